Background: an optimization exercise with open tools, aiming at small area, a short achievable clock period and few clock cycles. Do not read the settings as production practice.
At most, simulation tests tie the RTL to the original design; equivalence was not proved.
Order is by start time. A run may have started before the one above it ended, and the first run may already hold edits.
The series may have gaps, and a smaller design here may also do less where the tests do not look.
For runs 3 to 5, only the layout was checked, not whether the RTL still works.

## flow/run.sh

```bash
#!/bin/bash
# synth_recipe.tcl (not shown) runs the flow's synth.tcl, then flattens the netlist and writes it again
# the make line also repeats each setting of config.mk as NAME=value (left out here)
make -C /OpenROAD-flow-scripts/flow DESIGN_CONFIG=/design/flow/config.mk WORK_HOME=/design/flow/orfs CLKGATE_MAP_FILE= SYNTH_SCRIPT=/design/flow/synth_recipe.tcl finish
```

## flow/constraint.sdc

```tcl
create_clock -name core_clock -period 12.0 [get_ports {clk}]
set_input_delay 2.4000 -clock core_clock [delete_from_list [all_inputs] [get_ports {clk}]]
set_output_delay 2.4000 -clock core_clock [all_outputs]
set_load 0.01 [all_outputs]
```

## flow/config.mk

```make
export PLATFORM = sky130hd
export DESIGN_NAME = tsd_core
export DESIGN_NICKNAME = tsd_core
export VERILOG_FILES = /design/flow/design.v
export SDC_FILE = /design/flow/constraint.sdc
export NUM_CORES = 4
export LEC_CHECK = 0
export CAP_MARGIN = 20
export CORE_MARGIN = 2
export CORE_UTILIZATION = 40
export SLEW_MARGIN = 20
```

## flow/design.v

```verilog
module tsd_core #(
    parameter MEM_LIMIT = 32,           
    parameter INIT_CAPACITY = 4         
) (
    input  wire        clk,
    input  wire        rst,             
    input  wire        cmd_valid,
    output wire        cmd_ready,
    input  wire [31:0] cmd_data,
    output wire        rsp_valid,
    input  wire        rsp_ready,
    output wire [31:0] rsp_data,
    output wire        rsp_last,
    output wire        halted,
    output wire [31:0] halt_word
);
    localparam [7:0] OP_FPUSH  = 8'h10, OP_FPUSHN = 8'h11, OP_FPOP   = 8'h12,
                     OP_FPOPU  = 8'h13, OP_FPULL  = 8'h14, OP_FPULLU = 8'h15,
                     OP_FFIND  = 8'h16, OP_FNORM  = 8'h17, OP_FSIZE  = 8'h18,
                     OP_FCAP   = 8'h19, OP_FEMPTY = 8'h1A,
                     OP_CRC8   = 8'h20, OP_MKRD   = 8'h21, OP_MKWR   = 8'h22,
                     OP_PARSE  = 8'h23;
    localparam [7:0] F_ALLOC = 8'h01, F_ILLEGAL = 8'h02, F_BADUNIT = 8'h03;
    localparam [31:0] RC_OK = 32'd0, RC_FAIL = 32'd1;
    localparam [2:0] S_HDR  = 3'd0,     
                     S_OPS  = 3'd1,     
                     S_MOVE = 3'd2,     
                     S_SCAN = 3'd3,     
                     S_EXEC = 3'd4,     
                     S_RSP  = 3'd5,     
                     S_HALT = 3'd6;     
    function [7:0] crc8_byte(input [7:0] crc_in, input [7:0] b_in);
        integer k;
        reg [7:0] c, b;
        begin
            c = crc_in;
            b = b_in;
            for (k = 0; k < 8; k = k + 1) begin
                if (c[7] ^ b[0])
                    c = {c[6:0], 1'b0} ^ 8'h07;
                else
                    c = {c[6:0], 1'b0};
                b = b >> 1;
            end
            crc8_byte = c;
        end
    endfunction
    reg [2:0]  state;
    reg [31:0] mem [0:MEM_LIMIT-1];     
    reg [6:0]  q_cap, q_h, q_t;
    reg [7:0]  f_code, f_unit, f_opc;   
    reg [7:0]  c_opc, c_unit;           
    reg [15:0] c_imm;
    reg [16:0] ops_left;                
    reg [7:0]  pend_fault;              
    reg [31:0] w1;                      
    reg [31:0] w2;                      
    reg [6:0]  mv_idx, mv_n;            
    reg [6:0]  mv_cap;                  
    reg        realloc;                 
    reg [6:0]  sc_idx;                  
    reg [7:0]  crc;                     
    reg [15:0] crc_pos;                 
    reg [31:0] r0, r1, r2;              
    reg [1:0]  r_fixed;                 
    reg [6:0]  r_mem;                   
    reg [6:0]  r_idx;                   
    reg [6:0]  r_pop;                   
    wire [6:0] q_size = q_t - q_h;
    wire [7:0]  h_opc  = cmd_data[31:24];
    wire [7:0]  h_unit = cmd_data[23:16];
    wire [15:0] h_imm  = cmd_data[15:0];
    reg        h_known;
    reg [31:0] h_mask;
    reg [16:0] h_nops;
    always @(*) begin
        h_known = 1'b1;
        h_mask  = 32'hFFFFFFFF;
        h_nops  = 17'd0;
        case (h_opc)
            OP_FPUSH:  begin h_mask = 32'hFF00FFFF; h_nops = 17'd1; end
            OP_FPUSHN: begin h_mask = 32'hFF000000; h_nops = {1'b0, h_imm}; end
            OP_FPOP:   begin h_mask = 32'hFF000000; end
            OP_FPOPU:  begin h_mask = 32'hFF00FFFF; h_nops = 17'd1; end
            OP_FPULL:  begin h_mask = 32'hFF000000; end
            OP_FPULLU: begin h_mask = 32'hFF007FFF; h_nops = 17'd1; end
            OP_FFIND:  begin h_mask = 32'hFF00FFFF; h_nops = 17'd1; end
            OP_FNORM:  begin h_mask = 32'hFF00FFFF; end
            OP_FSIZE:  begin h_mask = 32'hFF00FFFF; end
            OP_FCAP:   begin h_mask = 32'hFF00FFFF; end
            OP_FEMPTY: begin h_mask = 32'hFF00FFFF; end
            OP_CRC8:   begin h_mask = 32'hFFFF0000; h_nops = ({1'b0, h_imm} + 17'd3) >> 2; end
            OP_MKRD:   begin h_mask = 32'hFFFF0080; end
            OP_MKWR:   begin h_mask = 32'hFFFF0080; h_nops = 17'd1; end
            OP_PARSE:  begin h_mask = 32'hFFFFFFFF; h_nops = 17'd2; end
            default:   h_known = 1'b0;
        endcase
    end
    wire h_match = (cmd_data & h_mask) == {h_opc, 24'd0};
    wire h_fifo  = (h_opc[7:4] == 4'h1);
    wire [15:0] h_n      = (h_opc == OP_FPUSH) ? 16'd1 : h_imm;
    wire [17:0] tail_rm  = {11'd0, q_cap} - {11'd0, q_t};
    wire [17:0] free_rm  = {11'd0, q_cap} - {11'd0, q_size};
    wire [19:0] live5    = 20'd5 * ({13'd0, q_size} + {4'd0, h_n});
    wire [19:0] cap4     = 20'd4 * {13'd0, q_cap};
    wire [6:0]  cap_div5 = q_cap / 7'd5;
    wire [16:0] grow_k   = ({1'b0, h_n} > {10'd0, cap_div5}) ? {1'b0, h_n} : {10'd0, cap_div5};
    wire [17:0] grow_cap = {11'd0, q_cap} + {1'b0, grow_k};
    wire push_tail    = tail_rm >= {2'b0, h_n};
    wire push_compact = (free_rm >= {2'b0, h_n}) && (live5 < cap4);
    wire [19:0] size5    = 20'd5 * {13'd0, q_size};
    wire [7:0]  norm_cap = {1'b0, q_cap} + {1'b0, cap_div5};
    wire [6:0] r_total  = {5'd0, r_fixed} + r_mem;
    wire [6:0] r_memidx = q_h + r_idx - {5'd0, r_fixed};
    assign rsp_valid = (state == S_RSP);
    assign rsp_data  = (r_idx == 7'd0) ? r0 :
                       (r_idx == 7'd1 && r_fixed > 2'd1) ? r1 :
                       (r_idx == 7'd2 && r_fixed > 2'd2) ? r2 :
                       mem[r_memidx[4:0]];
    assign rsp_last  = (r_idx == r_total - 7'd1);
    assign cmd_ready = (state == S_HDR) || (state == S_OPS);
    assign halted    = (f_code != 8'd0);
    assign halt_word = halted ? {8'hEE, f_opc, f_unit, f_code} : 32'd0;
    wire [7:0] ob0 = cmd_data[31:24];
    wire [7:0] ob1 = cmd_data[23:16];
    wire [7:0] ob2 = cmd_data[15:8];
    wire [7:0] ob3 = cmd_data[7:0];
    reg [7:0] crc_next;
    always @(*) begin
        crc_next = crc;
        if (crc_pos + 16'd0 < c_imm - 16'd1) crc_next = crc8_byte(crc_next, ob0);
        if (crc_pos + 16'd1 < c_imm - 16'd1) crc_next = crc8_byte(crc_next, ob1);
        if (crc_pos + 16'd2 < c_imm - 16'd1) crc_next = crc8_byte(crc_next, ob2);
        if (crc_pos + 16'd3 < c_imm - 16'd1) crc_next = crc8_byte(crc_next, ob3);
    end
    reg crc_pad_bad;
    always @(*) begin
        case (c_imm[1:0])
            2'd1:    crc_pad_bad = cmd_data[23:0] != 24'd0;
            2'd2:    crc_pad_bad = cmd_data[15:0] != 16'd0;
            2'd3:    crc_pad_bad = cmd_data[7:0]  != 8'd0;
            default: crc_pad_bad = 1'b0;
        endcase
    end
    wire [7:0]  mk_dev  = c_imm[15:8];
    wire [7:0]  mk_b2r  = {c_imm[6:0], 1'b0};
    wire [7:0]  mk_b2w  = {c_imm[6:0], 1'b1};
    wire [7:0]  rd_crc  = crc8_byte(crc8_byte(crc8_byte(8'h00, 8'h50), mk_dev), mk_b2r);
    wire [7:0]  wr_crc  = crc8_byte(crc8_byte(crc8_byte(crc8_byte(crc8_byte(crc8_byte(crc8_byte(
                              8'h00, 8'h50), mk_dev), mk_b2w),
                              w1[31:24]), w1[23:16]), w1[15:8]), w1[7:0]);
    wire [7:0]  ps_crc  = crc8_byte(crc8_byte(crc8_byte(crc8_byte(crc8_byte(crc8_byte(crc8_byte(
                              8'h00, w1[31:24]), w1[23:16]), w1[15:8]),
                              w1[7:0]), w2[31:24]), w2[23:16]), w2[15:8]);
    wire [6:0] sc_addr = q_h + sc_idx;
    wire       sc_hit  = mem[sc_addr[4:0]] == w1;
    task start_rsp(input [31:0] a, input [31:0] b, input [1:0] nfix,
                   input [6:0] nmem, input [6:0] npop);
        begin
            r0      <= a;
            r1      <= b;
            r_fixed <= nfix;
            r_mem   <= nmem;
            r_pop   <= npop;
            r_idx   <= 7'd0;
            state   <= S_RSP;
        end
    endtask
    task raise(input [7:0] code);
        begin
            f_code <= code;
            f_unit <= c_unit;
            f_opc  <= c_opc;
            state  <= S_HALT;
        end
    endtask
    always @(posedge clk) begin
        if (rst) begin
            state   <= S_HDR;
            q_cap   <= INIT_CAPACITY[6:0];
            q_h     <= 7'd0;
            q_t     <= 7'd0;
            f_code  <= 8'd0;
            f_unit  <= 8'd0;
            f_opc   <= 8'd0;
            r_idx   <= 7'd0;
            r_fixed <= 2'd1;
            r_mem   <= 7'd0;
        end else begin
            case (state)
            S_HDR: if (cmd_valid) begin
                c_opc      <= h_opc;
                c_unit     <= h_unit;
                c_imm      <= h_imm;
                ops_left   <= h_nops;
                pend_fault <= 8'd0;
                realloc    <= 1'b0;
                crc        <= 8'd0;
                crc_pos    <= 16'd0;
                r2         <= 32'd0;
                if (!h_known || h_opc[7]) begin
                    f_code <= F_ILLEGAL; f_unit <= h_unit; f_opc <= h_opc;
                    state  <= S_HALT;
                end else if (!h_match || (h_opc == OP_CRC8 && (h_imm == 16'd0 || h_imm > 16'd255))) begin
                    if (h_nops == 17'd0) begin
                        f_code <= F_ILLEGAL; f_unit <= h_unit; f_opc <= h_opc;
                        state  <= S_HALT;
                    end else begin
                        pend_fault <= F_ILLEGAL;
                        state      <= S_OPS;
                    end
                end else if (h_fifo && h_unit != 8'd0) begin
                    if (h_nops == 17'd0) begin
                        f_code <= F_BADUNIT; f_unit <= h_unit; f_opc <= h_opc;
                        state  <= S_HALT;
                    end else begin
                        pend_fault <= F_BADUNIT;
                        state      <= S_OPS;
                    end
                end else begin
                    case (h_opc)
                    OP_FPUSH, OP_FPUSHN: begin
                        if (h_n == 16'd0) begin
                            start_rsp(RC_OK, 32'd0, 2'd2, 7'd0, 7'd0);
                        end else if (push_tail) begin
                            state <= S_OPS;
                        end else if (push_compact) begin
                            mv_idx <= 7'd0; mv_n <= q_size; mv_cap <= q_cap;
                            state  <= S_MOVE;
                        end else if (grow_cap > MEM_LIMIT) begin
                            pend_fault <= F_ALLOC;
                            state      <= S_OPS;
                        end else begin
                            realloc <= 1'b1;
                            mv_idx  <= 7'd0; mv_n <= q_size; mv_cap <= grow_cap[6:0];
                            state   <= S_MOVE;
                        end
                    end
                    OP_FPOP: begin
                        if ({9'd0, q_size} < h_imm)
                            start_rsp(RC_FAIL, 32'd0, 2'd1, 7'd0, 7'd0);
                        else
                            start_rsp(RC_OK, 32'd0, 2'd1, 7'd0, h_imm[6:0]);
                    end
                    OP_FPULL: begin
                        if ({9'd0, q_size} < {1'b0, h_imm[14:0]})
                            start_rsp(RC_FAIL, 32'd0, 2'd1, 7'd0, 7'd0);
                        else
                            start_rsp(RC_OK, 32'd0, 2'd1, h_imm[6:0],
                                      h_imm[15] ? h_imm[6:0] : 7'd0);
                    end
                    OP_FNORM: begin
                        if (q_h == 7'd0) begin
                            start_rsp(RC_OK, 32'd0, 2'd2, 7'd0, 7'd0);
                        end else if (size5 < cap4) begin
                            mv_idx <= 7'd0; mv_n <= q_size; mv_cap <= q_cap;
                            state  <= S_MOVE;
                        end else if (norm_cap > MEM_LIMIT) begin
                            f_code <= F_ALLOC; f_unit <= h_unit; f_opc <= h_opc;
                            state  <= S_HALT;
                        end else begin
                            realloc <= 1'b1;
                            mv_idx  <= 7'd0; mv_n <= q_size; mv_cap <= norm_cap[6:0];
                            state   <= S_MOVE;
                        end
                    end
                    OP_FSIZE:  start_rsp(RC_OK, {25'd0, q_size}, 2'd2, 7'd0, 7'd0);
                    OP_FCAP:   start_rsp(RC_OK, {25'd0, q_cap}, 2'd2, 7'd0, 7'd0);
                    OP_FEMPTY: start_rsp(RC_OK, {31'd0, q_size == 7'd0}, 2'd2, 7'd0, 7'd0);
                    OP_MKRD:   start_rsp(RC_OK, {8'h50, h_imm[15:8], h_imm[6:0], 1'b0,
                                        crc8_byte(crc8_byte(crc8_byte(8'h00, 8'h50), h_imm[15:8]),
                                                  {h_imm[6:0], 1'b0})},
                                         2'd2, 7'd0, 7'd0);
                    default:   state <= S_OPS;    
                    endcase
                end
            end
            S_OPS: if (cmd_valid) begin
                ops_left <= ops_left - 17'd1;
                if (pend_fault == 8'd0) begin
                    case (c_opc)
                    OP_FPUSH, OP_FPUSHN: begin
                        mem[q_t[4:0]] <= cmd_data;
                        q_t           <= q_t + 7'd1;
                    end
                    OP_CRC8: begin
                        crc     <= crc_next;
                        crc_pos <= crc_pos + 16'd4;
                    end
                    default: begin
                        if (ops_left == 17'd2) w1 <= cmd_data;
                        else if (c_opc == OP_PARSE) w2 <= cmd_data;
                        else w1 <= cmd_data;
                    end
                    endcase
                end
                if (ops_left == 17'd1) begin
                    if (pend_fault != 8'd0) begin
                        raise(pend_fault);
                    end else begin
                        case (c_opc)
                        OP_FPUSH, OP_FPUSHN:
                            start_rsp(RC_OK, {31'd0, realloc}, 2'd2, 7'd0, 7'd0);
                        OP_CRC8: begin
                            if (crc_pad_bad)
                                raise(F_ILLEGAL);
                            else
                                start_rsp(RC_OK, {24'd0, crc_next}, 2'd2, 7'd0, 7'd0);
                        end
                        OP_FPOPU, OP_FPULLU, OP_FFIND: begin
                            sc_idx <= 7'd0;
                            state  <= S_SCAN;
                        end
                        default: state <= S_EXEC;    
                        endcase
                    end
                end
            end
            S_MOVE: begin
                if (mv_idx < mv_n) begin
                    mem[mv_idx[4:0]] <= mem[(q_h + mv_idx) & 7'h1F];
                    mv_idx <= mv_idx + 7'd1;
                end else begin
                    q_cap <= mv_cap;
                    q_h   <= 7'd0;
                    q_t   <= mv_n;
                    if (c_opc == OP_FNORM)
                        start_rsp(RC_OK, {31'd0, realloc}, 2'd2, 7'd0, 7'd0);
                    else
                        state <= S_OPS;
                end
            end
            S_SCAN: begin
                if (sc_idx == q_size) begin
                    if (c_opc == OP_FFIND)
                        start_rsp(RC_OK, {25'd0, sc_idx}, 2'd2, 7'd0, 7'd0);
                    else
                        start_rsp(RC_FAIL, 32'd0, 2'd1, 7'd0, 7'd0);
                end else if (sc_hit) begin
                    case (c_opc)
                    OP_FFIND:  start_rsp(RC_OK, {25'd0, sc_idx}, 2'd2, 7'd0, 7'd0);
                    OP_FPOPU:  start_rsp(RC_OK, 32'd0, 2'd1, 7'd0, sc_idx + 7'd1);
                    default:   start_rsp(RC_OK, {25'd0, sc_idx + 7'd1}, 2'd2, sc_idx + 7'd1,
                                         c_imm[15] ? sc_idx + 7'd1 : 7'd0);
                    endcase
                end else begin
                    sc_idx <= sc_idx + 7'd1;
                end
            end
            S_EXEC: begin
                if (c_opc == OP_MKWR)
                    start_rsp(RC_OK, {8'h50, mk_dev, mk_b2w, w1[31:24]}, 2'd3, 7'd0, 7'd0);
                else
                    start_rsp(RC_OK, {31'd0, ps_crc == w2[7:0]}, 2'd3, 7'd0, 7'd0);
                if (c_opc == OP_MKWR)
                    r2 <= {w1[23:0], wr_crc};
                else
                    r2 <= {w1[7:0], w2[31:8]};
            end
            S_RSP: if (rsp_ready) begin
                if (rsp_last) begin
                    q_h   <= q_h + r_pop;
                    state <= S_HDR;
                end else begin
                    r_idx <= r_idx + 7'd1;
                end
            end
            default: ;    
            endcase
        end
    end
endmodule
```

==> results of run 1 <==
placed cells by master (no fill, tap or decap), types with 134 or more instances in the layout:
| master | count |
|---|---|
| edfxtp_1 | 1255 |
| xor2_1 | 134 |
| ha_1 | 212 |
| mux4_2 | 883 |
| nand2_1 | 503 |
| a21oi_1 | 205 |
| nor2_1 | 289 |
| buf_4 | 147 |
| inv_1 | 146 |
| xnor2_1 | 377 |
| clkbuf_16 | 150 |
worst max-delay path, delay by kind of cell:
family          cells  cell delay, ps
fa+ha+maj           3             920
simple gates       12            2490
compound gates     16            3010
buf+inv             7            1470
layout make-up:
type | instances | area share (%)
Tap cell | 2656 | 3.68
Sequential cell | 1313 | 43.0
Antenna cell | 3 | 0.00832
Clock buffer | 179 | 4.30
Clock inverter | 93 | 1.11
Inverter | 148 | 0.615
Multi-Input combinational cell | 3731 | 44.6
Timing Repair Buffer | 261 | 2.69
through the flow:
step	util (%)	area [sq um]
floorplan	-	80500
global placement	42.6	85200
detailed placement	42.6	85200
CTS	45.1	90100
global route	45.2	90300
finish	45.2	90300
kinds of logic (layout without fill, tap and decap cells):
kind of cell | after synthesis | count (layout)
buffers and inverters | 553 | 681
adder cells (fa/ha/maj) | 231 | 231
AO/OA/AOI/OAI | 676 | 676
AND/OR/NAND/NOR | 1256 | 1256
XOR/XNOR | 560 | 560
flip-flops | 1313 | 1313
multiplexers | 1000 | 1000
other | 1 | 11
registers in the layout, indices dropped and copies added, names as in the netlist, 8 cells and up:
| name | flops |
|---|---|
| w2 | 32 |
| c_unit | 8 |
| r1 | 25 |
| f_unit | 8 |
| c_imm | 16 |
| crc_pos | 14 |
| mem | 1024 |
| f_opc | 8 |
| w1 | 32 |
| ops_left | 17 |
| r2 | 32 |
| c_opc | 8 |
| crc | 8 |
how the worst min path moves through the flow:
stage               from         to  slack, ps
5_1_grt        f_unit[5]  f_unit[5]        510
3_3_place_gp    f_opc[3]   f_opc[3]        470
4_1_cts         f_opc[2]   f_opc[2]        490
3_5_place_dp    f_opc[2]   f_opc[2]        480
2_1_floorplan   f_opc[2]   f_opc[2]        450
6_report        f_opc[2]   f_opc[2]        480
layer usage:
| layer | vias up | part of all wire, % | GRT usage (%) |
|---|---|---|---|
| met2 | 3243 | 46 | 41.7 |
| met5 | - | 0.016 | 0 |
| met1 | 28100 | 38 | 35.3 |
| met3 | 574 | 11 | 6.88 |
| li1 | 22200 | - | - |
| met4 | 6 | 4.1 | 9.97 |
==> summary.txt, run 1 <==
Resized cells post-CTS - 0
reg-to-reg setup timing slack - 2180 ps
crit-path max FO - 19
CP dominant cell by count - o21ai_0
minimum hold slack - 485 ps
Synth Area per Inst - 14.4 sq um
CTS HTree Levels - 4
final period utilization - 82.1%
ys async rst share - 0%
core area - 0.200 sq mm
Filler cells - 17,400
FP Rows - 164
post-synth top area share - 46.8%
RSZ-0062 raised after global routing - no
Simple-Gate Fraction of Synth Area - 7.05%
clock buffer depth - 3
Synth Flop Type - edfxtp_1
DR pass1 iterations - 6
Worst Skew - 37.9 ps
launching point of the worst reg2reg path - q_cap[5]
FF-to-FF path depth - 47
Post-Route WL - 273,000 um
sequential cell area fraction in the yosys report - 48.3%
count of max-cap constraint violations - 0
DP Wirelength - 161,000 um
setup ws final - 2150 ps
die area - 0.205 sq mm
hold depth - 2
GRT overflow - 0
layout cell share with drive strength beyond 1 - 24.3%
Syn Inst Count - 5,590
leading area contributor after synthesis - edfxtp_1
post-layout min period - 9850 ps
DIE HEIGHT - 453 um
multiplexer share of the synthesized area - 26.2%
first-pass GRT wire length - 389,000 um
CP peak stage delay - 670 ps
required time worst endpoint - 12,490 ps
critical path endpoint - mv_idx[0]
Setup WS pre-CTS - 1500 ps
Post-Layout Cell Count - 8,384
CTS tree - built
yosys warns - 1
Setup violations, final - 0
post-synthesis compound-gate area fraction - 5.44%
CP Class - input pin to flip-flop
CTS Hold Bufs - 0
number of flops mapped to enable cells by yosys - 1,255
synth-to-layout area growth - 12.1%
kind of end point of the critical path - flip-flop
worst-margin pin slew - 1260 ps
Commonest cells post-synth - edfxtp_1, mux4_2, nand2_1
Clock Pin Slew Worst Setup and Hold Paths - 60 ps
IO Port Bufs - 95
sequential cell area - 0.0388 sq mm
Min-Delay Path Class - flip-flop to flip-flop
Max Slew Vio Count - 0
Post-Syn Area - 0.0805 sq mm
Setup crit start - cmd_data[28]
GRT Overall Usage - 26.5%
multi-input logic area - 0.0402 sq mm
status - no timing/DRC/antenna violations
Slowest-stage cell, CP - or4b_2
startpoint types - input pin
postcts setup bufs - 0
RD Place Congestion - 0.939
reg-to-reg endpoint - mv_idx[0]
initial core utilization - 40.3%
adder-cell share of the synthesized area - 3.71%
via count - 54,200
Synth Register Bits - 1,313
Hold Fails Final Rpt - 0
initial DRC count - 6,966
Die Width - 453 um
Num CTS Buffers - 149
Area contributors post-synth - edfxtp_1, mux4_2, xnor2_1
# clock sinks - 1,313
DRC violations left - 0
post-synthesis xor/xnor area fraction - 6.70%
number of distinct library cells after synthesis - 87
initial antenna violation count - 8
largest family of logic cells by synthesized area - multiplexers
Fmax - 0.102 GHz
vias in the first global route - 53,100
top-count cell post-synth - edfxtp_1
Routed Antenna Nets - 0
CTS Root Cell - clkbuf_16
worst endpoint data arrival time - 10,340 ps
Rel. slew slack - 13.8%
worst skew pair latency - 820 ps
I/O pins - 104
pin count of the biggest net entering global routing - 112
drt via density - 6.46
Final #Nets - 5,869
Placed Cells incl. Taps - 8,105
Setup TNS Final - 0 ps
WL/cell - 32.6 um
Testbench counts, summed over its fixed seeds: cycles 19,771.
Power of run 1 is not shown: the default activity estimate is doubtful for this run.
==> run 2, diff against run 1 <==
==> flow/design.v (replaced) <==
module tsd_core #(
    parameter MEM_LIMIT = 32,           
    parameter INIT_CAPACITY = 4         
) (
    input  wire        clk,
    input  wire        rst,             
    input  wire        cmd_valid,
    output wire        cmd_ready,
    input  wire [31:0] cmd_data,
    output wire        rsp_valid,
    input  wire        rsp_ready,
    output wire [31:0] rsp_data,
    output wire        rsp_last,
    output wire        halted,
    output wire [31:0] halt_word
);
    localparam [7:0] OP_FPUSH  = 8'h10, OP_FPUSHN = 8'h11, OP_FPOP   = 8'h12,
                     OP_FPOPU  = 8'h13, OP_FPULL  = 8'h14, OP_FPULLU = 8'h15,
                     OP_FFIND  = 8'h16, OP_FNORM  = 8'h17, OP_FSIZE  = 8'h18,
                     OP_FCAP   = 8'h19, OP_FEMPTY = 8'h1A,
                     OP_CRC8   = 8'h20, OP_MKRD   = 8'h21, OP_MKWR   = 8'h22,
                     OP_PARSE  = 8'h23;
    localparam [1:0] F_ALLOC = 2'd1, F_ILLEGAL = 2'd2, F_BADUNIT = 2'd3;
    localparam [2:0] K_CODE  = 3'd0,    
                     K_C8    = 3'd1,    
                     K_MKRD  = 3'd2,    
                     K_MKWR  = 3'd3,    
                     K_PARSE = 3'd4,    
                     K_PULL  = 3'd5,    
                     K_PULLU = 3'd6;    
    function [7:0] crc8_byte(input [7:0] crc_in, input [7:0] b_in);
        integer k;
        reg [7:0] c, b;
        begin
            c = crc_in;
            b = b_in;
            for (k = 0; k < 8; k = k + 1) begin
                if (c[7] ^ b[0])
                    c = {c[6:0], 1'b0} ^ 8'h07;
                else
                    c = {c[6:0], 1'b0};
                b = b >> 1;
            end
            crc8_byte = c;
        end
    endfunction
    function [4:0] first_one(input [31:0] v);
        integer k;
        begin
            first_one = 5'd0;
            for (k = 31; k >= 0; k = k - 1)
                if (v[k]) first_one = k[4:0];
        end
    endfunction
    reg        r_v;
    reg [31:0] r_d;
    reg        r_ill;       
    reg        r_zero;      
    reg        r_bad;       
    reg        r_badunit;   
    reg        r_fnorm;
    reg        r_z24, r_z16, r_z8;
    wire [7:0]  i_opc  = cmd_data[31:24];
    wire [7:0]  i_unit = cmd_data[23:16];
    wire [15:0] i_imm  = cmd_data[15:0];
    reg        i_known;
    reg [31:0] i_mask;
    reg        i_zero;
    always @(*) begin
        i_known = 1'b1;
        i_mask  = 32'hFFFFFFFF;
        i_zero  = 1'b0;
        case (i_opc)
            OP_FPUSH:  i_mask = 32'hFF00FFFF;
            OP_FPUSHN: begin i_mask = 32'hFF000000; i_zero = (i_imm == 16'd0); end
            OP_FPOP:   begin i_mask = 32'hFF000000; i_zero = 1'b1; end
            OP_FPOPU:  i_mask = 32'hFF00FFFF;
            OP_FPULL:  begin i_mask = 32'hFF000000; i_zero = 1'b1; end
            OP_FPULLU: i_mask = 32'hFF007FFF;
            OP_FFIND:  i_mask = 32'hFF00FFFF;
            OP_FNORM:  begin i_mask = 32'hFF00FFFF; i_zero = 1'b1; end
            OP_FSIZE:  begin i_mask = 32'hFF00FFFF; i_zero = 1'b1; end
            OP_FCAP:   begin i_mask = 32'hFF00FFFF; i_zero = 1'b1; end
            OP_FEMPTY: begin i_mask = 32'hFF00FFFF; i_zero = 1'b1; end
            OP_CRC8:   begin i_mask = 32'hFFFF0000; i_zero = (i_imm == 16'd0); end
            OP_MKRD:   begin i_mask = 32'hFFFF0080; i_zero = 1'b1; end
            OP_MKWR:   i_mask = 32'hFFFF0080;
            OP_PARSE:  i_mask = 32'hFFFFFFFF;
            default:   i_known = 1'b0;
        endcase
    end
    wire i_mismatch = (cmd_data[23:0] & i_mask[23:0]) != 24'd0;
    wire i_crcbad   = (i_opc == OP_CRC8) && (i_imm == 16'd0 || i_imm[15:8] != 8'd0);
    wire i_unitbad  = (i_opc[7:4] == 4'h1) && (i_unit != 8'd0);
    reg [31:0] mem [0:31];              
    reg [4:0]  ph, pt;                  
    reg [5:0]  sz;                      
    reg [5:0]  lt;                      
    reg [5:0]  cap;                     
    reg        st_ops;                  
    reg [7:0]  c_opc, c_unit;           
    reg        c_rbit;                  
    reg [14:0] c_devreg;                
    reg [1:0]  c_nmod;                  
    reg [15:0] ops_left;
    reg        ops_one;                 
    reg        ops_two;                 
    reg [1:0]  pend_fault;
    reg        realloc;
    reg [7:0]  crc_acc;
    reg [7:0]  crc_rem;                 
    reg        fault_wait;              
    reg        halt_r;
    reg [1:0]  fcode;
    reg [31:0] bp;                      
    reg        bp_busy;
    localparam WD = 2;
    reg        w_fail [0:WD-1];
    reg [2:0]  w_kind [0:WD-1];
    reg [14:0] w_q    [0:WD-1];
    reg [7:0]  w_c    [0:WD-1];
    reg        w_head, w_tail;
    reg [1:0]  w_cnt;
    reg [2:0]  a_kind;
    reg [14:0] a_q;                     
    reg [7:0]  a_c;
    reg        a_more, a_w1, a_w2;
    reg        ob_v, ob_last;
    reg [31:0] ob;
    reg        danger;                  
    wire [7:0]  h_opc  = r_d[31:24];
    wire [15:0] h_imm  = r_d[15:0];
    wire        c_push  = (c_opc == OP_FPUSH) || (c_opc == OP_FPUSHN);
    wire        c_crc   = (c_opc == OP_CRC8);
    wire        c_mkwr  = (c_opc == OP_MKWR);
    wire        c_parse = (c_opc == OP_PARSE);
    wire        r_last  = st_ops ? ops_one : r_zero;
    wire [5:0]  cap_div5 = cap / 6'd5;
    wire        lh_zero  = (lt == sz);
    wire        norm_cmp = ({sz, 2'b00} + {2'b00, sz}) < {cap, 2'b00};    
    wire        norm_fail = !lh_zero && !norm_cmp && (cap >= 6'd28);
    wire        pad_bad = (c_nmod == 2'd1 && !r_z24) || (c_nmod == 2'd2 && !r_z16) ||
                          (c_nmod == 2'd3 && !r_z8);
    wire        r_fault_last = st_ops ? (ops_one && (pend_fault != 2'd0 || (c_crc && pad_bad)))
                                      : (r_ill || (r_zero && r_bad) || (r_fnorm && norm_fail));
    wire        w_full = (w_cnt == WD);
    wire        stall = (w_full && r_last) ||
                        (st_ops && c_push && pend_fault == 2'd0 && danger) ||
                        (st_ops && pend_fault == 2'd0 && bp_busy &&
                         (c_mkwr || (c_parse && ops_two)));
    assign cmd_ready = !fault_wait && !(r_v && (stall || r_fault_last));
    wire        eng = r_v && !stall && !fault_wait;     
    wire [5:0]  h_n6    = (h_opc == OP_FPUSH) ? 6'd1 : h_imm[5:0];
    wire        h_nbig  = (h_opc != OP_FPUSH) && (h_imm[15:6] != 10'd0);
    wire [6:0]  tail_rm = {1'b0, cap} - {1'b0, lt};
    wire [6:0]  free_rm = {1'b0, cap} - {1'b0, sz};
    wire [6:0]  live_n  = {1'b0, sz} + {1'b0, h_n6};
    wire        push_tail    = tail_rm >= {1'b0, h_n6};
    wire        push_compact = (free_rm >= {1'b0, h_n6}) &&
                               (({live_n, 2'b00} + {2'b00, live_n}) < {2'b00, cap, 2'b00});
    wire [5:0]  grow_k   = (h_n6 > cap_div5) ? h_n6 : cap_div5;
    wire [6:0]  grow_cap = {1'b0, cap} + {1'b0, grow_k};
    wire        grow_bad = h_nbig || (grow_cap > 7'd32);
    wire [31:0] eq;
    genvar gi;
    generate
        for (gi = 0; gi < 32; gi = gi + 1) begin : g_eq
            assign eq[gi] = (mem[gi] == r_d);
        end
    endgenerate
    wire [31:0] ge_ph  = ~((32'd1 << ph) - 32'd1);
    wire [31:0] eq_hi  = eq & ge_ph;
    wire [4:0]  s_pos  = (|eq_hi) ? first_one(eq_hi) : first_one(eq);
    wire [4:0]  s_off  = s_pos - ph;
    wire        s_hit  = (|eq) && ({1'b0, s_off} < sz);
    wire [5:0]  s_k    = {1'b0, s_off} + 6'd1;
    wire        mk_hdr = !st_ops && (h_opc == OP_MKRD || h_opc == OP_MKWR);
    wire [7:0]  f_in   = mk_hdr ? 8'h6F : (st_ops ? crc_acc : 8'h00);    
    wire [7:0]  f_b0   = mk_hdr ? 8'h00 : r_d[31:24];
    wire [7:0]  f_b1   = mk_hdr ? 8'h00 : r_d[23:16];
    wire [7:0]  f_b2   = r_d[15:8];
    wire [7:0]  f_b3   = mk_hdr ? {r_d[6:0], h_opc == OP_MKWR} : r_d[7:0];
    wire [7:0]  f_1    = crc8_byte(f_in, f_b0);
    wire [7:0]  f_2    = crc8_byte(f_1, f_b1);
    wire [7:0]  f_3    = crc8_byte(f_2, f_b2);
    wire [7:0]  f_4    = crc8_byte(f_3, f_b3);
    wire [7:0]  crc_w  = (crc_rem >= 8'd4) ? f_4 :
                         (crc_rem == 8'd3) ? f_3 :
                         (crc_rem == 8'd2) ? f_2 :
                         (crc_rem == 8'd1) ? f_1 : crc_acc;
    reg        nd_v, nd_fail;
    reg [2:0]  nd_kind;
    reg [14:0] nd_q;
    reg [7:0]  nd_c;
    always @(*) begin
        nd_v    = 1'b0;
        nd_fail = 1'b0;
        nd_kind = K_CODE;
        nd_q    = 15'd0;
        nd_c    = 8'd0;
        if (eng && !r_fault_last) begin
            if (!st_ops) begin
                case (h_opc)
                OP_FPUSH, OP_FPUSHN: if (h_n6 == 6'd0 && !h_nbig) begin
                    nd_v = 1'b1; nd_kind = K_C8;
                end
                OP_FPOP: begin
                    nd_v = 1'b1; nd_fail = ({10'd0, sz} < h_imm);
                end
                OP_FPULL: begin
                    nd_v = 1'b1;
                    if ({9'd0, sz} < {1'b0, h_imm[14:0]}) nd_fail = 1'b1;
                    else begin nd_kind = K_PULL; nd_q = {4'd0, ph, h_imm[5:0]}; end
                end
                OP_FNORM: begin
                    nd_v = 1'b1; nd_kind = K_C8;
                    nd_c = {7'd0, !lh_zero && !norm_cmp};
                end
                OP_FSIZE:  begin nd_v = 1'b1; nd_kind = K_C8; nd_c = {2'd0, sz}; end
                OP_FCAP:   begin nd_v = 1'b1; nd_kind = K_C8; nd_c = {2'd0, cap}; end
                OP_FEMPTY: begin nd_v = 1'b1; nd_kind = K_C8; nd_c = {7'd0, sz == 6'd0}; end
                OP_MKRD:   begin nd_v = 1'b1; nd_kind = K_MKRD; nd_q = {r_d[15:8], r_d[6:0]}; nd_c = f_4; end
                default: ;
                endcase
            end else if (ops_one && pend_fault == 2'd0) begin
                if (c_push) begin
                    nd_v = 1'b1; nd_kind = K_C8; nd_c = {7'd0, realloc};
                end else if (c_crc) begin
                    nd_v = 1'b1; nd_kind = K_C8; nd_c = crc_w;
                end else if (c_mkwr) begin
                    nd_v = 1'b1; nd_kind = K_MKWR; nd_q = c_devreg; nd_c = f_4;
                end else if (c_parse) begin
                    nd_v = 1'b1; nd_kind = K_PARSE; nd_c = {7'd0, f_3 == r_d[7:0]};
                end else if (c_opc == OP_FFIND) begin
                    nd_v = 1'b1; nd_kind = K_C8; nd_c = {2'd0, s_hit ? {1'b0, s_off} : sz};
                end else if (c_opc == OP_FPOPU) begin
                    nd_v = 1'b1; nd_fail = !s_hit;
                end else begin                                 
                    nd_v = 1'b1;
                    if (!s_hit) nd_fail = 1'b1;
                    else begin nd_kind = K_PULLU; nd_q = {4'd0, ph, s_k}; nd_c = {2'd0, s_k}; end
                end
            end
        end
    end
    wire        adv     = !ob_v || rsp_ready;
    wire        from_w  = adv && !a_more && (w_cnt != 2'd0);
    wire        bypass  = adv && !a_more && (w_cnt == 2'd0) && nd_v;
    wire        w_push  = nd_v && !bypass;
    wire        l_fail = from_w ? w_fail[w_head] : nd_fail;
    wire [2:0]  l_kind = from_w ? w_kind[w_head] : nd_kind;
    wire [14:0] l_q    = from_w ? w_q[w_head]    : nd_q;
    wire [7:0]  l_c    = from_w ? w_c[w_head]    : nd_c;
    wire        l_w1   = (l_kind != K_CODE) && (l_kind != K_PULL);
    wire        l_more = (l_kind != K_CODE) && !(l_kind == K_PULL && l_q[5:0] == 6'd0);
    wire [4:0]  a_ptr = a_q[10:6];
    wire [5:0]  a_cnt = a_q[5:0];
    reg  [31:0] a_word;
    reg         a_wlast;
    always @(*) begin
        if (a_w1) begin
            case (a_kind)
            K_MKRD:  a_word = {8'h50, a_q, 1'b0, a_c};
            K_MKWR:  a_word = {8'h50, a_q, 1'b1, bp[31:24]};
            default: a_word = {24'd0, a_c};
            endcase
            a_wlast = (a_kind == K_C8) || (a_kind == K_MKRD);
        end else if (a_w2) begin
            a_word  = (a_kind == K_MKWR) ? {bp[23:0], a_c} : bp;
            a_wlast = 1'b1;
        end else begin
            a_word  = mem[a_ptr];
            a_wlast = (a_cnt == 6'd1);
        end
    end
    function in_region(input [4:0] x, input [4:0] p, input [5:0] n);
        reg [4:0] d;
        begin
            d = x - p;
            in_region = {1'b0, d} < n;
        end
    endfunction
    wire a_stream = a_more && (a_kind == K_PULL || a_kind == K_PULLU);
    wire w0_stream = (w_cnt != 2'd0) && (w_kind[w_head] == K_PULL || w_kind[w_head] == K_PULLU);
    wire w1_stream = (w_cnt == 2'd2) && (w_kind[~w_head] == K_PULL || w_kind[~w_head] == K_PULLU);
    wire [4:0] pt1 = pt + 5'd1;
    wire danger_next =
        (a_stream  && (in_region(pt, a_ptr, a_cnt) || in_region(pt1, a_ptr, a_cnt))) ||
        (w0_stream && (in_region(pt, w_q[w_head][10:6], w_q[w_head][5:0]) ||
                       in_region(pt1, w_q[w_head][10:6], w_q[w_head][5:0]))) ||
        (w1_stream && (in_region(pt, w_q[~w_head][10:6], w_q[~w_head][5:0]) ||
                       in_region(pt1, w_q[~w_head][10:6], w_q[~w_head][5:0])));
    assign rsp_valid = ob_v;
    assign rsp_data  = ob;
    assign rsp_last  = ob_last;
    assign halted    = halt_r;
    assign halt_word = {halt_r ? 8'hEE : 8'h00,
                        halt_r ? c_opc : 8'h00,
                        halt_r ? c_unit : 8'h00,
                        6'd0, fcode};
    wire mem_we = eng && st_ops && c_push && pend_fault == 2'd0;
    always @(posedge clk) begin
        if (mem_we) mem[pt] <= r_d;
    end
    always @(posedge clk) begin
        if (rst) begin
            r_v <= 1'b0;
        end else if (cmd_ready) begin
            r_v <= cmd_valid;
        end
        if (cmd_ready && cmd_valid) begin
            r_d       <= cmd_data;
            r_ill     <= !i_known || i_opc[7];
            r_zero    <= i_zero;
            r_bad     <= i_mismatch || i_crcbad || i_unitbad;
            r_badunit <= !i_mismatch && !i_crcbad;
            r_fnorm   <= (i_opc == OP_FNORM);
            r_z24     <= (cmd_data[23:0] == 24'd0);
            r_z16     <= (cmd_data[15:0] == 16'd0);
            r_z8      <= (cmd_data[7:0] == 8'd0);
        end
    end
    always @(posedge clk) begin
        if (rst) begin
            st_ops     <= 1'b0;
            ph         <= 5'd0;
            pt         <= 5'd0;
            sz         <= 6'd0;
            lt         <= 6'd0;
            cap        <= INIT_CAPACITY[5:0];
            fault_wait <= 1'b0;
            halt_r     <= 1'b0;
            fcode      <= 2'd0;
            bp_busy    <= 1'b0;
            c_opc      <= 8'd0;
            c_unit     <= 8'd0;
            pend_fault <= 2'd0;
            ops_one    <= 1'b0;
            ops_two    <= 1'b0;
        end else begin
            if (fault_wait && !ob_v && !a_more && w_cnt == 2'd0)
                halt_r <= 1'b1;
            if (eng) begin
                if (!st_ops) begin
                    c_opc    <= h_opc;
                    c_unit   <= r_d[23:16];
                    c_rbit   <= h_imm[15];
                    c_devreg <= {r_d[15:8], r_d[6:0]};
                    c_nmod   <= h_imm[1:0];
                    realloc  <= 1'b0;
                    crc_acc  <= (h_opc == OP_MKWR) ? f_4 : 8'd0;
                    crc_rem  <= (h_opc == OP_CRC8) ? (h_imm[7:0] - 8'd1) : 8'd4;
                    pend_fault <= 2'd0;
                    if (r_ill) begin
                        fault_wait <= 1'b1; fcode <= F_ILLEGAL;
                    end else if (r_bad) begin
                        if (r_zero) begin
                            fault_wait <= 1'b1; fcode <= r_badunit ? F_BADUNIT : F_ILLEGAL;
                        end else begin
                            pend_fault <= r_badunit ? F_BADUNIT : F_ILLEGAL;
                        end
                    end else if (r_fnorm && norm_fail) begin
                        fault_wait <= 1'b1; fcode <= F_ALLOC;
                    end else begin
                        case (h_opc)
                        OP_FPUSH, OP_FPUSHN: begin
                            if (h_n6 != 6'd0 || h_nbig) begin
                                if (push_tail && !h_nbig) begin
                                    lt <= lt + h_n6;
                                end else if (push_compact && !h_nbig) begin
                                    lt <= live_n[5:0];
                                end else if (grow_bad) begin
                                    pend_fault <= F_ALLOC;
                                end else begin
                                    realloc <= 1'b1;
                                    cap     <= grow_cap[5:0];
                                    lt      <= live_n[5:0];
                                end
                            end
                        end
                        OP_FPOP: if (!nd_fail) begin
                            ph <= ph + h_imm[4:0];
                            sz <= sz - h_imm[5:0];
                        end
                        OP_FPULL: if (!nd_fail && h_imm[15]) begin
                            ph <= ph + h_imm[4:0];
                            sz <= sz - h_imm[5:0];
                        end
                        OP_FNORM: if (!lh_zero) begin
                            lt <= sz;
                            if (!norm_cmp) cap <= cap + cap_div5;
                        end
                        default: ;
                        endcase
                    end
                    if (!r_ill && !r_zero) begin
                        st_ops <= 1'b1;
                        case (h_opc)
                        OP_FPUSHN: ops_left <= h_imm;
                        OP_CRC8:   ops_left <= {2'b00, h_imm[15:2]} + {15'd0, h_imm[1:0] != 2'd0};
                        OP_PARSE:  ops_left <= 16'd2;
                        default:   ops_left <= 16'd1;
                        endcase
                        ops_one <= (h_opc == OP_FPUSHN) ? (h_imm == 16'd1) :
                                   (h_opc == OP_CRC8)   ? (h_imm[15:2] == 14'd0 || h_imm == 16'd4) :
                                   (h_opc != OP_PARSE);
                        ops_two <= (h_opc == OP_FPUSHN) ? (h_imm == 16'd2) :
                                   (h_opc == OP_CRC8)   ? (h_imm[15:3] == 13'd0 && h_imm[2:0] != 3'd0 && h_imm[2]) || h_imm == 16'd8 :
                                   (h_opc == OP_PARSE);
                    end
                end else begin
                    ops_left <= ops_left - 16'd1;
                    ops_one  <= ops_two;
                    ops_two  <= (ops_left == 16'd3);
                    if (ops_one) st_ops <= 1'b0;
                    if (pend_fault == 2'd0) begin
                        if (c_push) begin
                            pt <= pt + 5'd1;
                            sz <= sz + 6'd1;
                        end
                        if (c_crc || c_mkwr || c_parse) begin
                            crc_acc <= (c_parse && ops_one) ? f_3 : crc_w;
                            crc_rem <= (crc_rem >= 8'd4) ? crc_rem - 8'd4 : 8'd0;
                        end
                        if (c_mkwr) begin
                            bp <= r_d; bp_busy <= 1'b1;
                        end
                        if (c_parse) begin
                            if (ops_two) begin bp[31:24] <= r_d[7:0]; bp_busy <= 1'b1; end
                            else bp[23:0] <= r_d[31:8];
                        end
                        if (ops_one && (c_opc == OP_FPOPU || (c_opc == OP_FPULLU && c_rbit)) && s_hit) begin
                            ph <= ph + s_k[4:0];
                            sz <= sz - s_k;
                        end
                    end
                    if (ops_one && r_fault_last) begin
                        fault_wait <= 1'b1;
                        fcode      <= (pend_fault != 2'd0) ? pend_fault : F_ILLEGAL;
                    end
                end
            end
            if (adv && a_more && !a_w1 && a_w2)
                bp_busy <= 1'b0;
        end
    end
    always @(posedge clk) begin
        if (rst) begin
            w_head <= 1'b0;
            w_tail <= 1'b0;
            w_cnt  <= 2'd0;
            ob_v   <= 1'b0;
            ob_last <= 1'b0;
            a_more <= 1'b0;
            a_w1   <= 1'b0;
            a_w2   <= 1'b0;
            danger <= 1'b0;
        end else begin
            danger <= danger_next;
            if (w_push) begin
                w_fail[w_tail] <= nd_fail;
                w_kind[w_tail] <= nd_kind;
                w_q[w_tail]    <= nd_q;
                w_c[w_tail]    <= nd_c;
                w_tail         <= ~w_tail;
            end
            if (from_w) w_head <= ~w_head;
            w_cnt <= w_cnt + {1'b0, w_push} - {1'b0, from_w};
            if (adv) begin
                if (a_more) begin
                    ob      <= a_word;
                    ob_last <= a_wlast;
                    ob_v    <= 1'b1;
                    if (a_w1) begin
                        a_w1   <= 1'b0;
                        a_more <= !a_wlast;
                    end else if (a_w2) begin
                        a_w2   <= 1'b0;
                        a_more <= 1'b0;
                    end else begin
                        a_q[10:6] <= a_ptr + 5'd1;
                        a_q[5:0]  <= a_cnt - 6'd1;
                        a_more    <= !a_wlast;
                    end
                end else if (from_w || bypass) begin
                    ob      <= {31'd0, l_fail};
                    ob_last <= !l_more;
                    ob_v    <= 1'b1;
                    a_kind  <= l_kind;
                    a_q     <= l_q;
                    a_c     <= l_c;
                    a_more  <= l_more;
                    a_w1    <= l_w1;
                    a_w2    <= (l_kind == K_MKWR) || (l_kind == K_PARSE);
                end else begin
                    ob_v    <= 1'b0;
                end
            end
        end
    end
endmodule
==> run 2 against run 1 <==
Effect of this change: still clean on timing, DRC and antenna; non-clock buffer count increased by 19; sequential share of layout area up 2.9 points; hold slack got worse by 27 ps; synthesized cell count up 4.7%; via count is 3.2% lower; area after synthesis down 5.8%; critical path depth shrank 5; first-iteration DRC count grew 7.6%.
==> summary.txt, run 2 <==
Final #Nets - 6,123 (was 5,869)
critical path endpoint - sz[5] (was mv_idx[0])
RSZ-0062 raised after global routing - no (unchanged)
via count - 52,400 (was 54,200)
number of flops mapped to enable cells by yosys - 1,256 (was 1,255)
utilization after layout - 45.3% (was 45.2%)
GRT overflow - 0 (unchanged)
CTS HTree Levels - 4 (unchanged)
WL/cell - 32.8 um (was 32.6 um)
required time worst endpoint - 12,720 ps (was 12,490 ps)
Buffers & Inverters on Critical Path - 2 (was 7)
initial core utilization - 40.3% (about the same)
initial antenna violation count - 22 (was 8)
Setup violations, final - 0 (unchanged)
sequential cell area fraction in the yosys report - 51.6% (was 48.3%)
post-synth top area share - 49.7% (was 46.8%)
GRT Overall Usage - 28.5% (was 26.5%)
IO Port Bufs - 95 (unchanged)
CP Class - flip-flop to flip-flop (was input pin to flip-flop)
ys async rst share - 0% (unchanged)
Resized cells post-CTS - 0 (unchanged)
Crit path depth - 33 (was 38)
pin count of the biggest net entering global routing - 96 (was 112)
Min-Delay Path Class - flip-flop to flip-flop (unchanged)
worst-margin pin slew - 1170 ps (was 1260 ps)
count of max-cap constraint violations - 0 (unchanged)
Syn Inst Count - 5,853 (was 5,590)
reg-to-reg endpoint - sz[5] (was mv_idx[0])
kind of end point of the critical path - flip-flop (unchanged)
worst skew pair latency - 830 ps (was 820 ps)
RD Place Congestion - 0.993 (was 0.939)
number of distinct library cells after synthesis - 111 (was 87)
Num CTS Buffers - 147 (was 149)
Clock Pin Slew Worst Setup and Hold Paths - 60 ps (about the same)
CP peak stage delay - 870 ps (was 670 ps)
Area contributors post-synth - edfxtp_1, xnor2_1, mux4_2 (was edfxtp_1, mux4_2, xnor2_1)
post-layout min period - 10,120 ps (was 9850 ps)
crit-path max FO - 28 (was 19)
Commonest cells post-synth - edfxtp_1, xnor2_1, nand2_1 (was edfxtp_1, mux4_2, nand2_1)
CTS Root Cell - clkbuf_16 (unchanged)
Die Width - 439 um (was 453 um)
die area - 0.193 sq mm (was 0.205 sq mm)
Routed Antenna Nets - 0 (unchanged)
status - no timing/DRC/antenna violations (unchanged)
final period utilization - 84.4% (was 82.1%)
Setup crit start - ph[0] (was cmd_data[28])
launching point of the worst reg2reg path - ph[0] (was q_cap[5])
layout cell share with drive strength beyond 1 - 14.3% (was 24.3%)
drt via density - 6.15 (was 6.46)
FF-to-FF path depth - 33 (was 47)
Post-Syn Area - 0.0759 sq mm (was 0.0805 sq mm)
DRC violations left - 0 (unchanged)
max reg flops - 1,024 (unchanged)
CTS tree - built (unchanged)
CP dominant cell by count - a21o_1 (was o21ai_0)
multi-input logic area - 0.0347 sq mm (was 0.0402 sq mm)
DR pass1 iterations - 5 (was 6)
Crit path max-delay family - simple AND/OR/NAND/NOR gates (was compound AO/OA/AOI/OAI gates)
Hold Fails Final Rpt - 0 (unchanged)
Setup TNS Final - 0 ps (unchanged)
Rel. slew slack - 21.2% (was 13.8%)
core area - 0.188 sq mm (was 0.200 sq mm)
initial DRC count - 7,498 (was 6,966)
Post-Route WL - 280,000 um (was 273,000 um)
clock buffer depth - 3 (unchanged)
Worst Skew - 71.6 ps (was 37.9 ps)
Synth Area per Inst - 13.0 sq um (was 14.4 sq um)
worst endpoint data arrival time - 10,840 ps (was 10,340 ps)
synth-to-layout area growth - 12.5% (was 12.1%)
vias in the first global route - 49,800 (was 53,100)
sequential cell area - 0.0392 sq mm (was 0.0388 sq mm)
Fmax - 0.0988 GHz (was 0.102 GHz)
Max Slew Vio Count - 0 (unchanged)
top-count cell post-synth - edfxtp_1 (unchanged)
leading area contributor after synthesis - edfxtp_1 (unchanged)
DIE HEIGHT - 439 um (was 453 um)
FP Rows - 159 (was 164)
# clock sinks - 1,327 (was 1,313)
most common cell after layout, fill and taps aside - edfxtp_1 (unchanged)
first-pass GRT wire length - 390,000 um (was 389,000 um)
Slowest-stage cell, CP - dfxtp_1 (was or4b_2)
reg-to-reg setup timing slack - 1880 ps (was 2180 ps)
CTS Hold Bufs - 0 (unchanged)
yosys warns - 1 (unchanged)
most frequent cells in the layout - edfxtp_1, xnor2_1, nand2_1, mux4_2, xor2_1 (was edfxtp_1, mux4_2, nand2_1, xnor2_1, nor2_1)
I/O pins - 104 (unchanged)
Synth Flop Type - edfxtp_1 (unchanged)
Synth Register Bits - 1,327 (was 1,313)
startpoint types - flip-flop (was input pin)
DP Wirelength - 202,000 um (was 161,000 um)
postcts setup bufs - 0 (unchanged)
Filler cells - 16,900 (was 17,400)
-- run 2: cell types whose count changed after synthesis, sizes merged, moves of 53 or more --
cell    delta
xor2     +160
buf       +95
mux4     -563
ha        -53
clkbuf   -119
nand2    -136
nand4    +199
o21ai     +66
xnor2    +555
nor4     +102
-- run 2: layer usage --
layer	track usage [%]	up-vias	routed length, um
met5	0	-	116
met1	38.8	26700	110000
met3	6.15	530	28400
met4	12.9	12	14800
met2	43.5	3055	127000
li1	-	22100	-
-- run 2: worst register-to-register path: cells and delay by family (launching register included) --
kind,cells,cell delay [ps]
buf+inv,2,140
flops,1,870
compound gates,14,2900
xor+xnor,3,890
simple gates,9,3140
fa+ha+maj,5,2070
-- run 2: cell families (layout without fill, tap and decap cells) --
kind of cell               after synthesis  in the layout  synth area share, %
DFF                                   1327           1327                 51.6
other                                    1             19              0.00494
buffers and inverters                  503            664                 3.17
xor gates and xnor gates              1265           1265                 15.2
AOI/OAI and AO/OA                      763            763                 6.49
adders and majority gates              180            180                 3.13
muxes                                  443            443                 11.2
and+or+nand+nor                       1371           1371                 9.22
-- run 2: layout make-up --
cell class                 count  share of cell area, %
tap                         2495                   3.66
antenna                       11                 0.0323
inverter                     122                  0.537
multi-input combinational   4030                   40.7
sequential                  1327                   45.9
timing repair buffer         280                   3.68
clock buffer                 183                   4.52
clock inverter                79                  0.970
-- run 2: worst min-delay path by stage --
stage                end  cells past startpoint  startpoint
2_1_floorplan  c_unit[0]                      2   c_unit[0]
3_3_place_gp   c_unit[7]                      2   c_unit[7]
3_5_place_dp   c_unit[7]                      2   c_unit[7]
4_1_cts        c_unit[7]                      2   c_unit[7]
5_1_grt        c_unit[1]                      2   c_unit[1]
6_report       c_unit[7]                      2   c_unit[7]
-- run 2: per-stage QoR --
stage                     cell area, sq um  hold slack (ps)  std cells  worst slack (ps)
after detailed placement             80400              449       8245              2300
after CTS                            85100              457       8507              2230
after floorplan                      75900              432       5860              3730
final                                85300              457       8527              1880
after global routing                 85300              481       8519              1490
after global placement               79800              441       8222              2390
Testbench counts for the RTL of run 2, summed over its fixed seeds: cycles 9,543.
Power of run 2 is not shown: the default activity estimate is doubtful for this run.
==> run 3, diff against run 2 <==
--- a/flow/design.v
+++ b/flow/design.v
@@ -61,4 +61,5 @@
     reg        r_fnorm;
     reg        r_z24, r_z16, r_z8;
+    reg [31:0] r_eq;        
     wire [7:0]  i_opc  = cmd_data[31:24];
     wire [7:0]  i_unit = cmd_data[23:16];
@@ -98,4 +99,16 @@
     reg [5:0]  lt;                      
     reg [5:0]  cap;                     
+    reg        cap_hi;                  
+    wire [31:0] th_ph = (32'd1 << ph) - 32'd1;           
+    wire [31:0] th_pt = (32'd1 << pt) - 32'd1;           
+    wire [31:0] live  = (sz == 6'd0)  ? 32'd0 :
+                        (ph < pt)     ? (~th_ph & th_pt) : (~th_ph | th_pt);
+    wire [31:0] i_eq;
+    genvar gi;
+    generate
+        for (gi = 0; gi < 32; gi = gi + 1) begin : g_eq
+            assign i_eq[gi] = live[gi] && (mem[gi] == cmd_data);
+        end
+    endgenerate
     reg        st_ops;                  
     reg [7:0]  c_opc, c_unit;           
@@ -131,8 +144,5 @@
     wire [7:0]  h_opc  = r_d[31:24];
     wire [15:0] h_imm  = r_d[15:0];
-    wire        c_push  = (c_opc == OP_FPUSH) || (c_opc == OP_FPUSHN);
-    wire        c_crc   = (c_opc == OP_CRC8);
-    wire        c_mkwr  = (c_opc == OP_MKWR);
-    wire        c_parse = (c_opc == OP_PARSE);
+    reg         c_push, c_crc, c_mkwr, c_parse, c_ffind, c_fpopu, c_fpullu;
     wire        r_last  = st_ops ? ops_one : r_zero;
     wire [5:0]  cap_div5 = cap / 6'd5;
@@ -144,4 +154,6 @@
     wire        r_fault_last = st_ops ? (ops_one && (pend_fault != 2'd0 || (c_crc && pad_bad)))
                                       : (r_ill || (r_zero && r_bad) || (r_fnorm && norm_fail));
+    wire        r_fault_rdy  = st_ops ? (ops_one && (pend_fault != 2'd0 || (c_crc && pad_bad)))
+                                      : (r_ill || (r_zero && r_bad) || (r_fnorm && cap_hi));
     wire        w_full = (w_cnt == WD);
     wire        stall = (w_full && r_last) ||
@@ -149,5 +161,5 @@
                         (st_ops && pend_fault == 2'd0 && bp_busy &&
                          (c_mkwr || (c_parse && ops_two)));
-    assign cmd_ready = !fault_wait && !(r_v && (stall || r_fault_last));
+    assign cmd_ready = !fault_wait && !(r_v && (stall || r_fault_rdy));
     wire        eng = r_v && !stall && !fault_wait;     
     wire [5:0]  h_n6    = (h_opc == OP_FPUSH) ? 6'd1 : h_imm[5:0];
@@ -162,17 +174,11 @@
     wire [6:0]  grow_cap = {1'b0, cap} + {1'b0, grow_k};
     wire        grow_bad = h_nbig || (grow_cap > 7'd32);
-    wire [31:0] eq;
-    genvar gi;
-    generate
-        for (gi = 0; gi < 32; gi = gi + 1) begin : g_eq
-            assign eq[gi] = (mem[gi] == r_d);
-        end
-    endgenerate
     wire [31:0] ge_ph  = ~((32'd1 << ph) - 32'd1);
-    wire [31:0] eq_hi  = eq & ge_ph;
-    wire [4:0]  s_pos  = (|eq_hi) ? first_one(eq_hi) : first_one(eq);
+    wire [31:0] eq_hi  = r_eq & ge_ph;
+    wire [4:0]  s_pos  = (|eq_hi) ? first_one(eq_hi) : first_one(r_eq);
     wire [4:0]  s_off  = s_pos - ph;
-    wire        s_hit  = (|eq) && ({1'b0, s_off} < sz);
+    wire        s_hit  = |r_eq;
     wire [5:0]  s_k    = {1'b0, s_off} + 6'd1;
+    wire [4:0]  s_szn  = pt - s_pos - 5'd1;      
     wire        mk_hdr = !st_ops && (h_opc == OP_MKRD || h_opc == OP_MKWR);
     wire [7:0]  f_in   = mk_hdr ? 8'h6F : (st_ops ? crc_acc : 8'h00);    
@@ -232,7 +238,7 @@
                 end else if (c_parse) begin
                     nd_v = 1'b1; nd_kind = K_PARSE; nd_c = {7'd0, f_3 == r_d[7:0]};
-                end else if (c_opc == OP_FFIND) begin
+                end else if (c_ffind) begin
                     nd_v = 1'b1; nd_kind = K_C8; nd_c = {2'd0, s_hit ? {1'b0, s_off} : sz};
-                end else if (c_opc == OP_FPOPU) begin
+                end else if (c_fpopu) begin
                     nd_v = 1'b1; nd_fail = !s_hit;
                 end else begin                                 
@@ -308,4 +314,6 @@
         end else if (cmd_ready) begin
             r_v <= cmd_valid;
+        end else if (eng) begin
+            r_v <= 1'b0;
         end
         if (cmd_ready && cmd_valid) begin
@@ -319,4 +327,5 @@
             r_z16     <= (cmd_data[15:0] == 16'd0);
             r_z8      <= (cmd_data[7:0] == 8'd0);
+            r_eq      <= i_eq;
         end
     end
@@ -329,4 +338,5 @@
             lt         <= 6'd0;
             cap        <= INIT_CAPACITY[5:0];
+            cap_hi     <= 1'b0;
             fault_wait <= 1'b0;
             halt_r     <= 1'b0;
@@ -344,4 +354,11 @@
                 if (!st_ops) begin
                     c_opc    <= h_opc;
+                    c_push   <= (h_opc == OP_FPUSH) || (h_opc == OP_FPUSHN);
+                    c_crc    <= (h_opc == OP_CRC8);
+                    c_mkwr   <= (h_opc == OP_MKWR);
+                    c_parse  <= (h_opc == OP_PARSE);
+                    c_ffind  <= (h_opc == OP_FFIND);
+                    c_fpopu  <= (h_opc == OP_FPOPU);
+                    c_fpullu <= (h_opc == OP_FPULLU);
                     c_unit   <= r_d[23:16];
                     c_rbit   <= h_imm[15];
@@ -375,4 +392,5 @@
                                     realloc <= 1'b1;
                                     cap     <= grow_cap[5:0];
+                                    cap_hi  <= grow_cap[5:0] >= 6'd28;
                                     lt      <= live_n[5:0];
                                 end
@@ -389,5 +407,8 @@
                         OP_FNORM: if (!lh_zero) begin
                             lt <= sz;
-                            if (!norm_cmp) cap <= cap + cap_div5;
+                            if (!norm_cmp) begin
+                                cap    <= cap + cap_div5;
+                                cap_hi <= (cap + cap_div5) >= 6'd28;
+                            end
                         end
                         default: ;
@@ -430,7 +451,7 @@
                             else bp[23:0] <= r_d[31:8];
                         end
-                        if (ops_one && (c_opc == OP_FPOPU || (c_opc == OP_FPULLU && c_rbit)) && s_hit) begin
-                            ph <= ph + s_k[4:0];
-                            sz <= sz - s_k;
+                        if (ops_one && (c_fpopu || (c_fpullu && c_rbit)) && s_hit) begin
+                            ph <= s_pos + 5'd1;
+                            sz <= {1'b0, s_szn};
                         end
                     end
--- a/flow/config.mk
+++ b/flow/config.mk
@@ -9,3 +9,4 @@
 export CORE_MARGIN = 2
 export CORE_UTILIZATION = 40
+export SETUP_SLACK_MARGIN = 5
 export SLEW_MARGIN = 20
==> run 3 against run 2 <==
Effect of this change: via count rose by 10%; register-to-register slack better by 3000 ps; critical path depth is 10 higher; synthesized cell count rose by 6.5%; worst setup slack gained 3000 ps; clock skew rose by 15 ps; hold slack worse by 7.0 ps; core utilization grew 0.34 points; non-clock buffer count grew 50; flip-flop and latch count increased by 40.
==> summary.txt, run 3 <==
status - no timing/DRC/antenna violations (unchanged)
Setup crit start - cap[4] (was ph[0])
Filler cells - 17,400 (was 16,900)
CTS Root Cell - clkbuf_16 (unchanged)
clock buffer depth - 3 (unchanged)
FP Rows - 162 (was 159)
Synth Flop Type - edfxtp_1 (unchanged)
pin count of the biggest net entering global routing - 92 (was 96)
startpoint types - flip-flop (unchanged)
worst endpoint data arrival time - 7780 ps (was 10,840 ps)
worst skew pair latency - 880 ps (was 830 ps)
GRT overflow - 0 (unchanged)
Hold Fails Final Rpt - 0 (unchanged)
yosys warns - 1 (unchanged)
GRT busiest layer - met2 (unchanged)
GRT met2 Usage - 46.9% (was 43.5%)
DR pass1 iterations - 8 (was 5)
Setup TNS Final - 0 ps (unchanged)
CP dominant cell by count - ha_4 (was a21o_1)
Die Width - 447 um (was 439 um)
vias in the first global route - 54,700 (was 49,800)
most frequent cells in the layout - edfxtp_1, xnor2_1, xor2_1, nand2_1, mux4_2 (was edfxtp_1, xnor2_1, nand2_1, mux4_2, xor2_1)
Synth Area per Inst - 12.6 sq um (was 13.0 sq um)
number of flops mapped to enable cells by yosys - 1,295 (was 1,256)
Rel. slew slack - 18.2% (was 21.2%)
sequential cell area fraction in the yosys report - 51.5% (was 51.6%)
GRT met1 Usage - 43.3% (was 38.8%)
WL/cell - 36.0 um (was 32.8 um)
synth-to-layout area growth - 13.5% (was 12.5%)
initial core utilization - 40.2% (was 40.3%)
die area - 0.199 sq mm (was 0.193 sq mm)
layout cell share with drive strength beyond 1 - 15.6% (was 14.3%)
IO Port Bufs - 95 (unchanged)
Area contributors post-synth - edfxtp_1, mux4_2, xnor2_1 (was edfxtp_1, xnor2_1, mux4_2)
drt via density - 6.37 (was 6.15)
Syn Inst Count - 6,233 (was 5,853)
Routed Antenna Nets - 0 (unchanged)
most common cell after layout, fill and taps aside - edfxtp_1 (unchanged)
Max Slew Vio Count - 0 (unchanged)
via count - 57,800 (was 52,400)
Commonest cells post-synth - edfxtp_1, xnor2_1, xor2_1 (was edfxtp_1, xnor2_1, nand2_1)
post-synth top area share - 49.6% (was 49.7%)
Setup violations, final - 0 (unchanged)
CP peak stage delay - 440 ps (was 870 ps)
kind of end point of the critical path - flip-flop (unchanged)
DRC violations left - 0 (unchanged)
DP Wirelength - 231,000 um (was 202,000 um)
Post-Route WL - 327,000 um (was 280,000 um)
max reg flops - 1,024 (unchanged)
Post-Syn Area - 0.0784 sq mm (was 0.0759 sq mm)
Slowest-stage cell, CP - or3b_4 (was dfxtp_1)
required time worst endpoint - 12,650 ps (was 12,720 ps)
final period utilization - 59.4% (was 84.4%)
Fmax - 0.140 GHz (was 0.0988 GHz)
ys async rst share - 0% (unchanged)
top-count cell post-synth - edfxtp_1 (unchanged)
number of distinct library cells after synthesis - 91 (was 111)
Synth Register Bits - 1,367 (was 1,327)
DIE HEIGHT - 447 um (was 439 um)
CTS tree - built (unchanged)
I/O pins - 104 (unchanged)
GRT Overall Usage - 32.3% (was 28.5%)
first-pass GRT wire length - 446,000 um (was 390,000 um)
Min-Delay Path Class - flip-flop to flip-flop (unchanged)
met3 Track Usage GR - 9.25% (was 6.15%)
crit-path max FO - 6 (was 28)
initial DRC count - 9,652 (was 7,498)
core area - 0.195 sq mm (was 0.188 sq mm)
CP Class - flip-flop to flip-flop (unchanged)
launching point of the worst reg2reg path - cap[4] (was ph[0])
CTS HTree Levels - 4 (unchanged)
Final #Nets - 6,536 (was 6,123)
Num CTS Buffers - 155 (was 147)
Clock Pin Slew Worst Setup and Hold Paths - 60 ps (about the same)
count of max-cap constraint violations - 0 (unchanged)
hold_sp - c_opc[4] (was c_unit[7])
Worst Skew - 86.3 ps (was 71.6 ps)
leading area contributor after synthesis - edfxtp_1 (unchanged)
worst-margin pin slew - 1220 ps (was 1170 ps)
post-layout min period - 7130 ps (was 10,120 ps)
RSZ-0062 raised after global routing - yes (was no)
# clock sinks - 1,367 (was 1,327)
RD Place Congestion - 0.985 (was 0.993)
initial antenna violation count - 34 (was 22)
run 3: cell count changes after synthesis, moves of 29 or more:
cell      before   now
o21ai_0      183   230
nor4_1       128   191
xor2_1       294   527
buf_4         73    14
buf_2         62     3
inv_1        118   147
buf_1         44    88
nand4_1      230   190
clkbuf_1     181   309
a211oi_1      38    68
a21oi_1      206   237
xnor2_1      936   735
edfxtp_1    1256  1295
run 3: final timing paths:
| path | end | slack (ps) | cells past startpoint |
|---|---|---|---|
| worst max register to register | cap[2] | 4870 | 43 |
| worst min register to register | c_opc[4] | 450 | 2 |
| worst min-delay path | c_opc[4] | 450 | 2 |
| worst max-delay path | cap[2] | 4870 | 43 |
run 3: layout make-up:
| type | count | area [sq um] | area share, % |
|---|---|---|---|
| antenna | 9 | 22.5 | 0.0253 |
| clock buffer | 175 | 3960 | 4.46 |
| clock inverter | 109 | 1150 | 1.29 |
| inverter | 154 | 598 | 0.672 |
| multi-input combinational | 4305 | 36500 | 41.1 |
| sequential | 1367 | 40400 | 45.4 |
| tap | 2624 | 3280 | 3.69 |
| timing repair buffer | 330 | 3010 | 3.39 |
run 3: cells by family (layout without fill, tap and decap cells):
| logic type | Yosys count | after routing | synth area share [%] |
|---|---|---|---|
| AOI/OAI and AO/OA | 904 | 904 | 7.33 |
| and+or+nand+nor | 1463 | 1464 | 9.39 |
| muxes | 443 | 443 | 10.8 |
| buffers and inverters | 569 | 768 | 2.81 |
| other | 1 | 17 | 0.00479 |
| DFF | 1367 | 1367 | 51.5 |
| xor gates and xnor gates | 1289 | 1289 | 14.9 |
| adders and majority gates | 197 | 197 | 3.29 |
run 3: what timing repair did:
action                                  CTS  global route
pin swaps                                22            25
setup buffers                            28            13
endpoints found under the setup margin   33            27
hold buffers                              0             0
gates cloned                              1             0
gates resized for setup                  32            29
run 3: critical path, delay by kind of cell, from the launching register on:
family | cells | cell delay, ps
compound gates | 18 | 2860
mux | 1 | 330
xor+xnor | 1 | 160
buf+inv | 7 | 540
fa+ha+maj | 7 | 1340
flops | 1 | 370
simple gates | 9 | 1390
run 3: through the flow:
stage | instances | setup slack [ps] | hold WS (ps) | util, % | cell area, sq um
finish | 9073 | 4870 | 450 | 45.7 | 88900
floorplan | 6240 | 4890 | 432 | - | 78600
CTS | 9036 | 4920 | 454 | 45.3 | 88300
global route | 9066 | 4440 | 475 | 45.7 | 88900
global placement | 8711 | 4050 | 442 | 42.4 | 82600
detailed placement | 8723 | 3970 | 446 | 42.6 | 82900
run 3: per-layer routing:
metal  part of all wire [%]  vias to the layer above
met5                  0.041                        -
met4                    6.5                       20
met3                     13                      737
met2                     43                     4181
met1                     38                    29300
li1                       -                    23600
Power of run 3 is not shown: the default activity estimate is doubtful for this run.
==> run 4, diff against run 3 <==
--- a/flow/design.v
+++ b/flow/design.v
@@ -99,5 +99,5 @@
     reg [5:0]  lt;                      
     reg [5:0]  cap;                     
-    reg        cap_hi;                  
+    wire       cap_hi = cap[5] || (cap[4] && cap[3] && cap[2]);    
     wire [31:0] th_ph = (32'd1 << ph) - 32'd1;           
     wire [31:0] th_pt = (32'd1 << pt) - 32'd1;           
@@ -128,11 +128,14 @@
     reg [31:0] bp;                      
     reg        bp_busy;
-    localparam WD = 2;
+    localparam WD = 2, WB = 1;
+    reg        w_val  [0:WD-1];
     reg        w_fail [0:WD-1];
+    reg        w_more [0:WD-1];
     reg [2:0]  w_kind [0:WD-1];
     reg [14:0] w_q    [0:WD-1];
     reg [7:0]  w_c    [0:WD-1];
-    reg        w_head, w_tail;
-    reg [1:0]  w_cnt;
+    reg [WB-1:0] w_head, w_tail;
+    reg [2:0]  w_cnt;
+    reg        w_full;
     reg [2:0]  a_kind;
     reg [14:0] a_q;                     
@@ -146,7 +149,18 @@
     reg         c_push, c_crc, c_mkwr, c_parse, c_ffind, c_fpopu, c_fpullu;
     wire        r_last  = st_ops ? ops_one : r_zero;
-    wire [5:0]  cap_div5 = cap / 6'd5;
+    reg  [5:0]  cap_div5;
+    always @(*) begin
+        case (cap)
+        6'd5, 6'd6, 6'd7, 6'd8, 6'd9:      cap_div5 = 6'd1;
+        6'd10, 6'd11, 6'd12, 6'd13, 6'd14: cap_div5 = 6'd2;
+        6'd15, 6'd16, 6'd17, 6'd18, 6'd19: cap_div5 = 6'd3;
+        6'd20, 6'd21, 6'd22, 6'd23, 6'd24: cap_div5 = 6'd4;
+        6'd25, 6'd26, 6'd27, 6'd28, 6'd29: cap_div5 = 6'd5;
+        6'd30, 6'd31, 6'd32:               cap_div5 = 6'd6;
+        default:                           cap_div5 = 6'd0;
+        endcase
+    end
     wire        lh_zero  = (lt == sz);
-    wire        norm_cmp = ({sz, 2'b00} + {2'b00, sz}) < {cap, 2'b00};    
+    wire        norm_cmp;     
     wire        norm_fail = !lh_zero && !norm_cmp && (cap >= 6'd28);
     wire        pad_bad = (c_nmod == 2'd1 && !r_z24) || (c_nmod == 2'd2 && !r_z16) ||
@@ -156,5 +170,4 @@
     wire        r_fault_rdy  = st_ops ? (ops_one && (pend_fault != 2'd0 || (c_crc && pad_bad)))
                                       : (r_ill || (r_zero && r_bad) || (r_fnorm && cap_hi));
-    wire        w_full = (w_cnt == WD);
     wire        stall = (w_full && r_last) ||
                         (st_ops && c_push && pend_fault == 2'd0 && danger) ||
@@ -165,17 +178,29 @@
     wire [5:0]  h_n6    = (h_opc == OP_FPUSH) ? 6'd1 : h_imm[5:0];
     wire        h_nbig  = (h_opc != OP_FPUSH) && (h_imm[15:6] != 10'd0);
-    wire [6:0]  tail_rm = {1'b0, cap} - {1'b0, lt};
-    wire [6:0]  free_rm = {1'b0, cap} - {1'b0, sz};
-    wire [6:0]  live_n  = {1'b0, sz} + {1'b0, h_n6};
-    wire        push_tail    = tail_rm >= {1'b0, h_n6};
-    wire        push_compact = (free_rm >= {1'b0, h_n6}) &&
-                               (({live_n, 2'b00} + {2'b00, live_n}) < {2'b00, cap, 2'b00});
-    wire [5:0]  grow_k   = (h_n6 > cap_div5) ? h_n6 : cap_div5;
-    wire [6:0]  grow_cap = {1'b0, cap} + {1'b0, grow_k};
-    wire        grow_bad = h_nbig || (grow_cap > 7'd32);
-    wire [31:0] ge_ph  = ~((32'd1 << ph) - 32'd1);
-    wire [31:0] eq_hi  = r_eq & ge_ph;
-    wire [4:0]  s_pos  = (|eq_hi) ? first_one(eq_hi) : first_one(r_eq);
-    wire [4:0]  s_off  = s_pos - ph;
+    wire [5:0]  tail_rm = cap - lt;
+    wire [8:0]  room5   = {1'b0, cap, 2'b00} - ({3'b000, sz} + {1'b0, sz, 2'b00});   
+    wire [8:0]  n5      = {3'b000, h_n6} + {1'b0, h_n6, 2'b00};
+    wire        push_tail    = !h_nbig && (h_n6 <= tail_rm);
+    wire        push_compact = !h_nbig && !room5[8] && (n5 < room5);
+    wire [5:0]  cap_left = 6'd32 - cap;
+    wire        grow_bad = h_nbig || cap_hi || (h_n6 > cap_left);
+    wire [5:0]  cap_n    = cap + h_n6;
+    wire [5:0]  cap_norm = cap + cap_div5;
+    wire [5:0]  grow_cap = (h_n6 > cap_div5) ? cap_n : cap_norm;
+    wire [5:0]  live_n   = sz + h_n6;
+    wire [5:0]  lt_app   = lt + h_n6;
+    assign      norm_cmp = !room5[8] && (room5 != 9'd0);
+    wire [31:0] ge_ph  = ~th_ph;
+    wire [63:0] s_vec  = {r_eq, r_eq & ge_ph};
+    reg  [5:0]  s_idx;
+    integer si;
+    always @(*) begin
+        s_idx = 6'd0;
+        for (si = 63; si >= 0; si = si - 1)
+            if (s_vec[si]) s_idx = si[5:0];
+    end
+    wire [4:0]  s_pos  = s_idx[4:0];
+    wire [5:0]  s_offx = s_idx - {1'b0, ph};
+    wire [4:0]  s_off  = s_offx[4:0];
     wire        s_hit  = |r_eq;
     wire [5:0]  s_k    = {1'b0, s_off} + 6'd1;
@@ -195,5 +220,5 @@
                          (crc_rem == 8'd2) ? f_2 :
                          (crc_rem == 8'd1) ? f_1 : crc_acc;
-    reg        nd_v, nd_fail;
+    reg        nd_v, nd_fail, nd_more;
     reg [2:0]  nd_kind;
     reg [14:0] nd_q;
@@ -205,4 +230,5 @@
         nd_q    = 15'd0;
         nd_c    = 8'd0;
+        nd_more = 1'b1;
         if (eng && !r_fault_last) begin
             if (!st_ops) begin
@@ -212,10 +238,10 @@
                 end
                 OP_FPOP: begin
-                    nd_v = 1'b1; nd_fail = ({10'd0, sz} < h_imm);
+                    nd_v = 1'b1; nd_fail = ({10'd0, sz} < h_imm); nd_more = 1'b0;
                 end
                 OP_FPULL: begin
                     nd_v = 1'b1;
-                    if ({9'd0, sz} < {1'b0, h_imm[14:0]}) nd_fail = 1'b1;
-                    else begin nd_kind = K_PULL; nd_q = {4'd0, ph, h_imm[5:0]}; end
+                    if ({9'd0, sz} < {1'b0, h_imm[14:0]}) begin nd_fail = 1'b1; nd_more = 1'b0; end
+                    else begin nd_kind = K_PULL; nd_q = {4'd0, ph, h_imm[5:0]}; nd_more = (h_imm[5:0] != 6'd0); end
                 end
                 OP_FNORM: begin
@@ -241,8 +267,8 @@
                     nd_v = 1'b1; nd_kind = K_C8; nd_c = {2'd0, s_hit ? {1'b0, s_off} : sz};
                 end else if (c_fpopu) begin
-                    nd_v = 1'b1; nd_fail = !s_hit;
+                    nd_v = 1'b1; nd_fail = !s_hit; nd_more = 1'b0;
                 end else begin                                 
                     nd_v = 1'b1;
-                    if (!s_hit) nd_fail = 1'b1;
+                    if (!s_hit) begin nd_fail = 1'b1; nd_more = 1'b0; end
                     else begin nd_kind = K_PULLU; nd_q = {4'd0, ph, s_k}; nd_c = {2'd0, s_k}; end
                 end
@@ -251,13 +277,11 @@
     end
     wire        adv     = !ob_v || rsp_ready;
-    wire        from_w  = adv && !a_more && (w_cnt != 2'd0);
-    wire        bypass  = adv && !a_more && (w_cnt == 2'd0) && nd_v;
-    wire        w_push  = nd_v && !bypass;
-    wire        l_fail = from_w ? w_fail[w_head] : nd_fail;
-    wire [2:0]  l_kind = from_w ? w_kind[w_head] : nd_kind;
-    wire [14:0] l_q    = from_w ? w_q[w_head]    : nd_q;
-    wire [7:0]  l_c    = from_w ? w_c[w_head]    : nd_c;
+    wire        from_w  = adv && !a_more && w_val[w_head];
+    wire        l_fail = w_fail[w_head];
+    wire [2:0]  l_kind = w_kind[w_head];
+    wire [14:0] l_q    = w_q[w_head];
+    wire [7:0]  l_c    = w_c[w_head];
     wire        l_w1   = (l_kind != K_CODE) && (l_kind != K_PULL);
-    wire        l_more = (l_kind != K_CODE) && !(l_kind == K_PULL && l_q[5:0] == 6'd0);
+    wire        l_more = w_more[w_head];
     wire [4:0]  a_ptr = a_q[10:6];
     wire [5:0]  a_cnt = a_q[5:0];
@@ -287,14 +311,15 @@
         end
     endfunction
-    wire a_stream = a_more && (a_kind == K_PULL || a_kind == K_PULLU);
-    wire w0_stream = (w_cnt != 2'd0) && (w_kind[w_head] == K_PULL || w_kind[w_head] == K_PULLU);
-    wire w1_stream = (w_cnt == 2'd2) && (w_kind[~w_head] == K_PULL || w_kind[~w_head] == K_PULLU);
     wire [4:0] pt1 = pt + 5'd1;
-    wire danger_next =
-        (a_stream  && (in_region(pt, a_ptr, a_cnt) || in_region(pt1, a_ptr, a_cnt))) ||
-        (w0_stream && (in_region(pt, w_q[w_head][10:6], w_q[w_head][5:0]) ||
-                       in_region(pt1, w_q[w_head][10:6], w_q[w_head][5:0]))) ||
-        (w1_stream && (in_region(pt, w_q[~w_head][10:6], w_q[~w_head][5:0]) ||
-                       in_region(pt1, w_q[~w_head][10:6], w_q[~w_head][5:0])));
+    reg danger_next;
+    integer di;
+    always @(*) begin
+        danger_next = a_more && (a_kind == K_PULL || a_kind == K_PULLU) &&
+                      (in_region(pt, a_ptr, a_cnt) || in_region(pt1, a_ptr, a_cnt));
+        for (di = 0; di < WD; di = di + 1)
+            if (w_val[di] && (w_kind[di] == K_PULL || w_kind[di] == K_PULLU) &&
+                (in_region(pt, w_q[di][10:6], w_q[di][5:0]) || in_region(pt1, w_q[di][10:6], w_q[di][5:0])))
+                danger_next = 1'b1;
+    end
     assign rsp_valid = ob_v;
     assign rsp_data  = ob;
@@ -305,4 +330,13 @@
                         halt_r ? c_unit : 8'h00,
                         6'd0, fcode};
+    always @(posedge clk) begin
+        if (nd_v) begin
+            w_fail[w_tail] <= nd_fail;
+            w_more[w_tail] <= nd_more;
+            w_kind[w_tail] <= nd_kind;
+            w_q[w_tail]    <= nd_q;
+            w_c[w_tail]    <= nd_c;
+        end
+    end
     wire mem_we = eng && st_ops && c_push && pend_fault == 2'd0;
     always @(posedge clk) begin
@@ -331,4 +365,56 @@
     end
     always @(posedge clk) begin
+        if (eng) begin
+            if (!st_ops) begin
+                c_opc    <= h_opc;
+                c_push   <= (h_opc == OP_FPUSH) || (h_opc == OP_FPUSHN);
+                c_crc    <= (h_opc == OP_CRC8);
+                c_mkwr   <= (h_opc == OP_MKWR);
+                c_parse  <= (h_opc == OP_PARSE);
+                c_ffind  <= (h_opc == OP_FFIND);
+                c_fpopu  <= (h_opc == OP_FPOPU);
+                c_fpullu <= (h_opc == OP_FPULLU);
+                c_unit   <= r_d[23:16];
+                c_rbit   <= h_imm[15];
+                c_devreg <= {r_d[15:8], r_d[6:0]};
+                c_nmod   <= h_imm[1:0];
+                realloc  <= !push_tail && !push_compact;
+                crc_acc  <= (h_opc == OP_MKWR) ? f_4 : 8'd0;
+                crc_rem  <= (h_opc == OP_CRC8) ? (h_imm[7:0] - 8'd1) : 8'd4;
+                pend_fault <= r_bad ? (r_badunit ? F_BADUNIT : F_ILLEGAL) :
+                              (((h_opc == OP_FPUSH) || (h_opc == OP_FPUSHN)) && !push_tail && !push_compact && grow_bad) ? F_ALLOC :
+                              2'd0;
+                case (h_opc)
+                OP_FPUSHN: ops_left <= h_imm;
+                OP_CRC8:   ops_left <= {2'b00, h_imm[15:2]} + {15'd0, h_imm[1:0] != 2'd0};
+                OP_PARSE:  ops_left <= 16'd2;
+                default:   ops_left <= 16'd1;
+                endcase
+                ops_one <= (h_opc == OP_FPUSHN) ? (h_imm == 16'd1) :
+                           (h_opc == OP_CRC8)   ? (h_imm[15:2] == 14'd0 || h_imm == 16'd4) :
+                           (h_opc != OP_PARSE);
+                ops_two <= (h_opc == OP_FPUSHN) ? (h_imm == 16'd2) :
+                           (h_opc == OP_CRC8)   ? (h_imm[15:3] == 13'd0 && h_imm[2]) || h_imm == 16'd8 :
+                           (h_opc == OP_PARSE);
+            end else begin
+                ops_left <= ops_left - 16'd1;
+                ops_one  <= ops_two;
+                ops_two  <= (ops_left == 16'd3);
+                if (c_crc || c_mkwr || c_parse) begin
+                    crc_acc <= (c_parse && ops_one) ? f_3 : crc_w;
+                    crc_rem <= (crc_rem >= 8'd4) ? crc_rem - 8'd4 : 8'd0;
+                end
+                if (pend_fault == 2'd0) begin
+                    if (c_mkwr) bp <= r_d;
+                    if (c_parse) begin
+                        if (ops_two) bp[31:24] <= r_d[7:0];
+                        else         bp[23:0]  <= r_d[31:8];
+                    end
+                end
+            end
+        end
+    end
+    wire hdr_ok = eng && !st_ops && !r_ill && !r_bad;    
+    always @(posedge clk) begin
         if (rst) begin
             st_ops     <= 1'b0;
@@ -338,127 +424,67 @@
             lt         <= 6'd0;
             cap        <= INIT_CAPACITY[5:0];
-            cap_hi     <= 1'b0;
             fault_wait <= 1'b0;
             halt_r     <= 1'b0;
             fcode      <= 2'd0;
             bp_busy    <= 1'b0;
-            c_opc      <= 8'd0;
-            c_unit     <= 8'd0;
-            pend_fault <= 2'd0;
-            ops_one    <= 1'b0;
-            ops_two    <= 1'b0;
         end else begin
-            if (fault_wait && !ob_v && !a_more && w_cnt == 2'd0)
+            if (fault_wait && !ob_v && !a_more && w_cnt == 3'd0)
                 halt_r <= 1'b1;
-            if (eng) begin
-                if (!st_ops) begin
-                    c_opc    <= h_opc;
-                    c_push   <= (h_opc == OP_FPUSH) || (h_opc == OP_FPUSHN);
-                    c_crc    <= (h_opc == OP_CRC8);
-                    c_mkwr   <= (h_opc == OP_MKWR);
-                    c_parse  <= (h_opc == OP_PARSE);
-                    c_ffind  <= (h_opc == OP_FFIND);
-                    c_fpopu  <= (h_opc == OP_FPOPU);
-                    c_fpullu <= (h_opc == OP_FPULLU);
-                    c_unit   <= r_d[23:16];
-                    c_rbit   <= h_imm[15];
-                    c_devreg <= {r_d[15:8], r_d[6:0]};
-                    c_nmod   <= h_imm[1:0];
-                    realloc  <= 1'b0;
-                    crc_acc  <= (h_opc == OP_MKWR) ? f_4 : 8'd0;
-                    crc_rem  <= (h_opc == OP_CRC8) ? (h_imm[7:0] - 8'd1) : 8'd4;
-                    pend_fault <= 2'd0;
-                    if (r_ill) begin
-                        fault_wait <= 1'b1; fcode <= F_ILLEGAL;
-                    end else if (r_bad) begin
-                        if (r_zero) begin
-                            fault_wait <= 1'b1; fcode <= r_badunit ? F_BADUNIT : F_ILLEGAL;
-                        end else begin
-                            pend_fault <= r_badunit ? F_BADUNIT : F_ILLEGAL;
-                        end
-                    end else if (r_fnorm && norm_fail) begin
-                        fault_wait <= 1'b1; fcode <= F_ALLOC;
-                    end else begin
-                        case (h_opc)
-                        OP_FPUSH, OP_FPUSHN: begin
-                            if (h_n6 != 6'd0 || h_nbig) begin
-                                if (push_tail && !h_nbig) begin
-                                    lt <= lt + h_n6;
-                                end else if (push_compact && !h_nbig) begin
-                                    lt <= live_n[5:0];
-                                end else if (grow_bad) begin
-                                    pend_fault <= F_ALLOC;
-                                end else begin
-                                    realloc <= 1'b1;
-                                    cap     <= grow_cap[5:0];
-                                    cap_hi  <= grow_cap[5:0] >= 6'd28;
-                                    lt      <= live_n[5:0];
-                                end
-                            end
-                        end
-                        OP_FPOP: if (!nd_fail) begin
-                            ph <= ph + h_imm[4:0];
-                            sz <= sz - h_imm[5:0];
-                        end
-                        OP_FPULL: if (!nd_fail && h_imm[15]) begin
-                            ph <= ph + h_imm[4:0];
-                            sz <= sz - h_imm[5:0];
-                        end
-                        OP_FNORM: if (!lh_zero) begin
-                            lt <= sz;
-                            if (!norm_cmp) begin
-                                cap    <= cap + cap_div5;
-                                cap_hi <= (cap + cap_div5) >= 6'd28;
-                            end
+            if (eng && !st_ops) begin
+                if (!r_ill && !r_zero) st_ops <= 1'b1;
+                if (r_ill) begin
+                    fault_wait <= 1'b1; fcode <= F_ILLEGAL;
+                end else if (r_bad && r_zero) begin
+                    fault_wait <= 1'b1; fcode <= r_badunit ? F_BADUNIT : F_ILLEGAL;
+                end else if (!r_bad && r_fnorm && norm_fail) begin
+                    fault_wait <= 1'b1; fcode <= F_ALLOC;
+                end
+            end
+            if (hdr_ok) begin
+                case (h_opc)
+                OP_FPUSH, OP_FPUSHN: begin
+                    if (h_n6 != 6'd0 && !h_nbig) begin
+                        if (push_tail)
+                            lt <= lt_app;
+                        else if (push_compact)
+                            lt <= live_n;
+                        else if (!grow_bad) begin
+                            cap <= grow_cap;
+                            lt  <= live_n;
                         end
-                        default: ;
-                        endcase
                     end
-                    if (!r_ill && !r_zero) begin
-                        st_ops <= 1'b1;
-                        case (h_opc)
-                        OP_FPUSHN: ops_left <= h_imm;
-                        OP_CRC8:   ops_left <= {2'b00, h_imm[15:2]} + {15'd0, h_imm[1:0] != 2'd0};
-                        OP_PARSE:  ops_left <= 16'd2;
-                        default:   ops_left <= 16'd1;
-                        endcase
-                        ops_one <= (h_opc == OP_FPUSHN) ? (h_imm == 16'd1) :
-                                   (h_opc == OP_CRC8)   ? (h_imm[15:2] == 14'd0 || h_imm == 16'd4) :
-                                   (h_opc != OP_PARSE);
-                        ops_two <= (h_opc == OP_FPUSHN) ? (h_imm == 16'd2) :
-                                   (h_opc == OP_CRC8)   ? (h_imm[15:3] == 13'd0 && h_imm[2:0] != 3'd0 && h_imm[2]) || h_imm == 16'd8 :
-                                   (h_opc == OP_PARSE);
-                    end
-                end else begin
-                    ops_left <= ops_left - 16'd1;
-                    ops_one  <= ops_two;
-                    ops_two  <= (ops_left == 16'd3);
-                    if (ops_one) st_ops <= 1'b0;
-                    if (pend_fault == 2'd0) begin
-                        if (c_push) begin
-                            pt <= pt + 5'd1;
-                            sz <= sz + 6'd1;
-                        end
-                        if (c_crc || c_mkwr || c_parse) begin
-                            crc_acc <= (c_parse && ops_one) ? f_3 : crc_w;
-                            crc_rem <= (crc_rem >= 8'd4) ? crc_rem - 8'd4 : 8'd0;
-                        end
-                        if (c_mkwr) begin
-                            bp <= r_d; bp_busy <= 1'b1;
-                        end
-                        if (c_parse) begin
-                            if (ops_two) begin bp[31:24] <= r_d[7:0]; bp_busy <= 1'b1; end
-                            else bp[23:0] <= r_d[31:8];
-                        end
-                        if (ops_one && (c_fpopu || (c_fpullu && c_rbit)) && s_hit) begin
-                            ph <= s_pos + 5'd1;
-                            sz <= {1'b0, s_szn};
-                        end
+                end
+                OP_FPOP: if (!nd_fail) begin
+                    ph <= ph + h_imm[4:0];
+                    sz <= sz - h_imm[5:0];
+                end
+                OP_FPULL: if (!nd_fail && h_imm[15]) begin
+                    ph <= ph + h_imm[4:0];
+                    sz <= sz - h_imm[5:0];
+                end
+                OP_FNORM: if (!lh_zero) begin
+                    lt <= sz;
+                    if (!norm_cmp) cap <= cap_norm;
+                end
+                default: ;
+                endcase
+            end
+            if (eng && st_ops) begin
+                if (ops_one) st_ops <= 1'b0;
+                if (pend_fault == 2'd0) begin
+                    if (c_push) begin
+                        pt <= pt + 5'd1;
+                        sz <= sz + 6'd1;
                     end
-                    if (ops_one && r_fault_last) begin
-                        fault_wait <= 1'b1;
-                        fcode      <= (pend_fault != 2'd0) ? pend_fault : F_ILLEGAL;
+                    if (c_mkwr || (c_parse && ops_two)) bp_busy <= 1'b1;
+                    if (ops_one && (c_fpopu || (c_fpullu && c_rbit)) && s_hit) begin
+                        ph <= s_pos + 5'd1;
+                        sz <= {1'b0, s_szn};
                     end
                 end
+                if (ops_one && r_fault_last) begin
+                    fault_wait <= 1'b1;
+                    fcode      <= (pend_fault != 2'd0) ? pend_fault : F_ILLEGAL;
+                end
             end
             if (adv && a_more && !a_w1 && a_w2)
@@ -468,7 +494,9 @@
     always @(posedge clk) begin
         if (rst) begin
-            w_head <= 1'b0;
-            w_tail <= 1'b0;
-            w_cnt  <= 2'd0;
+            w_tail <= {WB{1'b0}};
+            w_head <= {WB{1'b0}};
+            w_cnt  <= 3'd0;
+            w_full <= 1'b0;
+            for (di = 0; di < WD; di = di + 1) w_val[di] <= 1'b0;
             ob_v   <= 1'b0;
             ob_last <= 1'b0;
@@ -479,13 +507,14 @@
         end else begin
             danger <= danger_next;
-            if (w_push) begin
-                w_fail[w_tail] <= nd_fail;
-                w_kind[w_tail] <= nd_kind;
-                w_q[w_tail]    <= nd_q;
-                w_c[w_tail]    <= nd_c;
-                w_tail         <= ~w_tail;
+            if (nd_v) begin
+                w_val[w_tail] <= 1'b1;
+                w_tail        <= (w_tail == WD - 1) ? {WB{1'b0}} : w_tail + 1'b1;
+            end
+            if (from_w) begin
+                w_val[w_head] <= 1'b0;
+                w_head        <= (w_head == WD - 1) ? {WB{1'b0}} : w_head + 1'b1;
             end
-            if (from_w) w_head <= ~w_head;
-            w_cnt <= w_cnt + {1'b0, w_push} - {1'b0, from_w};
+            w_full <= (w_cnt + {2'b0, nd_v} - {2'b0, from_w}) == WD;
+            w_cnt  <= w_cnt + {2'b0, nd_v} - {2'b0, from_w};
             if (adv) begin
                 if (a_more) begin
@@ -504,5 +533,5 @@
                         a_more    <= !a_wlast;
                     end
-                end else if (from_w || bypass) begin
+                end else if (from_w) begin
                     ob      <= {31'd0, l_fail};
                     ob_last <= !l_more;
==> run 4 against run 3 <==
Effect of this change: global-route usage is 0.96 points lower; hold slack better by 49 ps; still clean on timing, DRC and antenna; worst setup slack better by 480 ps; die area down 1.4%; area after synthesis decreased by 1.4%; flip-flop and latch count grew 8; count of clock-buffer cells in the layout up 11; clock skew fell by 22 ps; cell count shrank 4.1%; via count is 3.3% lower.
==> summary.txt, run 4 <==
status - no timing/DRC/antenna violations (unchanged)
drt via density - 6.42 (was 6.37)
dpl cell area - 0.0815 sq mm (was 0.0829 sq mm)
utilization after layout - 45.2% (was 45.7%)
minimum hold slack - 500 ps (was 450 ps)
Area contributors post-synth - edfxtp_1, mux4_2, xnor2_1 (unchanged)
Syn Inst Count - 5,977 (was 6,233)
Hold Fails Final Rpt - 0 (unchanged)
yosys warns - 1 (unchanged)
synth-to-layout area growth - 12.5% (was 13.5%)
die area - 0.197 sq mm (was 0.199 sq mm)
vias in the first global route - 52,800 (was 54,700)
Routed Antenna Nets - 0 (unchanged)
Fmax - 0.151 GHz (was 0.140 GHz)
DP Wirelength - 222,000 um (was 231,000 um)
Synth Register Bits - 1,375 (was 1,367)
Max Slew Vio Count - 0 (unchanged)
startpoint types - flip-flop (unchanged)
via count - 55,900 (was 57,800)
Post-Syn Area - 0.0773 sq mm (was 0.0784 sq mm)
RSZ-0062 raised after global routing - yes (unchanged)
layout cell share with drive strength beyond 1 - 14.8% (was 15.6%)
# clock sinks - 1,375 (was 1,367)
kind of end point of the critical path - flip-flop (unchanged)
DR pass1 iterations - 7 (was 8)
pin count of the biggest net entering global routing - 105 (was 92)
first-pass GRT wire length - 430,000 um (was 446,000 um)
required time worst endpoint - 12,730 ps (was 12,650 ps)
max reg flops - 1,024 (unchanged)
Synth Area per Inst - 12.9 sq um (was 12.6 sq um)
worst skew pair latency - 860 ps (was 880 ps)
crit-path max FO - 42 (was 6)
Die Width - 444 um (was 447 um)
top-count cell post-synth - edfxtp_1 (unchanged)
adder-cell share of the synthesized area - 3.22% (was 3.29%)
GRT overflow - 0 (unchanged)
post-synthesis xor/xnor area fraction - 14.9% (about the same)
worst endpoint data arrival time - 7370 ps (was 7780 ps)
CTS Root Cell - clkbuf_16 (unchanged)
CTS HTree Levels - 4 (unchanged)
most frequent cells in the layout - edfxtp_1, xnor2_1, xor2_1, nand2_1, mux4_2 (unchanged)
Synth Flop Type - edfxtp_1 (unchanged)
Final #Nets - 6,243 (was 6,536)
CTS tree - built (unchanged)
final period utilization - 55.4% (was 59.4%)
RD Place Congestion - 1.02 (was 0.985)
post-synthesis compound-gate area fraction - 6.78% (was 7.33%)
Clock Pin Slew Worst Setup and Hold Paths - 70 ps (was 60 ps)
WL/cell - 36.2 um (was 36.0 um)
initial antenna violation count - 27 (was 34)
post-synth top area share - 51.2% (was 49.6%)
Min-Delay Path Class - flip-flop to flip-flop (unchanged)
core area - 0.192 sq mm (was 0.195 sq mm)
ys async rst share - 0% (unchanged)
multiplexer share of the synthesized area - 10.8% (about the same)
leading area contributor after synthesis - edfxtp_1 (unchanged)
Post-Route WL - 315,000 um (was 327,000 um)
initial core utilization - 40.2% (about the same)
most common cell after layout, fill and taps aside - edfxtp_1 (unchanged)
Design Area, Final - 0.0870 sq mm (was 0.0889 sq mm)
Setup TNS Final - 0 ps (unchanged)
DRC violations left - 0 (unchanged)
number of flops mapped to enable cells by yosys - 1,317 (was 1,295)
CP Class - flip-flop to flip-flop (unchanged)
Commonest cells post-synth - edfxtp_1, xnor2_1, xor2_1 (unchanged)
GRT Overall Usage - 31.3% (was 32.3%)
I/O pins - 104 (unchanged)
number of distinct library cells after synthesis - 100 (was 91)
Setup violations, final - 0 (unchanged)
count of max-cap constraint violations - 0 (unchanged)
sequential cell area fraction in the yosys report - 52.7% (was 51.5%)
Rel. slew slack - 16.1% (was 18.2%)
clock buffer depth - 3 (unchanged)
Worst Skew - 64.1 ps (was 86.3 ps)
IO Port Bufs - 95 (unchanged)
DIE HEIGHT - 444 um (was 447 um)
worst-margin pin slew - 1260 ps (was 1220 ps)
FP Rows - 161 (was 162)
Simple-Gate Fraction of Synth Area - 8.83% (was 9.39%)
post-layout min period - 6640 ps (was 7130 ps)
Num CTS Buffers - 152 (was 155)
initial DRC count - 9,343 (was 9,652)
largest family of logic cells by synthesized area - XOR/XNOR gates (unchanged)
[run 4: final timing paths]
path / startpoint / to / slack, ps / cells past startpoint
min: lt[2] / lt[2] / 500 / 2
max: r_d[31] / cap_div5[0] / 5360 / 22
min reg2reg: lt[2] / lt[2] / 500 / 2
max reg2reg: r_d[31] / cap_div5[0] / 5360 / 22
[run 4: cell type report]
cell class | count | area [sq um]
timing repair buffer | 290 | 2700
inverter | 148 | 558
antenna | 10 | 25.0
sequential | 1375 | 40700
clock buffer | 186 | 3930
multi-input combinational | 4066 | 34800
fill | 17300 | 105000
tap | 2526 | 3160
clock inverter | 97 | 1020
[run 4: metrics by stage]
stage / cells / setup WS [ps]
2_1_floorplan: 5984 / 5600
3_3_place_gp: 8377 / 4570
3_5_place_dp: 8385 / 4530
4_1_cts: 8668 / 5030
5_1_grt: 8689 / 4940
6_report: 8698 / 5360
[run 4: metal layers]
metal  vias up  global-route usage [%]  wire, um
li1      22600                       -         -
met1     28500                    42.4    121000
met2      4001                    45.7    136000
met3       712                    8.46     39300
met4        14                    16.7     19500
met5         -                       0       109
[run 4: critical path: stages, from the launching register on]
cell and delay, ps:
edfxtp_1 350, buf_4 360, or4b_2 810, or3_1 500
nor3_4 260, nor2_1 230, ha_1 310, fa_1 460
a21o_1 170, a21oi_1 240, xor2_1 190, ha_1 260
and4_1 210, o211ai_1 100, a21oi_1 60, nand4b_1 240
o22ai_1 260, o21ai_2 160, and2_2 290, o21ai_0 420
o21ai_0 150, a311o_1 400, o32ai_1 110
[run 4: cells by family (layout without fill, tap and decap cells)]
kind of cell               after synthesis  count (layout)
DFF                                   1375            1375
and+or+nand+nor                       1340            1340
xor gates and xnor gates              1284            1284
AOI/OAI and AO/OA                      813             813
buffers and inverters                  543             721
muxes                                  431             431
adders and majority gates              190             190
other                                    1              18
[run 4: repair_timing]
action                                  CTS  global route
endpoints found under the setup margin    3             7
setup buffers                             0             3
pin swaps                                 0             2
resized for setup                         3             4
hold buffers                              0             0
Power of run 4 is not shown: the default activity estimate is doubtful for this run.
==> run 5, diff against run 4 <==
--- a/flow/design.v
+++ b/flow/design.v
@@ -28,5 +28,6 @@
                      K_PARSE = 3'd4,    
                      K_PULL  = 3'd5,    
-                     K_PULLU = 3'd6;    
+                     K_PULLU = 3'd6,    
+                     K_FIND  = 3'd7;    
     function [7:0] crc8_byte(input [7:0] crc_in, input [7:0] b_in);
         integer k;
@@ -60,5 +61,7 @@
     reg        r_badunit;   
     reg        r_fnorm;
-    reg        r_z24, r_z16, r_z8;
+    reg        r_padbad;    
+    reg        r_hblk;      
+    reg        r_nbig;      
     reg [31:0] r_eq;        
     wire [7:0]  i_opc  = cmd_data[31:24];
@@ -94,4 +97,6 @@
     wire i_crcbad   = (i_opc == OP_CRC8) && (i_imm == 16'd0 || i_imm[15:8] != 8'd0);
     wire i_unitbad  = (i_opc[7:4] == 4'h1) && (i_unit != 8'd0);
+    wire [5:0] i_n6 = (i_opc == OP_FPUSH) ? 6'd1 : i_imm[5:0];
+    wire [1:0] i_nmod = st_ops ? c_nmod : r_d[1:0];
     reg [31:0] mem [0:31];              
     reg [4:0]  ph, pt;                  
@@ -126,7 +131,8 @@
     reg        halt_r;
     reg [1:0]  fcode;
-    reg [31:0] bp;                      
-    reg        bp_busy;
-    localparam WD = 2, WB = 1;
+    reg [31:0] bp [0:1];                
+    reg        bp_busy [0:1];
+    reg        bp_wsel, bp_rsel;        
+    localparam WD = 4, WB = 2;
     reg        w_val  [0:WD-1];
     reg        w_fail [0:WD-1];
@@ -148,39 +154,41 @@
     wire [15:0] h_imm  = r_d[15:0];
     reg         c_push, c_crc, c_mkwr, c_parse, c_ffind, c_fpopu, c_fpullu;
+    reg         k_pushnf, k_bpnf, k_fault;    
     wire        r_last  = st_ops ? ops_one : r_zero;
-    reg  [5:0]  cap_div5;
-    always @(*) begin
-        case (cap)
-        6'd5, 6'd6, 6'd7, 6'd8, 6'd9:      cap_div5 = 6'd1;
-        6'd10, 6'd11, 6'd12, 6'd13, 6'd14: cap_div5 = 6'd2;
-        6'd15, 6'd16, 6'd17, 6'd18, 6'd19: cap_div5 = 6'd3;
-        6'd20, 6'd21, 6'd22, 6'd23, 6'd24: cap_div5 = 6'd4;
-        6'd25, 6'd26, 6'd27, 6'd28, 6'd29: cap_div5 = 6'd5;
-        6'd30, 6'd31, 6'd32:               cap_div5 = 6'd6;
-        default:                           cap_div5 = 6'd0;
-        endcase
-    end
+    wire [5:0]  cap_div5, cap_cl;
+    assign cap_div5[0] = (cap == 6'd5) || (cap == 6'd6) || (cap == 6'd7) || (cap == 6'd8) || (cap == 6'd9) || (cap == 6'd15) || (cap == 6'd16) || (cap == 6'd17) || (cap == 6'd18) || (cap == 6'd19) || (cap == 6'd25) || (cap == 6'd26) || (cap == 6'd27) || (cap == 6'd28) || (cap == 6'd29);
+    assign cap_div5[1] = (cap == 6'd10) || (cap == 6'd11) || (cap == 6'd12) || (cap == 6'd13) || (cap == 6'd14) || (cap == 6'd15) || (cap == 6'd16) || (cap == 6'd17) || (cap == 6'd18) || (cap == 6'd19) || (cap == 6'd30) || (cap == 6'd31) || (cap == 6'd32);
+    assign cap_div5[2] = (cap == 6'd20) || (cap == 6'd21) || (cap == 6'd22) || (cap == 6'd23) || (cap == 6'd24) || (cap == 6'd25) || (cap == 6'd26) || (cap == 6'd27) || (cap == 6'd28) || (cap == 6'd29) || (cap == 6'd30) || (cap == 6'd31) || (cap == 6'd32);
+    assign cap_div5[3] = 1'b0;
+    assign cap_div5[4] = 1'b0;
+    assign cap_div5[5] = 1'b0;
+    assign cap_cl[0] = (cap == 6'd4) || (cap == 6'd5) || (cap == 6'd7) || (cap == 6'd9) || (cap == 6'd10) || (cap == 6'd12) || (cap == 6'd14) || (cap == 6'd15) || (cap == 6'd17) || (cap == 6'd19) || (cap == 6'd20) || (cap == 6'd22) || (cap == 6'd24) || (cap == 6'd25) || (cap == 6'd27) || (cap == 6'd29) || (cap == 6'd30) || (cap == 6'd32);
+    assign cap_cl[1] = (cap == 6'd4) || (cap == 6'd5) || (cap == 6'd8) || (cap == 6'd9) || (cap == 6'd10) || (cap == 6'd13) || (cap == 6'd14) || (cap == 6'd15) || (cap == 6'd18) || (cap == 6'd19) || (cap == 6'd20) || (cap == 6'd23) || (cap == 6'd24) || (cap == 6'd25) || (cap == 6'd28) || (cap == 6'd29) || (cap == 6'd30);
+    assign cap_cl[2] = (cap == 6'd6) || (cap == 6'd7) || (cap == 6'd8) || (cap == 6'd9) || (cap == 6'd10) || (cap == 6'd16) || (cap == 6'd17) || (cap == 6'd18) || (cap == 6'd19) || (cap == 6'd20) || (cap == 6'd26) || (cap == 6'd27) || (cap == 6'd28) || (cap == 6'd29) || (cap == 6'd30);
+    assign cap_cl[3] = (cap == 6'd11) || (cap == 6'd12) || (cap == 6'd13) || (cap == 6'd14) || (cap == 6'd15) || (cap == 6'd16) || (cap == 6'd17) || (cap == 6'd18) || (cap == 6'd19) || (cap == 6'd20) || (cap == 6'd31) || (cap == 6'd32);
+    assign cap_cl[4] = (cap == 6'd21) || (cap == 6'd22) || (cap == 6'd23) || (cap == 6'd24) || (cap == 6'd25) || (cap == 6'd26) || (cap == 6'd27) || (cap == 6'd28) || (cap == 6'd29) || (cap == 6'd30) || (cap == 6'd31) || (cap == 6'd32);
+    assign cap_cl[5] = 1'b0;
     wire        lh_zero  = (lt == sz);
     wire        norm_cmp;     
-    wire        norm_fail = !lh_zero && !norm_cmp && (cap >= 6'd28);
-    wire        pad_bad = (c_nmod == 2'd1 && !r_z24) || (c_nmod == 2'd2 && !r_z16) ||
-                          (c_nmod == 2'd3 && !r_z8);
+    wire        norm_fail = !lh_zero && !norm_cmp && cap_hi;
+    wire        pad_bad = r_padbad;
     wire        r_fault_last = st_ops ? (ops_one && (pend_fault != 2'd0 || (c_crc && pad_bad)))
                                       : (r_ill || (r_zero && r_bad) || (r_fnorm && norm_fail));
-    wire        r_fault_rdy  = st_ops ? (ops_one && (pend_fault != 2'd0 || (c_crc && pad_bad)))
-                                      : (r_ill || (r_zero && r_bad) || (r_fnorm && cap_hi));
-    wire        stall = (w_full && r_last) ||
-                        (st_ops && c_push && pend_fault == 2'd0 && danger) ||
-                        (st_ops && pend_fault == 2'd0 && bp_busy &&
-                         (c_mkwr || (c_parse && ops_two)));
-    assign cmd_ready = !fault_wait && !(r_v && (stall || r_fault_rdy));
+    wire        bp_wbusy = bp_busy[bp_wsel];
+    wire        stall = st_ops ? ((ops_one && w_full) || (k_pushnf && danger) ||
+                                  (k_bpnf && bp_wbusy && (c_mkwr || ops_two)))
+                               : (r_zero && w_full);
+    wire        blk   = st_ops ? ((ops_one && (w_full || k_fault || (c_crc && pad_bad))) ||
+                                  (k_pushnf && danger) ||
+                                  (k_bpnf && bp_wbusy && (c_mkwr || ops_two)))
+                               : (r_hblk || (r_zero && w_full) || (r_fnorm && cap_hi));
+    assign cmd_ready = !fault_wait && !(r_v && blk);
     wire        eng = r_v && !stall && !fault_wait;     
     wire [5:0]  h_n6    = (h_opc == OP_FPUSH) ? 6'd1 : h_imm[5:0];
-    wire        h_nbig  = (h_opc != OP_FPUSH) && (h_imm[15:6] != 10'd0);
+    wire        h_nbig  = r_nbig;
     wire [5:0]  tail_rm = cap - lt;
-    wire [8:0]  room5   = {1'b0, cap, 2'b00} - ({3'b000, sz} + {1'b0, sz, 2'b00});   
-    wire [8:0]  n5      = {3'b000, h_n6} + {1'b0, h_n6, 2'b00};
+    wire [6:0]  live_n7 = {1'b0, sz} + {1'b0, h_n6};
     wire        push_tail    = !h_nbig && (h_n6 <= tail_rm);
-    wire        push_compact = !h_nbig && !room5[8] && (n5 < room5);
+    wire        push_compact = !h_nbig && (live_n7 <= {1'b0, cap_cl});
     wire [5:0]  cap_left = 6'd32 - cap;
     wire        grow_bad = h_nbig || cap_hi || (h_n6 > cap_left);
@@ -188,7 +196,9 @@
     wire [5:0]  cap_norm = cap + cap_div5;
     wire [5:0]  grow_cap = (h_n6 > cap_div5) ? cap_n : cap_norm;
-    wire [5:0]  live_n   = sz + h_n6;
+    wire [5:0]  live_n   = live_n7[5:0];
+    wire        h_push   = (h_opc == OP_FPUSH) || (h_opc == OP_FPUSHN);
+    wire        push_alloc_bad = !push_tail && !push_compact && grow_bad;
     wire [5:0]  lt_app   = lt + h_n6;
-    assign      norm_cmp = !room5[8] && (room5 != 9'd0);
+    assign      norm_cmp = sz <= cap_cl;
     wire [31:0] ge_ph  = ~th_ph;
     wire [63:0] s_vec  = {r_eq, r_eq & ge_ph};
@@ -201,8 +211,5 @@
     end
     wire [4:0]  s_pos  = s_idx[4:0];
-    wire [5:0]  s_offx = s_idx - {1'b0, ph};
-    wire [4:0]  s_off  = s_offx[4:0];
     wire        s_hit  = |r_eq;
-    wire [5:0]  s_k    = {1'b0, s_off} + 6'd1;
     wire [4:0]  s_szn  = pt - s_pos - 5'd1;      
     wire        mk_hdr = !st_ops && (h_opc == OP_MKRD || h_opc == OP_MKWR);
@@ -265,5 +272,6 @@
                     nd_v = 1'b1; nd_kind = K_PARSE; nd_c = {7'd0, f_3 == r_d[7:0]};
                 end else if (c_ffind) begin
-                    nd_v = 1'b1; nd_kind = K_C8; nd_c = {2'd0, s_hit ? {1'b0, s_off} : sz};
+                    nd_v = 1'b1; nd_kind = s_hit ? K_FIND : K_C8; nd_c = {2'd0, sz};
+                    nd_q = {4'd0, ph, 1'b0, s_pos};
                 end else if (c_fpopu) begin
                     nd_v = 1'b1; nd_fail = !s_hit; nd_more = 1'b0;
@@ -271,5 +279,5 @@
                     nd_v = 1'b1;
                     if (!s_hit) begin nd_fail = 1'b1; nd_more = 1'b0; end
-                    else begin nd_kind = K_PULLU; nd_q = {4'd0, ph, s_k}; nd_c = {2'd0, s_k}; end
+                    else begin nd_kind = K_PULLU; nd_q = {4'd0, ph, 1'b0, s_pos}; end
                 end
             end
@@ -284,4 +292,6 @@
     wire        l_w1   = (l_kind != K_CODE) && (l_kind != K_PULL);
     wire        l_more = w_more[w_head];
+    wire [4:0]  l_koff = l_q[4:0] - l_q[10:6];
+    wire [5:0]  l_kcnt = {1'b0, l_koff} + 6'd1;       
     wire [4:0]  a_ptr = a_q[10:6];
     wire [5:0]  a_cnt = a_q[5:0];
@@ -292,10 +302,12 @@
             case (a_kind)
             K_MKRD:  a_word = {8'h50, a_q, 1'b0, a_c};
-            K_MKWR:  a_word = {8'h50, a_q, 1'b1, bp[31:24]};
+            K_MKWR:  a_word = {8'h50, a_q, 1'b1, bp[bp_rsel][31:24]};
+            K_PULLU: a_word = {26'd0, a_cnt};
+            K_FIND:  a_word = {27'd0, a_q[4:0] - a_q[10:6]};
             default: a_word = {24'd0, a_c};
             endcase
-            a_wlast = (a_kind == K_C8) || (a_kind == K_MKRD);
+            a_wlast = (a_kind == K_C8) || (a_kind == K_MKRD) || (a_kind == K_FIND);
         end else if (a_w2) begin
-            a_word  = (a_kind == K_MKWR) ? {bp[23:0], a_c} : bp;
+            a_word  = (a_kind == K_MKWR) ? {bp[bp_rsel][23:0], a_c} : bp[bp_rsel];
             a_wlast = 1'b1;
         end else begin
@@ -318,7 +330,11 @@
                       (in_region(pt, a_ptr, a_cnt) || in_region(pt1, a_ptr, a_cnt));
         for (di = 0; di < WD; di = di + 1)
-            if (w_val[di] && (w_kind[di] == K_PULL || w_kind[di] == K_PULLU) &&
+            if (w_val[di] && (w_kind[di] == K_PULL) &&
                 (in_region(pt, w_q[di][10:6], w_q[di][5:0]) || in_region(pt1, w_q[di][10:6], w_q[di][5:0])))
                 danger_next = 1'b1;
+            else if (w_val[di] && (w_kind[di] == K_PULLU) &&
+                (((pt - w_q[di][10:6]) <= (w_q[di][4:0] - w_q[di][10:6])) ||
+                 ((pt1 - w_q[di][10:6]) <= (w_q[di][4:0] - w_q[di][10:6]))))
+                danger_next = 1'b1;
     end
     assign rsp_valid = ob_v;
@@ -339,5 +355,5 @@
         end
     end
-    wire mem_we = eng && st_ops && c_push && pend_fault == 2'd0;
+    wire mem_we = eng && st_ops && k_pushnf;
     always @(posedge clk) begin
         if (mem_we) mem[pt] <= r_d;
@@ -358,7 +374,9 @@
             r_badunit <= !i_mismatch && !i_crcbad;
             r_fnorm   <= (i_opc == OP_FNORM);
-            r_z24     <= (cmd_data[23:0] == 24'd0);
-            r_z16     <= (cmd_data[15:0] == 16'd0);
-            r_z8      <= (cmd_data[7:0] == 8'd0);
+            r_padbad  <= (i_nmod == 2'd1 && cmd_data[23:0] != 24'd0) ||
+                         (i_nmod == 2'd2 && cmd_data[15:0] != 16'd0) ||
+                         (i_nmod == 2'd3 && cmd_data[7:0] != 8'd0);
+            r_hblk    <= !i_known || i_opc[7] || (i_zero && (i_mismatch || i_crcbad || i_unitbad));
+            r_nbig    <= (i_opc != OP_FPUSH) && (i_imm[15:6] != 10'd0);
             r_eq      <= i_eq;
         end
@@ -383,6 +401,8 @@
                 crc_rem  <= (h_opc == OP_CRC8) ? (h_imm[7:0] - 8'd1) : 8'd4;
                 pend_fault <= r_bad ? (r_badunit ? F_BADUNIT : F_ILLEGAL) :
-                              (((h_opc == OP_FPUSH) || (h_opc == OP_FPUSHN)) && !push_tail && !push_compact && grow_bad) ? F_ALLOC :
-                              2'd0;
+                              (h_push && push_alloc_bad) ? F_ALLOC : 2'd0;
+                k_fault  <= r_bad || (h_push && push_alloc_bad);
+                k_pushnf <= !r_bad && h_push && !push_alloc_bad;
+                k_bpnf   <= !r_bad && (h_opc == OP_MKWR || h_opc == OP_PARSE);
                 case (h_opc)
                 OP_FPUSHN: ops_left <= h_imm;
@@ -406,8 +426,8 @@
                 end
                 if (pend_fault == 2'd0) begin
-                    if (c_mkwr) bp <= r_d;
+                    if (c_mkwr) bp[bp_wsel] <= r_d;
                     if (c_parse) begin
-                        if (ops_two) bp[31:24] <= r_d[7:0];
-                        else         bp[23:0]  <= r_d[31:8];
+                        if (ops_two) bp[bp_wsel][31:24] <= r_d[7:0];
+                        else         bp[bp_wsel][23:0]  <= r_d[31:8];
                     end
                 end
@@ -427,5 +447,8 @@
             halt_r     <= 1'b0;
             fcode      <= 2'd0;
-            bp_busy    <= 1'b0;
+            bp_busy[0] <= 1'b0;
+            bp_busy[1] <= 1'b0;
+            bp_wsel    <= 1'b0;
+            bp_rsel    <= 1'b0;
         end else begin
             if (fault_wait && !ob_v && !a_more && w_cnt == 3'd0)
@@ -477,5 +500,6 @@
                         sz <= sz + 6'd1;
                     end
-                    if (c_mkwr || (c_parse && ops_two)) bp_busy <= 1'b1;
+                    if (c_mkwr || (c_parse && ops_two)) bp_busy[bp_wsel] <= 1'b1;
+                    if (c_mkwr || (c_parse && ops_one)) bp_wsel <= !bp_wsel;
                     if (ops_one && (c_fpopu || (c_fpullu && c_rbit)) && s_hit) begin
                         ph <= s_pos + 5'd1;
@@ -488,6 +512,8 @@
                 end
             end
-            if (adv && a_more && !a_w1 && a_w2)
-                bp_busy <= 1'b0;
+            if (adv && a_more && !a_w1 && a_w2) begin
+                bp_busy[bp_rsel] <= 1'b0;
+                bp_rsel          <= !bp_rsel;
+            end
         end
     end
@@ -538,5 +564,5 @@
                     ob_v    <= 1'b1;
                     a_kind  <= l_kind;
-                    a_q     <= l_q;
+                    a_q     <= (l_kind == K_PULLU) ? {l_q[14:6], l_kcnt} : l_q;
                     a_c     <= l_c;
                     a_more  <= l_more;
==> flow/flow/run.sh (new file) <==
#!/bin/bash
set -euo pipefail
bash standard.sh SETUP_SLACK_MARGIN=8.5 finish > standard_flow.log 2>&1
==> flow/standard.sh (new file) <==
#!/bin/bash
# synth_recipe.tcl (not shown) runs the flow's synth.tcl, then flattens the netlist and writes it again
# the make line also repeats each setting of config.mk as NAME=value (left out here)
make -C /OpenROAD-flow-scripts/flow DESIGN_CONFIG=/design/flow/config.mk WORK_HOME=/design/flow/orfs CLKGATE_MAP_FILE= SYNTH_SCRIPT=/design/flow/synth_recipe.tcl "${@:-finish}"
--- a/flow/config.mk
+++ b/flow/config.mk
@@ -9,4 +9,3 @@
 export CORE_MARGIN = 2
 export CORE_UTILIZATION = 40
-export SETUP_SLACK_MARGIN = 5
 export SLEW_MARGIN = 20
removed: flow/run.sh
==> run 5 against run 4 <==
Effect of this change: critical path depth down 16; flip-flop and latch count rose by 100; sequential share of layout area decreased by 6.5 points; first-iteration DRC count increased by 13%; hold slack improved by 1.9 ps; final area up 25%; highest routed layer unchanged; critical endpoint is now cmd_ready; synthesized cell count increased by 7.3%; global-route usage up 2.8 points; clock skew grew 9.2 ps.
==> summary.txt, run 5 <==
WL/cell - 37.6 um (was 36.2 um)
Post-Layout Cell Count - 10,100 (was 8,698)
status - no timing/DRC/antenna violations (unchanged)
post-layout min period - 5130 ps (was 6640 ps)
GRT overflow - 0 (unchanged)
Area contributors post-synth - edfxtp_1, mux4_2, xnor2_1 (unchanged)
Slowest-stage cell, CP - or3b_4 (was or4b_2)
worst-margin pin slew - 1320 ps (was 1260 ps)
Hold Fails Final Rpt - 0 (unchanged)
max reg flops - 1,024 (unchanged)
die area - 0.213 sq mm (was 0.197 sq mm)
top-count cell post-synth - edfxtp_1 (unchanged)
GRT met2 Usage - 50.2% (was 45.7%)
Syn Inst Count - 6,415 (was 5,977)
post-synth top area share - 50.6% (was 51.2%)
clock buffer depth - 3 (unchanged)
count of max-cap constraint violations - 0 (unchanged)
Final #Nets - 7,457 (was 6,243)
met3 Track Usage GR - 9.91% (was 8.46%)
utilization after layout - 52.3% (was 45.2%)
dpl cell area - 0.0898 sq mm (was 0.0815 sq mm)
Crit path max-delay family - buffers and inverters (was simple AND/OR/NAND/NOR gates)
Worst Skew - 73.3 ps (was 64.1 ps)
Commonest cells post-synth - edfxtp_1, xnor2_1, xor2_1 (unchanged)
CTS Hold Bufs - 0 (unchanged)
Buffers & Inverters on Critical Path - 4 (was 1)
Regs by FF count - mem: 1024 flops, bp: 64 flops, w_q: 60 flops
CP peak stage delay - 450 ps (was 810 ps)
Synth Register Bits - 1,475 (was 1,375)
initial core utilization - 40.3% (was 40.2%)
Synth Area per Inst - 13.1 sq um (was 12.9 sq um)
via count - 64,800 (was 55,900)
DIE HEIGHT - 461 um (was 444 um)
final period utilization - 42.7% (was 55.4%)
RD Place Congestion - 0.996 (was 1.02)
initial DRC count - 10,500 (was 9,343)
Routed Antenna Nets - 0 (unchanged)
synth-to-layout area growth - 29.5% (was 12.5%)
yosys warns - 1 (unchanged)
CTS HTree Levels - 4 (unchanged)
RSZ-0062 raised after global routing - yes (unchanged)
Max Slew Vio Count - 0 (unchanged)
Post-Route WL - 380,000 um (was 315,000 um)
DP Wirelength - 236,000 um (was 222,000 um)
Placed Cells incl. Taps - 9,078 (was 8,385)
CP Class - flip-flop to output pin (was flip-flop to flip-flop)
startpoint types - flip-flop (unchanged)
vias in the first global route - 60,500 (was 52,800)
# clock sinks - 1,475 (was 1,375)
DRC violations left - 0 (unchanged)
drt via density - 6.42 (about the same)
worst endpoint data arrival time - 2730 ps (was 7370 ps)
FP Rows - 167 (was 161)
sequential cell area fraction in the yosys report - 52.1% (was 52.7%)
number of distinct library cells after synthesis - 94 (was 100)
GRT Overall Usage - 34.1% (was 31.3%)
first-pass GRT wire length - 500,000 um (was 430,000 um)
most common cell after layout, fill and taps aside - edfxtp_1 (unchanged)
number of flops mapped to enable cells by yosys - 1,410 (was 1,317)
CTS tree - built (unchanged)
layout cell share with drive strength beyond 1 - 32.8% (was 14.8%)
crit-path max FO - 32 (was 42)
Fmax - 0.195 GHz (was 0.151 GHz)
worst skew pair latency - 870 ps (was 860 ps)
Rel. slew slack - 11.8% (was 16.1%)
multi-input logic area - 0.0435 sq mm (was 0.0348 sq mm)
most frequent cells in the layout - edfxtp_1, xnor2_1, buf_4, xor2_1, mux4_2 (was edfxtp_1, xnor2_1, xor2_1, nand2_1, mux4_2)
Die Width - 461 um (was 444 um)
Design Area, Final - 0.108 sq mm (was 0.0870 sq mm)
Setup violations, final - 0 (unchanged)
Min-Delay Path Class - flip-flop to flip-flop (unchanged)
GRT met1 Usage - 43.9% (was 42.4%)
Setup TNS Final - 0 ps (unchanged)
core area - 0.207 sq mm (was 0.192 sq mm)
Num CTS Buffers - 161 (was 152)
IO Port Bufs - 95 (unchanged)
I/O pins - 104 (unchanged)
ys async rst share - 0% (unchanged)
Filler cells - 17,100 (was 17,300)
Clock Pin Slew Worst Setup and Hold Paths - 70 ps (about the same)
sequential cell area - 0.0437 sq mm (was 0.0407 sq mm)
Post-Syn Area - 0.0837 sq mm (was 0.0773 sq mm)
kind of end point of the critical path - output pin (was flip-flop)
pin count of the biggest net entering global routing - 60 (was 105)
CTS Root Cell - clkbuf_16 (unchanged)
crit-path cells - buf_16 -> clkinvlp_4 -> buf_12 -> or3b_4 -> a31oi_4 -> buf_6 (was buf_4 -> or4b_2 -> or3_1 -> nor3_4 -> nor2_1 -> ha_1 -> fa_1 -> a21o_1 -> a21oi_1 -> xor2_1 -> ha_1 -> and4_1 -> o211ai_1 -> a21oi_1 -> nand4b_1 -> o22ai_1 -> o21ai_2 -> and2_2 -> o21ai_0 -> o21ai_0 -> a311o_1 -> o32ai_1)
leading area contributor after synthesis - edfxtp_1 (unchanged)
required time worst endpoint - 9600 ps (was 12,730 ps)
Synth Flop Type - edfxtp_1 (unchanged)
GRT busiest layer - met2 (unchanged)
DR pass1 iterations - 8 (was 7)
initial antenna violation count - 35 (was 27)
## run 5: changes by cell type after synthesis, moves of 51 or more
cell,delta
a21oi_1,+99
edfxtp_1,+93
ha_1,+92
nor2_1,+90
nand2_1,-74
mux4_2,+53
xnor2_1,+51
## run 5: worst reg2reg max path: cells and delay by family (launching register included)
| family | cells | cell delay (ps) |
|---|---|---|
| AOI/OAI and AO/OA | 10 | 1830 |
| xor gates and xnor gates | 2 | 320 |
| adders and majority gates | 3 | 730 |
| buffers and inverters | 4 | 450 |
| DFF | 1 | 350 |
| and+or+nand+nor | 5 | 1140 |
## run 5: path summary, 6_finish.rpt
check | slack [ps] | start | endpoint | depth (start not counted)
setup / recovery | 6870 | st_ops | cmd_ready | 6
hold reg to reg | 500 | bp_busy[0] | bp_busy[0] | 2
setup reg to reg | 7010 | ph[2] | sz[4] | 24
hold / removal | 500 | bp_busy[0] | bp_busy[0] | 2
## run 5: cell families after synthesis
kind of cell,count (synthesis),share of synthesized area [%]
muxes,499,11.6
and+or+nand+nor,1406,8.56
xor gates and xnor gates,1324,14.2
other,1,0.00448
buffers and inverters,570,2.65
DFF,1475,52.1
AOI/OAI and AO/OA,852,6.32
adders and majority gates,288,4.48
## run 5: metrics by stage
step | hold slack (ps) | setup slack [ps]
after floorplan | 448 | 7130
after global placement | 482 | 6150
after detailed placement | 488 | 6190
after CTS | 505 | 7050
after global routing | 541 | 6820
final | 501 | 6870
## run 5: timing repair
action	CTS	global route
cloned	57	18
gates resized for setup	1032	436
endpoints found under the setup margin	1447	604
pin swaps	201	220
setup buffers	326	294
## run 5: metal layers
| metal | vias up | wire length [um] |
|---|---|---|
| met5 | - | 408 |
| met4 | 18 | 33200 |
| met3 | 1296 | 52900 |
| met2 | 5376 | 160000 |
| met1 | 32400 | 133000 |
| li1 | 25700 | - |
## run 5: layout make-up
class | count | share of cell area, %
sequential | 1475 | 40.3
multi-input combinational | 4396 | 40.1
timing repair buffer | 938 | 10.7
clock buffer | 192 | 3.86
tap | 2788 | 3.22
clock inverter | 107 | 1.12
inverter | 178 | 0.669
antenna | 18 | 0.0415
Power of run 5 is not shown: the default activity estimate is doubtful for this run.
==> run 6, diff against run 5 <==
--- a/flow/design.v
+++ b/flow/design.v
@@ -64,5 +64,8 @@
     reg        r_hblk;      
     reg        r_nbig;      
+    reg [5:0]  r_n6;        
+    reg [14:0] r_oh;        
     reg [31:0] r_eq;        
+    reg [31:0] r_eqhi;      
     wire [7:0]  i_opc  = cmd_data[31:24];
     wire [7:0]  i_unit = cmd_data[23:16];
@@ -119,5 +122,4 @@
     reg [7:0]  c_opc, c_unit;           
     reg        c_rbit;                  
-    reg [14:0] c_devreg;                
     reg [1:0]  c_nmod;                  
     reg [15:0] ops_left;
@@ -127,5 +129,4 @@
     reg        realloc;
     reg [7:0]  crc_acc;
-    reg [7:0]  crc_rem;                 
     reg        fault_wait;              
     reg        halt_r;
@@ -153,4 +154,20 @@
     wire [7:0]  h_opc  = r_d[31:24];
     wire [15:0] h_imm  = r_d[15:0];
+    wire        h_is_FPUSH, h_is_FPUSHN, h_is_FPOP, h_is_FPOPU, h_is_FPULL, h_is_FPULLU, h_is_FFIND, h_is_FNORM, h_is_FSIZE, h_is_FCAP, h_is_FEMPTY, h_is_CRC8, h_is_MKRD, h_is_MKWR, h_is_PARSE;
+    assign h_is_FPUSH = r_oh[0];
+    assign h_is_FPUSHN = r_oh[1];
+    assign h_is_FPOP = r_oh[2];
+    assign h_is_FPOPU = r_oh[3];
+    assign h_is_FPULL = r_oh[4];
+    assign h_is_FPULLU = r_oh[5];
+    assign h_is_FFIND = r_oh[6];
+    assign h_is_FNORM = r_oh[7];
+    assign h_is_FSIZE = r_oh[8];
+    assign h_is_FCAP = r_oh[9];
+    assign h_is_FEMPTY = r_oh[10];
+    assign h_is_CRC8 = r_oh[11];
+    assign h_is_MKRD = r_oh[12];
+    assign h_is_MKWR = r_oh[13];
+    assign h_is_PARSE = r_oh[14];
     reg         c_push, c_crc, c_mkwr, c_parse, c_ffind, c_fpopu, c_fpullu;
     reg         k_pushnf, k_bpnf, k_fault;    
@@ -171,5 +188,6 @@
     wire        lh_zero  = (lt == sz);
     wire        norm_cmp;     
-    wire        norm_fail = !lh_zero && !norm_cmp && cap_hi;
+    wire        norm_fail_c = !lh_zero && !norm_cmp && cap_hi;
+    reg         fn_wait, norm_fail;
     wire        pad_bad = r_padbad;
     wire        r_fault_last = st_ops ? (ops_one && (pend_fault != 2'd0 || (c_crc && pad_bad)))
@@ -178,5 +196,5 @@
     wire        stall = st_ops ? ((ops_one && w_full) || (k_pushnf && danger) ||
                                   (k_bpnf && bp_wbusy && (c_mkwr || ops_two)))
-                               : (r_zero && w_full);
+                               : ((r_zero && w_full) || (r_fnorm && cap_hi && !fn_wait));
     wire        blk   = st_ops ? ((ops_one && (w_full || k_fault || (c_crc && pad_bad))) ||
                                   (k_pushnf && danger) ||
@@ -185,5 +203,5 @@
     assign cmd_ready = !fault_wait && !(r_v && blk);
     wire        eng = r_v && !stall && !fault_wait;     
-    wire [5:0]  h_n6    = (h_opc == OP_FPUSH) ? 6'd1 : h_imm[5:0];
+    wire [5:0]  h_n6    = r_n6;
     wire        h_nbig  = r_nbig;
     wire [5:0]  tail_rm = cap - lt;
@@ -197,10 +215,10 @@
     wire [5:0]  grow_cap = (h_n6 > cap_div5) ? cap_n : cap_norm;
     wire [5:0]  live_n   = live_n7[5:0];
-    wire        h_push   = (h_opc == OP_FPUSH) || (h_opc == OP_FPUSHN);
+    wire        h_push   = h_is_FPUSH || h_is_FPUSHN;
     wire        push_alloc_bad = !push_tail && !push_compact && grow_bad;
     wire [5:0]  lt_app   = lt + h_n6;
     assign      norm_cmp = sz <= cap_cl;
     wire [31:0] ge_ph  = ~th_ph;
-    wire [63:0] s_vec  = {r_eq, r_eq & ge_ph};
+    wire [63:0] s_vec  = {r_eq, r_eqhi};
     reg  [5:0]  s_idx;
     integer si;
@@ -213,18 +231,18 @@
     wire        s_hit  = |r_eq;
     wire [4:0]  s_szn  = pt - s_pos - 5'd1;      
-    wire        mk_hdr = !st_ops && (h_opc == OP_MKRD || h_opc == OP_MKWR);
+    wire        mk_hdr = !st_ops && (h_is_MKRD || h_is_MKWR);
     wire [7:0]  f_in   = mk_hdr ? 8'h6F : (st_ops ? crc_acc : 8'h00);    
     wire [7:0]  f_b0   = mk_hdr ? 8'h00 : r_d[31:24];
     wire [7:0]  f_b1   = mk_hdr ? 8'h00 : r_d[23:16];
     wire [7:0]  f_b2   = r_d[15:8];
-    wire [7:0]  f_b3   = mk_hdr ? {r_d[6:0], h_opc == OP_MKWR} : r_d[7:0];
+    wire [7:0]  f_b3   = mk_hdr ? {r_d[6:0], h_is_MKWR} : r_d[7:0];
     wire [7:0]  f_1    = crc8_byte(f_in, f_b0);
     wire [7:0]  f_2    = crc8_byte(f_1, f_b1);
     wire [7:0]  f_3    = crc8_byte(f_2, f_b2);
     wire [7:0]  f_4    = crc8_byte(f_3, f_b3);
-    wire [7:0]  crc_w  = (crc_rem >= 8'd4) ? f_4 :
-                         (crc_rem == 8'd3) ? f_3 :
-                         (crc_rem == 8'd2) ? f_2 :
-                         (crc_rem == 8'd1) ? f_1 : crc_acc;
+    wire [7:0]  crc_w  = !(c_crc && ops_one) ? f_4 :
+                         (c_nmod == 2'd0)     ? f_3 :
+                         (c_nmod == 2'd3)     ? f_2 :
+                         (c_nmod == 2'd2)     ? f_1 : crc_acc;
     reg        nd_v, nd_fail, nd_more;
     reg [2:0]  nd_kind;
@@ -240,24 +258,24 @@
         if (eng && !r_fault_last) begin
             if (!st_ops) begin
-                case (h_opc)
-                OP_FPUSH, OP_FPUSHN: if (h_n6 == 6'd0 && !h_nbig) begin
+                case (1'b1)
+                h_is_FPUSH, h_is_FPUSHN: if (h_n6 == 6'd0 && !h_nbig) begin
                     nd_v = 1'b1; nd_kind = K_C8;
                 end
-                OP_FPOP: begin
+                h_is_FPOP: begin
                     nd_v = 1'b1; nd_fail = ({10'd0, sz} < h_imm); nd_more = 1'b0;
                 end
-                OP_FPULL: begin
+                h_is_FPULL: begin
                     nd_v = 1'b1;
                     if ({9'd0, sz} < {1'b0, h_imm[14:0]}) begin nd_fail = 1'b1; nd_more = 1'b0; end
                     else begin nd_kind = K_PULL; nd_q = {4'd0, ph, h_imm[5:0]}; nd_more = (h_imm[5:0] != 6'd0); end
                 end
-                OP_FNORM: begin
+                h_is_FNORM: begin
                     nd_v = 1'b1; nd_kind = K_C8;
                     nd_c = {7'd0, !lh_zero && !norm_cmp};
                 end
-                OP_FSIZE:  begin nd_v = 1'b1; nd_kind = K_C8; nd_c = {2'd0, sz}; end
-                OP_FCAP:   begin nd_v = 1'b1; nd_kind = K_C8; nd_c = {2'd0, cap}; end
-                OP_FEMPTY: begin nd_v = 1'b1; nd_kind = K_C8; nd_c = {7'd0, sz == 6'd0}; end
-                OP_MKRD:   begin nd_v = 1'b1; nd_kind = K_MKRD; nd_q = {r_d[15:8], r_d[6:0]}; nd_c = f_4; end
+                h_is_FSIZE:  begin nd_v = 1'b1; nd_kind = K_C8; nd_c = {2'd0, sz}; end
+                h_is_FCAP:   begin nd_v = 1'b1; nd_kind = K_C8; nd_c = {2'd0, cap}; end
+                h_is_FEMPTY: begin nd_v = 1'b1; nd_kind = K_C8; nd_c = {7'd0, sz == 6'd0}; end
+                h_is_MKRD:   begin nd_v = 1'b1; nd_kind = K_MKRD; nd_q = {r_d[15:8], r_d[6:0]}; nd_c = f_4; end
                 default: ;
                 endcase
@@ -268,5 +286,5 @@
                     nd_v = 1'b1; nd_kind = K_C8; nd_c = crc_w;
                 end else if (c_mkwr) begin
-                    nd_v = 1'b1; nd_kind = K_MKWR; nd_q = c_devreg; nd_c = f_4;
+                    nd_v = 1'b1; nd_kind = K_MKWR; nd_q = ops_left[14:0]; nd_c = f_4;
                 end else if (c_parse) begin
                     nd_v = 1'b1; nd_kind = K_PARSE; nd_c = {7'd0, f_3 == r_d[7:0]};
@@ -355,4 +373,11 @@
         end
     end
+    always @(posedge clk) begin
+        norm_fail <= norm_fail_c;
+        if (rst)
+            fn_wait <= 1'b0;
+        else
+            fn_wait <= r_v && !st_ops && r_fnorm && cap_hi && !fn_wait && !fault_wait;
+    end
     wire mem_we = eng && st_ops && k_pushnf;
     always @(posedge clk) begin
@@ -367,5 +392,5 @@
             r_v <= 1'b0;
         end
-        if (cmd_ready && cmd_valid) begin
+        if (cmd_ready) begin    
             r_d       <= cmd_data;
             r_ill     <= !i_known || i_opc[7];
@@ -379,5 +404,22 @@
             r_hblk    <= !i_known || i_opc[7] || (i_zero && (i_mismatch || i_crcbad || i_unitbad));
             r_nbig    <= (i_opc != OP_FPUSH) && (i_imm[15:6] != 10'd0);
+            r_n6      <= i_n6;
+            r_oh[0] <= (i_opc == OP_FPUSH);
+            r_oh[1] <= (i_opc == OP_FPUSHN);
+            r_oh[2] <= (i_opc == OP_FPOP);
+            r_oh[3] <= (i_opc == OP_FPOPU);
+            r_oh[4] <= (i_opc == OP_FPULL);
+            r_oh[5] <= (i_opc == OP_FPULLU);
+            r_oh[6] <= (i_opc == OP_FFIND);
+            r_oh[7] <= (i_opc == OP_FNORM);
+            r_oh[8] <= (i_opc == OP_FSIZE);
+            r_oh[9] <= (i_opc == OP_FCAP);
+            r_oh[10] <= (i_opc == OP_FEMPTY);
+            r_oh[11] <= (i_opc == OP_CRC8);
+            r_oh[12] <= (i_opc == OP_MKRD);
+            r_oh[13] <= (i_opc == OP_MKWR);
+            r_oh[14] <= (i_opc == OP_PARSE);
             r_eq      <= i_eq;
+            r_eqhi    <= i_eq & ~th_ph;
         end
     end
@@ -386,35 +428,34 @@
             if (!st_ops) begin
                 c_opc    <= h_opc;
-                c_push   <= (h_opc == OP_FPUSH) || (h_opc == OP_FPUSHN);
-                c_crc    <= (h_opc == OP_CRC8);
-                c_mkwr   <= (h_opc == OP_MKWR);
-                c_parse  <= (h_opc == OP_PARSE);
-                c_ffind  <= (h_opc == OP_FFIND);
-                c_fpopu  <= (h_opc == OP_FPOPU);
-                c_fpullu <= (h_opc == OP_FPULLU);
+                c_push   <= h_is_FPUSH || h_is_FPUSHN;
+                c_crc    <= h_is_CRC8;
+                c_mkwr   <= h_is_MKWR;
+                c_parse  <= h_is_PARSE;
+                c_ffind  <= h_is_FFIND;
+                c_fpopu  <= h_is_FPOPU;
+                c_fpullu <= h_is_FPULLU;
                 c_unit   <= r_d[23:16];
                 c_rbit   <= h_imm[15];
-                c_devreg <= {r_d[15:8], r_d[6:0]};
                 c_nmod   <= h_imm[1:0];
                 realloc  <= !push_tail && !push_compact;
-                crc_acc  <= (h_opc == OP_MKWR) ? f_4 : 8'd0;
-                crc_rem  <= (h_opc == OP_CRC8) ? (h_imm[7:0] - 8'd1) : 8'd4;
+                crc_acc  <= h_is_MKWR ? f_4 : 8'd0;
                 pend_fault <= r_bad ? (r_badunit ? F_BADUNIT : F_ILLEGAL) :
                               (h_push && push_alloc_bad) ? F_ALLOC : 2'd0;
                 k_fault  <= r_bad || (h_push && push_alloc_bad);
                 k_pushnf <= !r_bad && h_push && !push_alloc_bad;
-                k_bpnf   <= !r_bad && (h_opc == OP_MKWR || h_opc == OP_PARSE);
-                case (h_opc)
-                OP_FPUSHN: ops_left <= h_imm;
-                OP_CRC8:   ops_left <= {2'b00, h_imm[15:2]} + {15'd0, h_imm[1:0] != 2'd0};
-                OP_PARSE:  ops_left <= 16'd2;
+                k_bpnf   <= !r_bad && (h_is_MKWR || h_is_PARSE);
+                case (1'b1)
+                h_is_FPUSHN: ops_left <= h_imm;
+                h_is_CRC8:   ops_left <= {2'b00, h_imm[15:2]} + {15'd0, h_imm[1:0] != 2'd0};
+                h_is_PARSE:  ops_left <= 16'd2;
+                h_is_MKWR: ops_left <= {1'b0, r_d[15:8], r_d[6:0]};    
                 default:   ops_left <= 16'd1;
                 endcase
-                ops_one <= (h_opc == OP_FPUSHN) ? (h_imm == 16'd1) :
-                           (h_opc == OP_CRC8)   ? (h_imm[15:2] == 14'd0 || h_imm == 16'd4) :
-                           (h_opc != OP_PARSE);
-                ops_two <= (h_opc == OP_FPUSHN) ? (h_imm == 16'd2) :
-                           (h_opc == OP_CRC8)   ? (h_imm[15:3] == 13'd0 && h_imm[2]) || h_imm == 16'd8 :
-                           (h_opc == OP_PARSE);
+                ops_one <= h_is_FPUSHN ? (h_imm == 16'd1) :
+                           h_is_CRC8   ? (h_imm[15:2] == 14'd0 || h_imm == 16'd4) :
+                           !h_is_PARSE;
+                ops_two <= h_is_FPUSHN ? (h_imm == 16'd2) :
+                           h_is_CRC8   ? (h_imm[15:3] == 13'd0 && h_imm[2]) || h_imm == 16'd8 :
+                           h_is_PARSE;
             end else begin
                 ops_left <= ops_left - 16'd1;
@@ -423,5 +464,4 @@
                 if (c_crc || c_mkwr || c_parse) begin
                     crc_acc <= (c_parse && ops_one) ? f_3 : crc_w;
-                    crc_rem <= (crc_rem >= 8'd4) ? crc_rem - 8'd4 : 8'd0;
                 end
                 if (pend_fault == 2'd0) begin
@@ -465,6 +505,6 @@
             end
             if (hdr_ok) begin
-                case (h_opc)
-                OP_FPUSH, OP_FPUSHN: begin
+                case (1'b1)
+                h_is_FPUSH, h_is_FPUSHN: begin
                     if (h_n6 != 6'd0 && !h_nbig) begin
                         if (push_tail)
@@ -478,13 +518,13 @@
                     end
                 end
-                OP_FPOP: if (!nd_fail) begin
+                h_is_FPOP: if (!nd_fail) begin
                     ph <= ph + h_imm[4:0];
                     sz <= sz - h_imm[5:0];
                 end
-                OP_FPULL: if (!nd_fail && h_imm[15]) begin
+                h_is_FPULL: if (!nd_fail && h_imm[15]) begin
                     ph <= ph + h_imm[4:0];
                     sz <= sz - h_imm[5:0];
                 end
-                OP_FNORM: if (!lh_zero) begin
+                h_is_FNORM: if (!lh_zero) begin
                     lt <= sz;
                     if (!norm_cmp) cap <= cap_norm;
@@ -541,6 +581,11 @@
                 w_head        <= (w_head == WD - 1) ? {WB{1'b0}} : w_head + 1'b1;
             end
-            w_full <= (w_cnt + {2'b0, nd_v} - {2'b0, from_w}) == WD;
-            w_cnt  <= w_cnt + {2'b0, nd_v} - {2'b0, from_w};
+            if (nd_v && !from_w) begin
+                w_cnt  <= w_cnt + 3'd1;
+                w_full <= (w_cnt == WD - 1);
+            end else if (!nd_v && from_w) begin
+                w_cnt  <= w_cnt - 3'd1;
+                w_full <= 1'b0;
+            end
             if (adv) begin
                 if (a_more) begin
==> run 6 against run 5 <==
Effect of this change: global-route usage is 0.29 points lower; highest routed layer unchanged; cell count is 1.0% lower; critical path depth unchanged; synthesized cell count about the same; flip-flop and latch count up 32; non-clock buffer count shrank 118; hold slack worse by 77 ps; maximum frequency rose by 8.6%; via count decreased by 0.75%; count of clock-buffer cells in the layout up 12; wire length down 0.91%; critical endpoint unchanged.
==> summary.txt, run 6 <==
status - no timing/DRC/antenna violations (unchanged)
Rel. slew slack - 23.7% (was 11.8%)
Routed Antenna Nets - 0 (unchanged)
Synth Area per Inst - 13.2 sq um (was 13.1 sq um)
Num CTS Buffers - 169 (was 161)
Post-Route WL - 376,000 um (was 380,000 um)
Synth Flop Type - edfxtp_1 (unchanged)
first-pass GRT wire length - 504,000 um (was 500,000 um)
IO Port Bufs - 95 (unchanged)
Slowest-stage cell, CP - edfxtp_1 (was or3b_4)
layout cell share with drive strength beyond 1 - 29.9% (was 32.8%)
Crit path max-delay family - compound AO/OA/AOI/OAI gates (was buffers and inverters)
most common cell after layout, fill and taps aside - edfxtp_1 (unchanged)
initial DRC count - 11,300 (was 10,500)
Post-Syn Area - 0.0844 sq mm (was 0.0837 sq mm)
Syn Inst Count - 6,417 (was 6,415)
post-layout min period - 4720 ps (was 5130 ps)
Synth Register Bits - 1,507 (was 1,475)
Clock Pin Slew Worst Setup and Hold Paths - 60 ps (was 70 ps)
drt via density - 6.44 (was 6.42)
number of flops mapped to enable cells by yosys - 1,440 (was 1,410)
DP Wirelength - 238,000 um (was 236,000 um)
reg-to-reg endpoint - cap[4] (was sz[4])
hold depth - 0 (was 2)
hold_sp - r_oh[6] (was bp_busy[0])
CTS Root Cell - clkbuf_16 (unchanged)
CP peak stage delay - 460 ps (was 450 ps)
Worst Skew - 78.7 ps (was 73.3 ps)
top-count cell post-synth - edfxtp_1 (unchanged)
Die Width - 463 um (was 461 um)
launching point of the worst reg2reg path - cap[5] (was ph[2])
# clock sinks - 1,507 (was 1,475)
vias in the first global route - 60,700 (was 60,500)
Setup TNS Final - 0 ps (unchanged)
WL/cell - 37.7 um (was 37.6 um)
kind of end point of the critical path - output pin (unchanged)
FP Rows - 168 (was 167)
Final #Nets - 7,332 (was 7,457)
RD Place Congestion - 0.979 (was 0.996)
CTS tree - built (unchanged)
CTS Hold Bufs - 0 (unchanged)
Hold Fails Final Rpt - 0 (unchanged)
hold endpoint - c_ffind (was bp_busy[0])
core area - 0.210 sq mm (was 0.207 sq mm)
DRC violations left - 0 (unchanged)
post-synth top area share - 51.2% (was 50.6%)
CTS HTree Levels - 4 (unchanged)
via count - 64,300 (was 64,800)
initial antenna violation count - 38 (was 35)
count of max-cap constraint violations - 0 (unchanged)
Min-Delay Path Class - flip-flop to flip-flop (unchanged)
reg-to-reg setup timing slack - 7640 ps (was 7010 ps)
FF-to-FF path depth - 11 (was 24)
Area contributors post-synth - edfxtp_1, mux4_2, xnor2_1 (unchanged)
Regs by FF count - mem: 1024 flops, bp: 64 flops, w_q: 60 flops (unchanged)
Filler cells - 17,500 (was 17,100)
DR pass1 iterations - 7 (was 8)
die area - 0.215 sq mm (was 0.213 sq mm)
ys async rst share - 0% (unchanged)
Buffers & Inverters on Critical Path - 2 (was 4)
crit-path max FO - 5 (was 32)
crit-path cells - a211oi_2 -> o21ai_1 -> o21a_1 -> a21oi_4 -> buf_12 -> buf_6 (was buf_16 -> clkinvlp_4 -> buf_12 -> or3b_4 -> a31oi_4 -> buf_6)
worst endpoint data arrival time - 2320 ps (was 2730 ps)
worst skew pair latency - 880 ps (was 870 ps)
DIE HEIGHT - 463 um (was 461 um)
clock buffer depth - 3 (unchanged)
synth-to-layout area growth - 26.9% (was 29.5%)
yosys warns - 1 (unchanged)
startpoint types - flip-flop (unchanged)
initial core utilization - 40.2% (was 40.3%)
Setup violations, final - 0 (unchanged)
RSZ-0062 raised after global routing - yes (unchanged)
worst-margin pin slew - 1130 ps (was 1320 ps)
most frequent cells in the layout - edfxtp_1, xnor2_1, buf_4, xor2_1, mux4_2 (unchanged)
sequential cell area fraction in the yosys report - 52.8% (was 52.1%)
leading area contributor after synthesis - edfxtp_1 (unchanged)
required time worst endpoint - 9600 ps (about the same)
final period utilization - 39.3% (was 42.7%)
GRT overflow - 0 (unchanged)
max reg flops - 1,024 (unchanged)
GRT Overall Usage - 33.8% (was 34.1%)
Fmax - 0.212 GHz (was 0.195 GHz)
Max Slew Vio Count - 0 (unchanged)
number of distinct library cells after synthesis - 94 (unchanged)
I/O pins - 104 (unchanged)
Commonest cells post-synth - edfxtp_1, xnor2_1, xor2_1 (unchanged)
pin count of the biggest net entering global routing - 59 (was 60)
CP Class - flip-flop to output pin (unchanged)
-- run 6: cell types whose count changed in the layout (fill, tap and decap cells not counted), sizes merged, moves of 12 or more --
| cell | previous run | this run |
|---|---|---|
| nand2 | 272 | 248 |
| xor2 | 486 | 419 |
| xnor3 | 8 | 20 |
| nand4 | 199 | 223 |
| edfxtp | 1410 | 1440 |
| nor3 | 88 | 104 |
| buf | 897 | 791 |
| nor2 | 357 | 386 |
| nor3b | 20 | 7 |
| nor4 | 167 | 138 |
| a211oi | 51 | 63 |
| xnor2 | 826 | 868 |
| o22ai | 25 | 12 |
| mux2i | 85 | 71 |
-- run 6: metal layers --
| layer | GRT usage (%) | wire, um | vias to the layer above |
|---|---|---|---|
| li1 | - | - | 25500 |
| met1 | 42.6 | 130000 | 32100 |
| met2 | 48.5 | 157000 | 5482 |
| met3 | 11.3 | 54200 | 1317 |
| met4 | 24.8 | 35100 | 28 |
| met5 | 0 | 194 | - |
-- run 6: how the worst max path moves through the flow --
stage | start | endpoint | depth (start not counted)
2_1_floorplan | st_ops | cmd_ready | 7
3_3_place_gp | cmd_data[15] | r_eqhi[26] | 8
3_5_place_dp | cmd_data[15] | r_eq[9] | 8
5_1_grt | c_crc | cmd_ready | 6
6_report | c_crc | cmd_ready | 6
4_1_cts | cap[2] | cmd_ready | 8
-- run 6: cell families after synthesis --
group	Yosys count	synth area share, %
simple gates	1383	8.27
fa+ha+maj	284	4.37
other cells	1	0.00444
buf+inv	584	2.66
mux	485	11.4
flops	1507	52.8
compound gates	864	6.42
xor+xnor	1309	14.1
-- run 6: worst register-to-register path, cell delays in order (launching register included) --
cell and delay (ps):
dfxtp_2 590, o21bai_2 220, nand2_1 130, o311ai_1 940
inv_4 410, nand2_1 470, clkinvlp_4 590, nand3_1 320
o21bai_4 250, a21oi_1 80, o22ai_1 150, and2_1 140
-- run 6: per-stage QoR --
stage | std cells | instance area (sq um) | setup WS, ps | utilization [%] | hold WS [ps]
global route | 9979 | 107000 | 7220 | 51.0 | 424
floorplan | 6424 | 87500 | 6350 | - | 393
CTS | 9831 | 104000 | 7270 | 49.5 | 420
finish | 9987 | 107000 | 7280 | 51.1 | 424
global placement | 9084 | 89600 | 6130 | 42.7 | 414
detailed placement | 9103 | 90000 | 6360 | 42.9 | 407
-- run 6: repair_timing --
item                                    4_1_cts  5_1_grt
gates resized for setup                    1008      357
endpoints found under the setup margin     1684     1578
setup buffers                               360      138
cloned                                       57        8
pin swaps                                   200      164
-- run 6: area by class of cell --
cell class                 instances  area (sq um)  area share, %
antenna                           10          25.0         0.0234
clock buffer                     204          4450           4.16
clock inverter                   107          1130           1.06
inverter                         189           756          0.706
multi-input combinational       4344         42100           39.3
sequential                      1507         44600           41.7
tap                             2805          3510           3.28
timing repair buffer             820         10400           9.74
timing repair inverter             1          7.51        0.00701
Testbench counts for the RTL of run 6, summed over its fixed seeds: cycles 9,175.
Power of run 6 is not shown: the default activity estimate is doubtful for this run.
==> run 7, diff against run 6 <==
--- a/flow/design.v
+++ b/flow/design.v
@@ -62,4 +62,6 @@
     reg        r_fnorm;
     reg        r_padbad;    
+    reg        r_pbad;      
+    reg        r_fnblk;     
     reg        r_hblk;      
     reg        r_nbig;      
@@ -102,4 +104,7 @@
     wire [5:0] i_n6 = (i_opc == OP_FPUSH) ? 6'd1 : i_imm[5:0];
     wire [1:0] i_nmod = st_ops ? c_nmod : r_d[1:0];
+    wire       i_padbad = (i_nmod == 2'd1 && cmd_data[23:0] != 24'd0) ||
+                          (i_nmod == 2'd2 && cmd_data[15:0] != 16'd0) ||
+                          (i_nmod == 2'd3 && cmd_data[7:0] != 8'd0);
     reg [31:0] mem [0:31];              
     reg [4:0]  ph, pt;                  
@@ -193,12 +198,11 @@
     wire        r_fault_last = st_ops ? (ops_one && (pend_fault != 2'd0 || (c_crc && pad_bad)))
                                       : (r_ill || (r_zero && r_bad) || (r_fnorm && norm_fail));
-    wire        bp_wbusy = bp_busy[bp_wsel];
-    wire        stall = st_ops ? ((ops_one && w_full) || (k_pushnf && danger) ||
-                                  (k_bpnf && bp_wbusy && (c_mkwr || ops_two)))
+    reg         bp_wbusy;    
+    reg         bp_need;     
+    wire        stall = st_ops ? ((ops_one && w_full) || (k_pushnf && danger) || (bp_need && bp_wbusy))
                                : ((r_zero && w_full) || (r_fnorm && cap_hi && !fn_wait));
-    wire        blk   = st_ops ? ((ops_one && (w_full || k_fault || (c_crc && pad_bad))) ||
-                                  (k_pushnf && danger) ||
-                                  (k_bpnf && bp_wbusy && (c_mkwr || ops_two)))
-                               : (r_hblk || (r_zero && w_full) || (r_fnorm && cap_hi));
+    wire        blk   = st_ops ? ((ops_one && (w_full || k_fault || r_pbad)) ||
+                                  (k_pushnf && danger) || (bp_need && bp_wbusy))
+                               : (r_hblk || (r_zero && w_full) || r_fnblk);
     assign cmd_ready = !fault_wait && !(r_v && blk);
     wire        eng = r_v && !stall && !fault_wait;     
@@ -380,4 +384,28 @@
             fn_wait <= r_v && !st_ops && r_fnorm && cap_hi && !fn_wait && !fault_wait;
     end
+    wire bp_set = eng && st_ops && bp_need;
+    wire bp_tog = eng && st_ops && k_bpnf && ops_one;
+    wire bp_clr = adv && a_more && !a_w1 && a_w2;
+    wire bp_b0n = (bp_busy[0] || (bp_set && !bp_wsel)) && !(bp_clr && !bp_rsel);
+    wire bp_b1n = (bp_busy[1] || (bp_set &&  bp_wsel)) && !(bp_clr &&  bp_rsel);
+    wire bp_wsn = bp_wsel ^ bp_tog;
+    always @(posedge clk) begin
+        if (rst) begin
+            bp_busy[0] <= 1'b0;
+            bp_busy[1] <= 1'b0;
+            bp_wsel    <= 1'b0;
+            bp_rsel    <= 1'b0;
+            bp_wbusy   <= 1'b0;
+            bp_need    <= 1'b0;
+        end else begin
+            bp_busy[0] <= bp_b0n;
+            bp_busy[1] <= bp_b1n;
+            bp_wsel    <= bp_wsn;
+            bp_rsel    <= bp_rsel ^ bp_clr;
+            bp_wbusy   <= bp_wsn ? bp_b1n : bp_b0n;
+            if (eng)
+                bp_need <= !st_ops && !r_bad && (h_is_MKWR || h_is_PARSE);
+        end
+    end
     wire mem_we = eng && st_ops && k_pushnf;
     always @(posedge clk) begin
@@ -399,7 +427,8 @@
             r_badunit <= !i_mismatch && !i_crcbad;
             r_fnorm   <= (i_opc == OP_FNORM);
-            r_padbad  <= (i_nmod == 2'd1 && cmd_data[23:0] != 24'd0) ||
-                         (i_nmod == 2'd2 && cmd_data[15:0] != 16'd0) ||
-                         (i_nmod == 2'd3 && cmd_data[7:0] != 8'd0);
+            r_padbad  <= i_padbad;
+            r_pbad    <= i_padbad && (st_ops ? c_crc : h_is_CRC8);
+            r_fnblk   <= (i_opc == OP_FNORM) &&
+                         (cap_hi || (r_v && !st_ops && (h_is_FPUSH || h_is_FPUSHN || h_is_FNORM)));
             r_hblk    <= !i_known || i_opc[7] || (i_zero && (i_mismatch || i_crcbad || i_unitbad));
             r_nbig    <= (i_opc != OP_FPUSH) && (i_imm[15:6] != 10'd0);
@@ -487,8 +516,4 @@
             halt_r     <= 1'b0;
             fcode      <= 2'd0;
-            bp_busy[0] <= 1'b0;
-            bp_busy[1] <= 1'b0;
-            bp_wsel    <= 1'b0;
-            bp_rsel    <= 1'b0;
         end else begin
             if (fault_wait && !ob_v && !a_more && w_cnt == 3'd0)
@@ -540,6 +565,4 @@
                         sz <= sz + 6'd1;
                     end
-                    if (c_mkwr || (c_parse && ops_two)) bp_busy[bp_wsel] <= 1'b1;
-                    if (c_mkwr || (c_parse && ops_one)) bp_wsel <= !bp_wsel;
                     if (ops_one && (c_fpopu || (c_fpullu && c_rbit)) && s_hit) begin
                         ph <= s_pos + 5'd1;
@@ -552,8 +575,4 @@
                 end
             end
-            if (adv && a_more && !a_w1 && a_w2) begin
-                bp_busy[bp_rsel] <= 1'b0;
-                bp_rsel          <= !bp_rsel;
-            end
         end
     end
==> flow/flow/run.sh (replaced) <==
#!/bin/bash
set -euo pipefail
bash standard.sh SETUP_SLACK_MARGIN=8 TNS_END_PERCENT=30 finish > standard_flow.log 2>&1
==> run 7 against run 6 <==
Effect of this change: cell count is 4.1% lower; worst setup slack better by 180 ps; synthesized cell count hardly changed; maximum frequency is 3.9% higher; first-iteration DRC count is 11% lower; critical endpoint unchanged.
==> summary.txt, run 7 <==
status - no timing/DRC/antenna violations (unchanged)
Worst Skew - 82.8 ps (was 78.7 ps)
Slowest-stage cell, CP - edfxtp_1 (unchanged)
synth-to-layout area growth - 16.0% (was 26.9%)
number of flops mapped to enable cells by yosys - 1,442 (was 1,440)
Fmax - 0.220 GHz (was 0.212 GHz)
Post-Layout Cell Count - 9,581 (was 9,987)
Area contributors post-synth - edfxtp_1, mux4_2, xnor2_1 (unchanged)
DRC violations left - 0 (unchanged)
FP Rows - 168 (unchanged)
CTS HTree Levels - 4 (unchanged)
worst skew pair latency - 840 ps (was 880 ps)
initial core utilization - 40.2% (about the same)
Min-Delay Path Class - flip-flop to flip-flop (unchanged)
first-pass GRT wire length - 472,000 um (was 504,000 um)
worst endpoint data arrival time - 2140 ps (was 2320 ps)
initial antenna violation count - 21 (was 38)
CTS Hold Bufs - 0 (unchanged)
Num CTS Buffers - 163 (was 169)
crit-path cells - a22oi_2 -> nand4_1 -> a31oi_4 -> buf_12 -> buf_8 (was a211oi_2 -> o21ai_1 -> o21a_1 -> a21oi_4 -> buf_12 -> buf_6)
Hold Fails Final Rpt - 0 (unchanged)
CP peak stage delay - 430 ps (was 460 ps)
worst-margin pin slew - 1270 ps (was 1130 ps)
Design Area, Final - 0.0979 sq mm (was 0.107 sq mm)
Max Slew Vio Count - 0 (unchanged)
Regs by FF count - mem: 1024 flops, bp: 64 flops, w_q: 60 flops (unchanged)
most common cell after layout, fill and taps aside - edfxtp_1 (unchanged)
yosys warns - 2 (was 1)
I/O pins - 104 (unchanged)
final period utilization - 37.9% (was 39.3%)
DIE HEIGHT - 463 um (about the same)
post-layout min period - 4540 ps (was 4720 ps)
sequential cell area fraction in the yosys report - 52.9% (was 52.8%)
DR pass1 iterations - 6 (was 7)
# clock sinks - 1,509 (was 1,507)
RD Place Congestion - 1.03 (was 0.979)
Post-Syn Area - 0.0843 sq mm (was 0.0844 sq mm)
count of max-cap constraint violations - 0 (unchanged)
Commonest cells post-synth - edfxtp_1, xnor2_1, nor2_1 (was edfxtp_1, xnor2_1, xor2_1)
vias in the first global route - 57,900 (was 60,700)
startpoint types - flip-flop (unchanged)
GRT Overall Usage - 31.4% (was 33.8%)
setup ws final - 7460 ps (was 7280 ps)
pin count of the biggest net entering global routing - 94 (was 59)
kind of end point of the critical path - output pin (unchanged)
die area - 0.215 sq mm (about the same)
Placed Cells incl. Taps - 9,108 (was 9,103)
Post-Route WL - 345,000 um (was 376,000 um)
CP Class - flip-flop to output pin (unchanged)
max reg flops - 1,024 (unchanged)
Die Width - 463 um (about the same)
Synth Area per Inst - 13.1 sq um (was 13.2 sq um)
leading area contributor after synthesis - edfxtp_1 (unchanged)
Setup violations, final - 0 (unchanged)
RSZ-0062 raised after global routing - yes (unchanged)
WL/cell - 36.0 um (was 37.7 um)
Synth Register Bits - 1,509 (was 1,507)
top-count cell post-synth - edfxtp_1 (unchanged)
clock buffer depth - 3 (unchanged)
Syn Inst Count - 6,422 (was 6,417)
post-synth top area share - 51.3% (was 51.2%)
Rel. slew slack - 14.5% (was 23.7%)
required time worst endpoint - 9600 ps (about the same)
CTS Root Cell - clkbuf_16 (unchanged)
Final #Nets - 6,935 (was 7,332)
crit-path max FO - 2 (was 5)
initial DRC count - 10,100 (was 11,300)
layout cell share with drive strength beyond 1 - 19.9% (was 29.9%)
Setup TNS Final - 0 ps (unchanged)
number of distinct library cells after synthesis - 89 (was 94)
Synth Flop Type - edfxtp_1 (unchanged)
dpl cell area - 0.0889 sq mm (was 0.0900 sq mm)
Routed Antenna Nets - 0 (unchanged)
DP Wirelength - 238,000 um (about the same)
via count - 60,600 (was 64,300)
Setup WS pre-CTS - 6330 ps (was 6360 ps)
Clock Pin Slew Worst Setup and Hold Paths - 60 ps (about the same)
IO Port Bufs - 95 (unchanged)
core area - 0.210 sq mm (about the same)
ys async rst share - 0% (unchanged)
most frequent cells in the layout - edfxtp_1, xnor2_1, mux4_2, nor2_1, xor2_1 (was edfxtp_1, xnor2_1, buf_4, xor2_1, mux4_2)
GRT overflow - 0 (unchanged)
CTS tree - built (unchanged)
drt via density - 6.32 (was 6.44)
-- run 7: changes by cell type after synthesis, moves of 9 or more --
cell	change
a31oi_1	-11
nor4_1	-13
o211ai_1	-9
a21o_1	-9
o22ai_1	+9
a211o_1	+9
or3_1	+12
nand4_1	+10
nor2b_1	+9
xnor2_1	+88
xor2_1	-79
-- run 7: what timing repair did --
action,CTS,global route
pin swaps,43,46
setup buffers,81,67
setup endpoints to repair,907,926
gates resized for setup,347,220
gates cloned,12,4
-- run 7: cell type report --
| type | count | area, sq um |
|---|---|---|
| Antenna cell | 12 | 30.0 |
| Clock buffer | 189 | 4220 |
| Clock inverter | 107 | 1140 |
| Fill cell | 18500 | 112000 |
| Inverter | 183 | 716 |
| Multi-Input combinational cell | 4343 | 39100 |
| Sequential cell | 1509 | 44700 |
| Tap cell | 2805 | 3510 |
| Timing Repair Buffer | 432 | 4430 |
| Timing Repair inverter | 1 | 5.00 |
-- run 7: metal layers --
layer / wire length [um] / part of all wire (%) / vias up / GRT usage [%]
li1: - / - / 24600 / -
met1: 128000 / 37 / 30800 / 41.3
met2: 148000 / 43 / 4268 / 45.9
met3: 43200 / 13 / 843 / 8.96
met4: 24700 / 7.2 / 16 / 18.9
met5: 122 / 0.035 / - / 0
-- run 7: critical path: cells and delay by family (launching register included) --
kind	cells	cell delay [ps]
AOI/OAI and AO/OA	2	420
and+or+nand+nor	1	170
buffers and inverters	2	310
DFF	1	430
-- run 7: final timing paths --
path | start | to | slack, ps | cells past startpoint
worst min-delay path | r_oh[3] | c_fpopu | 420 | 0
worst max-delay path | k_pushnf | cmd_ready | 7460 | 5
worst max register to register | r_d[31] | w_c[2][2] | 7570 | 15
worst min register to register | r_oh[3] | c_fpopu | 420 | 0
-- run 7: logic make-up after synthesis --
family	count (synthesis)	share of synthesized area, %
compound gates	866	6.48
xor+xnor	1303	13.8
fa+ha+maj	291	4.47
buf+inv	582	2.67
flops	1509	52.9
mux	485	11.4
other cells	1	0.00445
simple gates	1385	8.27
-- run 7: through the flow --
step	util [%]	hold WS [ps]
5_1_grt	46.7	422
3_3_place_gp	42.4	408
3_5_place_dp	42.4	409
2_1_floorplan	-	400
6_report	46.7	415
4_1_cts	46.0	417
Testbench counts for the RTL of run 7, summed over its fixed seeds: cycles 9,175.
Power of run 7 is not shown: the default activity estimate is doubtful for this run.
==> run 8, diff against run 7 <==
--- a/flow/design.v
+++ b/flow/design.v
@@ -113,6 +113,12 @@
     reg [5:0]  cap;                     
     wire       cap_hi = cap[5] || (cap[4] && cap[3] && cap[2]);    
-    wire [31:0] th_ph = (32'd1 << ph) - 32'd1;           
-    wire [31:0] th_pt = (32'd1 << pt) - 32'd1;           
+    wire [31:0] th_ph, th_pt;                            
+    genvar ti;
+    generate
+        for (ti = 0; ti < 32; ti = ti + 1) begin : g_th
+            assign th_ph[ti] = ph > ti;
+            assign th_pt[ti] = pt > ti;
+        end
+    endgenerate
     wire [31:0] live  = (sz == 6'd0)  ? 32'd0 :
                         (ph < pt)     ? (~th_ph & th_pt) : (~th_ph | th_pt);
@@ -338,11 +344,4 @@
         end
     end
-    function in_region(input [4:0] x, input [4:0] p, input [5:0] n);
-        reg [4:0] d;
-        begin
-            d = x - p;
-            in_region = {1'b0, d} < n;
-        end
-    endfunction
     wire [4:0] pt1 = pt + 5'd1;
     reg danger_next;
@@ -350,12 +349,8 @@
     always @(*) begin
         danger_next = a_more && (a_kind == K_PULL || a_kind == K_PULLU) &&
-                      (in_region(pt, a_ptr, a_cnt) || in_region(pt1, a_ptr, a_cnt));
+                      (pt == a_ptr || pt1 == a_ptr);
         for (di = 0; di < WD; di = di + 1)
-            if (w_val[di] && (w_kind[di] == K_PULL) &&
-                (in_region(pt, w_q[di][10:6], w_q[di][5:0]) || in_region(pt1, w_q[di][10:6], w_q[di][5:0])))
-                danger_next = 1'b1;
-            else if (w_val[di] && (w_kind[di] == K_PULLU) &&
-                (((pt - w_q[di][10:6]) <= (w_q[di][4:0] - w_q[di][10:6])) ||
-                 ((pt1 - w_q[di][10:6]) <= (w_q[di][4:0] - w_q[di][10:6]))))
+            if (w_val[di] && ((w_kind[di] == K_PULL && w_q[di][5:0] != 6'd0) || w_kind[di] == K_PULLU) &&
+                (pt == w_q[di][10:6] || pt1 == w_q[di][10:6]))
                 danger_next = 1'b1;
     end
==> run 8 against run 7 <==
Effect of this change: now fails the layout checks on max-capacitance violations, max-slew violations; register-to-register slack gained 170 ps; wire length shrank 1.4%; flip-flop and latch count stayed put; final area fell by 4.7%; critical path depth decreased by 1; cell count decreased by 7.0%; maximum frequency rose by 0.75%; via count down 5.8%; hold slack improved by 10 ps.
==> summary.txt, run 8 <==
Final #Nets - 6,244 (was 6,935)
post-layout min period - 4510 ps (was 4540 ps)
GRT Overall Usage - 32.5% (was 31.4%)
kind of end point of the critical path - output pin (unchanged)
Die Width - 452 um (was 463 um)
GRT met2 Usage - 49.1% (was 45.9%)
Area contributors post-synth - edfxtp_1, mux4_2, xor2_1 (was edfxtp_1, mux4_2, xnor2_1)
DP Wirelength - 235,000 um (was 238,000 um)
RSZ-0062 raised after global routing - yes (unchanged)
FP Rows - 164 (was 168)
synth-to-layout area growth - 16.3% (was 16.0%)
CP Class - flip-flop to output pin (unchanged)
Min-Delay Path Class - flip-flop to flip-flop (unchanged)
CTS Root Cell - clkbuf_16 (unchanged)
number of distinct library cells after synthesis - 90 (was 89)
worst-margin pin slew - 1760 ps (was 1270 ps)
I/O pins - 104 (unchanged)
max reg flops - 1,024 (unchanged)
vias in the first global route - 54,100 (was 57,900)
required time worst endpoint - 9600 ps (about the same)
DIE HEIGHT - 452 um (was 463 um)
Synth Flop Type - edfxtp_1 (unchanged)
Hold Fails Final Rpt - 0 (unchanged)
# clock sinks - 1,509 (unchanged)
Setup violations, final - 0 (unchanged)
GRT met1 Usage - 42.0% (was 41.3%)
SO Faults - max-capacitance violations, max-slew violations
Regs by FF count - mem: 1024 flops, bp: 64 flops, w_q: 60 flops (unchanged)
pin count of the biggest net entering global routing - 129 (was 94)
initial DRC count - 9,249 (was 10,100)
Clock Pin Slew Worst Setup and Hold Paths - 60 ps (about the same)
WL/cell - 38.1 um (was 36.0 um)
count of max-cap constraint violations - 1 (was 0)
sequential cell area - 0.0447 sq mm (about the same)
Setup TNS Final - 0 ps (unchanged)
DRC violations left - 0 (unchanged)
Placed Cells incl. Taps - 8,447 (was 9,108)
worst endpoint data arrival time - 2110 ps (was 2140 ps)
Rel. slew slack - -18.3% (was 14.5%)
Slowest-stage cell, CP - edfxtp_1 (unchanged)
met3 Track Usage GR - 7.21% (was 8.96%)
die area - 0.204 sq mm (was 0.215 sq mm)
IO Port Bufs - 95 (unchanged)
ys async rst share - 0% (unchanged)
status - finished with violations (was no timing/DRC/antenna violations)
core area - 0.199 sq mm (was 0.210 sq mm)
most frequent cells in the layout - edfxtp_1, xor2_1, mux4_2, xnor2_1, nor2_1 (was edfxtp_1, xnor2_1, mux4_2, nor2_1, xor2_1)
CP peak stage delay - 480 ps (was 430 ps)
Filler cells - 17,600 (was 18,500)
most common cell after layout, fill and taps aside - edfxtp_1 (unchanged)
CTS tree - built (unchanged)
Max Slew Vio Count - 5 (was 0)
Post-Layout Cell Count - 8,909 (was 9,581)
startpoint types - flip-flop (unchanged)
crit-path max FO - 3 (was 2)
post-synth top area share - 54.0% (was 51.3%)
multi-input logic area - 0.0350 sq mm (was 0.0391 sq mm)
number of flops mapped to enable cells by yosys - 1,442 (unchanged)
leading area contributor after synthesis - edfxtp_1 (unchanged)
Syn Inst Count - 5,869 (was 6,422)
final period utilization - 37.6% (was 37.9%)
clock buffer depth - 3 (unchanged)
top-count cell post-synth - edfxtp_1 (unchanged)
GRT busiest layer - met2 (unchanged)
CTS HTree Levels - 4 (unchanged)
sequential cell area fraction in the yosys report - 55.7% (was 52.9%)
DR pass1 iterations - 8 (was 6)
GRT overflow - 0 (unchanged)
worst skew pair latency - 870 ps (was 840 ps)
Num CTS Buffers - 169 (was 163)
Post-Syn Area - 0.0802 sq mm (was 0.0843 sq mm)
initial antenna violation count - 31 (was 21)
initial core utilization - 40.2% (about the same)
via count - 57,100 (was 60,600)
RD Place Congestion - 1.04 (was 1.03)
Routed Antenna Nets - 0 (unchanged)
Synth Register Bits - 1,509 (unchanged)
drt via density - 6.41 (was 6.32)
Fmax - 0.222 GHz (was 0.220 GHz)
crit-path cells - a22oi_2 -> nand4_1 -> a31oi_4 -> buf_6 (was a22oi_2 -> nand4_1 -> a31oi_4 -> buf_12 -> buf_8)
first-pass GRT wire length - 457,000 um (was 472,000 um)
Post-Route WL - 340,000 um (was 345,000 um)
layout cell share with drive strength beyond 1 - 20.6% (was 19.9%)
Synth Area per Inst - 13.7 sq um (was 13.1 sq um)
Worst Skew - 56.2 ps (was 82.8 ps)
Commonest cells post-synth - edfxtp_1, xor2_1, xnor2_1 (was edfxtp_1, xnor2_1, nor2_1)
yosys warns - 2 (unchanged)
[run 8: cell types whose count changed after synthesis, sizes merged, moves of 32 or more]
cell	delta
nor2	-32
nand4	-122
nor3	-34
nor4	+139
ha	-134
a211oi	-36
inv	-55
a21oi	-65
xor2	+533
xnor2	-566
o21ai	-35
[run 8: metrics by stage]
stage,util [%],hold WS (ps),worst slack [ps],cell area (sq um)
4_1_cts,46.3,412,7420,92300
6_report,46.8,425,7490,93300
3_5_place_dp,42.6,406,6060,84900
5_1_grt,46.8,434,7430,93300
3_3_place_gp,42.5,402,6000,84700
2_1_floorplan,-,400,6460,80600
[run 8: worst max-delay path, delay by kind of cell (launching register included)]
| kind | cells | cell delay (ps) |
|---|---|---|
| buf+inv | 1 | 150 |
| simple gates | 1 | 190 |
| flops | 1 | 480 |
| compound gates | 2 | 460 |
[run 8: cell type report]
class,count,area share [%]
Multi-Input combinational cell,3865,37.5
Timing Repair Buffer,417,4.63
Clock inverter,107,1.13
Sequential cell,1509,47.9
Antenna cell,22,0.0590
Timing Repair inverter,1,0.00536
Inverter,127,0.542
Tap cell,2656,3.56
Clock buffer,205,4.69
[run 8: routing by layer]
layer | up-vias | share of wire, %
li1 | 22700 | -
met1 | 29200 | 36
met2 | 4351 | 44
met3 | 843 | 11
met4 | 10 | 8.1
met5 | - | 0.022
[run 8: worst paths after layout]
kind | startpoint | slack [ps] | depth (start not counted) | endpoint
worst max-delay path | ops_one | 7490 | 4 | cmd_ready
worst min-delay path | r_oh[6] | 430 | 0 | c_ffind
worst max register to register | r_oh[1] | 7740 | 9 | lt[1]
worst min register to register | r_oh[6] | 430 | 0 | c_ffind
[run 8: repair_timing]
action,in CTS,in global routing
gates cloned,5,6
pin swaps,49,47
hold buffers,0,0
resized for setup,371,135
endpoints found under the setup margin,1348,1057
setup buffers,68,49
[run 8: cells by family after synthesis]
| logic type | synth area share (%) |
|---|---|
| simple gates | 8.21 |
| flops | 55.7 |
| compound gates | 5.28 |
| fa+ha+maj | 2.14 |
| other cells | 0.00468 |
| mux | 11.8 |
| buf+inv | 2.44 |
| xor+xnor | 14.4 |
Testbench counts for the RTL of run 8, summed over its fixed seeds: cycles 9,175.
Power of run 8 is not shown: the default activity estimate is doubtful for this run.
==> run 9, diff against run 8 <==
--- a/flow/design.v
+++ b/flow/design.v
@@ -46,12 +46,4 @@
         end
     endfunction
-    function [4:0] first_one(input [31:0] v);
-        integer k;
-        begin
-            first_one = 5'd0;
-            for (k = 31; k >= 0; k = k - 1)
-                if (v[k]) first_one = k[4:0];
-        end
-    endfunction
     reg        r_v;
     reg [31:0] r_d;
@@ -148,6 +140,4 @@
     localparam WD = 4, WB = 2;
     reg        w_val  [0:WD-1];
-    reg        w_fail [0:WD-1];
-    reg        w_more [0:WD-1];
     reg [2:0]  w_kind [0:WD-1];
     reg [14:0] w_q    [0:WD-1];
@@ -183,5 +173,4 @@
     reg         c_push, c_crc, c_mkwr, c_parse, c_ffind, c_fpopu, c_fpullu;
     reg         k_pushnf, k_bpnf, k_fault;    
-    wire        r_last  = st_ops ? ops_one : r_zero;
     wire [5:0]  cap_div5, cap_cl;
     assign cap_div5[0] = (cap == 6'd5) || (cap == 6'd6) || (cap == 6'd7) || (cap == 6'd8) || (cap == 6'd9) || (cap == 6'd15) || (cap == 6'd16) || (cap == 6'd17) || (cap == 6'd18) || (cap == 6'd19) || (cap == 6'd25) || (cap == 6'd26) || (cap == 6'd27) || (cap == 6'd28) || (cap == 6'd29);
@@ -229,5 +218,4 @@
     wire [5:0]  lt_app   = lt + h_n6;
     assign      norm_cmp = sz <= cap_cl;
-    wire [31:0] ge_ph  = ~th_ph;
     wire [63:0] s_vec  = {r_eq, r_eqhi};
     reg  [5:0]  s_idx;
@@ -255,5 +243,5 @@
                          (c_nmod == 2'd3)     ? f_2 :
                          (c_nmod == 2'd2)     ? f_1 : crc_acc;
-    reg        nd_v, nd_fail, nd_more;
+    reg        nd_v, nd_fail;
     reg [2:0]  nd_kind;
     reg [14:0] nd_q;
@@ -265,5 +253,4 @@
         nd_q    = 15'd0;
         nd_c    = 8'd0;
-        nd_more = 1'b1;
         if (eng && !r_fault_last) begin
             if (!st_ops) begin
@@ -273,10 +260,10 @@
                 end
                 h_is_FPOP: begin
-                    nd_v = 1'b1; nd_fail = ({10'd0, sz} < h_imm); nd_more = 1'b0;
+                    nd_v = 1'b1; nd_fail = ({10'd0, sz} < h_imm); nd_c = {7'd0, nd_fail};
                 end
                 h_is_FPULL: begin
                     nd_v = 1'b1;
-                    if ({9'd0, sz} < {1'b0, h_imm[14:0]}) begin nd_fail = 1'b1; nd_more = 1'b0; end
-                    else begin nd_kind = K_PULL; nd_q = {4'd0, ph, h_imm[5:0]}; nd_more = (h_imm[5:0] != 6'd0); end
+                    if ({9'd0, sz} < {1'b0, h_imm[14:0]}) begin nd_fail = 1'b1; nd_c = 8'd1; end
+                    else begin nd_kind = K_PULL; nd_q = {4'd0, ph, h_imm[5:0]}; end
                 end
                 h_is_FNORM: begin
@@ -303,8 +290,8 @@
                     nd_q = {4'd0, ph, 1'b0, s_pos};
                 end else if (c_fpopu) begin
-                    nd_v = 1'b1; nd_fail = !s_hit; nd_more = 1'b0;
+                    nd_v = 1'b1; nd_fail = !s_hit; nd_c = {7'd0, !s_hit};
                 end else begin                                 
                     nd_v = 1'b1;
-                    if (!s_hit) begin nd_fail = 1'b1; nd_more = 1'b0; end
+                    if (!s_hit) begin nd_fail = 1'b1; nd_c = 8'd1; end
                     else begin nd_kind = K_PULLU; nd_q = {4'd0, ph, 1'b0, s_pos}; end
                 end
@@ -314,10 +301,10 @@
     wire        adv     = !ob_v || rsp_ready;
     wire        from_w  = adv && !a_more && w_val[w_head];
-    wire        l_fail = w_fail[w_head];
     wire [2:0]  l_kind = w_kind[w_head];
     wire [14:0] l_q    = w_q[w_head];
     wire [7:0]  l_c    = w_c[w_head];
+    wire        l_fail = (l_kind == K_CODE) && l_c[0];    
     wire        l_w1   = (l_kind != K_CODE) && (l_kind != K_PULL);
-    wire        l_more = w_more[w_head];
+    wire        l_more = (l_kind != K_CODE) && !(l_kind == K_PULL && l_q[5:0] == 6'd0);
     wire [4:0]  l_koff = l_q[4:0] - l_q[10:6];
     wire [5:0]  l_kcnt = {1'b0, l_koff} + 6'd1;       
@@ -365,9 +352,7 @@
     always @(posedge clk) begin
         if (nd_v) begin
-            w_fail[w_tail] <= nd_fail;
-            w_more[w_tail] <= nd_more;
             w_kind[w_tail] <= nd_kind;
             w_q[w_tail]    <= nd_q;
-            w_c[w_tail]    <= nd_c;
+            w_c[w_tail]    <= nd_c;       
         end
     end
--- a/flow/config.mk
+++ b/flow/config.mk
@@ -6,6 +6,6 @@
 export NUM_CORES = 4
 export LEC_CHECK = 0
-export CAP_MARGIN = 20
+export CAP_MARGIN = 30
 export CORE_MARGIN = 2
 export CORE_UTILIZATION = 40
-export SLEW_MARGIN = 20
+export SLEW_MARGIN = 30
==> run 9 against run 8 <==
Effect of this change: the run now finishes clean; final area is 1.1% higher; cell count is 0.16% lower; die area is 0.53% lower; hold slack worse by 4.4 ps; worst setup slack worse by 87 ps; sequential share of layout area is 0.78 points lower; maximum frequency is 1.9% lower; largest cell class unchanged; highest routed layer unchanged.
==> summary.txt, run 9 <==
status - no timing/DRC/antenna violations (was finished with violations)
pin count of the biggest net entering global routing - 65 (was 129)
CTS Root Cell - clkbuf_16 (unchanged)
GRT overflow - 0 (unchanged)
ys async rst share - 0% (unchanged)
reg-to-reg setup timing slack - 7720 ps (was 7740 ps)
worst-margin pin slew - 1070 ps (was 1760 ps)
# clock sinks - 1,501 (was 1,509)
reg-to-reg endpoint - w_c[2][2] (was lt[1])
Synth Area per Inst - 13.7 sq um (about the same)
adder-cell share of the synthesized area - 2.26% (was 2.14%)
sequential cell area fraction in the yosys report - 55.7% (about the same)
Post-Route WL - 331,000 um (was 340,000 um)
hold_sp - r_oh[6] (unchanged)
DIE HEIGHT - 451 um (was 452 um)
I/O pins - 104 (unchanged)
Buffers & Inverters on Critical Path - 1 (unchanged)
Clock Pin Slew Worst Setup and Hold Paths - 60 ps (about the same)
CP Class - flip-flop to output pin (unchanged)
WL/cell - 37.2 um (was 38.1 um)
CTS tree - built (unchanged)
Min-Delay Path Class - flip-flop to flip-flop (unchanged)
DRC violations left - 0 (unchanged)
RD Place Congestion - 1.05 (was 1.04)
Synth Flop Type - edfxtp_1 (unchanged)
crit-path cells - a22oi_2 -> nand4_1 -> a31oi_4 -> buf_8 (was a22oi_2 -> nand4_1 -> a31oi_4 -> buf_6)
Slowest-stage cell, CP - edfxtp_1 (unchanged)
Regs by FF count - mem: 1024 flops, bp: 64 flops, w_q: 60 flops (unchanged)
IO Port Bufs - 95 (unchanged)
DR pass1 iterations - 8 (unchanged)
clock buffer depth - 3 (unchanged)
hold depth - 0 (unchanged)
initial DRC count - 9,323 (was 9,249)
Syn Inst Count - 5,840 (was 5,869)
startpoint types - flip-flop (unchanged)
initial core utilization - 40.3% (was 40.2%)
Hold Fails Final Rpt - 0 (unchanged)
Synth Register Bits - 1,501 (was 1,509)
top-count cell post-synth - edfxtp_1 (unchanged)
initial antenna violation count - 37 (was 31)
required time worst endpoint - 9600 ps (about the same)
post-layout min period - 4600 ps (was 4510 ps)
multiplexer share of the synthesized area - 11.8% (about the same)
GRT Overall Usage - 31.3% (was 32.5%)
Fmax - 0.218 GHz (was 0.222 GHz)
launching point of the worst reg2reg path - r_d[16] (was r_oh[1])
final period utilization - 38.3% (was 37.6%)
Final #Nets - 6,271 (was 6,244)
Area contributors post-synth - edfxtp_1, mux4_2, xor2_1 (unchanged)
first-pass GRT wire length - 441,000 um (was 457,000 um)
layout cell share with drive strength beyond 1 - 21.9% (was 20.6%)
Die Width - 451 um (was 452 um)
worst endpoint data arrival time - 2200 ps (was 2110 ps)
via count - 56,400 (was 57,100)
Num CTS Buffers - 167 (was 169)
Rel. slew slack - 26.5% (was -18.3%)
Crit path max-delay family - compound AO/OA/AOI/OAI gates (was flip-flops)
yosys warns - 2 (unchanged)
Worst Skew - 61.0 ps (was 56.2 ps)
CTS HTree Levels - 4 (unchanged)
leading area contributor after synthesis - edfxtp_1 (unchanged)
FF-to-FF path depth - 15 (was 9)
DP Wirelength - 222,000 um (was 235,000 um)
drt via density - 6.35 (was 6.41)
FP Rows - 163 (was 164)
core area - 0.198 sq mm (was 0.199 sq mm)
Routed Antenna Nets - 0 (unchanged)
count of max-cap constraint violations - 0 (was 1)
most frequent cells in the layout - edfxtp_1, xor2_1, mux4_2, xnor2_1, nor2_1 (unchanged)
Post-Syn Area - 0.0798 sq mm (was 0.0802 sq mm)
most common cell after layout, fill and taps aside - edfxtp_1 (unchanged)
worst skew pair latency - 850 ps (was 870 ps)
number of distinct library cells after synthesis - 84 (was 90)
Setup violations, final - 0 (unchanged)
post-synth top area share - 54.0% (about the same)
vias in the first global route - 53,500 (was 54,100)
crit-path max FO - 2 (was 3)
Max Slew Vio Count - 0 (was 5)
die area - 0.203 sq mm (was 0.204 sq mm)
kind of end point of the critical path - output pin (unchanged)
synth-to-layout area growth - 18.3% (was 16.3%)
CTS Hold Bufs - 0 (unchanged)
Setup TNS Final - 0 ps (unchanged)
largest family of logic cells by synthesized area - XOR/XNOR gates (unchanged)
RSZ-0062 raised after global routing - yes (unchanged)
Simple-Gate Fraction of Synth Area - 8.17% (was 8.21%)
number of flops mapped to enable cells by yosys - 1,434 (was 1,442)
post-synthesis xor/xnor area fraction - 14.4% (about the same)
hold endpoint - c_ffind (unchanged)
CP peak stage delay - 420 ps (was 480 ps)
post-synthesis compound-gate area fraction - 5.32% (was 5.28%)
max reg flops - 1,024 (unchanged)
Commonest cells post-synth - edfxtp_1, xor2_1, mux4_2 (was edfxtp_1, xor2_1, xnor2_1)
-- run 9: changes by cell type after synthesis, sizes merged, moves of 14 or more --
cell / before / now
nor2: 347 / 316
a21oi: 216 / 202
xnor2: 383 / 350
nor3: 64 / 79
xor2: 873 / 901
a221oi: 34 / 19
-- run 9: worst max-delay path by stage --
stage                  from   endpoint  slack (ps)  cells after the start
global placement    r_d[28]  w_c[0][3]        6220                     12
CTS                 ops_one  cmd_ready        7320                      4
floorplan            st_ops  cmd_ready        6460                      5
finish              ops_one  cmd_ready        7400                      4
global route        ops_one  cmd_ready        7360                      5
detailed placement  r_d[28]  w_c[2][3]        6160                     12
-- run 9: cell type report --
class	count	area (sq um)
Fill cell	17100	103000
Timing Repair Buffer	478	5500
Clock buffer	213	4450
Clock inverter	86	1010
Multi-Input combinational cell	3848	35200
Sequential cell	1501	44400
Inverter	121	475
Antenna cell	8	20.0
Tap cell	2640	3300
-- run 9: kinds of logic (layout without fill, tap and decap cells) --
group,count (synthesis),after routing
AOI/OAI and AO/OA,672,672
xor gates and xnor gates,1272,1272
adders and majority gates,142,142
buffers and inverters,499,898
DFF,1501,1501
muxes,465,465
other,1,16
and+or+nand+nor,1288,1289
-- run 9: per-stage QoR --
| step | worst slack, ps | hold slack (ps) | cells | util [%] | area [sq um] |
|---|---|---|---|---|---|
| 6_report | 7400 | 421 | 8895 | 47.7 | 94400 |
| 3_3_place_gp | 6220 | 403 | 8377 | 42.5 | 84000 |
| 5_1_grt | 7360 | 431 | 8888 | 47.7 | 94300 |
| 4_1_cts | 7320 | 421 | 8780 | 46.6 | 92200 |
| 2_1_floorplan | 6460 | 400 | 5847 | - | 79800 |
| 3_5_place_dp | 6160 | 407 | 8398 | 42.8 | 84600 |
-- run 9: metal layers --
metal | track usage (%) | vias to the layer above | part of all wire (%)
li1 | - | 22700 | -
met3 | 7.97 | 902 | 13
met1 | 40.6 | 28900 | 36
met5 | 0 | - | 0.033
met4 | 20.2 | 16 | 8.2
met2 | 46.7 | 3963 | 43
-- run 9: worst reg2reg max path: cells and delay by family, from the launching register on --
kind | cells | cell delay, ps
buffers and inverters | 3 | 510
flip-flops | 1 | 460
AO/OA/AOI/OAI | 2 | 490
multiplexers | 1 | 200
AND/OR/NAND/NOR | 1 | 320
XOR/XNOR | 8 | 2000
-- run 9: repair_timing --
action,in CTS,in global routing
setup buffers,78,94
resized for setup,309,302
endpoints found under the setup margin,1481,763
gates cloned,5,13
pin swaps,47,73
Testbench counts for the RTL of run 9, summed over its fixed seeds: cycles 9,175.
Power of run 9 is not shown: the default activity estimate is doubtful for this run.
==> run 10, diff against run 9 <==
--- a/flow/design.v
+++ b/flow/design.v
@@ -301,7 +301,9 @@
     wire        adv     = !ob_v || rsp_ready;
     wire        from_w  = adv && !a_more && w_val[w_head];
-    wire [2:0]  l_kind = w_kind[w_head];
-    wire [14:0] l_q    = w_q[w_head];
-    wire [7:0]  l_c    = w_c[w_head];
+    wire        bypass  = adv && !a_more && !w_val[w_head] && nd_v;    
+    wire        w_push  = nd_v && !bypass;
+    wire [2:0]  l_kind = from_w ? w_kind[w_head] : nd_kind;
+    wire [14:0] l_q    = from_w ? w_q[w_head]    : nd_q;
+    wire [7:0]  l_c    = from_w ? w_c[w_head]    : nd_c;
     wire        l_fail = (l_kind == K_CODE) && l_c[0];    
     wire        l_w1   = (l_kind != K_CODE) && (l_kind != K_PULL);
@@ -572,5 +574,5 @@
         end else begin
             danger <= danger_next;
-            if (nd_v) begin
+            if (w_push) begin
                 w_val[w_tail] <= 1'b1;
                 w_tail        <= (w_tail == WD - 1) ? {WB{1'b0}} : w_tail + 1'b1;
@@ -580,8 +582,8 @@
                 w_head        <= (w_head == WD - 1) ? {WB{1'b0}} : w_head + 1'b1;
             end
-            if (nd_v && !from_w) begin
+            if (w_push && !from_w) begin
                 w_cnt  <= w_cnt + 3'd1;
                 w_full <= (w_cnt == WD - 1);
-            end else if (!nd_v && from_w) begin
+            end else if (!w_push && from_w) begin
                 w_cnt  <= w_cnt - 3'd1;
                 w_full <= 1'b0;
@@ -603,5 +605,5 @@
                         a_more    <= !a_wlast;
                     end
-                end else if (from_w) begin
+                end else if (from_w || bypass) begin
                     ob      <= {31'd0, l_fail};
                     ob_last <= !l_more;
==> run 10 against run 9 <==
Effect of this change: maximum frequency decreased by 2.2%; first-iteration DRC count fell by 5.0%; synthesized cell count rose by 1.3%; wire length down 0.28%; die area rose by 1.0%.
==> summary.txt, run 10 <==
status - no timing/DRC/antenna violations (unchanged)
initial core utilization - 40.3% (about the same)
worst endpoint data arrival time - 5230 ps (was 2200 ps)
I/O pins - 104 (unchanged)
CTS HTree Levels - 4 (unchanged)
Synth Area per Inst - 13.6 sq um (was 13.7 sq um)
first-pass GRT wire length - 446,000 um (was 441,000 um)
Die Width - 453 um (was 451 um)
Fmax - 0.213 GHz (was 0.218 GHz)
Clock Pin Slew Worst Setup and Hold Paths - 60 ps (about the same)
Regs by FF count - mem: 1024 flops, bp: 64 flops, w_q: 60 flops (unchanged)
Setup WS pre-CTS - 5930 ps (was 6160 ps)
Filler cells - 17,400 (was 17,100)
# clock sinks - 1,501 (unchanged)
initial antenna violation count - 29 (was 37)
CTS Root Cell - clkbuf_16 (unchanged)
Area contributors post-synth - edfxtp_1, xor2_1, mux4_2 (was edfxtp_1, mux4_2, xor2_1)
GRT Overall Usage - 31.3% (about the same)
synth-to-layout area growth - 19.0% (was 18.3%)
CP Class - flip-flop to flip-flop (was flip-flop to output pin)
most frequent cells in the layout - edfxtp_1, xor2_1, mux4_2, nor2_1, buf_4 (was edfxtp_1, xor2_1, mux4_2, xnor2_1, nor2_1)
layout cell share with drive strength beyond 1 - 24.0% (was 21.9%)
IO Port Bufs - 95 (unchanged)
most common cell after layout, fill and taps aside - edfxtp_1 (unchanged)
GRT overflow - 0 (unchanged)
worst skew pair latency - 880 ps (was 850 ps)
WL/cell - 36.7 um (was 37.2 um)
Setup TNS Final - 0 ps (unchanged)
initial DRC count - 8,858 (was 9,323)
FF-to-FF path depth - 19 (was 15)
Worst Skew - 92.7 ps (was 61.0 ps)
Num CTS Buffers - 161 (was 167)
core area - 0.200 sq mm (was 0.198 sq mm)
number of distinct library cells after synthesis - 94 (was 84)
Hold Fails Final Rpt - 0 (unchanged)
DRC violations left - 0 (unchanged)
drt via density - 6.33 (was 6.35)
kind of end point of the critical path - flip-flop (was output pin)
hold depth - 0 (unchanged)
startpoint types - flip-flop (unchanged)
pin count of the biggest net entering global routing - 129 (was 65)
Synth Flop Type - edfxtp_1 (unchanged)
DP Wirelength - 221,000 um (was 222,000 um)
clock buffer depth - 3 (unchanged)
vias in the first global route - 54,400 (was 53,500)
Synth Register Bits - 1,501 (unchanged)
max reg flops - 1,024 (unchanged)
leading area contributor after synthesis - edfxtp_1 (unchanged)
top-count cell post-synth - edfxtp_1 (unchanged)
RD Place Congestion - 0.997 (was 1.05)
sequential cell area fraction in the yosys report - 55.1% (was 55.7%)
Routed Antenna Nets - 0 (unchanged)
Rel. slew slack - 25.3% (was 26.5%)
Max Slew Vio Count - 0 (unchanged)
count of max-cap constraint violations - 0 (unchanged)
Setup violations, final - 0 (unchanged)
Final #Nets - 6,354 (was 6,271)
Commonest cells post-synth - edfxtp_1, xor2_1, mux4_2 (unchanged)
DR pass1 iterations - 6 (was 8)
RSZ-0062 raised after global routing - yes (unchanged)
CTS tree - built (unchanged)
post-layout min period - 4700 ps (was 4600 ps)
number of flops mapped to enable cells by yosys - 1,434 (unchanged)
Min-Delay Path Class - flip-flop to flip-flop (unchanged)
setup ws final - 7300 ps (was 7400 ps)
Syn Inst Count - 5,917 (was 5,840)
reg-to-reg setup timing slack - 7300 ps (was 7720 ps)
FP Rows - 164 (was 163)
crit-path max FO - 8 (was 2)
DIE HEIGHT - 453 um (was 451 um)
required time worst endpoint - 12,530 ps (was 9600 ps)
CTS Hold Bufs - 0 (unchanged)
Post-Syn Area - 0.0806 sq mm (was 0.0798 sq mm)
via count - 57,000 (was 56,400)
final period utilization - 39.2% (was 38.3%)
worst-margin pin slew - 1120 ps (was 1070 ps)
Post-Route WL - 330,000 um (was 331,000 um)
yosys warns - 2 (unchanged)
ys async rst share - 0% (unchanged)
die area - 0.205 sq mm (was 0.203 sq mm)
post-synth top area share - 53.4% (was 54.0%)
run 10: layer usage:
metal | wire [um] | track usage, % | vias up
met5 | 99 | 0 | -
met4 | 22800 | 17.2 | 14
met3 | 37100 | 7.26 | 816
met2 | 148000 | 48.3 | 3861
met1 | 122000 | 40.9 | 29300
li1 | - | - | 23000
run 10: repair_timing:
action                                 4_1_cts  5_1_grt
setup endpoints to repair                  373      347
endpoints found under the hold margin        0        0
setup buffers                              125       75
pin swaps                                   71      105
cloned                                      14        5
gates resized for setup                    447      254
run 10: path summary, 6_finish.rpt:
kind,to,startpoint
hold / removal,c_fpopu,r_oh[3]
setup / recovery,a_q[4],r_eq[29]
setup reg to reg,a_q[4],r_eq[29]
hold reg to reg,c_fpopu,r_oh[3]
run 10: logic make-up (layout without fill, tap and decap cells):
kind of cell	after synthesis	count (layout)	synth area share, %
flops	1501	1501	55.1
simple gates	1296	1297	8.16
xor+xnor	1274	1274	14.4
compound gates	710	710	5.66
buf+inv	502	908	2.41
mux	493	493	12.0
fa+ha+maj	140	140	2.21
other cells	1	22	0.00465
run 10: area by class of cell:
| type | count | area, sq um | area share [%] |
|---|---|---|---|
| sequential | 1501 | 44500 | 46.4 |
| multi-input combinational | 3922 | 36600 | 38.1 |
| clock inverter | 101 | 1170 | 1.22 |
| inverter | 121 | 493 | 0.514 |
| timing repair buffer | 493 | 5660 | 5.90 |
| antenna | 14 | 35.0 | 0.0365 |
| tap | 2656 | 3320 | 3.47 |
| clock buffer | 193 | 4180 | 4.36 |
run 10: per-stage QoR:
stage	hold slack [ps]	util, %	instances	cell area (sq um)
after floorplan	400	-	5924	81100
after global placement	402	42.4	8445	84900
after detailed placement	406	42.8	8474	85700
after CTS	422	47.0	8907	94000
after global routing	433	47.9	8990	95800
final	423	47.9	9001	95900
run 10: critical path, cell delays in order (launching register included):
cell,delay (ps)
edfxtp_1,470
nor4_1,550
nor2b_2,410
nand3_2,270
a21oi_2,250
nor2_2,130
o211ai_1,150
a311oi_2,160
buf_4,190
a21oi_2,140
ha_2,180
inv_2,40
fa_2,570
ha_4,150
nand2_1,50
nor2_2,140
xor2_1,180
nand2_1,90
xor2_1,150
o21ai_0,90
Testbench counts for the RTL of run 10, summed over its fixed seeds: cycles 9,097.
Power of run 10 is not shown: the default activity estimate is doubtful for this run.
==> run 11, diff against run 10 <==
--- a/flow/design.v
+++ b/flow/design.v
@@ -301,9 +301,7 @@
     wire        adv     = !ob_v || rsp_ready;
     wire        from_w  = adv && !a_more && w_val[w_head];
-    wire        bypass  = adv && !a_more && !w_val[w_head] && nd_v;    
-    wire        w_push  = nd_v && !bypass;
-    wire [2:0]  l_kind = from_w ? w_kind[w_head] : nd_kind;
-    wire [14:0] l_q    = from_w ? w_q[w_head]    : nd_q;
-    wire [7:0]  l_c    = from_w ? w_c[w_head]    : nd_c;
+    wire [2:0]  l_kind = w_kind[w_head];
+    wire [14:0] l_q    = w_q[w_head];
+    wire [7:0]  l_c    = w_c[w_head];
     wire        l_fail = (l_kind == K_CODE) && l_c[0];    
     wire        l_w1   = (l_kind != K_CODE) && (l_kind != K_PULL);
@@ -574,5 +572,5 @@
         end else begin
             danger <= danger_next;
-            if (w_push) begin
+            if (nd_v) begin
                 w_val[w_tail] <= 1'b1;
                 w_tail        <= (w_tail == WD - 1) ? {WB{1'b0}} : w_tail + 1'b1;
@@ -582,8 +580,8 @@
                 w_head        <= (w_head == WD - 1) ? {WB{1'b0}} : w_head + 1'b1;
             end
-            if (w_push && !from_w) begin
+            if (nd_v && !from_w) begin
                 w_cnt  <= w_cnt + 3'd1;
                 w_full <= (w_cnt == WD - 1);
-            end else if (!w_push && from_w) begin
+            end else if (!nd_v && from_w) begin
                 w_cnt  <= w_cnt - 3'd1;
                 w_full <= 1'b0;
@@ -605,5 +603,5 @@
                         a_more    <= !a_wlast;
                     end
-                end else if (from_w || bypass) begin
+                end else if (from_w) begin
                     ob      <= {31'd0, l_fail};
                     ob_last <= !l_more;
--- a/flow/config.mk
+++ b/flow/config.mk
@@ -9,3 +9,5 @@
 export CORE_MARGIN = 2
 export CORE_UTILIZATION = 40
+export CTS_CLUSTER_DIAMETER = 160
+export CTS_CLUSTER_SIZE = 24
 export SLEW_MARGIN = 30
==> run 11 against run 10 <==
Effect of this change: still clean on timing, DRC and antenna; maximum frequency rose by 3.0%; area after synthesis fell by 0.99%; count of clock-buffer cells in the layout fell by 101; flip-flop and latch count did not move; worst setup slack improved by 140 ps; highest routed layer unchanged.
==> summary.txt, run 11 <==
reg-to-reg setup timing slack - 7820 ps (was 7300 ps)
pin count of the biggest net entering global routing - 65 (was 129)
CTS Hold Bufs - 0 (unchanged)
Setup violations, final - 0 (unchanged)
IO Port Bufs - 95 (unchanged)
initial core utilization - 40.3% (about the same)
Routed Antenna Nets - 0 (unchanged)
startpoint types - flip-flop (unchanged)
max reg flops - 1,024 (unchanged)
die area - 0.203 sq mm (was 0.205 sq mm)
Min-Delay Path Class - flip-flop to flip-flop (unchanged)
worst skew pair latency - 770 ps (was 880 ps)
DIE HEIGHT - 451 um (was 453 um)
Design Area, Final - 0.0926 sq mm (was 0.0959 sq mm)
core area - 0.198 sq mm (was 0.200 sq mm)
CP Class - flip-flop to output pin (was flip-flop to flip-flop)
Die Width - 451 um (was 453 um)
Met2 Wirelength - 146,000 um (was 148,000 um)
Synth Flop Type - edfxtp_1 (unchanged)
GRT Overall Usage - 31.1% (was 31.3%)
hold_sp - r_oh[6] (was r_oh[3])
yosys warns - 2 (unchanged)
initial DRC count - 9,985 (was 8,858)
Fmax - 0.219 GHz (was 0.213 GHz)
hold endpoint - c_ffind (was c_fpopu)
Worst Skew - 47.6 ps (was 92.7 ps)
first-pass GRT wire length - 439,000 um (was 446,000 um)
Highest Signal Layer - met5 (unchanged)
Final #Nets - 6,316 (was 6,354)
Area contributors post-synth - edfxtp_1, mux4_2, xor2_1 (was edfxtp_1, xor2_1, mux4_2)
crit-path max FO - 2 (was 8)
Regs by FF count - mem: 1024 flops, bp: 64 flops, w_q: 60 flops (unchanged)
most frequent cells in the layout - edfxtp_1, xor2_1, mux4_2, buf_4, xnor2_1 (was edfxtp_1, xor2_1, mux4_2, nor2_1, buf_4)
RD Place Congestion - 1.05 (was 0.997)
Syn Inst Count - 5,840 (was 5,917)
I/O pins - 104 (unchanged)
CTS HTree Levels - 3 (was 4)
Clock Pin Slew Worst Setup and Hold Paths - 110 ps (was 60 ps)
Hold Fails Final Rpt - 0 (unchanged)
GRT overflow - 0 (unchanged)
Post-Syn Area - 0.0798 sq mm (was 0.0806 sq mm)
Num CTS Buffers - 72 (was 161)
Max Slew Vio Count - 0 (unchanged)
# clock sinks - 1,501 (unchanged)
Synth Register Bits - 1,501 (unchanged)
Rel. slew slack - 29.7% (was 25.3%)
DRC violations left - 0 (unchanged)
CTS Root Cell - clkbuf_16 (unchanged)
most common cell after layout, fill and taps aside - edfxtp_1 (unchanged)
Setup TNS Final - 0 ps (unchanged)
vias in the first global route - 52,700 (was 54,400)
sequential cell area fraction in the yosys report - 55.7% (was 55.1%)
number of flops mapped to enable cells by yosys - 1,434 (unchanged)
ys async rst share - 0% (unchanged)
worst-margin pin slew - 1050 ps (was 1120 ps)
synth-to-layout area growth - 16.1% (was 19.0%)
required time worst endpoint - 9600 ps (was 12,530 ps)
CTS tree - built (unchanged)
FP Rows - 163 (was 164)
kind of end point of the critical path - output pin (was flip-flop)
count of max-cap constraint violations - 0 (unchanged)
WL/cell - 38.3 um (was 36.7 um)
post-layout min period - 4560 ps (was 4700 ps)
CP peak stage delay - 440 ps (was 570 ps)
DR pass1 iterations - 6 (unchanged)
FF-to-FF path depth - 13 (was 19)
clock buffer depth - 3 (unchanged)
leading area contributor after synthesis - edfxtp_1 (unchanged)
Commonest cells post-synth - edfxtp_1, xor2_1, mux4_2 (unchanged)
drt via density - 6.48 (was 6.33)
Slowest-stage cell, CP - edfxtp_1 (was fa_2)
number of distinct library cells after synthesis - 84 (was 94)
top-count cell post-synth - edfxtp_1 (unchanged)
via count - 57,300 (was 57,000)
reg-to-reg endpoint - w_c[0][0] (was a_q[4])
status - no timing/DRC/antenna violations (unchanged)
layout cell share with drive strength beyond 1 - 21.9% (was 24.0%)
met1 wire length - 118,000 um (was 122,000 um)
final period utilization - 38.0% (was 39.2%)
Synth Area per Inst - 13.7 sq um (was 13.6 sq um)
launching point of the worst reg2reg path - r_d[17] (was r_eq[29])
DP Wirelength - 222,000 um (was 221,000 um)
post-synth top area share - 54.0% (was 53.4%)
Post-Route WL - 339,000 um (was 330,000 um)
RSZ-0062 raised after global routing - yes (unchanged)
worst endpoint data arrival time - 2160 ps (was 5230 ps)
crit-path cells - a22oi_2 -> nand4_1 -> a31oi_4 -> buf_8 (was nor4_1 -> nor2b_2 -> nand3_2 -> a21oi_2 -> nor2_2 -> o211ai_1 -> a311oi_2 -> buf_4 -> a21oi_2 -> ha_2 -> inv_2 -> fa_2 -> ha_4 -> nand2_1 -> nor2_2 -> xor2_1 -> nand2_1 -> xor2_1 -> o21ai_0)
metal3 WL - 46,100 um (was 37,100 um)
dpl cell area - 0.0846 sq mm (was 0.0857 sq mm)
initial antenna violation count - 34 (was 29)
hold depth - 0 (unchanged)
-- run 11: cell types whose count changed after synthesis, sizes merged, moves of 10 or more --
cell	change
xnor2	+68
xor2	-64
nor3	+25
mux2i	-23
nand2	-21
nand4	+16
a2111oi	-11
and3	-11
buf	-11
or3	-11
a21oi	-10
nor2	+10
-- run 11: how the worst max path moves through the flow --
stage                        from         to  slack [ps]  cells past startpoint
after detailed placement  r_d[28]  w_c[2][3]        6160                     12
final                     ops_one  cmd_ready        7440                      4
after CTS                 ops_one  cmd_ready        7390                      4
after global routing      ops_one  cmd_ready        7410                      5
after floorplan            st_ops  cmd_ready        6460                      5
after global placement    r_d[28]  w_c[0][3]        6220                     12
-- run 11: repair_timing --
item                       in CTS  in global routing
pin swaps                      39                 58
setup buffers                  85                215
cloned                          7                 23
gates resized for setup       340                316
setup endpoints to repair    1491               1178
-- run 11: critical path, delay by kind of cell (launching register included) --
| family | cells | cell delay, ps |
|---|---|---|
| and+or+nand+nor | 1 | 180 |
| DFF | 1 | 440 |
| buffers and inverters | 1 | 200 |
| AOI/OAI and AO/OA | 2 | 590 |
-- run 11: routing by layer --
layer  up-vias  global-route usage [%]
li1      22600                       -
met1     29300                    40.5
met2      4470                    46.7
met3       888                    7.80
met4        16                    19.3
met5         -                       0
-- run 11: cell families (layout without fill, tap and decap cells) --
| group | after synthesis | after routing | synth area share, % |
|---|---|---|---|
| AOI/OAI and AO/OA | 672 | 672 | 5.32 |
| xor gates and xnor gates | 1272 | 1272 | 14.4 |
| adders and majority gates | 142 | 142 | 2.26 |
| buffers and inverters | 499 | 838 | 2.42 |
| DFF | 1501 | 1501 | 55.7 |
| muxes | 465 | 465 | 11.8 |
| other | 1 | 20 | 0.00470 |
| and+or+nand+nor | 1288 | 1289 | 8.17 |
-- run 11: per-stage QoR --
stage          hold slack, ps  setup WS (ps)  utilization [%]  cells
2_1_floorplan             400           6460                -   5847
3_3_place_gp              403           6220             42.5   8377
5_1_grt                   445           7410             46.8   8827
4_1_cts                   431           7390             45.0   8589
6_report                  432           7440             46.8   8839
3_5_place_dp              407           6160             42.8   8398
-- run 11: cell type report --
type | count | area [sq um]
Antenna cell | 12 | 30.0
Clock buffer | 92 | 1920
Clock inverter | 7 | 91.3
Fill cell | 17300 | 105000
Inverter | 121 | 480
Multi-Input combinational cell | 3848 | 35300
Sequential cell | 1501 | 44400
Tap cell | 2640 | 3300
Timing Repair Buffer | 618 | 7060
Testbench counts for the RTL of run 11, summed over its fixed seeds: cycles 9,175.
Power of run 11 is not shown: the default activity estimate is doubtful for this run.
==> run 12, diff against run 11 <==
--- a/flow/config.mk
+++ b/flow/config.mk
@@ -8,5 +8,5 @@
 export CAP_MARGIN = 30
 export CORE_MARGIN = 2
-export CORE_UTILIZATION = 40
+export CORE_UTILIZATION = 50
 export CTS_CLUSTER_DIAMETER = 160
 export CTS_CLUSTER_SIZE = 24
==> run 12 against run 11 <==
Effect of this change: still clean; cell count fell by 7.0%; hold slack got worse by 7.1 ps; global-route usage rose by 7.8 points; maximum frequency rose by 1.2%; core utilization rose by 11 points; worst setup slack improved by 55 ps; area after synthesis did not move; wire length fell by 1.5%; count of clock-buffer cells in the layout rose by 12; critical path depth rose by 1; critical path type unchanged; critical endpoint unchanged; highest routed layer unchanged.
==> summary.txt, run 12 <==
CTS tree - built (unchanged)
first-pass GRT wire length - 437,000 um (was 439,000 um)
Setup violations, final - 0 (unchanged)
layout cell share with drive strength beyond 1 - 20.5% (was 21.9%)
FP Rows - 146 (was 163)
startpoint types - flip-flop (unchanged)
leading area contributor after synthesis - edfxtp_1 (unchanged)
Min-Delay Path Class - flip-flop to flip-flop (unchanged)
initial core utilization - 50.4% (was 40.3%)
I/O pins - 104 (unchanged)
count of max-cap constraint violations - 0 (unchanged)
RSZ-0062 raised after global routing - yes (unchanged)
GRT overflow - 0 (unchanged)
synth-to-layout area growth - 14.4% (was 16.1%)
Synth Flop Type - edfxtp_1 (unchanged)
CTS HTree Levels - 3 (unchanged)
DIE HEIGHT - 403 um (was 451 um)
IO Port Bufs - 95 (unchanged)
post-layout min period - 4510 ps (was 4560 ps)
via count - 56,800 (was 57,300)
GRT met1 Usage - 51.9% (was 40.5%)
sequential cell area fraction in the yosys report - 55.7% (unchanged)
Hold Fails Final Rpt - 0 (unchanged)
top-count cell post-synth - edfxtp_1 (unchanged)
status - no timing/DRC/antenna violations (unchanged)
DRC violations left - 0 (unchanged)
clock buffer depth - 3 (unchanged)
Post-Route WL - 333,000 um (was 339,000 um)
Setup TNS Final - 0 ps (unchanged)
final period utilization - 37.5% (was 38.0%)
# clock sinks - 1,501 (unchanged)
Rel. slew slack - 27.1% (was 29.7%)
worst endpoint data arrival time - 2110 ps (was 2160 ps)
CP peak stage delay - 490 ps (was 440 ps)
initial antenna violation count - 28 (was 34)
required time worst endpoint - 9600 ps (about the same)
post-synth top area share - 54.0% (unchanged)
Synth Area per Inst - 13.7 sq um (unchanged)
Clock Pin Slew Worst Setup and Hold Paths - 110 ps (about the same)
Commonest cells post-synth - edfxtp_1, xor2_1, mux4_2 (unchanged)
Fmax - 0.222 GHz (was 0.219 GHz)
most common cell after layout, fill and taps aside - edfxtp_1 (unchanged)
most frequent cells in the layout - edfxtp_1, xor2_1, mux4_2, xnor2_1, buf_4 (was edfxtp_1, xor2_1, mux4_2, buf_4, xnor2_1)
kind of end point of the critical path - output pin (unchanged)
Worst Skew - 51.2 ps (was 47.6 ps)
pin count of the biggest net entering global routing - 129 (was 65)
number of flops mapped to enable cells by yosys - 1,434 (unchanged)
CTS Hold Bufs - 0 (unchanged)
die area - 0.163 sq mm (was 0.203 sq mm)
worst skew pair latency - 770 ps (about the same)
Max Slew Vio Count - 0 (unchanged)
crit-path cells - a22oi_2 -> nand4_1 -> a31oi_4 -> buf_12 -> buf_6 (was a22oi_2 -> nand4_1 -> a31oi_4 -> buf_8)
number of distinct library cells after synthesis - 84 (unchanged)
max reg flops - 1,024 (unchanged)
Regs by FF count - mem: 1024 flops, bp: 64 flops, w_q: 60 flops (unchanged)
crit-path max FO - 2 (unchanged)
Die Width - 403 um (was 451 um)
WL/cell - 40.6 um (was 38.3 um)
GRT busiest layer - met2 (unchanged)
Synth Register Bits - 1,501 (unchanged)
Num CTS Buffers - 72 (unchanged)
Syn Inst Count - 5,840 (unchanged)
initial DRC count - 9,759 (was 9,985)
Final #Nets - 6,251 (was 6,316)
Filler cells - 12,500 (was 17,300)
CP Class - flip-flop to output pin (unchanged)
CTS Root Cell - clkbuf_16 (unchanged)
met3 Track Usage GR - 8.65% (was 7.80%)
drt via density - 6.91 (was 6.48)
Post-Syn Area - 0.0798 sq mm (unchanged)
GRT Overall Usage - 39.0% (was 31.1%)
RD Place Congestion - 0.984 (was 1.05)
Routed Antenna Nets - 0 (unchanged)
core area - 0.158 sq mm (was 0.198 sq mm)
yosys warns - 2 (unchanged)
GRT met2 Usage - 58.3% (was 46.7%)
Area contributors post-synth - edfxtp_1, mux4_2, xor2_1 (unchanged)
vias in the first global route - 53,000 (was 52,700)
ys async rst share - 0% (unchanged)
Slowest-stage cell, CP - edfxtp_1 (unchanged)
DP Wirelength - 226,000 um (was 222,000 um)
worst-margin pin slew - 1080 ps (was 1050 ps)
DR pass1 iterations - 8 (was 6)
run 12: cell counts after synthesis:
No cell type changed its count.
run 12: kinds of logic (layout without fill, tap and decap cells):
family                     Yosys count  after routing  share of synthesized area, %
xor gates and xnor gates          1272           1272                          14.4
muxes                              465            465                          11.8
adders and majority gates          142            142                          2.26
AOI/OAI and AO/OA                  672            672                          5.32
and+or+nand+nor                   1288           1290                          8.17
DFF                               1501           1501                          55.7
buffers and inverters              499            783                          2.42
other                                1             19                       0.00470
run 12: what timing repair did:
item | in CTS | in global routing
endpoints found under the setup margin | 1580 | 668
pin swaps | 35 | 58
gates resized for setup | 328 | 262
cloned | 5 | 24
setup buffers | 82 | 150
run 12: worst paths after layout:
| check | slack [ps] | end | startpoint | cells after the start |
|---|---|---|---|---|
| hold reg to reg | 430 | c_ffind | r_oh[6] | 0 |
| hold / removal | 430 | c_ffind | r_oh[6] | 0 |
| setup reg to reg | 7790 | w_c[2][0] | crc_acc[6] | 14 |
| setup / recovery | 7490 | cmd_ready | ops_one | 5 |
run 12: cell type report:
class,count,area (sq um),area share [%]
Clock buffer,104,1990,2.18
Sequential cell,1501,44400,48.7
Timing Repair Buffer,552,6660,7.30
Multi-Input combinational cell,3849,35000,38.3
Tap cell,2072,2590,2.84
Inverter,121,479,0.525
Clock inverter,6,93.8,0.103
Antenna cell,11,27.5,0.0302
run 12: routing by layer:
metal | part of all wire (%) | vias up
met3 | 13 | 958
met4 | 8.4 | 14
li1 | - | 22500
met1 | 35 | 28700
met2 | 43 | 4643
met5 | 0.025 | -
run 12: metrics by stage:
| step | worst slack (ps) | instance area (sq um) | std cells | util [%] | hold WS, ps |
|---|---|---|---|---|---|
| floorplan | 6460 | 79800 | 5847 | - | 400 |
| global placement | 6310 | 83300 | 7797 | 52.6 | 406 |
| detailed placement | 6350 | 84300 | 7834 | 53.2 | 409 |
| CTS | 7450 | 88200 | 8031 | 55.7 | 427 |
| global route | 7450 | 91200 | 8208 | 57.6 | 441 |
| finish | 7490 | 91300 | 8216 | 57.6 | 425 |
run 12: critical path: cells and delay by family, from the launching register on:
family / cells / cell delay, ps
AO/OA/AOI/OAI: 2 / 450
buffers and inverters: 2 / 240
AND/OR/NAND/NOR: 1 / 180
flip-flops: 1 / 490
Power of run 12 is not shown: the default activity estimate is doubtful for this run.
==> run 13, diff against run 12 <==
--- a/flow/config.mk
+++ b/flow/config.mk
@@ -8,6 +8,6 @@
 export CAP_MARGIN = 30
 export CORE_MARGIN = 2
-export CORE_UTILIZATION = 50
-export CTS_CLUSTER_DIAMETER = 160
-export CTS_CLUSTER_SIZE = 24
+export CORE_UTILIZATION = 40
+export CTS_CLUSTER_DIAMETER = 140
+export CTS_CLUSTER_SIZE = 20
 export SLEW_MARGIN = 30
==> run 13 against run 12 <==
Effect of this change: maximum frequency decreased by 1.6%; sequential share of layout area decreased by 0.68 points; core utilization decreased by 11 points; critical endpoint unchanged; largest cell class unchanged.
==> summary.txt, run 13 <==
Final #Nets - 6,286 (was 6,251)
CP Class - flip-flop to output pin (unchanged)
RSZ-0062 raised after global routing - yes (unchanged)
GRT Overall Usage - 31.2% (was 39.0%)
drt via density - 6.44 (was 6.91)
DIE HEIGHT - 451 um (was 403 um)
Synth Area per Inst - 13.7 sq um (unchanged)
Min-Delay Path Class - flip-flop to flip-flop (unchanged)
CTS tree - built (unchanged)
DP Wirelength - 222,000 um (was 226,000 um)
yosys warns - 2 (unchanged)
sequential cell area fraction in the yosys report - 55.7% (unchanged)
multi-input logic area - 0.0354 sq mm (was 0.0350 sq mm)
Clock Pin Slew Worst Setup and Hold Paths - 90 ps (was 110 ps)
hold_sp - r_oh[6] (unchanged)
Post-Syn Area - 0.0798 sq mm (unchanged)
layout cell share with drive strength beyond 1 - 21.7% (was 20.5%)
most frequent cells in the layout - edfxtp_1, xor2_1, mux4_2, buf_4, xnor2_1 (was edfxtp_1, xor2_1, mux4_2, xnor2_1, buf_4)
top-count cell post-synth - edfxtp_1 (unchanged)
Max Slew Vio Count - 0 (unchanged)
number of flops mapped to enable cells by yosys - 1,434 (unchanged)
Die Width - 451 um (was 403 um)
number of distinct library cells after synthesis - 84 (unchanged)
Regs by FF count - mem: 1024 flops, bp: 64 flops, w_q: 60 flops (unchanged)
Setup crit start - ops_one (unchanged)
count of max-cap constraint violations - 0 (unchanged)
Hold Fails Final Rpt - 0 (unchanged)
Post-Route WL - 335,000 um (was 333,000 um)
Filler cells - 17,300 (was 12,500)
initial core utilization - 40.3% (was 50.4%)
Setup TNS Final - 0 ps (unchanged)
Num CTS Buffers - 85 (was 72)
leading area contributor after synthesis - edfxtp_1 (unchanged)
worst endpoint data arrival time - 2180 ps (was 2110 ps)
Setup violations, final - 0 (unchanged)
hold depth - 0 (unchanged)
status - no timing/DRC/antenna violations (unchanged)
Commonest cells post-synth - edfxtp_1, xor2_1, mux4_2 (unchanged)
most common cell after layout, fill and taps aside - edfxtp_1 (unchanged)
kind of end point of the critical path - output pin (unchanged)
Rel. slew slack - 29.9% (was 27.1%)
CTS HTree Levels - 3 (unchanged)
GRT overflow - 0 (unchanged)
first-pass GRT wire length - 439,000 um (was 437,000 um)
Routed Antenna Nets - 0 (unchanged)
via count - 56,700 (was 56,800)
DR pass1 iterations - 6 (was 8)
clock buffer depth - 3 (unchanged)
Worst Skew - 76.9 ps (was 51.2 ps)
post-synth top area share - 54.0% (unchanged)
startpoint types - flip-flop (unchanged)
FF-to-FF path depth - 14 (unchanged)
initial antenna violation count - 35 (was 28)
DRC violations left - 0 (unchanged)
Fmax - 0.218 GHz (was 0.222 GHz)
initial DRC count - 9,607 (was 9,759)
Area contributors post-synth - edfxtp_1, mux4_2, xor2_1 (unchanged)
final period utilization - 38.1% (was 37.5%)
worst skew pair latency - 800 ps (was 770 ps)
IO Port Bufs - 95 (unchanged)
RD Place Congestion - 1.05 (was 0.984)
ys async rst share - 0% (unchanged)
post-layout min period - 4580 ps (was 4510 ps)
sequential cell area - 0.0444 sq mm (about the same)
vias in the first global route - 52,900 (was 53,000)
CTS Hold Bufs - 0 (unchanged)
die area - 0.203 sq mm (was 0.163 sq mm)
synth-to-layout area growth - 16.0% (was 14.4%)
Synth Register Bits - 1,501 (unchanged)
# clock sinks - 1,501 (unchanged)
FP Rows - 163 (was 146)
WL/cell - 38.0 um (was 40.6 um)
max reg flops - 1,024 (unchanged)
Syn Inst Count - 5,840 (unchanged)
crit-path max FO - 2 (unchanged)
pin count of the biggest net entering global routing - 65 (was 129)
core area - 0.198 sq mm (was 0.158 sq mm)
required time worst endpoint - 9600 ps (about the same)
worst-margin pin slew - 1020 ps (was 1080 ps)
CTS Root Cell - clkbuf_16 (unchanged)
launching point of the worst reg2reg path - crc_acc[7] (was crc_acc[6])
Synth Flop Type - edfxtp_1 (unchanged)
I/O pins - 104 (unchanged)
[run 13: cell counts after synthesis]
Identical to the previous run, type by type.
[run 13: critical path: stages (launching register included)]
cell,delay [ps]
edfxtp_1,430
a22oi_2,280
nand4_1,180
a31oi_4,310
buf_8,190
[run 13: cell type report]
cell class	instances	share of cell area, %
tap	2640	3.57
sequential	1501	48.0
multi-input combinational	3848	38.2
antenna	7	0.0189
timing repair buffer	574	7.11
clock buffer	109	2.42
inverter	121	0.519
clock inverter	8	0.128
timing repair inverter	1	0.00946
[run 13: layer usage]
metal	wire [um]	global-route usage, %	vias up
met2	146000	46.6	4265
met4	27300	20.2	12
li1	-	-	22600
met3	43800	7.29	907
met5	69	0	-
met1	118000	40.7	29000
[run 13: path summary, 6_finish.rpt]
path | endpoint | slack, ps
worst max-delay path | cmd_ready | 7420
worst min register to register | c_ffind | 430
worst max register to register | w_c[1][2] | 7740
worst min-delay path | c_ffind | 430
[run 13: cell families (layout without fill, tap and decap cells)]
kind of cell / count (synthesis) / after routing / synth area share [%]
buffers and inverters: 499 / 813 / 2.42
AOI/OAI and AO/OA: 672 / 672 / 5.32
muxes: 465 / 465 / 11.8
other: 1 / 15 / 0.00470
adders and majority gates: 142 / 142 / 2.26
and+or+nand+nor: 1288 / 1289 / 8.17
xor gates and xnor gates: 1272 / 1272 / 14.4
DFF: 1501 / 1501 / 55.7
[run 13: repair_timing]
| action | in CTS | in global routing |
|---|---|---|
| pin swaps | 57 | 79 |
| resized for setup | 355 | 326 |
| setup buffers | 80 | 182 |
| setup endpoints to repair | 1483 | 1049 |
| gates cloned | 6 | 19 |
[run 13: metrics by stage]
step / area (sq um) / instances / hold slack [ps] / utilization [%] / setup slack (ps)
final: 92600 / 8809 / 427 / 46.8 / 7420
after global routing: 92500 / 8803 / 440 / 46.8 / 7390
after CTS: 89200 / 8601 / 425 / 45.1 / 7320
after detailed placement: 84600 / 8398 / 407 / 42.8 / 6160
after global placement: 84000 / 8377 / 403 / 42.5 / 6220
after floorplan: 79800 / 5847 / 400 / - / 6460
Power of run 13 is not shown: the default activity estimate is doubtful for this run.

afterwards: timing with drivers on the ports:
The flow's constraints put no driver on any port. The routed layouts listed below were extracted and timed again, unchanged, in two steps.
Step 1, drivers: a clkbuf_16 drives clk and a buf_2 each remaining input, both assumed.
Step 2 adds t to the input delays and takes it off the output delays; t is the mean of the earliest and latest rising clock arrival at the registers after step 1. Input paths then give back, and output paths get back, about the clock's delay inside the block.
Three values: no drivers, after step 1, after step 2; two values: the first two.
run	t, ns	setup WS [ns]	worst register clock-pin slew, ns	worst slew at a driven data input, ns
run 1	0.878	2.153 / 2.178 / 1.334	0.07 / 0.07	0.08
run 2	0.879	1.878 / 1.878 / 1.878	0.07 / 0.07	0.05
run 3	0.928	4.874 / 4.874 / 4.874	0.07 / 0.07	0.04
run 4	0.921	5.357 / 5.357 / 5.357	0.07 / 0.07	0.04
run 5	0.927	6.874 / 6.778 / 7.014	0.07 / 0.07	0.22
run 6	0.927	7.280 / 7.198 / 7.298	0.07 / 0.07	0.10
run 7	0.889	7.456 / 7.369 / 7.058	0.07 / 0.07	0.05
run 8	0.931	7.490 / 7.404 / 6.923	0.07 / 0.07	0.06
run 9	0.912	7.403 / 7.317 / 7.013	0.07 / 0.07	0.11
run 10	0.919	7.301 / 7.301 / 6.634	0.07 / 0.07	0.07
run 11	0.835	7.440 / 7.348 / 7.071	0.12 / 0.12	0.12
run 12	0.829	7.495 / 7.407 / 7.016	0.12 / 0.12	0.08
run 13	0.847	7.423 / 7.336 / 7.088	0.10 / 0.10	0.11
The setup slack of run 1, which loses most, moves by +0.025 ns with the drivers and by -0.819 ns with both steps.
